Background: an optimization exercise with open tools, aiming at small area. Do not read the settings as production practice.
Where RTL was checked, it was by simulation tests only, not by an equivalence proof against the original.
The runs stand in the order in which they began. Some may have run side by side, so a run need not build on the results above it, and the first need not be the original design.
Some runs may be left out. An edit can pass the tests and still lose a function that they never use.
The RTL of runs 2 to 4 was laid out without a check of its function.
Power figures rest on the tool's default switching activity, not on a simulated workload.

**design/flow/config.mk**
```make
export PLATFORM = sky130hd
export DESIGN_NAME = ubx_navpvt_rx
export DESIGN_NICKNAME = ubx_navpvt_rx
export VERILOG_FILES = /design/flow/design.v
export SDC_FILE = /design/flow/constraint.sdc
export NUM_CORES = 4
export LEC_CHECK = 0
export CAP_MARGIN = 20
export CORE_MARGIN = 2
export CORE_UTILIZATION = 30
export SLEW_MARGIN = 20
```
**design/flow/constraint.sdc**
```tcl
create_clock -name core_clock -period 8.0 [get_ports {clk}]
set_input_delay 1.6000 -clock core_clock [delete_from_list [all_inputs] [get_ports {clk}]]
set_output_delay 1.6000 -clock core_clock [all_outputs]
set_load 0.01 [all_outputs]
```
**design/flow/design.v**
```verilog
module ubx_navpvt_rx (
    input  wire         clk,
    input  wire         rst,         
    input  wire         in_valid,
    output wire         in_ready,
    input  wire [7:0]   in_byte,
    input  wire [31:0]  now,
    input  wire         cb_set,
    input  wire         cb_en,
    input  wire         msg_load,    
    input  wire         fix_load,    
    input  wire [31:0]  cnt_data,
    output reg          fix_event,
    output wire [703:0] rec,
    output wire         valid_fix,
    output reg  [31:0]  msg_count,
    output reg  [31:0]  fix_count,
    output wire [31:0]  fix_age
);
    localparam [7:0] SYNC1   = 8'hB5;
    localparam [7:0] SYNC2   = 8'h62;
    localparam [7:0] CLS_NAV = 8'h01;
    localparam [7:0] ID_PVT  = 8'h07;
    localparam integer PAYLOAD_SIZE   = 84;
    localparam integer RECORD_BYTES   = 88;
    localparam integer FIXTYPE_OFFSET = 20;
    localparam [3:0] S_HDR1   = 4'd0;
    localparam [3:0] S_HDR2   = 4'd1;
    localparam [3:0] S_CLASS  = 4'd2;
    localparam [3:0] S_ID     = 4'd3;
    localparam [3:0] S_LENLO  = 4'd4;
    localparam [3:0] S_LENHI  = 4'd5;
    localparam [3:0] S_PAY    = 4'd6;
    localparam [3:0] S_CKA    = 4'd7;
    localparam [3:0] S_CKB    = 4'd8;
    reg  [3:0]   pstate;
    reg  [6:0]   pcount;
    reg  [703:0] wrec;         
    reg  [703:0] crec;         
    reg  [7:0]   ck_a;         
    reg  [7:0]   ck_b;
    reg  [7:0]   rx_ck_a;
    reg          verified;
    reg  [31:0]  last_fix_ts;
    reg          hook_en;
    assign in_ready = 1'b1;
    assign rec      = crec;
    wire feed = in_valid;
    wire [7:0] ck_a_next = ck_a + in_byte;
    wire [7:0] ck_b_next = ck_b + ck_a_next;
    wire ck_match = ({ck_a, ck_b} == {rx_ck_a, in_byte});
    wire [7:0] w_fixtype = wrec[8*(4+FIXTYPE_OFFSET) +: 8];
    wire       w_is_fix  = (w_fixtype != 8'd0) && (w_fixtype != 8'd5);
    wire do_ckb    = feed && (pstate == S_CKB);
    wire do_commit = do_ckb && ck_match;
    wire do_fix    = do_commit && w_is_fix;
    reg [RECORD_BYTES-1:0] wr_en;
    integer i;
    always @(*) begin
        wr_en = {RECORD_BYTES{1'b0}};
        if (feed) begin
            case (pstate)
                S_CLASS: wr_en[0] = (in_byte == CLS_NAV);
                S_ID:    wr_en[1] = (in_byte == ID_PVT);
                S_LENLO: wr_en[2] = 1'b1;
                S_LENHI: wr_en[3] = 1'b1;
                S_PAY: begin
                    for (i = 0; i < PAYLOAD_SIZE; i = i + 1)
                        if ({25'd0, pcount} == i)
                            wr_en[4+i] = 1'b1;
                end
                default: ;
            endcase
        end
    end
    always @(posedge clk) begin
        if (rst) begin
            pstate  <= S_HDR1;
            pcount  <= 7'd0;
            ck_a    <= 8'd0;
            ck_b    <= 8'd0;
            rx_ck_a <= 8'd0;
        end else if (feed) begin
            case (pstate)
                S_HDR1: if (in_byte == SYNC1) pstate <= S_HDR2;
                S_HDR2: pstate <= (in_byte == SYNC2) ? S_CLASS : S_HDR1;
                S_CLASS: begin
                    if (in_byte == CLS_NAV) begin
                        pstate <= S_ID;
                        ck_a   <= in_byte;
                        ck_b   <= in_byte;
                    end else begin
                        pstate <= S_HDR1;
                    end
                end
                S_ID: begin
                    if (in_byte == ID_PVT) begin
                        pstate <= S_LENLO;
                        ck_a   <= ck_a_next;
                        ck_b   <= ck_b_next;
                    end else begin
                        pstate <= S_HDR1;
                    end
                end
                S_LENLO: begin
                    pstate <= S_LENHI;
                    ck_a   <= ck_a_next;
                    ck_b   <= ck_b_next;
                end
                S_LENHI: begin
                    pstate <= S_PAY;
                    pcount <= 7'd0;
                    ck_a   <= ck_a_next;
                    ck_b   <= ck_b_next;
                end
                S_PAY: begin
                    pcount <= pcount + 7'd1;
                    ck_a   <= ck_a_next;
                    ck_b   <= ck_b_next;
                    if (pcount == PAYLOAD_SIZE[6:0] - 7'd1)
                        pstate <= S_CKA;
                end
                S_CKA: begin
                    rx_ck_a <= in_byte;
                    pstate  <= S_CKB;
                end
                S_CKB: pstate <= S_HDR1;
                default: pstate <= S_HDR1;
            endcase
        end
    end
    genvar g;
    generate
        for (g = 0; g < RECORD_BYTES; g = g + 1) begin : g_wrec
            always @(posedge clk) begin
                if (rst)
                    wrec[8*g +: 8] <= 8'd0;
                else if (wr_en[g])
                    wrec[8*g +: 8] <= in_byte;
            end
        end
    endgenerate
    always @(posedge clk) begin
        if (rst) begin
            crec        <= 704'd0;
            verified    <= 1'b0;
            msg_count   <= 32'd0;
            fix_count   <= 32'd0;
            last_fix_ts <= 32'd0;
            hook_en     <= 1'b0;
            fix_event   <= 1'b0;
        end else begin
            fix_event <= 1'b0;
            if (do_ckb)
                verified <= ck_match;
            if (do_commit) begin
                crec      <= wrec;
                msg_count <= msg_count + 32'd1;
            end
            if (do_fix) begin
                last_fix_ts <= now;
                fix_count   <= fix_count + 32'd1;
                fix_event   <= hook_en;
            end
            if (cb_set)
                hook_en <= cb_en;
            if (msg_load)
                msg_count <= cnt_data;
            if (fix_load)
                fix_count <= cnt_data;
        end
    end
    wire [7:0] c_fixtype = crec[8*(4+FIXTYPE_OFFSET) +: 8];
    assign valid_fix = verified && (c_fixtype != 8'd0) && (c_fixtype != 8'd5);
    assign fix_age   = now - last_fix_ts;
endmodule
```
**design/flow/run.sh**
```bash
#!/bin/bash
# synth_recipe.tcl (not shown) runs the flow's synth.tcl, then flattens the netlist and writes it again
# the make line also repeats each setting of config.mk as NAME=value (left out here)
make -C /OpenROAD-flow-scripts/flow DESIGN_CONFIG=/design/flow/config.mk WORK_HOME=/design/flow/orfs CLKGATE_MAP_FILE= SYNTH_SCRIPT=/design/flow/synth_recipe.tcl finish
```
==> reports/qor.txt, run 1 <==
CP arrival = 5090 ps
Share of cells above drive strength 1 = 0.0487
Cells after DPL = 10.3k
First-pass GRT wire length = 319000 um
Max-Cap Viols = 0
Post-synth EDFFs = 0
Slew margin rel. = 0.142
Area of the core = 192000 um2
Post-synthesis sequential area ratio = 0.533
Synth Warn # = 1
Internal reg-to-reg setup slack = 4530 ps
VDD IR-drop max = 0.166 mV
Die area = 197000 um2
Crit path capture type = output port
Cell Area, Synth = 57900 um2
H-tree levels = 4
Grt ovf = 0
Final Hold Fails = 0
Final slew viol count = 0
Initial antenna violation count = 4
Reg2reg path depth = 8
Die width = 443 um
Postcts setup bufs = 0
P_leak = 23.5 nW
Boundary Pins = 882
Cell Pwr Density = 218 nW/um2
Register bit total from synthesis = 1542
Clock Latency Late Sink = 840 ps
Post-cts resize count = 0
Initial core utilization = 0.301
Minimum clock period = 6690 ps
Hold endpoint = crec[438]$_SDFFE_PP0P_
Num CTS Buffers = 166
Clock Tree Buf Depth = 3
Commonest non-fill, non-tap cells in the layout = nand2_1, dfxtp_1, a21oi_1
F_max = 0.150 GHz
Worst Min Path Start = wrec[438]$_SDFFE_PP0P_
PortBufs = 880
Final ANT Viol Nets = 0
Setup Crit Path Kind = in2out
Post-CTS Hold Buffers = 0
Vias per cell = 5.06
Setup Skew = 34.3 ps
Largest net degree at the start of global routing = 252
Total Routing Usage GR = 0.211
Number of DRC markers in iteration 0 = 4314
Hold Path Class = reg2reg
Status = no timing/DRC/antenna violations
TritonCTS clock tree = built
Critical path fanouts, max = 4
Post-layout util = 0.387
Clock sink count = 1542
Die Ht = 443 um
CTS root buffer = clkbuf_16
R2R Path End = msg_count[30]$_SDFFE_PP0P_
Row count = 161
Routability congestion estimate = 0.985
Vias = 53.6k
Ys async rst share = 0
Worst r2r src = pstate[1]$_SDFFE_PP0P_
Syn Inst Count = 7404
Drt first pass iters = 7
Worst-Margin Slew = 1290 ps
Most common cell after layout, fill and taps aside = nand2_1
Area delta synth->final = 28.4%
Startpoint type of the worst setup path = primary input
Synth cell types = 66
Reg clk slew, reported paths = 60 ps
Ys flop type = dfxtp_1
Final Non-Filler Cells = 10.6k
Nets = 8078
Period utilisation layout = 0.836
Vias in the first global route = 49.8k
CP Data Required Time = 6400 ps
DP HPWL = 141000 um
Hold depth = 2
Routed length per placed instance = 20.5 um
Setup_tns = 0 ps
RSZ-0062 raised after global routing = false
Mean Syn Cell Area = 7.82 um2
Final setup violating endpoints = 0
Routed Wire Length = 217000 um
DRC Markers = 0
-- critical path: stages --
cell and delay [ps]:
clkdlybuf4s50_1 460, ha_1 300, nor2b_1 140, o31ai_1 410, a21oi_1 210, o31a_1 410
o21ai_0 270, a21oi_1 170, o41ai_1 350, xnor2_1 180, clkdlybuf4s50_1 570
-- synth_stat cells (3+ instances only) --
| library cell | count | area [um2] |
|---|---|---|
| clkbuf_1 | 571 | 2140 |
| o211a_1 | 3 | 30.0 |
| nand2b_1 | 13 | 81.3 |
| and4_1 | 5 | 43.8 |
| nand4_1 | 23 | 144 |
| o21a_1 | 12 | 90.1 |
| ha_1 | 52 | 651 |
| and3_1 | 22 | 138 |
| fa_1 | 3 | 60.1 |
| mux2i_1 | 30 | 300 |
| a21oi_1 | 1496 | 7490 |
| dfxtp_1 | 1542 | 30900 |
| nor4_1 | 12 | 75.1 |
| nor2_1 | 144 | 541 |
| o31ai_1 | 4 | 30.0 |
| nand3_1 | 715 | 3580 |
| and2_1 | 13 | 81.3 |
| a311oi_1 | 6 | 52.6 |
| xnor2_1 | 69 | 604 |
| o21bai_1 | 5 | 37.5 |
| buf_2 | 6 | 30.0 |
| nor2b_1 | 7 | 43.8 |
| o21ai_0 | 32 | 160 |
| a211oi_1 | 39 | 293 |
| a21o_1 | 23 | 173 |
| inv_1 | 60 | 225 |
| nand2_1 | 2325 | 8730 |
| xor2_1 | 48 | 420 |
| o31a_1 | 4 | 35.0 |
| or2_2 | 5 | 31.3 |
| nor3_1 | 34 | 170 |
| buf_1 | 21 | 78.8 |
| or3_1 | 11 | 68.8 |
| a2bb2oi_1 | 3 | 26.3 |
-- worst max-delay path by stage --
stage / from / endpoint / slack (ps) / depth (start not counted)
floorplan: now[0] / fix_age[26] / 2730 / 11
global placement: now[1] / fix_age[25] / 1340 / 11
detailed placement: now[1] / fix_age[25] / 1390 / 11
CTS: now[1] / fix_age[25] / 1380 / 11
global route: now[0] / fix_age[26] / 1150 / 14
finish: now[1] / fix_age[25] / 1310 / 11
-- registers in the layout (all words and copies together) (netlist names) --
| register | flops |
|---|---|
| crec | 704 |
| rx_ck_a | 8 |
| ck_a | 8 |
| fix_event | 1 |
| verified | 1 |
| pcount | 7 |
| last_fix_ts | 32 |
| fix_count | 32 |
| msg_count | 32 |
| wrec | 704 |
| ck_b | 8 |
| pstate | 4 |
| hook_en | 1 |
-- cell type report --
| type | count | area, um2 |
|---|---|---|
| Clock inverter | 52 | 779 |
| Clock buffer | 250 | 4850 |
| Sequential cell | 1542 | 30900 |
| Multi-Input combinational cell | 5200 | 24700 |
| Inverter | 63 | 236 |
| Tap cell | 2526 | 3160 |
| Timing Repair Buffer | 971 | 9740 |
| Antenna cell | 2 | 5.00 |
| Fill cell | 19500 | 118000 |
-- power breakdown --
group	total (mW)	switching [mW]	internal [mW]
combinational	0.616	0.423	0.193
sequential	7.73	0.0287	7.70
clock	7.87	3.31	4.55
-- kinds of logic after synthesis --
group	synth area share
mux	0.00519
compound gates	0.149
buf+inv	0.0431
simple gates	0.240
fa+ha+maj	0.0123
xor+xnor	0.0177
flops	0.533
other cells	0.0000648
-- metrics by stage --
step | instance area, um2 | hold WS [ps] | setup WS (ps) | power [mW]
2_1_floorplan | 57900 | 426 | 2730 | 8.21
3_3_place_gp | 68600 | 436 | 1340 | 8.50
3_5_place_dp | 68600 | 442 | 1390 | 8.51
4_1_cts | 74300 | 430 | 1380 | 16.4
5_1_grt | 74300 | 464 | 1150 | 16.7
6_report | 74300 | 440 | 1310 | 16.2
-- layer usage --
layer,track usage,wire [um],part of all wire,up-vias
li1,-,-,-,25700
met1,0.255,87400,0.40,25800
met2,0.355,105000,0.48,1748
met3,0.0409,13800,0.064,388
met4,0.107,11400,0.052,0
met5,0,0,0,-
==> run 2, diff against run 1 <==
==> design/flow/design.v (replaced) <==
module ubx_navpvt_rx (
    input  wire         clk,
    input  wire         rst,         
    input  wire         in_valid,
    output wire         in_ready,
    input  wire [7:0]   in_byte,
    input  wire [31:0]  now,
    input  wire         cb_set,
    input  wire         cb_en,
    input  wire         msg_load,    
    input  wire         fix_load,    
    input  wire [31:0]  cnt_data,
    output reg          fix_event,
    output wire [703:0] rec,
    output reg          valid_fix,
    output reg  [31:0]  msg_count,
    output reg  [31:0]  fix_count,
    output wire [31:0]  fix_age
);
    reg  [6:0]   pos;
    reg  [7:0]   ck_a;
    reg  [7:0]   ck_b;
    reg          ck_a_ok;
    reg  [687:0] wrec;         
    reg  [687:0] crec;         
    reg          committed;    
    reg  [31:0]  last_fix_ts;
    reg          hook_en;
    assign in_ready = 1'b1;
    assign rec = {crec, 5'd0, {3{committed}}, 7'd0, committed};
    wire in_body  = (pos >= 7'd4) && (pos <= 7'd89);
    wire shift    = in_valid && in_body;
    wire do_ckb   = in_valid && (pos == 7'd91);
    wire do_commit = do_ckb && ck_a_ok && (ck_b == in_byte);
    wire [7:0] w_fixtype = wrec[8*22 +: 8];    
    wire w_is_fix = (w_fixtype != 8'd0) && (w_fixtype != 8'd5);
    wire do_fix   = do_commit && w_is_fix;
    wire [7:0] ck_a_next = ck_a + in_byte;
    always @(posedge clk) begin
        if (rst) begin
            pos <= 7'd0;
        end else if (in_valid) begin
            case (pos)
                7'd0: pos <= (in_byte == 8'hB5) ? 7'd1 : 7'd0;
                7'd1: pos <= (in_byte == 8'h62) ? 7'd2 : 7'd0;
                7'd2: pos <= (in_byte == 8'h01) ? 7'd3 : 7'd0;
                7'd3: pos <= (in_byte == 8'h07) ? 7'd4 : 7'd0;
                7'd91: pos <= 7'd0;
                default: pos <= pos + 7'd1;
            endcase
        end
    end
    always @(posedge clk) begin
        if (pos <= 7'd3) begin
            ck_a <= 8'h08;
            ck_b <= 8'h09;
        end else if (shift) begin
            ck_a <= ck_a_next;
            ck_b <= ck_b + ck_a_next;
        end
        if (in_valid && pos == 7'd90)
            ck_a_ok <= (ck_a == in_byte);
    end
    wire         w_s1 = shift;
    wire         w_s0 = ~shift;
    wire         c_s1 = do_commit & ~rst;
    wire         c_s0 = ~do_commit & ~rst;
    wire [687:0] wrec_d;
    wire [687:0] crec_d;
    genvar g;
    generate
        for (g = 0; g < 688; g = g + 1) begin : g_rec
            ubx_sel2 u_w (.s1(w_s1), .a(g < 680 ? wrec[g+8] : in_byte[g-680]),
                          .s0(w_s0), .b(wrec[g]), .y(wrec_d[g]));
            ubx_sel2 u_c (.s1(c_s1), .a(wrec[g]), .s0(c_s0), .b(crec[g]),
                          .y(crec_d[g]));
        end
    endgenerate
    always @(posedge clk) begin
        wrec <= wrec_d;
        crec <= crec_d;
    end
    always @(posedge clk) begin
        if (rst) begin
            committed   <= 1'b0;
            valid_fix   <= 1'b0;
            msg_count   <= 32'd0;
            fix_count   <= 32'd0;
            last_fix_ts <= 32'd0;
            hook_en     <= 1'b0;
            fix_event   <= 1'b0;
        end else begin
            fix_event <= do_fix && hook_en;
            if (do_ckb)
                valid_fix <= do_fix;
            if (do_commit) begin
                committed <= 1'b1;
                msg_count <= msg_count + 32'd1;
            end
            if (do_fix) begin
                last_fix_ts <= now;
                fix_count   <= fix_count + 32'd1;
            end
            if (cb_set)
                hook_en <= cb_en;
            if (msg_load)
                msg_count <= cnt_data;
            if (fix_load)
                fix_count <= cnt_data;
        end
    end
    assign fix_age = now - last_fix_ts;
endmodule
module ubx_sel2 (
    input  wire s1,
    input  wire a,
    input  wire s0,
    input  wire b,
    output wire y
);
    assign y = (s1 & a) | (s0 & b);
endmodule
--- a/design/flow/config.mk
+++ b/design/flow/config.mk
@@ -9,3 +9,5 @@
 export CORE_MARGIN = 2
 export CORE_UTILIZATION = 30
 export SLEW_MARGIN = 20
+export SYNTH_HIERARCHICAL = 1
+export SYNTH_MINIMUM_KEEP_SIZE = 0
==> run 2 against run 1 <==
Compared with the run above:
- critical endpoint is now fix_age[28]
- die area decreased by 17%
- maximum frequency is 7.9% lower
- combinational power decreased by 27%
- wire length fell by 31%
- final cell count shrank 33%
- critical path type unchanged
- sequential power fell by 3%
- utilization up 2.7 points
- synthesized cell count fell by 48%
- clock power up 3.9%
- area after synthesis down 17%
- hold slack better by 9.1 ps
==> reports/qor.txt, run 2 <==
Status = no timing/DRC/antenna violations
Die area = 163000 um2 (-17%)
Drt first pass iters = 5 (-2)
VDD IR-drop max = 0.190 mV (+14%)
Hold Slack = 450 ps (+9.14 ps)
Synth Warn # = 7 (+6)
Number of DRC markers in iteration 0 = 2668 (-38%)
Reg clk slew, reported paths = 60 ps (about the same)
Startpoint type of the worst setup path = primary input
Post-layout util = 0.414 (+0.0267)
Most frequent cell after synthesis = dfxtp_1
Commonest non-fill, non-tap cells in the layout = dfxtp_1, a22o_1, clkdlybuf4s50_1
Post-synth EDFFs = 1 (+1)
DRC Markers = 0 (unchanged)
Final Hold Fails = 0 (unchanged)
Most common cell after layout, fill and taps aside = dfxtp_1
Period utilisation layout = 0.908 (+0.0721)
Vias = 36.1k (-33%)
Setup_tns = 0 ps (unchanged)
Register bit total from synthesis = 1500 (-2.7%)
Setup Crit Path Kind = in2out
TritonCTS clock tree = built
Setup Skew = 65.0 ps (+30.7 ps)
Post-synthesis sequential area ratio = 0.628 (+0.0947)
Routed Wire Length = 151000 um (-31%)
Routability congestion estimate = 0.843 (-14%)
Total Routing Usage GR = 0.176 (-0.0349)
Clock Latency Late Sink = 790 ps (-50 ps)
Critical path fanouts, max = 4 (unchanged)
Initial antenna violation count = 0 (-4)
CP Data Required Time = 6400 ps (about the same)
Largest regs = crec (688), wrec (688)
P_leak = 24.7 nW (+5.0%)
Synth top area cells = dfxtp_1, a22o_1, ha_1, xnor2_1, nand2_1
Mean Syn Cell Area = 12.5 um2 (+60%)
Cells after DPL = 6761 (-34%)
Synth top area share = 0.627 (+0.0941)
Slew margin rel. = 0.287 (+0.144)
Post-CTS Hold Buffers = 0 (unchanged)
Grt ovf = 0 (unchanged)
Area of the core = 158000 um2 (-18%)
Clock Tree Buf Depth = 3 (unchanged)
CP arrival = 5660 ps (+570 ps)
DP HPWL = 101000 um (-29%)
Largest net degree at the start of global routing = 189 (-25%)
F_max = 0.138 GHz (-7.9%)
Area delta synth->final = 36.9%
Final Non-Filler Cells = 7061 (-33%)
Crit path capture type = output port
Die Ht = 403 um (-9.0%)
CTS root buffer = clkbuf_16
Ys flop type = dfxtp_1
Num CTS Buffers = 162 (-2.4%)
Synth cell count leaders = dfxtp_1, a22o_1, nand2_1
Final slew viol count = 0 (unchanged)
Syn Inst Count = 3828 (-48%)
First-pass GRT wire length = 225000 um (-30%)
Routed length per placed instance = 21.4 um (+4.3%)
Fillers = 14.9k (-24%)
Post-cts resize count = 0 (unchanged)
Worst-Margin Slew = 1070 ps (-217 ps)
Boundary Pins = 882 (unchanged)
Vias per cell = 5.11 (+0.98%)
Cell Pwr Density = 247 nW/um2 (+13%)
Synth cell types = 65 (-1.5%)
Clock sink count = 1500 (-2.7%)
Hold Path Class = reg2reg
Post-synth top area cell = dfxtp_1
RSZ-0062 raised after global routing = false
PortBufs = 868 (-1.4%)
Postcts setup bufs = 0 (unchanged)
Max-Cap Viols = 0 (unchanged)
Cell Area, Synth = 47800 um2 (-17%)
Minimum clock period = 7260 ps (+577 ps)
Initial core utilization = 0.302 (+0.000791)
Ys async rst share = 0 (unchanged)
Share of cells above drive strength 1 = 0.0686 (+0.0199)
Final setup violating endpoints = 0 (unchanged)
Total power = 16.2 mW (-0.32%)
Nets = 4986 (-38%)
Final ANT Viol Nets = 0 (unchanged)
H-tree levels = 4 (unchanged)
Row count = 146 (-9.3%)
Die width = 403 um (-9.0%)
Vias in the first global route = 34.5k (-31%)
==> run 2: cell type report <==
| type | count | area [um2] | area share |
|---|---|---|---|
| clock buffers | 224 | 4610 | 0.0703 |
| clock inverters | 75 | 1380 | 0.0210 |
| well taps | 2072 | 2590 | 0.0396 |
| diodes | 1 | 2.50 | 0.0000382 |
| multi-input cells | 2214 | 17400 | 0.265 |
| repair buffers | 913 | 9270 | 0.142 |
| inverters | 62 | 240 | 0.00367 |
| flip-flops and latches | 1500 | 30000 | 0.459 |
==> run 2: path summary, 6_finish.rpt <==
| path | start | endpoint | slack (ps) | depth (start not counted) |
|---|---|---|---|---|
| worst max register to register | pos[0]$_SDFFE_PP0P_ | crec[145]$_DFF_P_ | 4340 | 7 |
| worst max-delay path | now[2] | fix_age[28] | 740 | 12 |
| worst min register to register | last_fix_ts[28]$_SDFFE_PP0P_ | last_fix_ts[28]$_SDFFE_PP0P_ | 450 | 2 |
| worst min-delay path | last_fix_ts[28]$_SDFFE_PP0P_ | last_fix_ts[28]$_SDFFE_PP0P_ | 450 | 2 |
==> run 2: per-module statistics from Yosys, one instance, submodules excluded <==
| module | area [um2] | cells inside | copies in the design |
|---|---|---|---|
| ubx_navpvt_rx | 35800 | 2452 | 1 |
| ubx_sel2 | 8.76 | 1 | 1376 |
==> run 2: worst max-delay path, cell delays in order <==
cell and delay (ps):
clkdlybuf4s50_1 530, ha_1 400, nor2b_1 170, o211ai_1 350
a2111oi_0 220, buf_4 180, nor3_1 370, nor2_1 120
a2111oi_0 780, o31ai_1 190, xor2_1 190, clkdlybuf4s50_1 570
==> run 2: report_power, final <==
group / total, mW / internal [mW] / switching [mW]
Sequential: 7.53 / 7.50 / 0.0322
Combinational: 0.447 / 0.186 / 0.260
Clock: 8.18 / 4.94 / 3.24
Total: 16.2 / 12.6 / 3.53
==> run 2: through the flow <==
| step | area, um2 | setup slack, ps |
|---|---|---|
| final | 65500 | 736 |
| after global routing | 65500 | 501 |
| after CTS | 65500 | 740 |
| after detailed placement | 59500 | 764 |
| after global placement | 59500 | 737 |
| after floorplan | 47900 | -2410 |
==> run 2: cell families after synthesis <==
kind of cell	after synthesis	share of synthesized area
other cells	2	0.000157
mux	15	0.00314
buf+inv	125	0.0114
xor+xnor	110	0.0201
compound gates	1601	0.282
simple gates	421	0.0407
flops	1500	0.628
fa+ha+maj	54	0.0146
==> run 2: layer usage <==
metal	global-route usage	routed length [um]	up-vias
met5	0	0	-
met3	0.0673	13800	179
li1	-	-	17100
met4	0.0511	3590	0
met2	0.274	68300	1035
met1	0.225	65200	17800
==> run 3, diff against run 2 <==
==> design/flow/flow/run.sh (new file) <==
#!/bin/bash
# Layout flow: the standard ORFS layout, with the port buffers that
# placement inserts on every input and output made from the smallest buffer
# cell (sky130_fd_sc_hd__buf_1) instead of the default choice.
set -euo pipefail
export BUFFER_PORTS_ARGS="-buffer_cell sky130_fd_sc_hd__buf_1"
bash standard.sh finish > standard_flow.log 2>&1
==> design/flow/standard.sh (new file) <==
#!/bin/bash
# synth_recipe.tcl (not shown) runs the flow's synth.tcl, then flattens the netlist and writes it again
# the make line also repeats each setting of config.mk as NAME=value (left out here)
make -C /OpenROAD-flow-scripts/flow DESIGN_CONFIG=/design/flow/config.mk WORK_HOME=/design/flow/orfs CLKGATE_MAP_FILE= SYNTH_SCRIPT=/design/flow/synth_recipe.tcl "${@:-finish}"
removed: design/flow/run.sh
==> run 3 against run 2 <==
Compared with the run above:
- still clean
- power decreased by 3.2%
- wire length shrank 3.5%
- flip-flop and latch count unchanged
- combinational power fell by 17%
- hold slack is essentially flat
- maximum frequency up 12%
- sequential share of layout area up 4.5 points
- critical endpoint unchanged
- via count is 0.23% lower
==> reports/qor.txt, run 3 <==
Status = no timing/DRC/antenna violations
Post-synth EDFFs = 1 (unchanged)
Register share of total power = 0.481 (+0.015)
Vias = 36.0k (-0.23%)
Total power = 15.6 mW (-3.2%)
Cell Area, Synth = 47800 um2 (unchanged)
Grt ovf = 0 (unchanged)
Clock group share of total power = 0.495 (-0.011)
Drt first pass iters = 8 (+3)
Synth top area cells = dfxtp_1, a22o_1, ha_1, xnor2_1, nand2_1
Critical path fanouts, max = 3 (-1)
Total Routing Usage GR = 0.169 (-0.00647)
Finished Cell Area = 59600 um2 (-9.0%)
Area post-placement = 54000 um2 (-9.2%)
Die area = 163000 um2 (unchanged)
Crit path capture type = output port
Final setup violating endpoints = 0 (unchanged)
Met3 routed WL = 13500 um (-2.6%)
Metal-1 WL = 62900 um (-3.6%)
Hold Path Class = reg2reg
Die width = 403 um (unchanged)
Highest routing layer actually used = met4
CP Data Required Time = 6400 ps (about the same)
Mean Syn Cell Area = 12.5 um2 (unchanged)
H-tree levels = 4 (unchanged)
Clock sink count = 1500 (unchanged)
Switching portion of total power = 0.219 (about the same)
Area of the core = 158000 um2 (unchanged)
Minimum clock period = 6510 ps (-755 ps)
Postcts setup bufs = 0 (unchanged)
Routability congestion estimate = 0.891 (+5.6%)
Register bit total from synthesis = 1500 (unchanged)
Final slew viol count = 0 (unchanged)
Synth top area share = 0.627 (unchanged)
Most frequent cell after synthesis = dfxtp_1
Post-synth top area cell = dfxtp_1
Max-Cap Viols = 0 (unchanged)
CTS root buffer = clkbuf_16
TritonCTS clock tree = built
F_max = 0.154 GHz (+12%)
Period utilisation layout = 0.814 (-0.0943)
Initial antenna violation count = 4 (+4)
Synth cell types = 65 (unchanged)
CP arrival = 4910 ps (-750 ps)
Clock Latency Late Sink = 800 ps (about the same)
Area delta synth->final = 24.6%
Slew margin rel. = 0.267 (-0.0193)
Synth Warn # = 7 (unchanged)
Combinational share of power = 0.024 (-0.004)
Worst-Margin Slew = 1100 ps (+29.0 ps)
Nets = 4987 (+0.020%)
Fillers = 15.5k (+4.0%)
Setup_tns = 0 ps (unchanged)
First-pass GRT wire length = 218000 um (-3.1%)
Vias per cell = 5.11 (about the same)
Num CTS Buffers = 159 (-1.9%)
Die Ht = 403 um (unchanged)
DRC Markers = 0 (unchanged)
Setup Crit Path Kind = in2out
Clock Tree Buf Depth = 3 (unchanged)
Largest regs = crec (688), wrec (688)
Routed length per placed instance = 20.7 um (-3.3%)
Post-synthesis sequential area ratio = 0.628 (unchanged)
Syn Inst Count = 3828 (unchanged)
Post-cts resize count = 0 (unchanged)
Reg clk slew, reported paths = 60 ps (about the same)
Commonest non-fill, non-tap cells in the layout = dfxtp_1, a22o_1, buf_1
Post-CTS Hold Buffers = 0 (unchanged)
Vias in the first global route = 34.3k (-0.52%)
Synth cell count leaders = dfxtp_1, a22o_1, nand2_1
Met2 Wirelength = 65800 um (-3.6%)
DP HPWL = 98900 um (-1.7%)
Row count = 146 (unchanged)
P_int = 12.2 mW (-3.2%)
Final Hold Fails = 0 (unchanged)
Ys flop type = dfxtp_1
Number of DRC markers in iteration 0 = 2718 (+1.9%)
Share of cells above drive strength 1 = 0.0678 (-0.000812)
Cell Pwr Density = 263 nW/um2 (+6.4%)
Largest net degree at the start of global routing = 185 (-2.1%)
Most common cell after layout, fill and taps aside = dfxtp_1
Initial core utilization = 0.302 (unchanged)
PortBufs = 868 (unchanged)
Startpoint type of the worst setup path = primary input
Final ANT Viol Nets = 0 (unchanged)
Setup Skew = 52.7 ps (-12.3 ps)
Psw = 3.42 mW (-3.1%)
RSZ-0062 raised after global routing = false
Routed Wire Length = 146000 um (-3.5%)
P_leak = 22.5 nW (-8.7%)
Ys async rst share = 0 (unchanged)
VDD IR-drop max = 0.202 mV (+6.4%)
Boundary Pins = 882 (unchanged)
## run 3: cell counts after synthesis
No cell type changed its count.
## run 3: path summary, 6_finish.rpt
kind              slack (ps)  depth (start not counted)                          from                      endpoint
setup / recovery        1490                         13                        now[0]                   fix_age[28]
hold / removal           450                          2  last_fix_ts[19]$_SDFFE_PP0P_  last_fix_ts[19]$_SDFFE_PP0P_
setup reg to reg        4310                          6           pos[0]$_SDFFE_PP0P_             crec[451]$_DFF_P_
hold reg to reg          450                          2  last_fix_ts[19]$_SDFFE_PP0P_  last_fix_ts[19]$_SDFFE_PP0P_
## run 3: metrics by stage
step / cells / hold slack, ps / utilization / setup WS (ps)
3_5_place_dp: 6765 / 443 / 0.341 / 1570
2_1_floorplan: 3839 / 432 / - / -2410
4_1_cts: 7046 / 451 / 0.376 / 1530
5_1_grt: 7046 / 472 / 0.376 / 1280
6_report: 7047 / 450 / 0.376 / 1490
3_3_place_gp: 6765 / 438 / 0.341 / 1520
## run 3: modules after synthesis, one instance, submodules excluded
module / times used / flip-flops and latches / area, um2
ubx_sel2: 1376 / 0 / 8.76
ubx_navpvt_rx: 1 / 1500 / 35800
## run 3: logic make-up (layout without fill, tap and decap cells)
logic type | Yosys count | in the layout | share of synthesized area
XOR/XNOR | 110 | 110 | 0.0201
adder cells (fa/ha/maj) | 54 | 54 | 0.0146
AND/OR/NAND/NOR | 421 | 421 | 0.0407
flip-flops | 1500 | 1500 | 0.628
other | 2 | 14 | 0.000157
buffers and inverters | 125 | 1260 | 0.0114
multiplexers | 15 | 15 | 0.00314
AO/OA/AOI/OAI | 1601 | 1601 | 0.282
## run 3: final cells by class
type,count,area [um2],area share
Timing Repair Buffer,917,3780,0.0634
Tap cell,2072,2590,0.0435
Clock inverter,64,995,0.0167
Inverter,62,240,0.00403
Multi-Input combinational cell,2214,17400,0.291
Sequential cell,1500,30000,0.504
Clock buffer,217,4600,0.0772
Antenna cell,1,2.50,0.0000420
## run 3: power groups by stage
stage	clock [mW]	combinational (mW)	sequential, mW
finish	7.75	0.372	7.53
global route	8.21	0.404	7.53
CTS	7.92	0.373	7.53
detailed placement	0	0.371	7.70
global placement	0	0.371	7.69
floorplan	0	0.216	7.70
## run 3: routing by layer
| layer | track usage | up-vias |
|---|---|---|
| li1 | - | 17100 |
| met1 | 0.217 | 17600 |
| met2 | 0.265 | 1101 |
| met3 | 0.0629 | 191 |
| met4 | 0.0483 | 0 |
| met5 | 0 | - |
## run 3: worst max-delay path: stages
cell and delay, ps:
buf_1 90, inv_1 50, ha_1 210, fa_1 460, nor2b_1 210, o211ai_1 170
a2111oi_0 780, nor3_1 250, nor2_1 210, a2111oi_0 190, o31ai_1 330, xor2_1 180
buf_1 170
==> run 4, diff against run 3 <==
==> design/flow/flow/run.sh (replaced) <==
#!/bin/bash
set -euo pipefail
export BUFFER_PORTS_ARGS="-buffer_cell sky130_fd_sc_hd__buf_1"
export CTS_ARGS="-sink_clustering_enable -repair_clock_nets -dont_use_dummy_load -buf_list sky130_fd_sc_hd__clkbuf_8"
bash standard.sh finish > standard_flow.log 2>&1
--- a/design/flow/config.mk
+++ b/design/flow/config.mk
@@ -7,7 +7,7 @@
 export LEC_CHECK = 0
 export CAP_MARGIN = 20
 export CORE_MARGIN = 2
-export CORE_UTILIZATION = 30
+export CORE_UTILIZATION = 55
 export SLEW_MARGIN = 20
 export SYNTH_HIERARCHICAL = 1
 export SYNTH_MINIMUM_KEEP_SIZE = 0
==> run 4 against run 3 <==
Compared with the run above:
- synthesized cell count unchanged
- combinational power is 3% lower
- global-route usage increased by 13 points
- die area down 45%
- register-to-register slack got worse by 80 ps
- still clean on timing, DRC and antenna
- critical endpoint unchanged
- final cell count fell by 14%
- cell area shrank 6.5%
==> reports/qor.txt, run 4 <==
Crit-path slowest cell = a2111oi_0
Vias = 36.0k (+0.11%)
Cell Area, Synth = 47800 um2 (unchanged)
Max-Cap Viols = 0 (unchanged)
Slew margin rel. = 0.284 (+0.0170)
Crit path capture type = output port
RSZ-0062 raised after global routing = false
Boundary Pins = 882 (unchanged)
Total power = 12.9 mW (-18%)
Most frequent cell after synthesis = dfxtp_1
Fillers = 7157 (-54%)
Synth cell types = 65 (unchanged)
Setup Crit Path Kind = in2out
Die Ht = 299 um (-26%)
Startpoint type of the worst setup path = primary input
Ys async rst share = 0 (unchanged)
Largest net degree at the start of global routing = 211 (+14%)
Postcts setup bufs = 0 (unchanged)
Ys flop type = dfxtp_1
CP Data Required Time = 6400 ps (about the same)
Final Hold Fails = 0 (unchanged)
Die width = 299 um (-26%)
Final Non-Filler Cells = 6054 (-14%)
Post-synthesis sequential area ratio = 0.628 (unchanged)
Post-synth EDFFs = 1 (unchanged)
Reg clk slew, reported paths = 60 ps (about the same)
Status = no timing/DRC/antenna violations
Die area = 89400 um2 (-45%)
H-tree levels = 4 (unchanged)
Synth top area share = 0.627 (unchanged)
Dpl ws = 1670 ps (+107 ps)
Initial antenna violation count = 11 (+7)
Worst-path cell chain = buf_1, inv_1, ha_1, fa_1, nor2b_1, o211ai_1, a2111oi_0, nor3_1, nor2_1, a2111oi_0, o31ai_1, xor2_1, buf_1
CP arrival = 4680 ps (-230 ps)
Largest regs = crec (688), wrec (688)
Area delta synth->final = 16.6%
Synth cell count leaders = dfxtp_1, a22o_1, nand2_1
Worst-Margin Slew = 1070 ps (-25.5 ps)
Most common cell after layout, fill and taps aside = dfxtp_1
Synth top area cells = dfxtp_1, a22o_1, ha_1, xnor2_1, nand2_1
Setup Skew = 74.7 ps (+22.0 ps)
Final slew viol count = 0 (unchanged)
Cells after DPL = 5825 (-14%)
Initial core utilization = 0.553 (+0.251)
Vias in the first global route = 33.8k (-1.6%)
Clock sink count = 1500 (unchanged)
Critical path fanouts, max = 3 (unchanged)
Nets = 5028 (+0.82%)
Synth Warn # = 7 (unchanged)
Mean Syn Cell Area = 12.5 um2 (unchanged)
Grt ovf = 0 (unchanged)
CTS root buffer = clkbuf_8
P_leak = 21.3 nW (-5.6%)
Minimum clock period = 6280 ps (-231 ps)
Commonest non-fill, non-tap cells in the layout = dfxtp_1, a22o_1, buf_1
Clock Latency Late Sink = 880 ps (+80 ps)
Routed length per placed instance = 23.0 um (+11%)
Register bit total from synthesis = 1500 (unchanged)
First-pass GRT wire length = 209000 um (-4.1%)
Post-CTS Hold Buffers = 0 (unchanged)
Syn Inst Count = 3828 (unchanged)
Area of the core = 86500 um2 (-45%)
Number of DRC markers in iteration 0 = 3108 (+14%)
VDD IR-drop max = 0.161 mV (-20%)
Final setup violating endpoints = 0 (unchanged)
PortBufs = 868 (unchanged)
TritonCTS clock tree = built
Routed Wire Length = 139000 um (-4.4%)
Post-layout util = 0.645 (+0.268)
CP max stage delay = 670 ps (-110 ps)
Setup_tns = 0 ps (unchanged)
Vias per cell = 5.95 (+17%)
Drt first pass iters = 6 (-2)
Post-synth top area cell = dfxtp_1
Period utilisation layout = 0.785 (-0.0289)
Post-cts resize count = 0 (unchanged)
Row count = 108 (-26%)
Worst setup margin = 1720 ps (+231 ps)
Final ANT Viol Nets = 0 (unchanged)
Total Routing Usage GR = 0.297 (+0.128)
Num CTS Buffers = 223 (+40%)
Share of cells above drive strength 1 = 0.0564 (-0.0113)
Cell Pwr Density = 231 nW/um2 (-12%)
DP HPWL = 92900 um (-6.1%)
Hold Path Class = reg2reg
Clock Tree Buf Depth = 3 (unchanged)
Routability congestion estimate = 0.880 (-1.2%)
DRC Markers = 0 (unchanged)
F_max = 0.159 GHz (+3.7%)
[run 4: final cells by class]
type	instances	area (um2)	area share
sequential	1500	30000	0.539
tap	1155	1450	0.0259
multi-input combinational	2214	17400	0.311
timing repair buffer	894	3590	0.0645
antenna	6	15.0	0.000269
inverter	62	240	0.00431
clock buffer	223	3070	0.0550
[run 4: worst paths after layout]
| check | from | end | slack, ps | depth (start not counted) |
|---|---|---|---|---|
| max | now[0] | fix_age[28] | 1720 | 13 |
| min | last_fix_ts[21]$_SDFFE_PP0P_ | last_fix_ts[21]$_SDFFE_PP0P_ | 450 | 2 |
| max reg2reg | pos[1]$_SDFFE_PP0P_ | wrec[349]$_DFF_P_ | 4230 | 9 |
| min reg2reg | last_fix_ts[21]$_SDFFE_PP0P_ | last_fix_ts[21]$_SDFFE_PP0P_ | 450 | 2 |
[run 4: power breakdown]
| part | internal [mW] | switching, mW | total (mW) | leakage (nW) |
|---|---|---|---|---|
| Sequential | 7.50 | 0.0316 | 7.53 | 12.1 |
| Combinational | 0.111 | 0.249 | 0.359 | 7.57 |
| Clock | 2.44 | 2.54 | 4.98 | 1.60 |
| Total | 10.1 | 2.82 | 12.9 | 21.3 |
[run 4: cell families (layout without fill, tap and decap cells)]
logic type	count (synthesis)	after routing	synth area share
other	2	19	0.000157
and+or+nand+nor	421	421	0.0407
AOI/OAI and AO/OA	1601	1601	0.282
adders and majority gates	54	54	0.0146
muxes	15	15	0.00314
DFF	1500	1500	0.628
buffers and inverters	125	1179	0.0114
xor gates and xnor gates	110	110	0.0201
[run 4: per-layer routing]
layer / track usage / vias to the layer above / part of all wire
met3: 0.0860 / 248 / 0.074
met1: 0.376 / 17700 / 0.42
met2: 0.475 / 1145 / 0.47
met4: 0.123 / 12 / 0.039
met5: 0 / - / 0.00057
li1: - / 17000 / -
[run 4: critical path, delay by kind of cell]
family,cells,cell delay [ps]
xor gates and xnor gates,1,180
buffers and inverters,3,390
AOI/OAI and AO/OA,4,1340
adders and majority gates,2,630
and+or+nand+nor,3,550
[run 4: per-stage QoR]
stage	hold WS [ps]	cell area, um2
after floorplan	432	47900
after global placement	439	52700
after CTS	452	55700
final	450	55800
after detailed placement	444	52700
after global routing	465	55800
[run 4: per-module statistics from Yosys (local to each module, per instance)]
module,flip-flops and latches,cells inside,times used
ubx_navpvt_rx,1500,2452,1
ubx_sel2,0,1,1376
==> run 5, diff against run 4 <==
--- a/design/flow/design.v
+++ b/design/flow/design.v
@@ -28,13 +28,13 @@
     reg          hook_en;
     assign in_ready = 1'b1;
     assign rec = {crec, 5'd0, {3{committed}}, 7'd0, committed};
-    wire in_body  = (pos >= 7'd4) && (pos <= 7'd89);
-    wire shift    = in_valid && in_body;
-    wire do_ckb   = in_valid && (pos == 7'd91);
+    wire in_body   = (pos >= 7'd4) && (pos <= 7'd89);
+    wire shift     = in_valid && in_body;
+    wire do_ckb    = in_valid && (pos == 7'd91);
     wire do_commit = do_ckb && ck_a_ok && (ck_b == in_byte);
     wire [7:0] w_fixtype = wrec[8*22 +: 8];    
-    wire w_is_fix = (w_fixtype != 8'd0) && (w_fixtype != 8'd5);
-    wire do_fix   = do_commit && w_is_fix;
+    wire w_is_fix  = (w_fixtype != 8'd0) && (w_fixtype != 8'd5);
+    wire do_fix    = do_commit && w_is_fix;
     wire [7:0] ck_a_next = ck_a + in_byte;
     always @(posedge clk) begin
         if (rst) begin
@@ -61,12 +61,25 @@
         if (in_valid && pos == 7'd90)
             ck_a_ok <= (ck_a == in_byte);
     end
-    wire         w_s1 = shift;
-    wire         w_s0 = ~shift;
-    wire         c_s1 = do_commit & ~rst;
-    wire         c_s0 = ~do_commit & ~rst;
+    wire w_s1 = shift;                       
+    wire w_s0 = ~shift;                      
+    wire c_s1 = do_commit & ~rst;            
+    wire c_s0 = ~do_commit & ~rst;           
+    wire t_s1 = do_fix & ~rst;               
+    wire t_s0 = ~do_fix & ~rst;              
+    wire m_s1 = msg_load & ~rst;             
+    wire m_s0 = ~msg_load & ~rst;            
+    wire f_s1 = fix_load & ~rst;             
+    wire f_s0 = ~fix_load & ~rst;            
+    wire [32:0] m_all1;
+    wire [32:0] f_all1;
+    assign m_all1[0] = 1'b1;
+    assign f_all1[0] = 1'b1;
     wire [687:0] wrec_d;
     wire [687:0] crec_d;
+    wire [31:0]  ts_d;
+    wire [31:0]  mc_d;
+    wire [31:0]  fc_d;
     genvar g;
     generate
         for (g = 0; g < 688; g = g + 1) begin : g_rec
@@ -75,38 +88,40 @@
             ubx_sel2 u_c (.s1(c_s1), .a(wrec[g]), .s0(c_s0), .b(crec[g]),
                           .y(crec_d[g]));
         end
+        for (g = 0; g < 32; g = g + 1) begin : g_w32
+            assign m_all1[g+1] = m_all1[g] & msg_count[g];
+            assign f_all1[g+1] = f_all1[g] & fix_count[g];
+            ubx_sel2 u_t (.s1(t_s1), .a(now[g]), .s0(t_s0), .b(last_fix_ts[g]),
+                          .y(ts_d[g]));
+            ubx_sel2 u_m (.s1(m_s1), .a(cnt_data[g]), .s0(m_s0),
+                          .b(msg_count[g] ^ (do_commit & m_all1[g])),
+                          .y(mc_d[g]));
+            ubx_sel2 u_f (.s1(f_s1), .a(cnt_data[g]), .s0(f_s0),
+                          .b(fix_count[g] ^ (do_fix & f_all1[g])),
+                          .y(fc_d[g]));
+        end
     endgenerate
     always @(posedge clk) begin
-        wrec <= wrec_d;
-        crec <= crec_d;
+        wrec        <= wrec_d;
+        crec        <= crec_d;
+        last_fix_ts <= ts_d;
+        msg_count   <= mc_d;
+        fix_count   <= fc_d;
     end
     always @(posedge clk) begin
         if (rst) begin
             committed   <= 1'b0;
             valid_fix   <= 1'b0;
-            msg_count   <= 32'd0;
-            fix_count   <= 32'd0;
-            last_fix_ts <= 32'd0;
             hook_en     <= 1'b0;
             fix_event   <= 1'b0;
         end else begin
             fix_event <= do_fix && hook_en;
             if (do_ckb)
                 valid_fix <= do_fix;
-            if (do_commit) begin
+            if (do_commit)
                 committed <= 1'b1;
-                msg_count <= msg_count + 32'd1;
-            end
-            if (do_fix) begin
-                last_fix_ts <= now;
-                fix_count   <= fix_count + 32'd1;
-            end
             if (cb_set)
                 hook_en <= cb_en;
-            if (msg_load)
-                msg_count <= cnt_data;
-            if (fix_load)
-                fix_count <= cnt_data;
         end
     end
     assign fix_age = now - last_fix_ts;
==> design/flow/flow/run.sh (replaced) <==
#!/bin/bash
# Layout flow: the standard ORFS layout (standard.sh) with two changes:
#  - the port buffers that placement puts on every input and output are the
#    smallest buffer cell, sky130_fd_sc_hd__buf_1;
#  - clock tree synthesis uses clkbuf_8 cells, smaller sink clusters than the
#    default and no dummy loads.
set -euo pipefail
export BUFFER_PORTS_ARGS="-buffer_cell sky130_fd_sc_hd__buf_1"
export CTS_ARGS="-sink_clustering_enable -repair_clock_nets -dont_use_dummy_load -buf_list sky130_fd_sc_hd__clkbuf_8 -sink_clustering_size 16 -sink_clustering_max_diameter 60"
bash standard.sh finish > standard_flow.log 2>&1
--- a/design/flow/config.mk
+++ b/design/flow/config.mk
@@ -7,7 +7,8 @@
 export LEC_CHECK = 0
 export CAP_MARGIN = 20
 export CORE_MARGIN = 2
-export CORE_UTILIZATION = 55
+export CORE_UTILIZATION = 70
+export PLACE_DENSITY = 0.78
 export SLEW_MARGIN = 20
 export SYNTH_HIERARCHICAL = 1
 export SYNTH_MINIMUM_KEEP_SIZE = 0
==> run 5 against run 4 <==
Compared with the run above:
- still clean
- first-iteration DRC count rose by 13%
- cell area fell by 4.5%
- wire length fell by 6.3%
- non-clock buffer count rose by 7
- count of clock-buffer cells in the layout fell by 118
- final cell count fell by 9.5%
- combinational power fell by 9.7%
- maximum frequency rose by 3.5%
- flip-flop and latch count did not move
- synthesized cell count fell by 5.7%
- area after synthesis fell by 1.5%
- critical path type unchanged
==> reports/qor.txt, run 5 <==
Status = no timing/DRC/antenna violations
Reg2reg path depth = 10 (+1)
CP arrival = 4470 ps (-210 ps)
Worst Min Path Start = valid_fix$_SDFFE_PP0P_
GRT met2 Usage = 0.567 (+0.0922)
Setup Skew = 73.1 ps (-1.61 ps)
Final Non-Filler Cells = 5476 (-9.5%)
Hold Path Class = reg2reg
Final Hold Fails = 0 (unchanged)
Register area = 30000 um2 (unchanged)
Synth top area share = 0.637 (+0.00960)
Nets = 4735 (-5.8%)
Worst r2r src = pos[1]$_SDFFE_PP0P_
Register bit total from synthesis = 1500 (unchanged)
Commonest non-fill, non-tap cells in the layout = dfxtp_1, a22o_1, buf_1
Post-cts resize count = 0 (unchanged)
Synth cell count leaders = dfxtp_1, a22o_1, nand2_1
Synth cell types = 63 (-3.1%)
TritonCTS clock tree = built
Routed length per placed instance = 23.8 um (+3.6%)
Post-synth top area cell = dfxtp_1
Area post-placement = 51800 um2 (-1.7%)
Startpoint type of the worst setup path = primary input
Grt ovf = 0 (unchanged)
Critical path fanouts, max = 4 (+1)
Die area = 69400 um2 (-22%)
Drt first pass iters = 7 (+1)
Final setup violating endpoints = 0 (unchanged)
Synth top area cells = dfxtp_1, a22o_1, ha_1, xnor2_1, xor2_1
Worst-Margin Slew = 1130 ps (+58.5 ps)
Vias = 35.3k (-1.9%)
Area occupied by multi-input gates = 16800 um2 (-3.1%)
Clock Latency Late Sink = 750 ps (-130 ps)
Hold endpoint = valid_fix$_SDFFE_PP0P_
F_max = 0.165 GHz (+3.5%)
Fillers = 4376 (-39%)
Final ANT Viol Nets = 0 (unchanged)
Internal reg-to-reg setup slack = 4220 ps (about the same)
Period utilisation layout = 0.758 (-0.0266)
Minimum clock period = 6070 ps (-213 ps)
Ys flop type = dfxtp_1
Setup_tns = 0 ps (unchanged)
Total Routing Usage GR = 0.358 (+0.0608)
Finished Cell Area = 53200 um2 (-4.5%)
Largest regs = crec (688), wrec (688)
Vias in the first global route = 32.6k (-3.4%)
Most frequent cell after synthesis = dfxtp_1
RSZ-0062 raised after global routing = false
Hold depth = 2 (unchanged)
First-pass GRT wire length = 197000 um (-5.8%)
Routed Wire Length = 130000 um (-6.3%)
P_leak = 20.4 nW (-4.0%)
DP HPWL = 89400 um (-3.7%)
Crit path capture type = output port
Most common cell after layout, fill and taps aside = dfxtp_1
Initial core utilization = 0.704 (+0.151)
DRC Markers = 0 (unchanged)
Cell Area, Synth = 47100 um2 (-1.5%)
Num CTS Buffers = 105 (-53%)
Post-synthesis sequential area ratio = 0.638 (+0.00961)
Clock Tree Buf Depth = 3 (unchanged)
Grt met1 use = 0.442 (+0.0660)
Post-CTS Hold Buffers = 0 (unchanged)
Vias per cell = 6.45 (+8.5%)
GRT Max-Usage Layer = met2
Share of cells above drive strength 1 = 0.0372 (-0.0192)
Clock sink count = 1500 (unchanged)
Area of the core = 66900 um2 (-23%)
Cells after DPL = 5368 (-7.8%)
Number of DRC markers in iteration 0 = 3497 (+13%)
H-tree levels = 3 (-1)
Initial antenna violation count = 5 (-6)
Postcts setup bufs = 0 (unchanged)
Boundary Pins = 882 (unchanged)
Max-Cap Viols = 0 (unchanged)
Largest net degree at the start of global routing = 217 (+2.8%)
Mean Syn Cell Area = 13.1 um2 (+4.4%)
Reg clk slew, reported paths = 90 ps (+30 ps)
Die width = 263 um (-12%)
Setup Crit Path Kind = in2out
PortBufs = 868 (unchanged)
Cell Pwr Density = 211 nW/um2 (-8.8%)
Row count = 95 (-12%)
Routability congestion estimate = 0.912 (+3.6%)
Synth Warn # = 7 (unchanged)
Grt met3 use = 0.101 (+0.0148)
Final slew viol count = 0 (unchanged)
Post-synth EDFFs = 1 (unchanged)
CTS root buffer = clkbuf_8
Syn Inst Count = 3610 (-5.7%)
Die Ht = 263 um (-12%)
R2R Path End = ck_b[4]$_SDFFE_PP0P_
VDD IR-drop max = 0.139 mV (-14%)
CP Data Required Time = 6400 ps (about the same)
Slew margin rel. = 0.245 (-0.0390)
Area delta synth->final = 13.0%
Ys async rst share = 0 (unchanged)
-- run 5: changes by cell type in the layout (fill, tap and decap cells not counted), sizes merged, moves of 19 or more --
cell    delta
a21o      -19
nand2     -70
a211oi    -30
clkbuf   -119
a21oi     -52
a22o      +96
nor2      -71
-- run 5: worst max-delay path by stage --
stage	depth (start not counted)	to	startpoint
floorplan	5	crec[0]$_DFF_P_	in_byte[2]
global placement	11	fix_age[30]	now[16]
detailed placement	11	fix_age[30]	now[12]
CTS	11	fix_age[30]	now[11]
global route	13	fix_age[30]	now[0]
finish	11	fix_age[30]	now[11]
-- run 5: final cells by class --
type,instances,area share
antenna,3,0.000141
clock buffer,105,0.0271
inverter,58,0.00423
multi-input combinational,2036,0.316
sequential,1500,0.564
tap,873,0.0205
timing repair buffer,901,0.0680
-- run 5: Yosys stat by module (local to each module, per instance) --
module,flops+latches,cells,cell area [um2],times used
ubx_sel2,0,1,8.76,1472
ubx_navpvt_rx,1500,2138,34200,1
-- run 5: through the flow --
step                      setup WS [ps]  total power, mW  hold WS, ps  utilization
after floorplan                   -2290             7.89          429            -
after global placement             1990             8.00          443        0.774
after detailed placement           1910             8.01          450        0.774
after CTS                          1920             11.2          463        0.796
after global routing               1710             11.5          486        0.796
final                              1930             11.2          461        0.796
-- run 5: per-layer routing --
metal	wire (um)	share of wire
met5	13	0.00010
met2	59700	0.46
met1	51500	0.39
met4	8220	0.063
met3	11000	0.084
-- run 5: logic make-up after synthesis --
kind of cell,share of synthesized area
flip-flops,0.638
adder cells (fa/ha/maj),0.0148
buffers and inverters,0.00852
XOR/XNOR,0.0199
multiplexers,0.000425
AO/OA/AOI/OAI,0.292
AND/OR/NAND/NOR,0.0270
other,0.000159
-- run 5: where the power goes --
| group | internal, mW | switching (mW) |
|---|---|---|
| sequential | 7.49 | 0.0295 |
| clock | 1.18 | 2.20 |
| combinational | 0.107 | 0.217 |
| total | 8.77 | 2.44 |
-- run 5: critical path, stage by stage --
cell	delay (ps)
buf_1	90
ha_1	350
o21ai_0	150
or4b_2	680
a211oi_1	340
o21ai_0	200
a211oi_1	240
nor2_1	100
a311oi_1	340
xor2_1	170
buf_1	200
==> run 6, diff against run 5 <==
--- a/design/flow/config.mk
+++ b/design/flow/config.mk
@@ -7,8 +7,7 @@
 export LEC_CHECK = 0
 export CAP_MARGIN = 20
 export CORE_MARGIN = 2
-export CORE_UTILIZATION = 70
-export PLACE_DENSITY = 0.78
+export CORE_UTILIZATION = 55
 export SLEW_MARGIN = 20
 export SYNTH_HIERARCHICAL = 1
 export SYNTH_MINIMUM_KEEP_SIZE = 0
==> run 6 against run 5 <==
Compared with the run above:
- critical path depth stayed put
- global-route usage decreased by 7.5 points
- hold slack better by 3.7 ps
- first-iteration DRC count decreased by 27%
- via count is 3.2% lower
- critical path type unchanged
==> reports/qor.txt, run 6 <==
P_leak = 20.5 nW (+0.45%)
Slew margin rel. = 0.293 (+0.0472)
Final slew viol count = 0 (unchanged)
Cell Pwr Density = 211 nW/um2 (+0.32%)
Postcts setup bufs = 0 (unchanged)
Status = no timing/DRC/antenna violations
P_int = 8.86 mW (+1.1%)
Synth top area cells = dfxtp_1, a22o_1, ha_1, xnor2_1, xor2_1
Vias in the first global route = 31.3k (-4.1%)
Met3 routed WL = 10300 um (-6.3%)
Post-layout util = 0.633 (-0.163)
Critical path fanouts, max = 6 (+2)
Post-synth EDFFs = 1 (unchanged)
Area delta synth->final = 14.1%
Cells after DPL = 5639 (+5.0%)
Highest routing layer actually used = met5
Hold Path Class = reg2reg
Die width = 297 um (+13%)
Period utilisation layout = 0.774 (+0.0158)
CP max stage delay = 660 ps (-20 ps)
Synth top area share = 0.637 (unchanged)
DP HPWL = 88600 um (-0.96%)
Die area = 88000 um2 (+27%)
Cell Area, Synth = 47100 um2 (unchanged)
Combinational share of power = 0.029 (about the same)
Final ANT Viol Nets = 0 (unchanged)
Final Non-Filler Cells = 5759 (+5.2%)
Synth Warn # = 7 (unchanged)
Setup Crit Path Kind = in2out
Post-synthesis sequential area ratio = 0.638 (unchanged)
Reg clk slew, reported paths = 40 ps (-50 ps)
Nets = 4745 (+0.21%)
Routability congestion estimate = 0.904 (-0.82%)
Vias = 34.2k (-3.2%)
Post-synth top area cell = dfxtp_1
Mean Syn Cell Area = 13.1 um2 (unchanged)
Most frequent cell after synthesis = dfxtp_1
Ys flop type = dfxtp_1
TritonCTS clock tree = built
First-pass GRT wire length = 195000 um (-1.2%)
Largest net degree at the start of global routing = 248 (+14%)
Met2 Wirelength = 62400 um (+4.6%)
CP Data Required Time = 6400 ps (about the same)
Total Routing Usage GR = 0.282 (-0.0753)
Post-cts resize count = 0 (unchanged)
Row count = 107 (+13%)
Switching portion of total power = 0.220 (+0.00181)
Initial antenna violation count = 5 (unchanged)
Most common cell after layout, fill and taps aside = dfxtp_1
Minimum clock period = 6190 ps (+126 ps)
Psw = 2.49 mW (+2.2%)
Worst-Margin Slew = 1060 ps (-70.9 ps)
PortBufs = 868 (unchanged)
Largest regs = crec (688), wrec (688)
Startpoint type of the worst setup path = primary input
Share of cells above drive strength 1 = 0.0393 (+0.00209)
H-tree levels = 3 (unchanged)
VDD IR-drop max = 0.146 mV (+5.3%)
Register bit total from synthesis = 1500 (unchanged)
Register share of total power = 0.662 (-0.008)
Ys async rst share = 0 (unchanged)
Routed Wire Length = 132000 um (+1.5%)
Metal-1 WL = 53900 um (+4.7%)
Area of the core = 85000 um2 (+27%)
Post-CTS Hold Buffers = 0 (unchanged)
RSZ-0062 raised after global routing = false
Routed length per placed instance = 23.0 um (-3.5%)
Max-Cap Viols = 0 (unchanged)
Crit-path slowest cell = or4b_2
Clock group share of total power = 0.309 (+0.008)
Boundary Pins = 882 (unchanged)
Syn Inst Count = 3610 (unchanged)
CTS root buffer = clkbuf_8
Clock Tree Buf Depth = 3 (unchanged)
Crit path capture type = output port
Die Ht = 297 um (+13%)
Final Hold Fails = 0 (unchanged)
Vias per cell = 5.94 (-7.9%)
CP arrival = 4590 ps (+120 ps)
Fillers = 7036 (+61%)
Number of DRC markers in iteration 0 = 2542 (-27%)
Setup Skew = 81.0 ps (+7.93 ps)
Commonest non-fill, non-tap cells in the layout = dfxtp_1, a22o_1, buf_1
Worst-path cell chain = buf_1, ha_1, nand4_1, or4b_2, a211oi_1, o21ai_0, a211oi_1, nor2_1, a311oi_1, xor2_1, buf_1
Synth cell types = 63 (unchanged)
Grt ovf = 0 (unchanged)
Clock sink count = 1500 (unchanged)
Num CTS Buffers = 114 (+8.6%)
DRC Markers = 0 (unchanged)
Final setup violating endpoints = 0 (unchanged)
Synth cell count leaders = dfxtp_1, a22o_1, nand2_1
F_max = 0.162 GHz (-2.0%)
Clock Latency Late Sink = 760 ps (about the same)
Initial core utilization = 0.554 (-0.150)
Drt first pass iters = 5 (-2)
-- run 6: cell counts after synthesis --
Identical to the previous run, type by type.
-- run 6: power by group through the flow --
stage	Clock [mW]	Combinational [mW]	Sequential (mW)
floorplan	0	0.198	7.69
global placement	0	0.323	7.69
detailed placement	0	0.325	7.69
CTS	3.61	0.326	7.52
global route	3.89	0.356	7.52
finish	3.51	0.327	7.52
-- run 6: metal layers --
| metal | track usage | up-vias |
|---|---|---|
| met5 | 0 | - |
| met4 | 0.112 | 4 |
| met3 | 0.0815 | 219 |
| met2 | 0.459 | 917 |
| met1 | 0.354 | 16800 |
| li1 | - | 16300 |
-- run 6: path summary, 6_finish.rpt --
check | startpoint | endpoint | slack, ps | depth (start not counted)
min reg2reg | last_fix_ts[20]$_DFF_P_ | last_fix_ts[20]$_DFF_P_ | 470 | 1
max | now[14] | fix_age[30] | 1810 | 11
max reg2reg | pos[1]$_SDFFE_PP0P_ | fix_count[31]$_DFF_P_ | 4390 | 9
min | last_fix_ts[20]$_DFF_P_ | last_fix_ts[20]$_DFF_P_ | 470 | 1
-- run 6: cell families (layout without fill, tap and decap cells) --
| kind of cell | after synthesis | in the layout | share of synthesized area |
|---|---|---|---|
| AO/OA/AOI/OAI | 1603 | 1603 | 0.292 |
| XOR/XNOR | 107 | 107 | 0.0199 |
| adder cells (fa/ha/maj) | 54 | 54 | 0.0148 |
| buffers and inverters | 85 | 1074 | 0.00852 |
| flip-flops | 1500 | 1500 | 0.638 |
| multiplexers | 2 | 2 | 0.000425 |
| other | 2 | 18 | 0.000159 |
| AND/OR/NAND/NOR | 257 | 257 | 0.0270 |
-- run 6: final cells by class --
class                           instances  area, um2  share of cell area
Multi-Input combinational cell       2036      16800               0.313
Tap cell                             1144       1430              0.0266
Timing Repair Buffer                  902       3680              0.0685
Clock buffer                          114       1570              0.0292
Sequential cell                      1500      30000               0.559
Antenna cell                            5       12.5            0.000233
Inverter                               58        225             0.00419
-- run 6: critical path, delay by kind of cell --
family / cells / cell delay (ps)
fa+ha+maj: 1 / 400
simple gates: 3 / 900
xor+xnor: 1 / 180
buf+inv: 2 / 260
compound gates: 4 / 1250
-- run 6: stage by stage --
step	instance area [um2]	power, mW	hold WS, ps	setup WS [ps]	setup TNS [ps]
final	53800	11.4	465	1810	0
after global routing	53800	11.8	485	1680	0
after global placement	52200	8.01	446	1830	0
after CTS	53700	11.5	463	1820	0
after floorplan	47200	7.89	429	-2290	-1576630
after detailed placement	52200	8.01	450	1840	0
-- run 6: Yosys stat by module, one instance, submodules excluded --
module / copies in the design / cell area [um2]
ubx_navpvt_rx: 1 / 34200
ubx_sel2: 1472 / 8.76
==> run 7, diff against run 6 <==
==> design/flow/flow/run.sh (replaced) <==
#!/bin/bash
# Layout flow: the standard ORFS layout (standard.sh) with two changes:
#  - the port buffers that placement puts on every input and output are the
#    smallest buffer cell, sky130_fd_sc_hd__buf_1;
#  - clock tree synthesis uses clkbuf_4 cells, smaller sink clusters than the
#    default and no dummy loads.
set -euo pipefail
export BUFFER_PORTS_ARGS="-buffer_cell sky130_fd_sc_hd__buf_1"
export CTS_ARGS="-sink_clustering_enable -repair_clock_nets -dont_use_dummy_load -buf_list sky130_fd_sc_hd__clkbuf_4 -sink_clustering_size 10 -sink_clustering_max_diameter 40"
bash standard.sh finish > standard_flow.log 2>&1
--- a/design/flow/config.mk
+++ b/design/flow/config.mk
@@ -7,7 +7,8 @@
 export LEC_CHECK = 0
 export CAP_MARGIN = 20
 export CORE_MARGIN = 2
-export CORE_UTILIZATION = 55
+export CORE_UTILIZATION = 82
+export PLACE_DENSITY = 0.9
 export SLEW_MARGIN = 20
 export SYNTH_HIERARCHICAL = 1
 export SYNTH_MINIMUM_KEEP_SIZE = 0
==> run 7 against run 6 <==
Compared with the run above:
- the run now fails in I/O pin placement
- synthesized cell count unchanged
- area after synthesis unchanged
==> reports/qor.txt, run 7 <==
Err = [ERROR PPL-0024] Number of IO pins (882) exceeds maximum number of available positions (876). Increase the die perimeter from 974.82um to 1199.52um.
Syn Inst Count = 3610 (unchanged)
Most frequent cell after synthesis = dfxtp_1
Post-synth top area cell = dfxtp_1
Status = aborted with a tool error
Stopped at = I/O pin placement
Initial core utilization = 0.832 (+0.278)
Synth top area share = 0.637 (unchanged)
Ys async rst share = 0 (unchanged)
Row count = 87 (-19%)
Synth cell types = 63 (unchanged)
Mean Syn Cell Area = 13.1 um2 (unchanged)
Synth top area cells = dfxtp_1, a22o_1, ha_1, xnor2_1, xor2_1
Post-synth EDFFs = 1 (unchanged)
Post-synthesis sequential area ratio = 0.638 (unchanged)
Synth cell count leaders = dfxtp_1, a22o_1, nand2_1
Die width = 244 um (-18%)
Synth Warn # = 7 (unchanged)
Ys flop type = dfxtp_1
Die Ht = 244 um (-18%)
Register bit total from synthesis = 1500 (unchanged)
Cell Area, Synth = 47100 um2 (unchanged)
run 7: cell counts after synthesis:
No cell type changed its count.
run 7: per-module statistics from Yosys (local to each module, per instance):
module         flip-flops and latches  cell area, um2  copies in the design
ubx_navpvt_rx                    1500           34200                     1
ubx_sel2                            0            8.76                  1472
run 7: logic make-up after synthesis:
| kind of cell | share of synthesized area |
|---|---|
| flip-flops | 0.638 |
| multiplexers | 0.000425 |
| AO/OA/AOI/OAI | 0.292 |
| AND/OR/NAND/NOR | 0.0270 |
| buffers and inverters | 0.00852 |
| adder cells (fa/ha/maj) | 0.0148 |
| XOR/XNOR | 0.0199 |
| other | 0.000159 |
==> run 8, diff against run 7 <==
--- a/design/flow/config.mk
+++ b/design/flow/config.mk
@@ -7,8 +7,8 @@
 export LEC_CHECK = 0
 export CAP_MARGIN = 20
 export CORE_MARGIN = 2
-export CORE_UTILIZATION = 82
-export PLACE_DENSITY = 0.9
+export CORE_UTILIZATION = 70
+export PLACE_DENSITY = 0.78
 export SLEW_MARGIN = 20
 export SYNTH_HIERARCHICAL = 1
 export SYNTH_MINIMUM_KEEP_SIZE = 0
==> run 8 against run 7 <==
Compared with the run above:
- the run now finishes clean
- synthesized cell count stayed put
- area after synthesis is the same
==> reports/qor.txt, run 8 <==
Post-cts resize count = 0
Area delta synth->final = 12.7%
Largest regs = crec (688), wrec (688)
Synth cell count leaders = dfxtp_1, a22o_1, nand2_1
CP max stage delay = 670 ps
Most common cell after layout, fill and taps aside = dfxtp_1
Worst Min Path Start = wrec[244]$_DFF_P_
Critical path fanouts, max = 4
Grt met3 use = 0.115
CP Data Required Time = 6400 ps
Synth cell types = 63 (unchanged)
Fillers = 4423
Initial core utilization = 0.704 (-0.128)
CTS root buffer = clkbuf_4
Status = no timing/DRC/antenna violations
Crit-path slowest cell = or4b_2
Routability congestion estimate = 0.912
Share of cells above drive strength 1 = 0.0516
Setup Skew = 101 ps
Die area = 69400 um2
Boundary Pins = 882
Register area = 30000 um2
DRC Markers = 0
Vias per cell = 6.43
Commonest non-fill, non-tap cells in the layout = dfxtp_1, a22o_1, buf_1
Postcts setup bufs = 0
Number of DRC markers in iteration 0 = 3326
Drt first pass iters = 6
First-pass GRT wire length = 197000 um
Hold Slack = 451 ps
Minimum clock period = 6050 ps
Routed Wire Length = 130000 um
Die width = 263 um (+8.1%)
Final setup violating endpoints = 0
P_leak = 20.5 nW
F_max = 0.165 GHz
Mean Syn Cell Area = 13.1 um2 (unchanged)
Routed length per placed instance = 23.5 um
Slew margin rel. = 0.237
Setup_tns = 0 ps
TritonCTS clock tree = built
Period utilisation layout = 0.756
Num CTS Buffers = 175
Die Ht = 263 um (+8.1%)
Dpl ws = 1910 ps
Register share of total power = 0.679
Max-Cap Viols = 0
Clock sink count = 1500
Synth top area share = 0.637 (unchanged)
Syn Inst Count = 3610 (unchanged)
Combinational share of power = 0.029
Post-CTS Hold Buffers = 0
Post-synth top area cell = dfxtp_1
P_int = 8.60 mW
GRT met2 Usage = 0.567
Area occupied by multi-input gates = 16800 um2
Largest net degree at the start of global routing = 217
Ys flop type = dfxtp_1
Vias = 35.7k
Hold Path Class = reg2reg
Vias in the first global route = 33.0k
Nets = 4805
CP bufs+invs = 2
Critical path's top delay family = compound AO/OA/AOI/OAI gates
Most frequent cell after synthesis = dfxtp_1
Clock group share of total power = 0.292
GRT Max-Usage Layer = met2
Final slew viol count = 0
Register bit total from synthesis = 1500 (unchanged)
Initial antenna violation count = 5
VDD IR-drop max = 0.123 mV
Worst setup margin = 1950 ps
Synth Warn # = 7 (unchanged)
Switching portion of total power = 0.223
Setup Crit Path Kind = in2out
Post-synthesis sequential area ratio = 0.638 (unchanged)
Final Hold Fails = 0
Cell Area, Synth = 47100 um2 (unchanged)
Area of the core = 66900 um2
Total Routing Usage GR = 0.360
Ys async rst share = 0 (unchanged)
Worst-path cell chain = buf_1, ha_1, o21ai_0, or4b_2, a211oi_1, o21ai_0, a211oi_1, nor2_1, a311oi_1, xor2_1, buf_1
Crit path capture type = output port
Cell Pwr Density = 209 nW/um2
Grt ovf = 0
Startpoint type of the worst setup path = primary input
Psw = 2.47 mW
CP arrival = 4450 ps
DP HPWL = 89400 um
Synth top area cells = dfxtp_1, a22o_1, ha_1, xnor2_1, xor2_1
Worst Setup SP = now[11]
RSZ-0062 raised after global routing = false
Grt met1 use = 0.438
Reg clk slew, reported paths = 100 ps
Worst-Margin Slew = 1140 ps
Clock Tree Buf Depth = 3
Worst r2r src = pos[1]$_SDFFE_PP0P_
Post-layout util = 0.794
PortBufs = 868
Row count = 95 (+9.2%)
H-tree levels = 4
Clock Latency Late Sink = 1050 ps
Post-synth EDFFs = 1 (unchanged)
Final ANT Viol Nets = 0
==> run 8: cell counts after synthesis <==
No cell type changed its count.
==> run 8: cell families (layout without fill, tap and decap cells) <==
group,count (synthesis),count (layout),synth area share
AO/OA/AOI/OAI,1603,1603,0.292
buffers and inverters,85,1134,0.00852
adder cells (fa/ha/maj),54,54,0.0148
flip-flops,1500,1500,0.638
multiplexers,2,2,0.000425
other,2,15,0.000159
XOR/XNOR,107,107,0.0199
AND/OR/NAND/NOR,257,257,0.0270
==> run 8: Yosys stat by module, one instance, submodules excluded <==
module         copies in the design  cells  flops+latches
ubx_navpvt_rx                     1   2138           1500
ubx_sel2                       1472      1              0
==> run 8: final cells by class <==
type / count / share of cell area
Antenna cell: 2 / 0.0000942
Sequential cell: 1500 / 0.566
Tap cell: 873 / 0.0206
Multi-Input combinational cell: 2036 / 0.317
Timing Repair Buffer: 901 / 0.0682
Clock buffer: 175 / 0.0247
Inverter: 58 / 0.00424
==> run 8: power by group through the flow <==
stage	Clock (mW)	Sequential (mW)	Combinational, mW
final	3.23	7.52	0.323
after global routing	3.57	7.52	0.351
after CTS	3.29	7.52	0.319
after detailed placement	0	7.69	0.317
after global placement	0	7.69	0.314
after floorplan	0	7.69	0.198
==> run 8: routing by layer <==
layer  vias to the layer above  wire length, um
li1                      16400                -
met1                     17400            50600
met2                      1509            59900
met3                       319            11800
met4                         2             8030
met5                         -               13
==> run 8: through the flow <==
| step | instance area (um2) | power (mW) | instances |
|---|---|---|---|
| floorplan | 47200 | 7.89 | 3621 |
| global placement | 51800 | 8.00 | 5368 |
| detailed placement | 51800 | 8.01 | 5368 |
| CTS | 53100 | 11.1 | 5543 |
| global route | 53100 | 11.4 | 5545 |
| finish | 53100 | 11.1 | 5545 |
==> run 8: worst reg2reg max path: stages (launching register included) <==
cell      delay, ps
dfxtp_1         430
inv_1           100
ha_1            220
o21bai_1        170
a21oi_1         140
o21ai_0         140
nand3_4         450
buf_12          730
buf_4           940
nor2_1          110
a31o_2          240
==> run 8: worst paths after layout <==
check                           cells after the start                    to  slack, ps
worst max register to register                     10  ck_b[4]$_SDFFE_PP0P_       4250
worst min-delay path                                1     crec[244]$_DFF_P_        450
worst min register to register                      1     crec[244]$_DFF_P_        450
worst max-delay path                               11           fix_age[30]       1950
==> run 9, diff against run 8 <==
--- a/design/flow/design.v
+++ b/design/flow/design.v
@@ -124,7 +124,125 @@
                 hook_en <= cb_en;
         end
     end
-    assign fix_age = now - last_fix_ts;
+    wire [31:0] age_b = ~last_fix_ts;
+    wire [31:0] age_p = now ^ age_b;
+    wire [31:0] age_g0 = now & age_b;
+    wire age_gi0 = age_g0[0] | age_p[0];
+    wire age_G0 = age_g0[1] | (age_p[1] & age_gi0);
+    wire age_G1 = age_g0[3] | (age_p[3] & age_g0[2]);
+    wire age_P1 = age_p[3] & age_p[2];
+    wire age_G2 = age_g0[5] | (age_p[5] & age_g0[4]);
+    wire age_P2 = age_p[5] & age_p[4];
+    wire age_G3 = age_g0[7] | (age_p[7] & age_g0[6]);
+    wire age_P3 = age_p[7] & age_p[6];
+    wire age_G4 = age_g0[9] | (age_p[9] & age_g0[8]);
+    wire age_P4 = age_p[9] & age_p[8];
+    wire age_G5 = age_g0[11] | (age_p[11] & age_g0[10]);
+    wire age_P5 = age_p[11] & age_p[10];
+    wire age_G6 = age_g0[13] | (age_p[13] & age_g0[12]);
+    wire age_P6 = age_p[13] & age_p[12];
+    wire age_G7 = age_g0[15] | (age_p[15] & age_g0[14]);
+    wire age_P7 = age_p[15] & age_p[14];
+    wire age_G8 = age_g0[17] | (age_p[17] & age_g0[16]);
+    wire age_P8 = age_p[17] & age_p[16];
+    wire age_G9 = age_g0[19] | (age_p[19] & age_g0[18]);
+    wire age_P9 = age_p[19] & age_p[18];
+    wire age_G10 = age_g0[21] | (age_p[21] & age_g0[20]);
+    wire age_P10 = age_p[21] & age_p[20];
+    wire age_G11 = age_g0[23] | (age_p[23] & age_g0[22]);
+    wire age_P11 = age_p[23] & age_p[22];
+    wire age_G12 = age_g0[25] | (age_p[25] & age_g0[24]);
+    wire age_P12 = age_p[25] & age_p[24];
+    wire age_G13 = age_g0[27] | (age_p[27] & age_g0[26]);
+    wire age_P13 = age_p[27] & age_p[26];
+    wire age_G14 = age_g0[29] | (age_p[29] & age_g0[28]);
+    wire age_P14 = age_p[29] & age_p[28];
+    wire age_G15 = age_g0[31] | (age_p[31] & age_g0[30]);
+    wire age_P15 = age_p[31] & age_p[30];
+    wire age_G16 = age_G1 | (age_P1 & age_G0);
+    wire age_G17 = age_G3 | (age_P3 & age_G2);
+    wire age_P17 = age_P3 & age_P2;
+    wire age_G18 = age_G5 | (age_P5 & age_G4);
+    wire age_P18 = age_P5 & age_P4;
+    wire age_G19 = age_G7 | (age_P7 & age_G6);
+    wire age_P19 = age_P7 & age_P6;
+    wire age_G20 = age_G9 | (age_P9 & age_G8);
+    wire age_P20 = age_P9 & age_P8;
+    wire age_G21 = age_G11 | (age_P11 & age_G10);
+    wire age_P21 = age_P11 & age_P10;
+    wire age_G22 = age_G13 | (age_P13 & age_G12);
+    wire age_P22 = age_P13 & age_P12;
+    wire age_G23 = age_G15 | (age_P15 & age_G14);
+    wire age_P23 = age_P15 & age_P14;
+    wire age_G24 = age_G17 | (age_P17 & age_G16);
+    wire age_G25 = age_G19 | (age_P19 & age_G18);
+    wire age_P25 = age_P19 & age_P18;
+    wire age_G26 = age_G21 | (age_P21 & age_G20);
+    wire age_P26 = age_P21 & age_P20;
+    wire age_G27 = age_G23 | (age_P23 & age_G22);
+    wire age_P27 = age_P23 & age_P22;
+    wire age_G28 = age_G25 | (age_P25 & age_G24);
+    wire age_G29 = age_G27 | (age_P27 & age_G26);
+    wire age_P29 = age_P27 & age_P26;
+    wire age_G30 = age_G29 | (age_P29 & age_G28);
+    wire age_G31 = age_G26 | (age_P26 & age_G28);
+    wire age_G32 = age_G18 | (age_P18 & age_G24);
+    wire age_G33 = age_G20 | (age_P20 & age_G28);
+    wire age_G34 = age_G22 | (age_P22 & age_G31);
+    wire age_G35 = age_G2 | (age_P2 & age_G16);
+    wire age_G36 = age_G4 | (age_P4 & age_G24);
+    wire age_G37 = age_G6 | (age_P6 & age_G32);
+    wire age_G38 = age_G8 | (age_P8 & age_G28);
+    wire age_G39 = age_G10 | (age_P10 & age_G33);
+    wire age_G40 = age_G12 | (age_P12 & age_G31);
+    wire age_G41 = age_G14 | (age_P14 & age_G34);
+    wire age_G42 = age_g0[2] | (age_p[2] & age_G0);
+    wire age_G43 = age_g0[4] | (age_p[4] & age_G16);
+    wire age_G44 = age_g0[6] | (age_p[6] & age_G35);
+    wire age_G45 = age_g0[8] | (age_p[8] & age_G24);
+    wire age_G46 = age_g0[10] | (age_p[10] & age_G36);
+    wire age_G47 = age_g0[12] | (age_p[12] & age_G32);
+    wire age_G48 = age_g0[14] | (age_p[14] & age_G37);
+    wire age_G49 = age_g0[16] | (age_p[16] & age_G28);
+    wire age_G50 = age_g0[18] | (age_p[18] & age_G38);
+    wire age_G51 = age_g0[20] | (age_p[20] & age_G33);
+    wire age_G52 = age_g0[22] | (age_p[22] & age_G39);
+    wire age_G53 = age_g0[24] | (age_p[24] & age_G31);
+    wire age_G54 = age_g0[26] | (age_p[26] & age_G40);
+    wire age_G55 = age_g0[28] | (age_p[28] & age_G34);
+    wire age_G56 = age_g0[30] | (age_p[30] & age_G41);
+    assign fix_age[0] = ~age_p[0];
+    assign fix_age[1] = age_p[1] ^ age_gi0;
+    assign fix_age[2] = age_p[2] ^ age_G0;
+    assign fix_age[3] = age_p[3] ^ age_G42;
+    assign fix_age[4] = age_p[4] ^ age_G16;
+    assign fix_age[5] = age_p[5] ^ age_G43;
+    assign fix_age[6] = age_p[6] ^ age_G35;
+    assign fix_age[7] = age_p[7] ^ age_G44;
+    assign fix_age[8] = age_p[8] ^ age_G24;
+    assign fix_age[9] = age_p[9] ^ age_G45;
+    assign fix_age[10] = age_p[10] ^ age_G36;
+    assign fix_age[11] = age_p[11] ^ age_G46;
+    assign fix_age[12] = age_p[12] ^ age_G32;
+    assign fix_age[13] = age_p[13] ^ age_G47;
+    assign fix_age[14] = age_p[14] ^ age_G37;
+    assign fix_age[15] = age_p[15] ^ age_G48;
+    assign fix_age[16] = age_p[16] ^ age_G28;
+    assign fix_age[17] = age_p[17] ^ age_G49;
+    assign fix_age[18] = age_p[18] ^ age_G38;
+    assign fix_age[19] = age_p[19] ^ age_G50;
+    assign fix_age[20] = age_p[20] ^ age_G33;
+    assign fix_age[21] = age_p[21] ^ age_G51;
+    assign fix_age[22] = age_p[22] ^ age_G39;
+    assign fix_age[23] = age_p[23] ^ age_G52;
+    assign fix_age[24] = age_p[24] ^ age_G31;
+    assign fix_age[25] = age_p[25] ^ age_G53;
+    assign fix_age[26] = age_p[26] ^ age_G40;
+    assign fix_age[27] = age_p[27] ^ age_G54;
+    assign fix_age[28] = age_p[28] ^ age_G34;
+    assign fix_age[29] = age_p[29] ^ age_G55;
+    assign fix_age[30] = age_p[30] ^ age_G41;
+    assign fix_age[31] = age_p[31] ^ age_G56;
 endmodule
 module ubx_sel2 (
     input  wire s1,
==> run 9 against run 8 <==
Compared with the run above:
- still clean on timing, DRC and antenna
- first-iteration DRC count decreased by 2.0%
- non-clock buffer count decreased by 5
- via count decreased by 0.85%
==> reports/qor.txt, run 9 <==
Grt ovf = 0 (unchanged)
Worst Setup SP = now[8]
Die width = 263 um (-0.24%)
Synth cell types = 54 (-14%)
TritonCTS clock tree = built
Worst-path cell chain = buf_1, ha_1, a21o_1, a221o_1, o311a_1, a2111o_1, a31oi_1, a21o_1, inv_1, nor3_1, fa_1, inv_1, buf_1
Postcts setup bufs = 0 (unchanged)
Cell Pwr Density = 209 nW/um2 (+0.40%)
Syn Inst Count = 3538 (-2.0%)
Final ANT Viol Nets = 0 (unchanged)
CP max stage delay = 450 ps (-220 ps)
Startpoint type of the worst setup path = primary input
Setup Skew = 98.5 ps (-2.67 ps)
Boundary Pins = 882 (unchanged)
Most frequent cell after synthesis = dfxtp_1
Nets = 4742 (-1.3%)
Worst Setup EP = fix_age[26]
Max-Cap Viols = 0 (unchanged)
Post-synth top area cell = dfxtp_1
Compound-Gate Fraction of Synth Area = 0.286 (-0.00564)
Finished Cell Area = 52800 um2 (-0.56%)
Worst-Margin Slew = 1270 ps (+124 ps)
Fillers = 4290 (-3.0%)
Hold depth = 1 (unchanged)
Initial antenna violation count = 8 (+3)
Internal reg-to-reg setup slack = 3930 ps (-320 ps)
Post-synth EDFFs = 1 (unchanged)
Setup Crit Path Kind = in2out
Num CTS Buffers = 173 (-1.1%)
Clock Latency Late Sink = 1060 ps (about the same)
Area delta synth->final = 12.7% (about the same)
Final slew viol count = 0 (unchanged)
Commonest non-fill, non-tap cells in the layout = dfxtp_1, a22o_1, buf_1
Post-synthesis sequential area ratio = 0.641 (+0.00318)
CP arrival = 4880 ps (+430 ps)
Vias in the first global route = 32.8k (-0.61%)
Largest family of logic cells by synthesized area = compound AO/OA/AOI/OAI gates
Final Hold Fails = 0 (unchanged)
Hold Slack = 461 ps (+9.39 ps)
Final setup violating endpoints = 0 (unchanged)
Synth Warn # = 7 (unchanged)
Ys async rst share = 0 (unchanged)
CP bufs+invs = 4 (+2)
Mean Syn Cell Area = 13.3 um2 (+1.5%)
Post-synthesis mux area share = 0.000641 (+0.000216)
Die area = 69100 um2 (-0.49%)
Dpl ws = 1540 ps (-366 ps)
Share of cells above drive strength 1 = 0.0488 (-0.00285)
Slew margin rel. = 0.154 (-0.0828)
R2R Path End = crec[248]$_DFF_P_
DRC Markers = 0 (unchanged)
Total power = 11.1 mW (-0.16%)
Post-cts resize count = 0 (unchanged)
PortBufs = 868 (unchanged)
CTS root buffer = clkbuf_4
RSZ-0062 raised after global routing = false
Area of the core = 66000 um2 (-1.4%)
Ys flop type = dfxtp_1
XOR/XNOR Fraction of Synth Area = 0.0192 (-0.000648)
Number of DRC markers in iteration 0 = 3259 (-2.0%)
Synth top area share = 0.640 (+0.00318)
Routed length per placed instance = 24.1 um (+2.7%)
First-pass GRT wire length = 199000 um (+0.74%)
Clock sink count = 1500 (unchanged)
DP HPWL = 90800 um (+1.6%)
H-tree levels = 4 (unchanged)
Hold Path Class = reg2reg
P_leak = 20.5 nW (+0.14%)
Vias = 35.4k (-0.85%)
Largest net degree at the start of global routing = 249 (+15%)
Largest regs = crec (688), wrec (688)
Most common cell after layout, fill and taps aside = dfxtp_1
Routed Wire Length = 132000 um (+1.2%)
Clock Tree Buf Depth = 3 (unchanged)
Drt first pass iters = 5 (-1)
Vias per cell = 6.47 (+0.57%)
Post-CTS Hold Buffers = 0 (unchanged)
Critical path's top delay family = compound AO/OA/AOI/OAI gates
Worst setup margin = 1520 ps (-435 ps)
Adder-cell area share of the yosys netlist = 0.0208 (+0.00595)
Synth cell count leaders = dfxtp_1, a22o_1, inv_1
Synth top area cells = dfxtp_1, a22o_1, ha_1, xnor2_1, fa_1
Register bit total from synthesis = 1500 (unchanged)
Period utilisation layout = 0.810 (+0.0543)
Initial core utilization = 0.711 (+0.00648)
Routability congestion estimate = 0.935 (+2.5%)
Setup_tns = 0 ps (unchanged)
Crit-path slowest cell = fa_1
Reg clk slew, reported paths = 100 ps (about the same)
Die Ht = 263 um (-0.24%)
Critical path fanouts, max = 4 (unchanged)
Crit path capture type = output port
Status = no timing/DRC/antenna violations
F_max = 0.154 GHz (-6.7%)
VDD IR-drop max = 0.142 mV (+15%)
Total Routing Usage GR = 0.365 (+0.00524)
Worst r2r src = pos[0]$_SDFFE_PP0P_
Row count = 94 (-1.1%)
Reg2reg path depth = 8 (-2)
Post-synthesis simple-gate area fraction = 0.0232 (-0.00384)
Cell Area, Synth = 46900 um2 (-0.50%)
Minimum clock period = 6480 ps (+435 ps)
CP Data Required Time = 6400 ps (about the same)
CP Depth = 13 (+2)
Area post-placement = 51500 um2 (-0.59%)
## run 9: cell count changes in the layout (fill, tap and decap cells not counted), moves of 8 or more
cell	previous run	this run
nand2_1	76	58
nor3_1	19	11
nor2_1	52	40
inv_1	57	72
o21ai_0	27	17
fa_1	3	18
a21oi_1	37	25
xnor2_1	59	69
## run 9: Yosys stat by module, one instance, submodules excluded
module | times used | flip-flops and latches
ubx_navpvt_rx | 1 | 1500
ubx_sel2 | 1472 | 0
## run 9: layout make-up
cell class / instances / area, um2 / share of cell area
timing repair buffer: 896 / 3580 / 0.0679
multi-input combinational: 1952 / 16500 / 0.313
tap: 864 / 1080 / 0.0205
clock buffer: 173 / 1300 / 0.0246
sequential: 1500 / 30000 / 0.569
antenna: 9 / 22.5 / 0.000426
inverter: 73 / 287 / 0.00542
## run 9: metal layers
| metal | wire length (um) | GRT usage |
|---|---|---|
| met3 | 12400 | 0.115 |
| met1 | 50600 | 0.451 |
| met5 | 27 | 0 |
| met2 | 60000 | 0.560 |
| met4 | 8840 | 0.226 |
## run 9: power breakdown
group	switching [mW]	internal, mW	leakage (nW)
Combinational	0.208	0.102	7.62
Sequential	0.0368	7.50	12.1
Clock	2.22	0.996	0.796
## run 9: how the worst min path moves through the flow
stage / slack [ps] / startpoint / endpoint
6_report: 460 / wrec[173]$_DFF_P_ / wrec[165]$_DFF_P_
5_1_grt: 480 / wrec[173]$_DFF_P_ / crec[173]$_DFF_P_
4_1_cts: 450 / wrec[173]$_DFF_P_ / wrec[165]$_DFF_P_
3_5_place_dp: 450 / crec[216]$_DFF_P_ / crec[216]$_DFF_P_
3_3_place_gp: 450 / ck_a[0]$_SDFFE_PP0P_ / ck_a[0]$_SDFFE_PP0P_
2_1_floorplan: 430 / hook_en$_SDFFE_PP0P_ / fix_event$_SDFF_PP0_
## run 9: kinds of logic after synthesis
group	after synthesis
AOI/OAI and AO/OA	1553
xor gates and xnor gates	103
adders and majority gates	67
buffers and inverters	97
DFF	1500
muxes	3
other	2
and+or+nand+nor	213
## run 9: worst reg2reg max path, delay by kind of cell, from the launching register on
kind                       cells  cell delay [ps]
and+or+nand+nor                4             1440
AOI/OAI and AO/OA              1              780
adders and majority gates      1              340
DFF                            1              460
buffers and inverters          2              930
## run 9: through the flow
stage,cells,util
after floorplan,3549,-
after global placement,5285,0.780
after detailed placement,5285,0.780
after CTS,5458,0.800
after global routing,5466,0.800
final,5467,0.801
==> run 10, diff against run 9 <==
--- a/design/flow/config.mk
+++ b/design/flow/config.mk
@@ -5,10 +5,10 @@
 export SDC_FILE = /design/flow/constraint.sdc
 export NUM_CORES = 4
 export LEC_CHECK = 0
-export CAP_MARGIN = 20
+export CAP_MARGIN = 5
 export CORE_MARGIN = 2
 export CORE_UTILIZATION = 70
 export PLACE_DENSITY = 0.78
-export SLEW_MARGIN = 20
+export SLEW_MARGIN = 5
 export SYNTH_HIERARCHICAL = 1
 export SYNTH_MINIMUM_KEEP_SIZE = 0
==> run 10 against run 9 <==
Compared with the run above:
- clock skew up 2.8 ps
- combinational power about the same
- wire length hardly changed
- critical path type unchanged
- largest cell class unchanged
- largest power group unchanged
- highest routed layer unchanged
==> reports/qor.txt, run 10 <==
Status = no timing/DRC/antenna violations
Die area = 69100 um2 (unchanged)
PortBufs = 868 (unchanged)
Syn Inst Count = 3538 (unchanged)
DRC Markers = 0 (unchanged)
Initial core utilization = 0.711 (unchanged)
Num CTS Buffers = 173 (unchanged)
Setup_tns = 0 ps (unchanged)
Clock Latency Late Sink = 1060 ps (about the same)
Dpl ws = 1540 ps (unchanged)
H-tree levels = 4 (unchanged)
Total Routing Usage GR = 0.365 (unchanged)
Clock Tree Buf Depth = 3 (unchanged)
Area delta synth->final = 12.6% (about the same)
Cell Pwr Density = 210 nW/um2 (about the same)
Nets = 4742 (unchanged)
Synth top area cells = dfxtp_1, a22o_1, ha_1, xnor2_1, fa_1
Startpoint type of the worst setup path = primary input
Routability congestion estimate = 0.935 (unchanged)
CTS root buffer = clkbuf_4
Post-layout util = 0.800 (about the same)
Clock sink count = 1500 (unchanged)
Crit path capture type = output port
Routed length per placed instance = 24.1 um (about the same)
Boundary Pins = 882 (unchanged)
Worst setup margin = 1530 ps (+8.89 ps)
Post-cts resize count = 0 (unchanged)
Post-CTS Hold Buffers = 0 (unchanged)
Number of DRC markers in iteration 0 = 3236 (-0.71%)
RSZ-0062 raised after global routing = false
Share of cells above drive strength 1 = 0.0488 (unchanged)
Synth cell count leaders = dfxtp_1, a22o_1, inv_1
Cells after DPL = 5285 (unchanged)
Final Non-Filler Cells = 5467 (unchanged)
Mean Syn Cell Area = 13.3 um2 (unchanged)
TritonCTS clock tree = built
Row count = 94 (unchanged)
Final Hold Fails = 0 (unchanged)
VDD IR-drop max = 0.142 mV (about the same)
DP HPWL = 90800 um (unchanged)
Final slew viol count = 0 (unchanged)
Setup Crit Path Kind = in2out
Hold Path Class = reg2reg
Slew margin rel. = 0.167 (+0.0132)
Grt ovf = 0 (unchanged)
CP arrival = 4870 ps (about the same)
Drt first pass iters = 7 (+2)
Register bit total from synthesis = 1500 (unchanged)
Post-synthesis sequential area ratio = 0.641 (unchanged)
Die width = 263 um (unchanged)
Hold Slack = 458 ps (-2.89 ps)
Postcts setup bufs = 0 (unchanged)
Most frequent cell after synthesis = dfxtp_1
Die Ht = 263 um (unchanged)
Area of the core = 66000 um2 (unchanged)
Post-synth EDFFs = 1 (unchanged)
Final ANT Viol Nets = 0 (unchanged)
Largest regs = crec (688), wrec (688)
Setup Skew = 101 ps (+2.78 ps)
P_leak = 20.5 nW (about the same)
Commonest non-fill, non-tap cells in the layout = dfxtp_1, a22o_1, buf_1
Initial antenna violation count = 8 (unchanged)
Post-synth top area cell = dfxtp_1
Worst-Margin Slew = 1250 ps (-19.8 ps)
Final setup violating endpoints = 0 (unchanged)
Cell Area, Synth = 46900 um2 (unchanged)
Reg clk slew, reported paths = 100 ps (about the same)
Ys async rst share = 0 (unchanged)
Ys flop type = dfxtp_1
Minimum clock period = 6470 ps (-8.89 ps)
CP Data Required Time = 6400 ps (about the same)
Synth cell types = 54 (unchanged)
Vias = 35.3k (-0.082%)
Critical path fanouts, max = 4 (unchanged)
Vias in the first global route = 32.8k (unchanged)
Synth Warn # = 7 (unchanged)
Period utilisation layout = 0.809 (-0.00111)
Largest net degree at the start of global routing = 249 (unchanged)
Synth top area share = 0.640 (unchanged)
Most common cell after layout, fill and taps aside = dfxtp_1
Max-Cap Viols = 0 (unchanged)
F_max = 0.155 GHz (+0.14%)
First-pass GRT wire length = 199000 um (unchanged)
Vias per cell = 6.46 (about the same)
Routed Wire Length = 132000 um (about the same)
[run 10: where the power goes]
group          switching (mW)  internal (mW)  total [mW]
clock                    2.23          0.996        3.22
sequential             0.0368           7.50        7.53
combinational           0.208          0.101       0.310
[run 10: area by class of cell]
type / count / area (um2)
clock buffer: 173 / 1300
tap: 864 / 1080
antenna: 9 / 22.5
inverter: 73 / 282
sequential: 1500 / 30000
timing repair buffer: 896 / 3580
fill: 4291 / 13200
multi-input combinational: 1952 / 16500
[run 10: logic make-up (layout without fill, tap and decap cells)]
group / after synthesis / in the layout / synth area share
XOR/XNOR: 103 / 103 / 0.0192
multiplexers: 3 / 3 / 0.000641
AO/OA/AOI/OAI: 1553 / 1553 / 0.286
adder cells (fa/ha/maj): 67 / 67 / 0.0208
buffers and inverters: 97 / 1142 / 0.00931
other: 2 / 22 / 0.000160
flip-flops: 1500 / 1500 / 0.641
AND/OR/NAND/NOR: 213 / 213 / 0.0232
[run 10: worst paths after layout]
| path | from | endpoint | slack [ps] | depth (start not counted) |
|---|---|---|---|---|
| min reg2reg | wrec[173]$_DFF_P_ | crec[173]$_DFF_P_ | 460 | 1 |
| max | now[8] | fix_age[26] | 1530 | 13 |
| max reg2reg | pos[0]$_SDFFE_PP0P_ | wrec[406]$_DFF_P_ | 3800 | 8 |
| min | wrec[173]$_DFF_P_ | crec[173]$_DFF_P_ | 460 | 1 |
[run 10: layer usage]
metal	GRT usage	wire, um	vias to the layer above
met5	0	27	-
met4	0.226	8760	4
met3	0.115	12200	365
met2	0.560	59900	1425
met1	0.451	51000	17400
li1	-	-	16100
[run 10: per-stage QoR]
| stage | total power [mW] | instance area [um2] |
|---|---|---|
| final | 11.1 | 52800 |
| after global routing | 11.4 | 52800 |
| after CTS | 11.1 | 52800 |
| after detailed placement | 8.01 | 51500 |
| after global placement | 8.00 | 51500 |
| after floorplan | 7.89 | 47000 |
[run 10: critical path, stage by stage]
cell	delay [ps]
buf_1	120
ha_1	340
a21o_1	200
a221o_1	320
o311a_1	380
a2111o_1	380
a31oi_1	410
a21o_1	190
inv_1	40
nor3_1	220
fa_1	450
inv_1	60
buf_1	150
[run 10: modules after synthesis (local to each module, per instance)]
module | times used | cells inside | flops+latches
ubx_navpvt_rx | 1 | 2066 | 1500
ubx_sel2 | 1472 | 1 | 0
==> run 11, diff against run 10 <==
--- a/design/flow/config.mk
+++ b/design/flow/config.mk
@@ -5,10 +5,12 @@
 export SDC_FILE = /design/flow/constraint.sdc
 export NUM_CORES = 4
 export LEC_CHECK = 0
-export CAP_MARGIN = 5
+export CAP_MARGIN = 20
 export CORE_MARGIN = 2
 export CORE_UTILIZATION = 70
+export GPL_ROUTABILITY_DRIVEN = 0
+export GPL_TIMING_DRIVEN = 0
 export PLACE_DENSITY = 0.78
-export SLEW_MARGIN = 5
+export SLEW_MARGIN = 20
 export SYNTH_HIERARCHICAL = 1
 export SYNTH_MINIMUM_KEEP_SIZE = 0
==> run 11 against run 10 <==
Compared with the run above:
- global-route usage grew 0.34 points
- wire length grew 1.2%
- clock skew shrank 31 ps
==> reports/qor.txt, run 11 <==
CP max stage delay = 450 ps (about the same)
Die width = 263 um (unchanged)
Clock sink count = 1500 (unchanged)
Synth Warn # = 7 (unchanged)
Vias per cell = 6.47 (+0.15%)
Synth top area cells = dfxtp_1, a22o_1, ha_1, xnor2_1, fa_1
Reg clk slew, reported paths = 100 ps (about the same)
P_int = 8.64 mW (+0.58%)
Post-synth top area cell = dfxtp_1
Finished Cell Area = 54300 um2 (+2.7%)
PortBufs = 867 (-0.12%)
Psw = 2.49 mW (+0.70%)
Minimum clock period = 6550 ps (+75.0 ps)
H-tree levels = 4 (unchanged)
Ys flop type = dfxtp_1
Area of the core = 66000 um2 (unchanged)
Slew margin rel. = 0.229 (+0.0614)
Area delta synth->final = 15.7%
Hold Path Class = reg2reg
Ys async rst share = 0 (unchanged)
Clock Tree Buf Depth = 3 (unchanged)
CP arrival = 4950 ps (+80 ps)
Final ANT Viol Nets = 0 (unchanged)
Synth cell count leaders = dfxtp_1, a22o_1, inv_1
Routed Wire Length = 134000 um (+1.2%)
Post-synth EDFFs = 1 (unchanged)
F_max = 0.153 GHz (-1.1%)
Met2 Wirelength = 61500 um (+2.6%)
Most frequent cell after synthesis = dfxtp_1
Initial antenna violation count = 8 (unchanged)
Row count = 94 (unchanged)
Switching portion of total power = 0.224 (about the same)
CP Data Required Time = 6400 ps (about the same)
Worst-Margin Slew = 1150 ps (-103 ps)
Setup Skew = 70.6 ps (-30.7 ps)
Synth cell types = 54 (unchanged)
Met3 routed WL = 11900 um (-2.2%)
Final setup violating endpoints = 0 (unchanged)
Startpoint type of the worst setup path = primary input
Boundary Pins = 882 (unchanged)
Share of cells above drive strength 1 = 0.0606 (+0.0118)
Critical path's top delay family = compound AO/OA/AOI/OAI gates
Setup_tns = 0 ps (unchanged)
Total Routing Usage GR = 0.369 (+0.00337)
Dpl ws = 1510 ps (-29.1 ps)
Largest net degree at the start of global routing = 201 (-19%)
Highest routing layer actually used = met4
Clock Latency Late Sink = 1050 ps (about the same)
Initial core utilization = 0.711 (unchanged)
Setup Crit Path Kind = in2out
Period utilisation layout = 0.818 (+0.00938)
Grt ovf = 0 (unchanged)
Post-CTS Hold Buffers = 0 (unchanged)
Final Hold Fails = 0 (unchanged)
Crit-path slowest cell = fa_1
Largest regs = crec (688), wrec (688)
TritonCTS clock tree = built
Die Ht = 263 um (unchanged)
Clock group share of total power = 0.291 (about the same)
Cell Pwr Density = 205 nW/um2 (-2.1%)
Most common cell after layout, fill and taps aside = dfxtp_1
Post-synthesis sequential area ratio = 0.641 (unchanged)
Final slew viol count = 0 (unchanged)
Register bit total from synthesis = 1500 (unchanged)
Postcts setup bufs = 0 (unchanged)
VDD IR-drop max = 0.164 mV (+15%)
Post-cts resize count = 0 (unchanged)
Status = no timing/DRC/antenna violations
RSZ-0062 raised after global routing = false
Worst setup margin = 1450 ps (-75.0 ps)
Combinational share of power = 0.032 (+0.004)
Critical path fanouts, max = 4 (unchanged)
Max-Cap Viols = 0 (unchanged)
Metal-1 WL = 51700 um (+1.4%)
Post-layout util = 0.822 (+0.0219)
CP bufs+invs = 4 (unchanged)
Synth top area share = 0.640 (unchanged)
Vias in the first global route = 33.6k (+2.2%)
DRC Markers = 0 (unchanged)
Commonest non-fill, non-tap cells in the layout = dfxtp_1, a22o_1, buf_1
CTS root buffer = clkbuf_4
Register share of total power = 0.677 (-0.004)
Syn Inst Count = 3538 (unchanged)
Drt first pass iters = 6 (-1)
DP HPWL = 94900 um (+4.4%)
Routed length per placed instance = 24.2 um (about the same)
Cell Area, Synth = 46900 um2 (unchanged)
Number of DRC markers in iteration 0 = 3089 (-4.5%)
Mean Syn Cell Area = 13.3 um2 (unchanged)
Hold Slack = 466 ps (+8.37 ps)
P_leak = 21.2 nW (+3.2%)
Crit path capture type = output port
First-pass GRT wire length = 201000 um (+1.2%)
Num CTS Buffers = 176 (+1.7%)
Die area = 69100 um2 (unchanged)
Nets = 4804 (+1.3%)
Vias = 35.8k (+1.3%)
Area post-placement = 52900 um2 (+2.8%)
Worst-path cell chain = buf_1, ha_1, and3_1, a221o_1, o311a_1, a2111o_1, a31oi_1, a21o_1, inv_1, nor3_1, fa_1, inv_1, buf_1
## run 11: worst reg2reg max path, stage by stage (launching register included)
cell	delay, ps
dfxtp_1	490
ha_1	360
nand2_4	90
or4_4	470
nor4_1	990
nor2_4	350
buf_12	290
buf_12	190
buf_16	180
buf_12	200
buf_16	180
a22o_1	210
## run 11: path summary, 6_finish.rpt
path,from,to,slack (ps),cells after the start
max reg2reg,pos[0]$_SDFFE_PP0P_,crec[42]$_DFF_P_,3920,11
max,now[11],fix_age[26],1450,13
min,wrec[624]$_DFF_P_,crec[624]$_DFF_P_,470,1
min reg2reg,wrec[624]$_DFF_P_,crec[624]$_DFF_P_,470,1
## run 11: layer usage
| layer | GRT usage | vias to the layer above |
|---|---|---|
| met5 | 0 | - |
| met4 | 0.230 | 0 |
| met3 | 0.113 | 357 |
| met2 | 0.582 | 1507 |
| met1 | 0.442 | 17700 |
| li1 | - | 16200 |
## run 11: area by class of cell
cell class	instances	area, um2
diodes	9	22.5
plain buffers	24	215
clock buffers	176	1320
fillers	4045	11700
inverters	73	274
multi-input cells	1952	16500
flip-flops and latches	1500	30000
well taps	864	1080
repair buffers	931	4790
## run 11: cells by family (layout without fill, tap and decap cells)
kind of cell,after synthesis,after routing,synth area share
compound gates,1553,1553,0.286
flops,1500,1500,0.641
simple gates,213,213,0.0232
xor+xnor,103,103,0.0192
buf+inv,97,1204,0.00931
fa+ha+maj,67,67,0.0208
mux,3,3,0.000641
other cells,2,22,0.000160
## run 11: through the flow
step                      power, mW  std cells
after floorplan                7.89       3549
after global placement         8.00       5280
after global routing           11.5       5528
after CTS                      11.2       5520
final                          11.1       5529
after detailed placement       8.05       5344
## run 11: per-module statistics from Yosys (local to each module, per instance)
module	area, um2	flops+latches	cells	times used
ubx_sel2	8.76	0	1	1472
ubx_navpvt_rx	34000	1500	2066	1
## run 11: power groups by stage
stage	combinational, mW	clock, mW	sequential [mW]
after floorplan	0.182	0	7.70
after global placement	0.298	0	7.70
after detailed placement	0.349	0	7.70
after CTS	0.350	3.28	7.53
after global routing	0.380	3.57	7.54
final	0.356	3.24	7.53
==> run 12, diff against run 11 <==
--- a/design/flow/config.mk
+++ b/design/flow/config.mk
@@ -7,10 +7,8 @@
 export LEC_CHECK = 0
 export CAP_MARGIN = 20
 export CORE_MARGIN = 2
-export CORE_UTILIZATION = 70
-export GPL_ROUTABILITY_DRIVEN = 0
-export GPL_TIMING_DRIVEN = 0
-export PLACE_DENSITY = 0.78
+export CORE_UTILIZATION = 76
+export PLACE_DENSITY = 0.84
 export SLEW_MARGIN = 20
 export SYNTH_HIERARCHICAL = 1
 export SYNTH_MINIMUM_KEEP_SIZE = 0
==> run 12 against run 11 <==
Compared with the run above:
- register-to-register slack lost 370 ps
- via count grew 0.76%
- clock power hardly changed
- first-iteration DRC count grew 13%
- maximum frequency is 0.91% higher
- count of clock-buffer cells in the layout shrank 2
- flip-flop and latch count is the same
- utilization up 3.7 points
- critical endpoint unchanged
- largest cell class unchanged
- largest power group unchanged
- highest routed layer is now met5
==> reports/qor.txt, run 12 <==
Minimum clock period = 6490 ps (-58.9 ps)
Cell Pwr Density = 210 nW/um2 (+2.4%)
Largest regs = crec (688), wrec (688)
Worst setup margin = 1510 ps (+58.9 ps)
Synth Warn # = 7 (unchanged)
Hold depth = 2 (+1)
Crit path capture type = output port
Routability congestion estimate = 0.982
Row count = 91 (-3.2%)
Post-synth EDFFs = 1 (unchanged)
Setup Crit Path Kind = in2out
Post-CTS Hold Buffers = 0 (unchanged)
R2R Path End = wrec[201]$_DFF_P_
Combinational share of power = 0.028 (-0.004)
Max-Cap Viols = 0 (unchanged)
Register share of total power = 0.680 (+0.003)
Most frequent cell after synthesis = dfxtp_1
Area delta synth->final = 12.5%
Postcts setup bufs = 0 (unchanged)
Vias per cell = 6.67 (+3.1%)
Synth cell count leaders = dfxtp_1, a22o_1, inv_1
Area of the core = 61400 um2 (-7.0%)
P_leak = 20.5 nW (-3.1%)
Die width = 252 um (-4.0%)
Worst-Margin Slew = 1380 ps (+233 ps)
Number of DRC markers in iteration 0 = 3480 (+13%)
Syn Inst Count = 3538 (unchanged)
Synth top area share = 0.640 (unchanged)
Internal reg-to-reg setup slack = 3550 ps (-370 ps)
Mean Syn Cell Area = 13.3 um2 (unchanged)
Reg clk slew, reported paths = 70 ps (-30 ps)
Nets = 4743 (-1.3%)
Ys flop type = dfxtp_1
Area post-placement = 51400 um2 (-2.9%)
CP arrival = 4890 ps (-60 ps)
Final Non-Filler Cells = 5403 (-2.3%)
Startpoint type of the worst setup path = primary input
CP Data Required Time = 6400 ps (about the same)
P_int = 8.60 mW (-0.50%)
Routed Wire Length = 136000 um (+1.6%)
Reg2reg path depth = 7 (-4)
Die Ht = 252 um (-4.0%)
Total power = 11.1 mW (-0.52%)
Post-layout util = 0.859 (+0.0370)
Clock Tree Buf Depth = 3 (unchanged)
Status = no timing/DRC/antenna violations
RSZ-0062 raised after global routing = false
Num CTS Buffers = 174 (-1.1%)
DP HPWL = 93500 um (-1.5%)
Initial core utilization = 0.764 (+0.0534)
First-pass GRT wire length = 201000 um (+0.13%)
DRC Markers = 0 (unchanged)
Most common cell after layout, fill and taps aside = dfxtp_1
Switching portion of total power = 0.223 (about the same)
Share of cells above drive strength 1 = 0.0490 (-0.0116)
Register bit total from synthesis = 1500 (unchanged)
Synth cell types = 54 (unchanged)
Clock group share of total power = 0.291 (about the same)
Clock sink count = 1500 (unchanged)
Period utilisation layout = 0.811 (-0.00737)
Grt ovf = 0 (unchanged)
Initial antenna violation count = 12 (+4)
CTS root buffer = clkbuf_4
F_max = 0.154 GHz (+0.91%)
Cell Area, Synth = 46900 um2 (unchanged)
Post-cts resize count = 0 (unchanged)
Final slew viol count = 0 (unchanged)
VDD IR-drop max = 0.167 mV (+2.3%)
Drt first pass iters = 5 (-1)
Final setup violating endpoints = 0 (unchanged)
Setup_tns = 0 ps (unchanged)
Critical path fanouts, max = 4 (unchanged)
Setup Skew = 98.1 ps (+27.5 ps)
Boundary Pins = 882 (unchanged)
Routed length per placed instance = 25.1 um (+3.9%)
TritonCTS clock tree = built
Post-synth top area cell = dfxtp_1
Hold Path Class = reg2reg
Hold endpoint = ck_a[6]$_SDFFE_PP0P_
Ys async rst share = 0 (unchanged)
Clock Latency Late Sink = 1050 ps (about the same)
H-tree levels = 4 (unchanged)
Synth top area cells = dfxtp_1, a22o_1, ha_1, xnor2_1, fa_1
PortBufs = 868 (+0.12%)
Vias = 36.1k (+0.76%)
Vias in the first global route = 33.5k (-0.069%)
Slew margin rel. = 0.0803 (-0.148)
Worst r2r src = pos[2]$_SDFFE_PP0P_
Die area = 63700 um2 (-7.8%)
Post-synthesis sequential area ratio = 0.641 (unchanged)
Largest net degree at the start of global routing = 250 (+24%)
Cells after DPL = 5211 (-2.5%)
Final ANT Viol Nets = 0 (unchanged)
Worst Min Path Start = ck_a[6]$_SDFFE_PP0P_
Final Hold Fails = 0 (unchanged)
Finished Cell Area = 52700 um2 (-2.8%)
Total Routing Usage GR = 0.406 (+0.0373)
Psw = 2.47 mW (-0.58%)
Dpl ws = 1520 ps (+10.8 ps)
Hold Slack = 465 ps (-1.25 ps)
Commonest non-fill, non-tap cells in the layout = dfxtp_1, a22o_1, buf_1
run 12: worst max-delay path: stages:
cell and delay [ps]:
buf_1 130, ha_1 340, a21o_1 200, a221o_1 330, o311a_1 380, a2111o_1 370, a31oi_1 400, a21o_1 190
inv_1 40, nor3_1 230, fa_1 460, inv_1 60, buf_1 140
run 12: per-layer routing:
layer  wire length (um)  vias up  share of wire  track usage
met3              14100      467           0.10        0.139
li1                   -    16100              -            -
met1              50000    17700           0.37        0.489
met2              59700     1776           0.44        0.601
met5                 29        -        0.00021            0
met4              11800        4          0.087        0.312
run 12: layout make-up:
type	instances	area (um2)
Antenna cell	18	45.0
Clock buffer	174	1310
Fill cell	3321	8640
Inverter	73	282
Multi-Input combinational cell	1952	16500
Sequential cell	1500	30000
Tap cell	790	988
Timing Repair Buffer	896	3570
run 12: how the worst max path moves through the flow:
stage	from	to	slack, ps	cells past startpoint
after CTS	now[8]	fix_age[26]	1510	13
after global routing	now[8]	fix_age[31]	1260	14
final	now[8]	fix_age[26]	1510	13
after global placement	now[8]	fix_age[30]	1560	13
after floorplan	in_valid	crec[0]$_DFF_P_	-2600	7
after detailed placement	now[8]	fix_age[26]	1520	13
run 12: cells by family after synthesis:
group / Yosys count / share of synthesized area
adder cells (fa/ha/maj): 67 / 0.0208
AO/OA/AOI/OAI: 1553 / 0.286
buffers and inverters: 97 / 0.00931
AND/OR/NAND/NOR: 213 / 0.0232
other: 2 / 0.000160
multiplexers: 3 / 0.000641
flip-flops: 1500 / 0.641
XOR/XNOR: 103 / 0.0192
run 12: power groups by stage:
stage               sequential (mW)  clock [mW]  combinational [mW]
global placement               7.70           0               0.301
floorplan                      7.70           0               0.182
detailed placement             7.70           0               0.306
finish                         7.53        3.23               0.313
CTS                            7.53        3.25               0.307
global route                   7.54        3.54               0.336
run 12: per-module statistics from Yosys (local to each module, per instance):
| module | cell area (um2) | flops+latches | times used |
|---|---|---|---|
| ubx_navpvt_rx | 34000 | 1500 | 1 |
| ubx_sel2 | 8.76 | 0 | 1472 |
==> run 13, diff against run 12 <==
==> design/flow/run.sh (new file) <==
#!/bin/bash
# synth_recipe.tcl (not shown) runs the flow's synth.tcl, then flattens the netlist and writes it again
# the make line also repeats each setting of config.mk as NAME=value (left out here)
make -C /OpenROAD-flow-scripts/flow DESIGN_CONFIG=/design/flow/config.mk WORK_HOME=/design/flow/orfs CLKGATE_MAP_FILE= SYNTH_SCRIPT=/design/flow/synth_recipe.tcl finish
--- a/design/flow/config.mk
+++ b/design/flow/config.mk
@@ -7,8 +7,8 @@
 export LEC_CHECK = 0
 export CAP_MARGIN = 20
 export CORE_MARGIN = 2
-export CORE_UTILIZATION = 76
-export PLACE_DENSITY = 0.84
+export CORE_UTILIZATION = 70
+export PLACE_DENSITY = 0.78
 export SLEW_MARGIN = 20
 export SYNTH_HIERARCHICAL = 1
 export SYNTH_MINIMUM_KEEP_SIZE = 0
removed: design/flow/flow/run.sh
removed: design/flow/standard.sh
==> run 13 against run 12 <==
Compared with the run above:
- the run now fails in global routing
- area after synthesis unchanged
- synthesized cell count unchanged
==> reports/qor.txt, run 13 <==
DP HPWL = 102000 um (+8.8%)
PortBufs = 868 (unchanged)
Num CTS Buffers = 138 (-21%)
Clock Tree Buf Depth = 3 (unchanged)
Err = [ERROR GRT-0232] Routing congestion too high. Check the congestion heatmap in the GUI.
Die Ht = 263 um (+4.1%)
Cells after DPL = 5288 (+1.5%)
Ys flop type = dfxtp_1
Clock sink count = 1500 (unchanged)
Post-CTS Hold Buffers = 0 (unchanged)
Grt ovf = 81
Post-synth top area cell = dfxtp_1
Stopped at = global routing
Synth top area share = 0.640 (unchanged)
Synth cell types = 54 (unchanged)
Register bit total from synthesis = 1500 (unchanged)
Dpl ws = 890 ps (-634 ps)
Synth Warn # = 7 (unchanged)
H-tree levels = 4 (unchanged)
Synth cell count leaders = dfxtp_1, a22o_1, inv_1
Postcts setup bufs = 0 (unchanged)
Ys async rst share = 0 (unchanged)
Syn Inst Count = 3538 (unchanged)
Status = aborted with a tool error
Cell Area, Synth = 46900 um2 (unchanged)
Post-synth EDFFs = 1 (unchanged)
Largest net degree at the start of global routing = 259
Die width = 263 um (+4.1%)
Initial antenna violation count = 25
Area post-placement = 57000 um2 (+11%)
Synth top area cells = dfxtp_1, a22o_1, ha_1, xnor2_1, fa_1
Boundary Pins = 882 (unchanged)
Routability congestion estimate = 0.940 (-4.3%)
Post-cts resize count = 0 (unchanged)
Post-synthesis sequential area ratio = 0.641 (unchanged)
Total Routing Usage GR = 0.801
CTS root buffer = clkbuf_16
Mean Syn Cell Area = 13.3 um2 (unchanged)
Most frequent cell after synthesis = dfxtp_1
Initial core utilization = 0.711 (-0.0534)
Row count = 94 (+3.3%)
==> run 13: metal layers <==
metal / global-route usage / GRT overflow
met1: 0.784 / 0
met2: 0.964 / 47
met3: 0.642 / 0
met4: 0.898 / 34
met5: 0.154 / 0
==> run 13: worst max-delay path by stage <==
stage                       to  slack (ps)
2_1_floorplan  crec[0]$_DFF_P_       -2600
4_1_cts            fix_age[26]         810
3_5_place_dp       fix_age[31]         890
3_3_place_gp       fix_age[26]         920
==> run 13: power groups by stage <==
stage          Combinational (mW)  Clock, mW  Sequential (mW)
4_1_cts                     0.411       7.10             7.54
2_1_floorplan               0.182          0             7.70
3_3_place_gp                0.377          0             7.70
3_5_place_dp                0.382          0             7.71
==> run 13: cells by family after synthesis <==
| kind of cell | Yosys count | synth area share |
|---|---|---|
| xor gates and xnor gates | 103 | 0.0192 |
| DFF | 1500 | 0.641 |
| buffers and inverters | 97 | 0.00931 |
| and+or+nand+nor | 213 | 0.0232 |
| muxes | 3 | 0.000641 |
| adders and majority gates | 67 | 0.0208 |
| other | 2 | 0.000160 |
| AOI/OAI and AO/OA | 1553 | 0.286 |
==> run 13: per-module statistics from Yosys (local to each module, per instance) <==
| module | area [um2] | cells |
|---|---|---|
| ubx_sel2 | 8.76 | 1 |
| ubx_navpvt_rx | 34000 | 2066 |
==> run 14, diff against run 13 <==
--- a/design/flow/design.v
+++ b/design/flow/design.v
@@ -124,10 +124,10 @@
                 hook_en <= cb_en;
         end
     end
-    wire [31:0] age_b = ~last_fix_ts;
-    wire [31:0] age_p = now ^ age_b;
-    wire [31:0] age_g0 = now & age_b;
-    wire age_gi0 = age_g0[0] | age_p[0];
+    wire [31:0] age_b = last_fix_ts;
+    wire [31:0] age_p = ~(now ^ age_b);
+    wire [31:0] age_g0 = age_b & ~now;
+    wire age_gi0 = age_g0[0];
     wire age_G0 = age_g0[1] | (age_p[1] & age_gi0);
     wire age_G1 = age_g0[3] | (age_p[3] & age_g0[2]);
     wire age_P1 = age_p[3] & age_p[2];
@@ -212,37 +212,37 @@
     wire age_G55 = age_g0[28] | (age_p[28] & age_G34);
     wire age_G56 = age_g0[30] | (age_p[30] & age_G41);
     assign fix_age[0] = ~age_p[0];
-    assign fix_age[1] = age_p[1] ^ age_gi0;
-    assign fix_age[2] = age_p[2] ^ age_G0;
-    assign fix_age[3] = age_p[3] ^ age_G42;
-    assign fix_age[4] = age_p[4] ^ age_G16;
-    assign fix_age[5] = age_p[5] ^ age_G43;
-    assign fix_age[6] = age_p[6] ^ age_G35;
-    assign fix_age[7] = age_p[7] ^ age_G44;
-    assign fix_age[8] = age_p[8] ^ age_G24;
-    assign fix_age[9] = age_p[9] ^ age_G45;
-    assign fix_age[10] = age_p[10] ^ age_G36;
-    assign fix_age[11] = age_p[11] ^ age_G46;
-    assign fix_age[12] = age_p[12] ^ age_G32;
-    assign fix_age[13] = age_p[13] ^ age_G47;
-    assign fix_age[14] = age_p[14] ^ age_G37;
-    assign fix_age[15] = age_p[15] ^ age_G48;
-    assign fix_age[16] = age_p[16] ^ age_G28;
-    assign fix_age[17] = age_p[17] ^ age_G49;
-    assign fix_age[18] = age_p[18] ^ age_G38;
-    assign fix_age[19] = age_p[19] ^ age_G50;
-    assign fix_age[20] = age_p[20] ^ age_G33;
-    assign fix_age[21] = age_p[21] ^ age_G51;
-    assign fix_age[22] = age_p[22] ^ age_G39;
-    assign fix_age[23] = age_p[23] ^ age_G52;
-    assign fix_age[24] = age_p[24] ^ age_G31;
-    assign fix_age[25] = age_p[25] ^ age_G53;
-    assign fix_age[26] = age_p[26] ^ age_G40;
-    assign fix_age[27] = age_p[27] ^ age_G54;
-    assign fix_age[28] = age_p[28] ^ age_G34;
-    assign fix_age[29] = age_p[29] ^ age_G55;
-    assign fix_age[30] = age_p[30] ^ age_G41;
-    assign fix_age[31] = age_p[31] ^ age_G56;
+    assign fix_age[1] = ~age_p[1] ^ age_gi0;
+    assign fix_age[2] = ~age_p[2] ^ age_G0;
+    assign fix_age[3] = ~age_p[3] ^ age_G42;
+    assign fix_age[4] = ~age_p[4] ^ age_G16;
+    assign fix_age[5] = ~age_p[5] ^ age_G43;
+    assign fix_age[6] = ~age_p[6] ^ age_G35;
+    assign fix_age[7] = ~age_p[7] ^ age_G44;
+    assign fix_age[8] = ~age_p[8] ^ age_G24;
+    assign fix_age[9] = ~age_p[9] ^ age_G45;
+    assign fix_age[10] = ~age_p[10] ^ age_G36;
+    assign fix_age[11] = ~age_p[11] ^ age_G46;
+    assign fix_age[12] = ~age_p[12] ^ age_G32;
+    assign fix_age[13] = ~age_p[13] ^ age_G47;
+    assign fix_age[14] = ~age_p[14] ^ age_G37;
+    assign fix_age[15] = ~age_p[15] ^ age_G48;
+    assign fix_age[16] = ~age_p[16] ^ age_G28;
+    assign fix_age[17] = ~age_p[17] ^ age_G49;
+    assign fix_age[18] = ~age_p[18] ^ age_G38;
+    assign fix_age[19] = ~age_p[19] ^ age_G50;
+    assign fix_age[20] = ~age_p[20] ^ age_G33;
+    assign fix_age[21] = ~age_p[21] ^ age_G51;
+    assign fix_age[22] = ~age_p[22] ^ age_G39;
+    assign fix_age[23] = ~age_p[23] ^ age_G52;
+    assign fix_age[24] = ~age_p[24] ^ age_G31;
+    assign fix_age[25] = ~age_p[25] ^ age_G53;
+    assign fix_age[26] = ~age_p[26] ^ age_G40;
+    assign fix_age[27] = ~age_p[27] ^ age_G54;
+    assign fix_age[28] = ~age_p[28] ^ age_G34;
+    assign fix_age[29] = ~age_p[29] ^ age_G55;
+    assign fix_age[30] = ~age_p[30] ^ age_G41;
+    assign fix_age[31] = ~age_p[31] ^ age_G56;
 endmodule
 module ubx_sel2 (
     input  wire s1,
==> design/flow/flow/run.sh (new file) <==
#!/bin/bash
# Layout flow: the standard ORFS layout (standard.sh) with two changes:
#  - the port buffers that placement puts on every input and output are the
#    smallest buffer cell, sky130_fd_sc_hd__buf_1;
#  - clock tree synthesis uses clkbuf_4 cells, smaller sink clusters than the
#    default and no dummy loads.
set -euo pipefail
export BUFFER_PORTS_ARGS="-buffer_cell sky130_fd_sc_hd__buf_1"
export CTS_ARGS="-sink_clustering_enable -repair_clock_nets -dont_use_dummy_load -buf_list sky130_fd_sc_hd__clkbuf_4 -sink_clustering_size 10 -sink_clustering_max_diameter 40"
bash standard.sh finish > standard_flow.log 2>&1
==> design/flow/standard.sh (new file) <==
#!/bin/bash
# synth_recipe.tcl (not shown) runs the flow's synth.tcl, then flattens the netlist and writes it again
# the make line also repeats each setting of config.mk as NAME=value (left out here)
make -C /OpenROAD-flow-scripts/flow DESIGN_CONFIG=/design/flow/config.mk WORK_HOME=/design/flow/orfs CLKGATE_MAP_FILE= SYNTH_SCRIPT=/design/flow/synth_recipe.tcl "${@:-finish}"
removed: design/flow/run.sh
==> run 14 against run 13 <==
Compared with the run above:
- the run now finishes clean
- area after synthesis grew 0.11%
- synthesized cell count grew 0.11%
==> reports/qor.txt, run 14 <==
Status = no timing/DRC/antenna violations
Final setup violating endpoints = 0
First-pass GRT wire length = 200000 um
Post-synth EDFFs = 1 (unchanged)
CP arrival = 4940 ps
Crit path capture type = output port
Register share of total power = 0.672
Initial antenna violation count = 4
RSZ-0062 raised after global routing = false
Clock sink count = 1500 (unchanged)
Routability congestion estimate = 1.00 (+6.6%)
Setup Skew = 93.0 ps
Final slew viol count = 0
Num CTS Buffers = 174 (+26%)
Area of the core = 66100 um2
Nets = 4747
Reg clk slew, reported paths = 100 ps
Final Non-Filler Cells = 5470
VDD IR-drop max = 0.163 mV
Critical path fanouts, max = 3
TritonCTS clock tree = built
Synth cell count leaders = dfxtp_1, a22o_1, xnor2_1
Area delta synth->final = 12.8%
Combinational share of power = 0.049
Met2 Wirelength = 60100 um
Area occupied by multi-input gates = 16600 um2
Minimum clock period = 6540 ps
Psw = 2.74 mW
Syn Inst Count = 3542 (+0.11%)
Clock Tree Buf Depth = 3 (unchanged)
Share of cells above drive strength 1 = 0.0509
Routed length per placed instance = 24.3 um
Startpoint type of the worst setup path = primary input
Cell Pwr Density = 218 nW/um2
Commonest non-fill, non-tap cells in the layout = dfxtp_1, a22o_1, buf_1
Cells after DPL = 5288 (unchanged)
Vias in the first global route = 32.8k
Post-cts resize count = 0 (unchanged)
Postcts setup bufs = 0 (unchanged)
Total Routing Usage GR = 0.367
Die Ht = 263 um (about the same)
DP HPWL = 91100 um (-10%)
Post-synth top area cell = dfxtp_1
Initial core utilization = 0.710 (about the same)
Synth top area share = 0.639 (-0.000717)
Register bit total from synthesis = 1500 (unchanged)
Switching portion of total power = 0.237
Metal-1 WL = 52400 um
Synth Warn # = 7 (unchanged)
Post-synthesis sequential area ratio = 0.640 (-0.000717)
Hold Path Class = reg2reg
PortBufs = 868 (unchanged)
Register area = 30000 um2
Worst r2r src = pos[1]$_SDFFE_PP0P_
Final Hold Fails = 0
P_leak = 20.9 nW
Hold Slack = 462 ps
Grt ovf = 0
Setup_tns = 0 ps
Worst-Margin Slew = 1170 ps
Die area = 69100 um2
Vias = 35.2k
Fillers = 4222
F_max = 0.153 GHz
Ys async rst share = 0 (unchanged)
Routed Wire Length = 133000 um
Max-Cap Viols = 0
Post-layout util = 0.801
Final ANT Viol Nets = 0
Ys flop type = dfxtp_1
P_int = 8.81 mW
CP Data Required Time = 6400 ps
Drt first pass iters = 6
Die width = 263 um (about the same)
Synth cell types = 57 (+5.6%)
DRC Markers = 0
Row count = 94 (unchanged)
Dpl ws = 1460 ps (+567 ps)
Period utilisation layout = 0.817
Largest regs = crec (688), wrec (688)
Number of DRC markers in iteration 0 = 3695
H-tree levels = 4 (unchanged)
Worst Min Path Start = wrec[354]$_DFF_P_
Finished Cell Area = 52900 um2
Worst setup margin = 1460 ps
Most frequent cell after synthesis = dfxtp_1
Setup Crit Path Kind = in2out
Cell Area, Synth = 46900 um2 (+0.11%)
Area post-placement = 51600 um2 (-9.5%)
CTS root buffer = clkbuf_4
Boundary Pins = 882 (unchanged)
Post-CTS Hold Buffers = 0 (unchanged)
Largest net degree at the start of global routing = 261
Worst Setup SP = now[15]
Total power = 11.6 mW
Highest routing layer actually used = met5
Most common cell after layout, fill and taps aside = dfxtp_1
Vias per cell = 6.43
Synth top area cells = dfxtp_1, a22o_1, xnor2_1, ha_1, fa_1
Slew margin rel. = 0.222
Clock group share of total power = 0.279
Clock Latency Late Sink = 1030 ps
Met3 routed WL = 11800 um
Mean Syn Cell Area = 13.3 um2 (about the same)
==> run 14: cell type report <==
class	count	share of cell area
diodes	7	0.000331
clock buffers	174	0.0247
inverters	73	0.00525
multi-input cells	1953	0.314
flip-flops and latches	1500	0.568
well taps	864	0.0204
repair buffers	899	0.0682
==> run 14: metal layers <==
metal,track usage,up-vias
met2,0.564,1433
met5,0,-
met4,0.221,2
li1,-,16100
met3,0.120,371
met1,0.451,17300
==> run 14: critical path, stage by stage <==
cell and delay, ps:
buf_1 150, inv_1 70, ha_1 340, a21oi_1 190
nand2_1 120, or4b_2 660, o21bai_1 190, a21o_1 210
a31oi_1 130, a41oi_1 290, a21oi_1 220, fa_1 420
xnor2_1 160, buf_1 170
==> run 14: cell families (layout without fill, tap and decap cells) <==
group / count (synthesis) / after routing / share of synthesized area
buf+inv: 100 / 1146 / 0.00962
fa+ha+maj: 67 / 67 / 0.0207
mux: 2 / 2 / 0.000427
other cells: 2 / 20 / 0.000160
simple gates: 211 / 211 / 0.0237
flops: 1500 / 1500 / 0.640
compound gates: 1558 / 1558 / 0.286
xor+xnor: 102 / 102 / 0.0190
==> run 14: power groups by stage <==
| stage | Clock (mW) | Sequential [mW] | Combinational, mW |
|---|---|---|---|
| after floorplan | 0 | 7.89 | 0.383 |
| final | 3.22 | 7.76 | 0.571 |
| after global routing | 3.55 | 7.78 | 0.618 |
| after CTS | 3.27 | 7.76 | 0.563 |
| after detailed placement | 0 | 7.93 | 0.563 |
| after global placement | 0 | 7.92 | 0.546 |
==> run 14: modules after synthesis (local to each module, per instance) <==
module,flip-flops and latches,cells inside,area (um2)
ubx_navpvt_rx,1500,2070,34000
ubx_sel2,0,1,8.76
==> run 14: path summary, 6_finish.rpt <==
kind,to,slack [ps],depth (start not counted)
worst min-delay path,crec[354]$_DFF_P_,460,1
worst max register to register,crec[526]$_DFF_P_,4400,7
worst max-delay path,fix_age[31],1460,14
worst min register to register,crec[354]$_DFF_P_,460,1
==> run 15, diff against run 14 <==
==> design/flow/run.sh (new file) <==
#!/bin/bash
# synth_recipe.tcl (not shown) runs the flow's synth.tcl, then flattens the netlist and writes it again
# the make line also repeats each setting of config.mk as NAME=value (left out here)
make -C /OpenROAD-flow-scripts/flow DESIGN_CONFIG=/design/flow/config.mk WORK_HOME=/design/flow/orfs CLKGATE_MAP_FILE= SYNTH_SCRIPT=/design/flow/synth_recipe.tcl finish
--- a/design/flow/config.mk
+++ b/design/flow/config.mk
@@ -7,8 +7,7 @@
 export LEC_CHECK = 0
 export CAP_MARGIN = 20
 export CORE_MARGIN = 2
-export CORE_UTILIZATION = 70
-export PLACE_DENSITY = 0.78
+export CORE_UTILIZATION = 50
 export SLEW_MARGIN = 20
 export SYNTH_HIERARCHICAL = 1
 export SYNTH_MINIMUM_KEEP_SIZE = 0
removed: design/flow/flow/run.sh
removed: design/flow/standard.sh
==> run 15 against run 14 <==
Compared with the run above:
- synthesized cell count stayed put
- final cell count is 8.8% higher
- register-to-register slack better by 60 ps
- power is 34% higher
==> reports/qor.txt, run 15 <==
Die area = 96300 um2 (+39%)
Commonest non-fill, non-tap cells in the layout = dfxtp_1, a22o_1, clkdlybuf4s50_1
Die Ht = 310 um (+18%)
Post-cts resize count = 0 (unchanged)
Final Hold Fails = 0 (unchanged)
Cell Pwr Density = 247 nW/um2 (+13%)
Grt ovf = 0 (unchanged)
GRT met2 Usage = 0.443 (-0.120)
Period utilisation layout = 0.905 (+0.0877)
P_leak = 24.6 nW (+18%)
Hold Slack = 465 ps (+2.82 ps)
Startpoint type of the worst setup path = primary input
Die width = 310 um (+18%)
Total Routing Usage GR = 0.274 (-0.0927)
Clock Latency Late Sink = 740 ps (-290 ps)
Status = no timing/DRC/antenna violations
Reg clk slew, reported paths = 60 ps (-40 ps)
Vias per cell = 5.79 (-10%)
Post-synth EDFFs = 1 (unchanged)
H-tree levels = 4 (unchanged)
Synth Warn # = 7 (unchanged)
Post-synthesis mux area share = 0.000427 (unchanged)
Cell Area, Synth = 46900 um2 (unchanged)
Grt met1 use = 0.344 (-0.108)
Largest net degree at the start of global routing = 245 (-6.1%)
Initial core utilization = 0.504 (-0.206)
Slew margin rel. = 0.274 (+0.0527)
Largest family of logic cells by synthesized area = compound AO/OA/AOI/OAI gates
Minimum clock period = 7240 ps (+702 ps)
Final setup violating endpoints = 0 (unchanged)
F_max = 0.138 GHz (-9.7%)
Post-CTS Hold Buffers = 0 (unchanged)
Worst setup margin = 762 ps (-702 ps)
CP Data Required Time = 6400 ps (about the same)
Ys async rst share = 0 (unchanged)
Share of cells above drive strength 1 = 0.0647 (+0.0139)
Adder-cell area share of the yosys netlist = 0.0207 (unchanged)
Register area = 30000 um2 (unchanged)
Synth cell count leaders = dfxtp_1, a22o_1, xnor2_1
P_int = 12.1 mW (+37%)
Num CTS Buffers = 148 (-15%)
Fillers = 7178 (+70%)
TritonCTS clock tree = built
Final slew viol count = 0 (unchanged)
CTS root buffer = clkbuf_16
DP HPWL = 92100 um (+1.1%)
Psw = 3.41 mW (+25%)
Synth top area cells = dfxtp_1, a22o_1, xnor2_1, ha_1, fa_1
Clock group share of total power = 0.458 (+0.179)
Drt first pass iters = 5 (-1)
Boundary Pins = 882 (unchanged)
Most frequent cell after synthesis = dfxtp_1
Area delta synth->final = 33.5%
Post-synthesis sequential area ratio = 0.640 (unchanged)
Area occupied by multi-input gates = 16600 um2 (unchanged)
Final ANT Viol Nets = 0 (unchanged)
VDD IR-drop max = 0.202 mV (+24%)
Combinational share of power = 0.041 (-0.008)
Post-synthesis simple-gate area fraction = 0.0237 (unchanged)
Compound-Gate Fraction of Synth Area = 0.286 (unchanged)
Hold Path Class = reg2reg
Register share of total power = 0.502 (-0.170)
First-pass GRT wire length = 205000 um (+2.7%)
Synth top area share = 0.639 (unchanged)
Routed Wire Length = 139000 um (+4.8%)
Row count = 112 (+19%)
Ys flop type = dfxtp_1
Setup Crit Path Kind = in2out
Number of DRC markers in iteration 0 = 2994 (-19%)
Register bit total from synthesis = 1500 (unchanged)
Crit path capture type = output port
Mean Syn Cell Area = 13.3 um2 (unchanged)
Setup_tns = 0 ps (unchanged)
Routability congestion estimate = 0.842 (-16%)
Worst-Margin Slew = 1090 ps (-79.1 ps)
PortBufs = 868 (unchanged)
Routed length per placed instance = 23.4 um (-3.7%)
Max-Cap Viols = 0 (unchanged)
Switching portion of total power = 0.221 (-0.0165)
Nets = 4725 (-0.46%)
Critical path fanouts, max = 3 (unchanged)
RSZ-0062 raised after global routing = false
GRT Max-Usage Layer = met2
Postcts setup bufs = 0 (unchanged)
Setup Skew = 20.2 ps (-72.8 ps)
Final Non-Filler Cells = 5952 (+8.8%)
DRC Markers = 0 (unchanged)
Cells after DPL = 5682 (+7.5%)
Area of the core = 93200 um2 (+41%)
Synth cell types = 57 (unchanged)
XOR/XNOR Fraction of Synth Area = 0.0190 (unchanged)
Post-synth top area cell = dfxtp_1
Total power = 15.5 mW (+34%)
Initial antenna violation count = 4 (unchanged)
Clock sink count = 1500 (unchanged)
Syn Inst Count = 3542 (unchanged)
Clock Tree Buf Depth = 3 (unchanged)
CP arrival = 5640 ps (+700 ps)
Most common cell after layout, fill and taps aside = dfxtp_1
Vias in the first global route = 32.4k (-1.2%)
Grt met3 use = 0.0866 (-0.0333)
Vias = 34.5k (-2.0%)
Largest regs = crec (688), wrec (688)
Dpl ws = 780 ps (-678 ps)
[run 15: kinds of logic (layout without fill, tap and decap cells)]
family          Yosys count  in the layout
compound gates         1558           1558
xor+xnor                102            102
fa+ha+maj                67             67
buf+inv                 100           1243
flops                  1500           1500
mux                       2              2
other cells               2             15
simple gates            211            211
[run 15: layout make-up]
type	count	share of cell area
flip-flops and latches	1500	0.480
clock inverters	48	0.00867
inverters	73	0.00443
clock buffers	219	0.0717
well taps	1254	0.0250
diodes	2	0.0000799
multi-input cells	1953	0.265
repair buffers	903	0.146
[run 15: power by group through the flow]
stage          sequential (mW)  combinational [mW]  clock, mW
6_report                  7.77               0.631       7.08
5_1_grt                   7.78               0.687       7.53
4_1_cts                   7.76               0.629       7.20
3_5_place_dp              7.93               0.625          0
3_3_place_gp              7.93               0.619          0
2_1_floorplan             7.89               0.383          0
[run 15: worst paths after layout]
check | from | endpoint | slack, ps | depth (start not counted)
worst max register to register | pos[1]$_SDFFE_PP0P_ | wrec[42]$_DFF_P_ | 4460 | 8
worst min-delay path | crec[46]$_DFF_P_ | crec[46]$_DFF_P_ | 470 | 1
worst max-delay path | now[8] | fix_age[31] | 760 | 14
worst min register to register | crec[46]$_DFF_P_ | crec[46]$_DFF_P_ | 470 | 1
[run 15: worst max-delay path: stages]
cell and delay, ps:
clkdlybuf4s50_1 540, inv_1 70, ha_1 300, a21oi_1 160, o22ai_1 120, or4b_2 630
o21bai_1 270, a21o_1 170, a31oi_1 160, a41oi_1 350, a21oi_1 140, fa_1 390
xnor2_1 160, clkdlybuf4s50_1 550
[run 15: stage by stage]
step / cell area [um2] / utilization
after floorplan: 47100 / -
after global placement: 57600 / 0.618
after detailed placement: 57600 / 0.618
after CTS: 62600 / 0.672
after global routing: 62600 / 0.672
final: 62600 / 0.672
[run 15: per-layer routing]
layer,part of all wire,wire [um]
met1,0.42,58100
met2,0.48,66500
met3,0.074,10300
met4,0.032,4460
met5,0.00033,46
[run 15: modules after synthesis, one instance, submodules excluded]
module,cells,cell area [um2],copies in the design
ubx_navpvt_rx,2070,34000,1
ubx_sel2,1,8.76,1472
==> run 16, diff against run 15 <==
--- a/design/flow/design.v
+++ b/design/flow/design.v
@@ -71,10 +71,14 @@
     wire m_s0 = ~msg_load & ~rst;            
     wire f_s1 = fix_load & ~rst;             
     wire f_s0 = ~fix_load & ~rst;            
-    wire [32:0] m_all1;
-    wire [32:0] f_all1;
-    assign m_all1[0] = 1'b1;
-    assign f_all1[0] = 1'b1;
+    wire [32:0] m_tog;
+    wire [32:0] f_tog;
+    wire [32:0] m_hi1;
+    wire [32:0] f_hi1;
+    assign m_tog[0] = do_commit;
+    assign f_tog[0] = do_fix;
+    assign m_hi1[22] = 1'b1;
+    assign f_hi1[22] = 1'b1;
     wire [687:0] wrec_d;
     wire [687:0] crec_d;
     wire [31:0]  ts_d;
@@ -89,15 +93,22 @@
                           .y(crec_d[g]));
         end
         for (g = 0; g < 32; g = g + 1) begin : g_w32
-            assign m_all1[g+1] = m_all1[g] & msg_count[g];
-            assign f_all1[g+1] = f_all1[g] & fix_count[g];
+            if (g < 22) begin : g_lo
+                assign m_tog[g+1] = m_tog[g] & msg_count[g];
+                assign f_tog[g+1] = f_tog[g] & fix_count[g];
+            end else begin : g_hi
+                assign m_hi1[g+1] = m_hi1[g] & msg_count[g];
+                assign f_hi1[g+1] = f_hi1[g] & fix_count[g];
+                assign m_tog[g+1] = m_tog[22] & m_hi1[g+1];
+                assign f_tog[g+1] = f_tog[22] & f_hi1[g+1];
+            end
             ubx_sel2 u_t (.s1(t_s1), .a(now[g]), .s0(t_s0), .b(last_fix_ts[g]),
                           .y(ts_d[g]));
             ubx_sel2 u_m (.s1(m_s1), .a(cnt_data[g]), .s0(m_s0),
-                          .b(msg_count[g] ^ (do_commit & m_all1[g])),
+                          .b(msg_count[g] ^ m_tog[g]),
                           .y(mc_d[g]));
             ubx_sel2 u_f (.s1(f_s1), .a(cnt_data[g]), .s0(f_s0),
-                          .b(fix_count[g] ^ (do_fix & f_all1[g])),
+                          .b(fix_count[g] ^ f_tog[g]),
                           .y(fc_d[g]));
         end
     endgenerate
==> design/flow/flow/run.sh (new file) <==
#!/bin/bash
# Layout flow: the standard ORFS layout (standard.sh) with two changes:
#  - the port buffers that placement puts on every input and output are the
#    smallest buffer cell, sky130_fd_sc_hd__buf_1;
#  - clock tree synthesis uses clkbuf_4 cells, smaller sink clusters than the
#    default and no dummy loads.
set -euo pipefail
export BUFFER_PORTS_ARGS="-buffer_cell sky130_fd_sc_hd__buf_1"
export CTS_ARGS="-sink_clustering_enable -repair_clock_nets -dont_use_dummy_load -buf_list sky130_fd_sc_hd__clkbuf_4 -sink_clustering_size 10 -sink_clustering_max_diameter 40"
bash standard.sh finish > standard_flow.log 2>&1
==> design/flow/standard.sh (new file) <==
#!/bin/bash
# synth_recipe.tcl (not shown) runs the flow's synth.tcl, then flattens the netlist and writes it again
# the make line also repeats each setting of config.mk as NAME=value (left out here)
make -C /OpenROAD-flow-scripts/flow DESIGN_CONFIG=/design/flow/config.mk WORK_HOME=/design/flow/orfs CLKGATE_MAP_FILE= SYNTH_SCRIPT=/design/flow/synth_recipe.tcl "${@:-finish}"
--- a/design/flow/config.mk
+++ b/design/flow/config.mk
@@ -7,7 +7,8 @@
 export LEC_CHECK = 0
 export CAP_MARGIN = 20
 export CORE_MARGIN = 2
-export CORE_UTILIZATION = 50
+export CORE_UTILIZATION = 70
+export PLACE_DENSITY = 0.78
 export SLEW_MARGIN = 20
 export SYNTH_HIERARCHICAL = 1
 export SYNTH_MINIMUM_KEEP_SIZE = 0
removed: design/flow/run.sh
==> run 16 against run 15 <==
Compared with the run above:
- via count is 0.48% lower
- power shrank 26%
- clock skew rose by 110 ps
- critical path type is now in2reg
- wire length fell by 7.3%
- largest power group unchanged
- die area fell by 29%
- count of clock-buffer cells in the layout shrank 43
- synthesized cell count fell by 2.5%
- still clean on timing, DRC and antenna
- final cell count fell by 9.5%
- utilization is 13 points higher
==> reports/qor.txt, run 16 <==
Routed Wire Length = 129000 um (-7.3%)
Area post-placement = 51300 um2 (-11%)
Total Routing Usage GR = 0.355 (+0.0814)
First-pass GRT wire length = 190000 um (-7.3%)
DP HPWL = 88800 um (-3.6%)
CP arrival = 7370 ps (+1730 ps)
Synth cell types = 50 (-12%)
Routed length per placed instance = 24.0 um (+2.4%)
Synth top area share = 0.643 (+0.00393)
Reg clk slew, reported paths = 100 ps (+40 ps)
Fillers = 4240 (-41%)
Initial core utilization = 0.708 (+0.205)
Crit path capture type = flip-flop
Worst Min Path Start = hook_en$_SDFFE_PP0P_
Row count = 94 (-16%)
Die area = 68700 um2 (-29%)
Reg2reg path depth = 33 (+25)
Total power = 11.5 mW (-26%)
Worst-Margin Slew = 1280 ps (+194 ps)
Max-Cap Viols = 0 (unchanged)
H-tree levels = 4 (unchanged)
Mean Syn Cell Area = 13.5 um2 (+1.9%)
Hold Path Class = reg2reg
Largest regs = crec (688), wrec (688)
Period utilisation layout = 0.808 (-0.0972)
Ys flop type = dfxtp_1
Post-synth top area cell = dfxtp_1
Syn Inst Count = 3455 (-2.5%)
Clock Latency Late Sink = 1060 ps (+320 ps)
Post-synthesis sequential area ratio = 0.644 (+0.00393)
Final slew viol count = 0 (unchanged)
RSZ-0062 raised after global routing = false
Clock Tree Buf Depth = 3 (unchanged)
Grt ovf = 0 (unchanged)
Routability congestion estimate = 0.908 (+7.8%)
Post-CTS Hold Buffers = 0 (unchanged)
Final ANT Viol Nets = 0 (unchanged)
PortBufs = 868 (unchanged)
Most frequent cell after synthesis = dfxtp_1
Register bit total from synthesis = 1500 (unchanged)
Register share of total power = 0.672 (+0.170)
Setup_tns = 0 ps (unchanged)
Minimum clock period = 6460 ps (-777 ps)
Hold endpoint = fix_event$_SDFF_PP0_
TritonCTS clock tree = built
Register area = 30000 um2 (unchanged)
Psw = 2.70 mW (-21%)
Crit-path slowest cell = buf_1
F_max = 0.155 GHz (+12%)
Clock group share of total power = 0.281 (-0.177)
Commonest non-fill, non-tap cells in the layout = dfxtp_1, a22o_1, buf_1
Setup Crit Path Kind = in2reg
Vias = 34.3k (-0.48%)
Largest net degree at the start of global routing = 247 (+0.82%)
Area delta synth->final = 12.9%
Internal reg-to-reg setup slack = 1720 ps (-2740 ps)
Cell Pwr Density = 218 nW/um2 (-12%)
Area occupied by multi-input gates = 16300 um2 (-1.7%)
CP bufs+invs = 2 (-1)
Post-synth EDFFs = 1 (unchanged)
Number of DRC markers in iteration 0 = 3220 (+7.5%)
CP Data Required Time = 8910 ps (+2510 ps)
Switching portion of total power = 0.235 (+0.0144)
Area of the core = 65900 um2 (-29%)
VDD IR-drop max = 0.133 mV (-34%)
Die Ht = 262 um (-16%)
Boundary Pins = 882 (unchanged)
Final setup violating endpoints = 0 (unchanged)
Combinational share of power = 0.047 (+0.006)
Setup Skew = 132 ps (+111 ps)
Slew margin rel. = 0.145 (-0.129)
Ys async rst share = 0 (unchanged)
P_int = 8.80 mW (-27%)
Finished Cell Area = 52700 um2 (-16%)
Final Hold Fails = 0 (unchanged)
Vias per cell = 6.37 (+9.9%)
Postcts setup bufs = 0 (unchanged)
Cell Area, Synth = 46600 um2 (-0.61%)
Clock sink count = 1500 (unchanged)
Critical path fanouts, max = 6 (+3)
Synth Warn # = 7 (unchanged)
Initial antenna violation count = 4 (unchanged)
Drt first pass iters = 5 (unchanged)
CTS root buffer = clkbuf_4
P_leak = 21.0 nW (-15%)
Worst r2r src = wrec[179]$_DFF_P_
R2R Path End = fix_count[31]$_DFF_P_
Critical path's top delay family = adder cells
DRC Markers = 0 (unchanged)
Startpoint type of the worst setup path = primary input
Hold depth = 1 (unchanged)
Vias in the first global route = 31.6k (-2.5%)
Num CTS Buffers = 176 (+19%)
Die width = 262 um (-16%)
Cell repeated most along the worst path = ha_1
Synth cell count leaders = dfxtp_1, a22o_1, ha_1
Most common cell after layout, fill and taps aside = dfxtp_1
Synth top area cells = dfxtp_1, a22o_1, ha_1, xnor2_1, fa_1
Share of cells above drive strength 1 = 0.0520 (-0.0127)
Status = no timing/DRC/antenna violations
Nets = 4711 (-0.30%)
CP max stage delay = 330 ps (-300 ps)
Post-cts resize count = 0 (unchanged)
## run 16: cell count changes after synthesis, sizes merged, moves of 4 or more
| cell | before | now |
|---|---|---|
| nand2 | 49 | 22 |
| nor3 | 13 | 9 |
| nand3 | 35 | 21 |
| a21o | 14 | 19 |
| a31oi | 5 | 0 |
| nand2b | 4 | 0 |
| and4 | 5 | 1 |
| inv | 73 | 68 |
| ha | 49 | 93 |
| and2 | 8 | 1 |
| xnor2 | 75 | 47 |
| xor2 | 27 | 13 |
| and3 | 21 | 10 |
## run 16: worst max-delay path by stage
stage	from	to	slack (ps)	cells past startpoint
after floorplan	in_byte[6]	crec[0]$_DFF_P_	-2290	5
after global placement	in_byte[5]	fix_count[31]$_DFF_P_	640	35
after detailed placement	in_byte[6]	fix_count[31]$_DFF_P_	530	35
after CTS	in_byte[5]	msg_count[31]$_DFF_P_	1640	34
after global routing	in_byte[6]	fix_count[31]$_DFF_P_	1170	35
final	in_byte[0]	fix_count[31]$_DFF_P_	1540	35
## run 16: cells by family after synthesis
family          share of synthesized area
compound gates                      0.288
xor+xnor                           0.0113
fa+ha+maj                          0.0327
buf+inv                           0.00907
flops                               0.644
mux                              0.000215
other cells                      0.000161
simple gates                       0.0144
## run 16: per-layer routing
metal	share of wire	up-vias	global-route usage
li1	-	15900	-
met1	0.39	16800	0.440
met2	0.46	1340	0.552
met3	0.089	311	0.106
met4	0.062	0	0.211
met5	0	-	0
## run 16: per-module statistics from Yosys (local to each module, per instance)
module         cell area, um2  flip-flops and latches  cells inside
ubx_navpvt_rx           33800                    1500          1983
ubx_sel2                 8.76                       0             1
## run 16: power groups by stage
| stage | registers (mW) | logic (mW) | clock network, mW |
|---|---|---|---|
| final | 7.73 | 0.545 | 3.23 |
| after global placement | 7.90 | 0.525 | 0 |
| after global routing | 7.75 | 0.591 | 3.56 |
| after detailed placement | 7.90 | 0.536 | 0 |
| after floorplan | 7.87 | 0.367 | 0 |
| after CTS | 7.73 | 0.538 | 3.29 |
## run 16: layout make-up
class	count	area share
Tap cell	864	0.0205
Inverter	68	0.00492
Clock buffer	176	0.0251
Antenna cell	5	0.000238
Timing Repair Buffer	901	0.0692
Multi-Input combinational cell	1874	0.310
Sequential cell	1500	0.570
## run 16: stage by stage
step	worst slack [ps]	utilization	hold slack, ps	instances
after floorplan	-2290	-	429	3466
after global placement	638	0.779	446	5207
after detailed placement	534	0.779	450	5207
after CTS	1640	0.799	445	5383
after global routing	1170	0.800	457	5386
final	1540	0.800	444	5388

[separate check: timing with driven ports]
No port has a modelled driver above. Below, the same layouts with a new extraction and two added sets of constraints.
Step 1, drivers: a clkbuf_16 drives clk and a buf_2 each remaining input, both assumed.
Step 2, shift: input delay + t, output delay - t, t = (earliest + latest rising clock arrival at the registers) / 2. This alone moves slack from input paths to output paths.
a / b / c = no drivers / after step 1 / after step 2; a / b = the first two.
run | t, ns | setup WS [ns] | hold slack, ns | clock arrival spread, ns | cell pins on the clock port's net
run 1 | 0.904 | 1.312 / 1.288 / 1.288 | 0.440 / 0.440 / 0.440 | 0.039 / 0.040 | 1
run 2 | 0.833 | 0.736 / 0.714 / 0.714 | 0.450 / 0.450 / 0.450 | 0.065 / 0.065 | 1
run 3 | 0.856 | 1.490 / 1.464 / 1.464 | 0.450 / 0.450 / 0.450 | 0.054 / 0.054 | 1
run 4 | 0.912 | 1.721 / 1.698 / 1.698 | 0.450 / 0.450 / 0.450 | 0.076 / 0.076 | 1
run 5 | 0.788 | 1.934 / 1.898 / 1.898 | 0.461 / 0.461 / 0.461 | 0.092 / 0.092 | 1
run 6 | 0.788 | 1.808 / 1.788 / 1.788 | 0.465 / 0.465 / 0.465 | 0.084 / 0.084 | 1
run 8 | 1.054 | 1.954 / 1.919 / 1.919 | 0.451 / 0.451 / 0.451 | 0.115 / 0.115 | 1
run 9 | 1.066 | 1.519 / 1.488 / 1.488 | 0.461 / 0.461 / 0.461 | 0.113 / 0.113 | 1
run 10 | 1.068 | 1.528 / 1.497 / 1.497 | 0.458 / 0.458 / 0.458 | 0.116 / 0.116 | 1
run 11 | 1.078 | 1.453 / 1.431 / 1.431 | 0.466 / 0.466 / 0.466 | 0.073 / 0.073 | 1
run 12 | 1.073 | 1.512 / 1.276 / 1.276 | 0.465 / 0.465 / 0.465 | 0.099 / 0.098 | 1
run 14 | 1.066 | 1.463 / 1.440 / 1.440 | 0.462 / 0.462 / 0.462 | 0.122 / 0.122 | 1
run 15 | 0.804 | 0.762 / 0.717 / 0.717 | 0.465 / 0.465 / 0.465 | 0.020 / 0.021 | 1
run 16 | 1.058 | 1.539 / 1.507 / 0.449 | 0.444 / 0.444 / 0.444 | 0.132 / 0.131 | 1
After both steps every run listed still meets setup and hold. The setup slack of run 16, which loses most, moves by -0.032 ns with the drivers and by -1.090 ns with both steps.
